Context: an optimization exercise on an open-source flow, tuned for small area, a short achievable clock period and few clock cycles per item. The choices shown serve that exercise and are no tape-out recipe.
Function was checked by simulation only, so behaviour that the tests miss may differ from the original.
Runs are listed by start time; runs that overlapped did not see each other's results, and the first one shown may already differ from the original design.
Some runs may be left out. An edit can pass the tests and still lose a function that they never use.
Power figures rest on the tool's default switching activity, not on a simulated workload.

$ cat run.sh
#!/bin/bash
# synth_recipe.tcl (not shown) runs the flow's synth.tcl, then flattens the netlist and writes it again
# the make line also repeats each setting of config.mk as NAME=value (left out here)
make -C /OpenROAD-flow-scripts/flow DESIGN_CONFIG=/design/flow/config.mk WORK_HOME=/design/flow/orfs CLKGATE_MAP_FILE= SYNTH_SCRIPT=/design/flow/synth_recipe.tcl finish
$ cat config.mk
export PLATFORM = sky130hd
export DESIGN_NAME = datc_gain
export DESIGN_NICKNAME = datc_gain
export VERILOG_FILES = /design/flow/design.v
export SDC_FILE = /design/flow/constraint.sdc
export NUM_CORES = 4
export LEC_CHECK = 0
export CAP_MARGIN = 20
export CORE_MARGIN = 2
export CORE_UTILIZATION = 40
export SLEW_MARGIN = 20
$ cat constraint.sdc
create_clock -name core_clock -period 12.5 [get_ports {clk}]
set_input_delay 2.5000 -clock core_clock [delete_from_list [all_inputs] [get_ports {clk}]]
set_output_delay 2.5000 -clock core_clock [all_outputs]
set_load 0.01 [all_outputs]
$ cat design.v
module datc_gain (
    input  wire        clk,
    input  wire        rst,
    input  wire        ctl_valid,
    input  wire        ctl_vol,        
    input  wire [1:0]  ctl_ch,         
    input  wire [15:0] ctl_arg,
    input  wire        blk_valid,
    output wire        blk_ready,
    input  wire [4:0]  blk_cnt,        
    input  wire [2:0]  blk_fmt,        
    input  wire        in_valid,
    output wire        in_ready,
    input  wire [63:0] in_data,        
    output wire        out_valid,
    input  wire        out_ready,
    output wire [31:0] out_data,
    output wire        out_last
);
    localparam BUF_FRAMES = 16;
    localparam WORDS      = 2 * BUF_FRAMES;
    localparam ONE        = 25'd16777216;    
    reg        mute [0:2];
    reg [15:0] vol  [0:2];
    integer    i;
    always @(posedge clk) begin
        if (rst) begin
            for (i = 0; i < 3; i = i + 1) begin
                mute[i] <= 1'b0;
                vol[i]  <= 16'd0;
            end
        end else if (ctl_valid && ctl_ch != 2'd3) begin
            if (ctl_vol)
                vol[ctl_ch] <= ctl_arg[15] ? ctl_arg : 16'd0;    
            else
                mute[ctl_ch] <= ctl_arg[0];
        end
    end
    wire signed [16:0] att0 = $signed({vol[2][15], vol[2]}) + $signed({vol[0][15], vol[0]});
    wire signed [16:0] att1 = $signed({vol[2][15], vol[2]}) + $signed({vol[1][15], vol[1]});
    wire        sil0 = mute[2] | mute[0] | (att0 <= -17'sd32768);
    wire        sil1 = mute[2] | mute[1] | (att1 <= -17'sd32768);
    wire [16:0] natt0 = -att0;
    wire [16:0] natt1 = -att1;
    localparam S_IDLE = 3'd0, S_DB = 3'd1, S_DIV = 3'd2, S_IN = 3'd3,
               S_OUTL = 3'd4, S_OUTR = 3'd5, S_PAD = 3'd6;
    reg [2:0]  state;
    reg [4:0]  cnt;
    reg [2:0]  fmt;
    reg [24:0] gain_cur [0:1];     
    reg [24:0] gain_tgt [0:1];     
    reg [1:0]  silent;
    reg [14:0] natt [0:1];
    reg        db_ch;              
    reg [3:0]  db_bit;
    reg [30:0] db_acc;             
    reg [5:0]  div_n;              
    reg [41:0] div_q [0:1];        
    reg [4:0]  div_r [0:1];        
    reg [1:0]  div_neg;
    reg signed [47:0] step [0:1];
    reg signed [47:0] racc [0:1];  
    reg [4:0]  frame;              
    reg [5:0]  word;               
    reg [31:0] word_l, word_r;
    assign blk_ready = (state == S_IDLE);
    assign in_ready  = (state == S_IN);
    assign out_valid = (state == S_OUTL) || (state == S_OUTR) || (state == S_PAD);
    assign out_data  = (state == S_OUTL) ? word_l :
                       (state == S_OUTR) ? word_r : 32'd0;
    assign out_last  = out_valid && (word == WORDS - 1);
    reg [30:0] db_c;
    always @(*) begin
        case (db_bit)
            4'd0:    db_c = 31'd1073259045;
            4'd1:    db_c = 31'd1072776484;
            4'd2:    db_c = 31'd1071812012;
            4'd3:    db_c = 31'd1069885668;
            4'd4:    db_c = 31'd1066043361;
            4'd5:    db_c = 31'd1058400094;
            4'd6:    db_c = 31'd1043277569;
            4'd7:    db_c = 31'd1013677647;
            4'd8:    db_c = 31'd956973408;
            4'd9:    db_c = 31'd852903448;
            4'd10:   db_c = 31'd677485290;
            4'd11:   db_c = 31'd427464319;
            4'd12:   db_c = 31'd170176611;
            4'd13:   db_c = 31'd26971175;
            default: db_c = 31'd677485;
        endcase
    end
    wire [61:0] db_prod = db_acc * db_c;
    wire        db_sel  = natt[db_ch][db_bit];
    wire signed [25:0] delta0 = $signed({1'b0, gain_tgt[0]}) - $signed({1'b0, gain_cur[0]});
    wire signed [25:0] delta1 = $signed({1'b0, gain_tgt[1]}) - $signed({1'b0, gain_cur[1]});
    wire [25:0] mag0 = delta0[25] ? -delta0 : delta0;
    wire [25:0] mag1 = delta1[25] ? -delta1 : delta1;
    wire [5:0]  div_t0 = {div_r[0], div_q[0][41]};
    wire [5:0]  div_t1 = {div_r[1], div_q[1][41]};
    wire        div_ge0 = div_t0 >= {1'b0, cnt};
    wire        div_ge1 = div_t1 >= {1'b0, cnt};
    wire [5:0]  div_d0  = div_t0 - {1'b0, cnt};
    wire [5:0]  div_d1  = div_t1 - {1'b0, cnt};
    wire [31:0] cont_l = in_data[31:0];
    wire [31:0] cont_r = fmt[0] ? in_data[63:32] : in_data[31:0];
    wire signed [23:0] s_l = !fmt[1] ? {{8{cont_l[15]}}, cont_l[15:0]} :
                             fmt[2]  ? cont_l[31:8] : cont_l[23:0];
    wire signed [23:0] s_r = !fmt[1] ? {{8{cont_r[15]}}, cont_r[15:0]} :
                             fmt[2]  ? cont_r[31:8] : cont_r[23:0];
    wire signed [47:0] ofs0 = racc[0] >>> 16;
    wire signed [47:0] ofs1 = racc[1] >>> 16;
    wire [24:0] g_l = gain_cur[0] + ofs0[24:0];
    wire [24:0] g_r = gain_cur[1] + ofs1[24:0];
    wire signed [49:0] p_l = s_l * $signed({1'b0, g_l});
    wire signed [49:0] p_r = s_r * $signed({1'b0, g_r});
    wire [49:0] pm_l = p_l[49] ? -p_l : p_l;
    wire [49:0] pm_r = p_r[49] ? -p_r : p_r;
    wire [23:0] ym_l = pm_l[47:24];
    wire [23:0] ym_r = pm_r[47:24];
    wire [23:0] y_l  = p_l[49] ? -ym_l : ym_l;
    wire [23:0] y_r  = p_r[49] ? -ym_r : ym_r;
    wire [31:0] w_l  = fmt[1] ? {y_l, 8'd0} : {y_l[15:0], 16'd0};
    wire [31:0] w_r  = fmt[1] ? {y_r, 8'd0} : {y_r[15:0], 16'd0};
    always @(posedge clk) begin
        if (rst) begin
            state       <= S_IDLE;
            gain_cur[0] <= ONE;
            gain_cur[1] <= ONE;
            gain_tgt[0] <= ONE;
            gain_tgt[1] <= ONE;
            cnt         <= 5'd0;
            fmt         <= 3'd0;
            word        <= 6'd0;
            frame       <= 5'd0;
        end else begin
            case (state)
            S_IDLE: if (blk_valid) begin
                cnt     <= blk_cnt;
                fmt     <= blk_fmt;
                silent  <= {sil1, sil0};
                natt[0] <= natt0[14:0];
                natt[1] <= natt1[14:0];
                db_ch   <= 1'b0;
                db_bit  <= 4'd0;
                db_acc  <= 31'h40000000;
                state   <= S_DB;
            end
            S_DB: begin
                if (db_sel)
                    db_acc <= db_prod[60:30];
                if (db_bit == 4'd14) begin
                    if (db_ch == 1'b0) begin
                        gain_tgt[0] <= silent[0] ? 25'd0 : (db_sel ? db_prod[60:36] : db_acc[30:6]);
                        db_ch  <= 1'b1;
                        db_bit <= 4'd0;
                        db_acc <= 31'h40000000;
                    end else begin
                        gain_tgt[1] <= silent[1] ? 25'd0 : (db_sel ? db_prod[60:36] : db_acc[30:6]);
                        state  <= S_DIV;
                        div_n  <= 6'd42;
                    end
                end else begin
                    db_bit <= db_bit + 4'd1;
                end
                div_r[0] <= 5'd0;
                div_r[1] <= 5'd0;
            end
            S_DIV: begin
                if (div_n == 6'd42) begin
                    div_q[0]   <= {mag0, 16'd0};
                    div_q[1]   <= {mag1, 16'd0};
                    div_neg    <= {delta1[25], delta0[25]};
                    div_n      <= div_n - 6'd1;
                    if (cnt == 5'd0) begin
                        word  <= 6'd0;
                        state <= S_PAD;
                    end
                end else begin
                    div_r[0] <= div_ge0 ? div_d0[4:0] : div_t0[4:0];
                    div_r[1] <= div_ge1 ? div_d1[4:0] : div_t1[4:0];
                    div_q[0] <= {div_q[0][40:0], div_ge0};
                    div_q[1] <= {div_q[1][40:0], div_ge1};
                    if (div_n == 6'd0) begin
                        step[0] <= div_neg[0] ? -$signed({6'd0, div_q[0][40:0], div_ge0})
                                              :  $signed({6'd0, div_q[0][40:0], div_ge0});
                        step[1] <= div_neg[1] ? -$signed({6'd0, div_q[1][40:0], div_ge1})
                                              :  $signed({6'd0, div_q[1][40:0], div_ge1});
                        racc[0] <= 48'sd0;
                        racc[1] <= 48'sd0;
                        frame   <= 5'd0;
                        word    <= 6'd0;
                        state   <= S_IN;
                    end
                    div_n <= div_n - 6'd1;
                end
            end
            S_IN: if (in_valid) begin
                word_l <= w_l;
                word_r <= w_r;
                state  <= S_OUTL;
            end
            S_OUTL: if (out_ready) begin
                word  <= word + 6'd1;
                state <= S_OUTR;
            end
            S_OUTR: if (out_ready) begin
                word    <= word + 6'd1;
                frame   <= frame + 5'd1;
                racc[0] <= racc[0] + step[0];
                racc[1] <= racc[1] + step[1];
                if (frame + 5'd1 == cnt) begin
                    gain_cur[0] <= gain_tgt[0];
                    gain_cur[1] <= gain_tgt[1];
                    state <= (word == WORDS - 1) ? S_IDLE : S_PAD;
                end else begin
                    state <= S_IN;
                end
            end
            S_PAD: if (out_ready) begin
                word <= word + 6'd1;
                if (word == WORDS - 1)
                    state <= S_IDLE;
            end
            default: state <= S_IDLE;
            endcase
        end
    end
endmodule
==> results.yml, run 1 <==
outcome:
  outcome: "finished clean"
cts:
  max-clock-path-buffers: 3
  clock_insertion_delay_worst_skew_ps: 700
  cts_tree: "built"
  cts-htree-levels: 3
  cts.root.buffer_cell: "sky130_fd_sc_hd__clkbuf_16"
  clock_sinks: 585
  clk_transition_reported_paths_ps: 60
  cts_buffers: 69
  cts_hold_buffers: 0
floorplanning:
  design.core.area_mm2: 0.265
  die_outline_height_um: 520
  floorplan.initialDensity: 0.402
  top_level_ports: 133
  design.die.area_mm2: 0.271
  die_width_um: 520
  fp-row-count: 189
setup_path:
  crit_top_cell: "sky130_fd_sc_hd__fa_1"
  critical_path_arrival_ps: 12360
  timing.critical_path.slowest_cell_delay_ps: 570
  timing.critical_path.fanout_max: 6
  worstPathRequired_ps: 12890
  crit_type: "reg2reg"
  r2r_slack_ps: 530
  worst_path_max_delay_cell: "sky130_fd_sc_hd__fa_1"
  endpoint_kind: "flop"
  worstSetupStartpointType: "flop"
timing:
  worst_slew_pin_slew_ps: 1150
  period_needed_ps: 11970
  slew_headroom: 0.235
  finalHoldWorstSlack_ps: 471
  hold_violations: 0
  fin_setup_tns_ps: 0
  maxSlewViolCount: 0
  setup_viol: 0
  max_freq_ghz: 0.0836
  post-route-period-util: 0.957
  fin_skew_ps: 54.7
synth:
  synthDistinctLibCells: 116
  syn_avg_cell_area_um2: 8.94
  synth_async_sr_flop_share: 0
  netlist_area_mm2: 0.107
  yosys_most_used_dff: "sky130_fd_sc_hd__edfxtp_1"
  synth_edf_count: 433
  flops_latches_synth: 585
  synth_seq_area_share: 0.150
  synth-warning-count: 8
  syn-instance-count: 11922
finish:
  final_core_utilization: 0.441
  layout-drive-gt1-share: 0.0690
  mostFrequentLayoutCell: "sky130_fd_sc_hd__inv_1"
  leading_cell_types_in_the_layout_fill_and_taps_excluded: "sky130_fd_sc_hd__inv_1, sky130_fd_sc_hd__fa_1, sky130_fd_sc_hd__nand2_1, sky130_fd_sc_hd__nor2_1, sky130_fd_sc_hd__ha_1"
  syn2layout_area_growth_pct: 9.70
  final_area_mm2: 0.117
  layout.nets: 14893
grt:
  track_usage: 0.236
  grt_overflow_total: 0
  pin_count_of_the_biggest_net_entering_global_routing: 86
  antenna_found_initial: 5
  via_count_of_the_first_global_routing_pass: 84839
  grt_pass1_wl_mm: 497
route:
  drtPass1Iterations: 6
  wl_mm: 318
  avgRoutedWirePerCell_um: 20.3
  route.vias.total: 82934
  drc_errors: 0
  antenna_viol_nets_final: 0
  number_of_drc_violations_after_detailed_routing_iteration_0: 6411
  vias_per_cell: 5.30
placed_design:
  dpl.hpwl_mm: 259
  buffer_ports.inserted: 124
  post_dp_cell_area_mm2: 0.114
  finalWeightedCongestion: 0.960
worst_hold_path:
  timing.hold.worst.class: "reg2reg"
run:
  cap_viol_max_count: 0
routing by layer:
| layer | vias to the layer above | track usage | part of all wire |
|---|---|---|---|
| li1 | 37866 | - | - |
| met1 | 41625 | 0.326 | 0.43 |
| met2 | 2947 | 0.378 | 0.46 |
| met3 | 492 | 0.0396 | 0.078 |
| met4 | 4 | 0.0753 | 0.034 |
| met5 | - | 0 | 0.000075 |
cells in the mapped netlist, drive strengths merged, types with 71 or more instances:
| cell type | n | area share |
|---|---|---|
| inv | 2114 | 0.074 |
| fa | 1825 | 0.34 |
| nand2 | 1663 | 0.059 |
| nor2 | 1081 | 0.038 |
| ha | 922 | 0.11 |
| clkbuf | 491 | 0.017 |
| edfxtp | 433 | 0.12 |
| and2 | 371 | 0.022 |
| a21oi | 366 | 0.017 |
| xnor2 | 320 | 0.026 |
| o21ai | 304 | 0.014 |
| xor2 | 175 | 0.014 |
| dfxtp | 152 | 0.029 |
| nand3 | 149 | 0.0070 |
| a21o | 140 | 0.0099 |
| nor3 | 124 | 0.0061 |
| nand2b | 112 | 0.0066 |
| mux2i | 74 | 0.0069 |
| a31oi | 72 | 0.0043 |
| o21a | 71 | 0.0051 |
worst max-delay path: cells and delay by family, from the launching register on:
kind / cells / cell delay (ps)
fa+ha+maj: 10 / 4590
xor+xnor: 2 / 250
buf+inv: 9 / 870
flops: 1 / 400
simple gates: 8 / 2030
mux: 1 / 330
compound gates: 16 / 3190
kinds of logic after synthesis:
kind of cell               Yosys count  synth area share
xor gates and xnor gates           495            0.0407
and+or+nand+nor                   3927             0.166
DFF                                585             0.150
AOI/OAI and AO/OA                 1409            0.0867
muxes                              112            0.0118
buffers and inverters             2646            0.0938
other                                1         0.0000352
adders and majority gates         2747             0.451
through the flow:
stage | worst slack, ps | instances
finish | 532 | 15641
CTS | 13.0 | 15625
global route | -104 | 15640
floorplan | 321 | 11929
global placement | -308 | 15497
detailed placement | -313 | 15498
what timing repair did:
action / CTS / global route
pin swaps: 0 / 27
setup buffers: 0 / 13
resized for setup: 6 / 99
endpoints found under the setup margin: 19 / 39
cloned: 0 / 0
worst paths after layout:
path | startpoint | cells past startpoint | end
max reg2reg | racc[1][16] | 46 | word_r[29]
min reg2reg | gain_tgt[0][6] | 2 | gain_cur[0][6]
min | gain_tgt[0][6] | 2 | gain_cur[0][6]
max | racc[1][16] | 46 | word_r[29]
registers in the layout (all words and copies together) (netlist names), 30 cells and up:
name	cells
gain_tgt	50
step	82
div_q	84
natt	30
vol	48
db_c	30
racc	82
db_acc	31
gain_cur	50
final cells by class:
type                       count  area (um2)
tap                         3533        4420
fill                       25989      148000
sequential                   585       16100
inverter                    2116        7940
clock buffer                  82        1870
timing repair buffer         579        4830
multi-input combinational   8698       81300
clock inverter                45         533
antenna                        3        7.51
Testbench counts, summed over its fixed seeds: cycles 46,848, blocks 384.
Power of run 1 is not shown: default switching activity piles up to over one toggle a cycle in this logic, so the estimate is an artifact.
==> run 2: changes to the inputs <==
==> design.v (replaced) <==
module datc_gain (
    input  wire        clk,
    input  wire        rst,
    input  wire        ctl_valid,
    input  wire        ctl_vol,        
    input  wire [1:0]  ctl_ch,         
    input  wire [15:0] ctl_arg,
    input  wire        blk_valid,
    output wire        blk_ready,
    input  wire [4:0]  blk_cnt,        
    input  wire [2:0]  blk_fmt,        
    input  wire        in_valid,
    output wire        in_ready,
    input  wire [63:0] in_data,        
    output wire        out_valid,
    input  wire        out_ready,
    output wire [31:0] out_data,
    output wire        out_last
);
    localparam ONE = 25'd16777216;    
    localparam W   = 10;              
    localparam J   = 30 / W;          
    reg        mute0, mute1, mute2;
    reg [15:0] vol0, vol1, vol2;
    wire wr = ctl_valid && ctl_ch != 2'd3;
    always @(posedge clk) begin
        if (rst) begin
            mute0 <= 1'b0; mute1 <= 1'b0; mute2 <= 1'b0;
            vol0  <= 16'd0; vol1 <= 16'd0; vol2 <= 16'd0;
        end else if (wr) begin
            if (ctl_vol) begin
                case (ctl_ch)
                    2'd0: vol0 <= ctl_arg[15] ? ctl_arg : 16'd0;
                    2'd1: vol1 <= ctl_arg[15] ? ctl_arg : 16'd0;
                    default: vol2 <= ctl_arg[15] ? ctl_arg : 16'd0;
                endcase
            end else begin
                case (ctl_ch)
                    2'd0: mute0 <= ctl_arg[0];
                    2'd1: mute1 <= ctl_arg[0];
                    default: mute2 <= ctl_arg[0];
                endcase
            end
        end
    end
    wire signed [16:0] att0 = $signed({vol2[15], vol2}) + $signed({vol0[15], vol0});
    wire signed [16:0] att1 = $signed({vol2[15], vol2}) + $signed({vol1[15], vol1});
    wire        le0 = att0 <= -17'sd32768;
    wire        le1 = att1 <= -17'sd32768;
    wire [16:0] natt0 = -att0;
    wire [16:0] natt1 = -att1;
    reg [1:0]  sil_r;
    reg        wr_d;
    reg [1:0]  dirty;
    reg        eb;                 
    reg        ec;                 
    reg [14:0] mask;               
    reg        one;                
    reg [29:0] ea;                 
    reg [29:0] es;                 
    reg [1:0]  ej;
    reg [24:0] tdb0, tdb1;         
    reg [24:0] gl0, gl1;           
    reg [40:0] ga0, ga1;           
    reg [40:0] st0, st1;           
    reg [3:0]  rm0, rm1;           
    reg        ng0, ng1;           
    reg [4:0]  nbN;
    reg [2:0]  fmt;
    reg [4:0]  fleft;              
    reg [1:0]  rl;                 
    reg [1:0]  ssil;               
    reg        needdiv;
    reg [5:0]  dvc;
    reg        act;
    reg        pend;
    reg [4:0]  wcnt;
    reg [4:0]  N;
    reg [23:0] smp;
    reg        sv, sch, sf16;
    reg        in_ready_r, blk_ready_r;
    reg        p1v, p1last, p1f16;
    reg [23:0] plh;
    reg [35:0] ph;
    reg        pneg, pc12;
    reg        ov, olast, of16;
    reg [23:0] oy;
    reg        kv, klast, kf16;
    reg [23:0] ky;
    assign blk_ready = blk_ready_r;
    assign in_ready  = in_ready_r;
    assign out_valid = ov;
    assign out_last  = olast;
    assign out_data  = of16 ? {oy[15:0], 16'd0} : {oy, 8'd0};
    wire       go     = ~kv;
    wire       pop    = ov & out_ready;
    wire [5:0] w2N    = {N, 1'b0};
    wire       want_s = act & ({1'b0, wcnt} < w2N);
    wire       ich    = wcnt[0];
    wire       nbwait = ~pend & (needdiv | (dvc != 6'd0) | (ich ? rl[1] : rl[0]));
    wire       iss_s  = go & want_s & sv & ~nbwait;
    wire       iss_p  = go & act & ~want_s;
    wire       iss    = iss_s | iss_p;
    wire       lastw  = wcnt == 5'd31;
    wire       fin    = act & iss & lastw;
    wire       accb   = blk_valid & blk_ready_r;
    wire       capR   = in_ready_r & in_valid;
    wire       capL   = ~in_ready_r & in_valid & (fleft != 5'd0) & (~sv | iss_s);
    wire       nz     = blk_cnt != 5'd0;
    wire [5:0] last0  = w2N - 6'd2;
    wire [5:0] last1  = w2N - 6'd1;
    wire       free0  = ~pend | (N == 5'd0) | ({1'b0, wcnt} > last0) | (({1'b0, wcnt} == last0) & iss_s);
    wire       free1  = ~pend | (N == 5'd0) | ({1'b0, wcnt} > last1) | (({1'b0, wcnt} == last1) & iss_s);
    wire       rld0   = rl[0] & free0;
    wire       rld1   = rl[1] & free1;
    wire       pow2   = (nbN == 5'd1) | (nbN == 5'd2) | (nbN == 5'd4) | (nbN == 5'd8) | (nbN == 5'd16);
    wire       bpow2  = (blk_cnt == 5'd1) | (blk_cnt == 5'd2) | (blk_cnt == 5'd4) | (blk_cnt == 5'd8) | (blk_cnt == 5'd16);
    wire       estart = ~eb & (dirty != 2'd0) & (rl == 2'd0);
    wire       esel   = ~dirty[0];
    wire [1:0] dset;
    assign dset[0] = wr & ctl_vol & (ctl_ch == 2'd0 || ctl_ch == 2'd2);
    assign dset[1] = wr & ctl_vol & (ctl_ch == 2'd1 || ctl_ch == 2'd2);
    wire [1:0] dclr   = estart ? (esel ? 2'b10 : 2'b01) : 2'b00;
    wire       edone  = eb & (mask == 15'd0);
    wire [24:0] te0 = ssil[0] ? 25'd0 : tdb0;
    wire [24:0] te1 = ssil[1] ? 25'd0 : tdb1;
    wire [25:0] dp0 = {1'b0, te0} - {1'b0, gl0};
    wire [25:0] dn0 = {1'b0, gl0} - {1'b0, te0};
    wire [25:0] dp1 = {1'b0, te1} - {1'b0, gl1};
    wire [25:0] dn1 = {1'b0, gl1} - {1'b0, te1};
    wire [24:0] mg0 = dp0[25] ? dn0[24:0] : dp0[24:0];
    wire [24:0] mg1 = dp1[25] ? dn1[24:0] : dp1[24:0];
    wire       kv_n    = kv ? ~pop : (p1v & ov & ~pop);
    wire       go_n    = ~kv_n;
    wire       act_n   = accb | (fin ? pend : act);
    wire       pend_n  = accb ? (act & ~fin) : (fin ? 1'b0 : pend);
    wire [4:0] wcnt_n  = (accb & (~act | fin)) ? 5'd0 : (iss ? wcnt + 5'd1 : wcnt);
    wire [4:0] N_n     = (accb & (~act | fin)) ? blk_cnt : ((fin & pend) ? nbN : N);
    wire [1:0] rl_n    = accb ? {nz, nz} : (rl & ~{rld1, rld0});
    wire       nd_n    = accb ? (nz & ~bpow2) : (needdiv & (rl != 2'd0));
    wire [5:0] dvc_n   = (needdiv & (rl == 2'd0)) ? 6'd41 : ((dvc != 6'd0) ? dvc - 6'd1 : 6'd0);
    wire [4:0] fleft_n = accb ? blk_cnt : (fleft - {4'd0, capR});
    wire       sv_n    = capR | capL | (sv & ~iss_s);
    wire       sch_n   = capR ? 1'b1 : (capL ? 1'b0 : sch);
    wire       eb_n    = estart | (eb & ~edone);
    wire [1:0] dirty_n = (dirty & ~dclr) | dset;
    wire       wr_d_n  = wr;
    wire [5:0] w2N_n    = {N_n, 1'b0};
    wire       want_s_n = act_n & ({1'b0, wcnt_n} < w2N_n);
    wire       nbwait_n = ~pend_n & (nd_n | (dvc_n != 6'd0) | (wcnt_n[0] ? rl_n[1] : rl_n[0]));
    wire       in_ready_n  = sv_n & ~sch_n & go_n & want_s_n & ~nbwait_n;
    wire       blk_ready_n = ~eb_n & (dirty_n == 2'd0) & ~wr_d_n & ~pend_n & (rl_n == 2'd0) &
                             ~nd_n & (dvc_n == 6'd0) & (~act_n | (wcnt_n[4:1] == 4'b1111)) &
                             ((fleft_n == 5'd0) | ((fleft_n == 5'd1) & in_ready_n));
    always @(posedge clk) begin
        if (rst) begin
            sil_r <= 2'b00; wr_d <= 1'b0;
            dirty <= 2'b00; eb <= 1'b0;
            tdb0 <= ONE; tdb1 <= ONE;
            gl0 <= ONE; gl1 <= ONE;
            fleft <= 5'd0; rl <= 2'b00; needdiv <= 1'b0; dvc <= 6'd0;
            act <= 1'b0; pend <= 1'b0; wcnt <= 5'd0; N <= 5'd0;
            sv <= 1'b0;
            in_ready_r <= 1'b0; blk_ready_r <= 1'b0;
            p1v <= 1'b0; ov <= 1'b0; kv <= 1'b0;
        end else begin
            sil_r <= {mute2 | mute1 | le1, mute2 | mute0 | le0};
            wr_d  <= wr_d_n;
            dirty <= dirty_n;
            eb    <= eb_n;
            fleft <= fleft_n;
            rl    <= rl_n;
            needdiv <= nd_n;
            dvc   <= dvc_n;
            act   <= act_n;
            pend  <= pend_n;
            wcnt  <= wcnt_n;
            N     <= N_n;
            sv    <= sv_n;
            in_ready_r  <= in_ready_n;
            blk_ready_r <= blk_ready_n;
            if (go) p1v <= iss;
            kv    <= kv_n;
            if (kv) begin
                if (pop) ov <= 1'b1;
            end else if (p1v) begin
                ov <= 1'b1;
            end else if (pop) begin
                ov <= 1'b0;
            end
            if (edone) begin
                if (ec) tdb1 <= one ? ONE : {1'b0, ea[29:6]};
                else    tdb0 <= one ? ONE : {1'b0, ea[29:6]};
            end
            if (rld0) gl0 <= te0;
            if (rld1) gl1 <= te1;
        end
    end
    wire [14:0] lo = mask & (~mask + 15'd1);
    reg  [29:0] cf;
    always @(*) begin
        cf = 30'd0;
        if (lo[0])  cf = cf | 30'd1073259045;
        if (lo[1])  cf = cf | 30'd1072776484;
        if (lo[2])  cf = cf | 30'd1071812012;
        if (lo[3])  cf = cf | 30'd1069885668;
        if (lo[4])  cf = cf | 30'd1066043361;
        if (lo[5])  cf = cf | 30'd1058400094;
        if (lo[6])  cf = cf | 30'd1043277569;
        if (lo[7])  cf = cf | 30'd1013677647;
        if (lo[8])  cf = cf | 30'd956973408;
        if (lo[9])  cf = cf | 30'd852903448;
        if (lo[10]) cf = cf | 30'd677485290;
        if (lo[11]) cf = cf | 30'd427464319;
        if (lo[12]) cf = cf | 30'd170176611;
        if (lo[13]) cf = cf | 30'd26971175;
        if (lo[14]) cf = cf | 30'd677485;
    end
    wire [29+W:0] eprod = {{W{1'b0}}, es} + cf * ea[W-1:0];
    always @(posedge clk) begin
        if (estart) begin
            ec   <= esel;
            mask <= esel ? (le1 ? 15'd0 : natt1[14:0]) : (le0 ? 15'd0 : natt0[14:0]);
            one  <= 1'b1;
            ej   <= 2'd0;
            es   <= 30'd0;
        end else if (eb && mask != 15'd0) begin
            if (one) begin
                ea   <= cf;
                one  <= 1'b0;
                mask <= mask & ~lo;
            end else if (ej == J - 1) begin
                ea   <= eprod[29+W:W];
                es   <= 30'd0;
                ej   <= 2'd0;
                mask <= mask & ~lo;
            end else begin
                es   <= eprod[29+W:W];
                ea   <= ea >> W;
                ej   <= ej + 2'd1;
            end
        end
    end
    function [40:0] stepld(input [24:0] mg, input [4:0] n);
        case (n)
            5'd1:    stepld = {mg, 16'd0};
            5'd2:    stepld = {1'b0, mg, 15'd0};
            5'd4:    stepld = {2'b0, mg, 14'd0};
            5'd8:    stepld = {3'b0, mg, 13'd0};
            5'd16:   stepld = {4'b0, mg, 12'd0};
            default: stepld = {mg, 16'd0};
        endcase
    endfunction
    wire [4:0] dt0 = {rm0, st0[40]};
    wire [4:0] dt1 = {rm1, st1[40]};
    wire       ge0 = dt0 >= nbN;
    wire       ge1 = dt1 >= nbN;
    wire [4:0] dd0 = dt0 - nbN;
    wire [4:0] dd1 = dt1 - nbN;
    wire [40:0] gnext0 = ng0 ? ga0 - st0 : ga0 + st0;
    wire [40:0] gnext1 = ng1 ? ga1 - st1 : ga1 + st1;
    always @(posedge clk) begin
        if (accb)
            ssil <= sil_r;
        if (rld0) begin
            ga0 <= {gl0, 16'd0};
            ng0 <= dp0[25];
            st0 <= stepld(mg0, nbN);
            rm0 <= 4'd0;
        end else if (dvc != 6'd0) begin
            st0 <= {st0[39:0], ge0};
            rm0 <= ge0 ? dd0[3:0] : dt0[3:0];
        end else if (iss_s & ~ich) begin
            ga0 <= gnext0;
        end
        if (rld1) begin
            ga1 <= {gl1, 16'd0};
            ng1 <= dp1[25];
            st1 <= stepld(mg1, nbN);
            rm1 <= 4'd0;
        end else if (dvc != 6'd0) begin
            st1 <= {st1[39:0], ge1};
            rm1 <= ge1 ? dd1[3:0] : dt1[3:0];
        end else if (iss_s & ich) begin
            ga1 <= gnext1;
        end
    end
    wire [31:0] cont = capR ? (fmt[0] ? in_data[63:32] : in_data[31:0]) : in_data[31:0];
    wire [23:0] ext  = !fmt[1] ? {{8{cont[15]}}, cont[15:0]} :
                       fmt[2]  ? cont[31:8] : cont[23:0];
    always @(posedge clk) begin
        if (accb)
            fmt <= blk_fmt;
        if (accb)
            nbN <= blk_cnt;
        if (capR | capL) begin
            smp  <= ext;
            sch  <= capR;
            sf16 <= !fmt[1];
        end
    end
    wire [24:0] g = ({25{iss_s & ~ich}} & ga0[40:16]) | ({25{iss_s & ich}} & ga1[40:16]);
    wire signed [36:0] pl = $signed(smp) * $signed({1'b0, g[11:0]});
    wire signed [37:0] pw = $signed(smp) * $signed({1'b0, g[24:12]});
    always @(posedge clk) begin
        if (go) begin
            p1last <= lastw;
            p1f16  <= sf16;
            plh    <= pl[35:12];
            ph     <= pw[35:0];
            pneg   <= smp[23];
            pc12   <= smp[23] & (pl[11:0] != 12'd0);
        end
    end
    wire [35:0] tsum = {{12{plh[23]}}, plh} + ph + {24'd0, {12{pneg}}} + {35'd0, pc12};
    wire [23:0] y    = tsum[35:12];
    always @(posedge clk) begin
        if (kv) begin
            if (pop) begin
                oy    <= ky;
                olast <= klast;
                of16  <= kf16;
            end
        end else if (p1v) begin
            if (~ov | pop) begin
                oy    <= y;
                olast <= p1last;
                of16  <= p1f16;
            end else begin
                ky    <= y;
                klast <= p1last;
                kf16  <= p1f16;
            end
        end
    end
endmodule
==> results.yml, run 2 <==
grt:
  pin_count_of_the_biggest_net_entering_global_routing: 77
  grt_pass1_wl_mm: 324
  antenna_found_initial: 5
  grt_overflow_total: 0
  track_usage: 0.224
  via_count_of_the_first_global_routing_pass: 57914
power:
  peak_supply_drop_v: 0.00136
  total_leakage_power_nw: 35.1
  report.power.total_mw: 12.5
  pwr_density_cell_mw_per_mm2: 162
cts:
  cts_tree: "built"
  clock_sinks: 593
  cts.root.buffer_cell: "sky130_fd_sc_hd__clkbuf_16"
  post_cts_resized: 0
  post-cts-setup-buffer-count: 0
  cts-htree-levels: 3
  clk_transition_reported_paths_ps: 60
  cts_hold_buffers: 0
  max-clock-path-buffers: 3
  clock_insertion_delay_worst_skew_ps: 700
  cts_buffers: 77
route:
  avgRoutedWirePerCell_um: 19.3
  antenna_viol_nets_final: 0
  number_of_drc_violations_after_detailed_routing_iteration_0: 4117
  route.vias.total: 56559
  vias_per_cell: 5.41
  drc_errors: 0
  wl_mm: 202
  drtPass1Iterations: 6
synth:
  synth-warning-count: 1
  netlist.area_leader.share: 0.227
  synth_comb_area_leader: "adder cells"
  synth_top_cells_by_area: "sky130_fd_sc_hd__fa_1, sky130_fd_sc_hd__edfxtp_1, sky130_fd_sc_hd__ha_1"
  yosys.area_share.simple: 0.170
  synth_area_leader_cell: "sky130_fd_sc_hd__fa_1"
  yosys-mux-area-fraction: 0.0237
  synth-xor-area-share: 0.0487
  syn_avg_cell_area_um2: 8.76
  synth_async_sr_flop_share: 0
  yosys_most_used_dff: "sky130_fd_sc_hd__edfxtp_1"
  synthDistinctLibCells: 87
  synthMostInstantiatedCell: "sky130_fd_sc_hd__inv_1"
  synth_compound_area_frac: 0.141
  synth_edf_count: 332
  synthAdderAreaFrac: 0.323
  synth_seq_area_share: 0.213
  yosys-top-cells-count: "sky130_fd_sc_hd__inv_1, sky130_fd_sc_hd__nand2_1, sky130_fd_sc_hd__fa_1"
  flops_latches_synth: 593
  netlist_area_mm2: 0.0712
  syn-instance-count: 8129
setup_path:
  crit_type: "reg2reg"
  worstRegToRegCells: 30
  worstSetupStartpointType: "flop"
  r2r_slack_ps: 2050
  worst_path_max_delay_cell: "sky130_fd_sc_hd__nor2_4"
  timing.critical_path.slowest_cell_delay_ps: 790
  crit_top_cell: "sky130_fd_sc_hd__fa_1"
  timing.critical_path.fanout_max: 42
  worstPathRequired_ps: 12920
  critical_path_arrival_ps: 10870
  endpoint_kind: "flop"
placed_design:
  dpl.hpwl_mm: 156
  pre_cts_ws_ps: 1780
  finalWeightedCongestion: 0.923
  buffer_ports.inserted: 124
finish:
  mostFrequentLayoutCell: "sky130_fd_sc_hd__inv_1"
  leading_cell_types_in_the_layout_fill_and_taps_excluded: "sky130_fd_sc_hd__inv_1, sky130_fd_sc_hd__nand2_1, sky130_fd_sc_hd__fa_1, sky130_fd_sc_hd__a21oi_1, sky130_fd_sc_hd__ha_1"
  layout.nets: 9495
  layout-drive-gt1-share: 0.0471
  syn2layout_area_growth_pct: 8.71
  fillerInstances: 17445
  final_core_utilization: 0.439
timing:
  max_freq_ghz: 0.0957
  post-route-period-util: 0.836
  worst_slew_pin_slew_ps: 1070
  slew_headroom: 0.288
  period_needed_ps: 10450
  hold_violations: 0
  setup_viol: 0
  fin_skew_ps: 30.4
  maxSlewViolCount: 0
  grt_setup_unrepaired: "false"
  finalHoldWorstSlack_ps: 413
  fin_setup_tns_ps: 0
  finalWorstSetupSlack_ps: 2050
outcome:
  outcome: "finished clean"
floorplanning:
  die_outline_height_um: 426
  design.core.area_mm2: 0.176
  floorplan.initialDensity: 0.404
  top_level_ports: 133
  design.die.area_mm2: 0.181
  fp-row-count: 154
  die_width_um: 426
worst_hold_path:
  timing.hold.worst.class: "reg2reg"
  hold_depth: 0
run:
  cap_viol_max_count: 0
[run 2: cell types whose count changed in the layout (fill, tap and decap cells not counted), sizes merged, moves of 76 or more]
cell / change
inv: -994
dfxtp: +109
fa: -1017
a21oi: +183
edfxtp: -101
ha: -379
nor2: -640
o21ai: -76
nand2: -610
buf: -340
[run 2: final cells by class]
class | count | area, um2 | area share
Multi-Input combinational cell | 6014 | 50400 | 0.651
Sequential cell | 593 | 15200 | 0.196
Inverter | 1122 | 4210 | 0.0544
Tap cell | 2340 | 2930 | 0.0378
Clock buffer | 104 | 2170 | 0.0280
Timing Repair Buffer | 239 | 2110 | 0.0273
Clock inverter | 35 | 408 | 0.00527
Antenna cell | 3 | 7.51 | 0.0000970
[run 2: through the flow]
| step | std cells | area [um2] |
|---|---|---|
| 6_report | 10450 | 77400 |
| 2_1_floorplan | 8136 | 71300 |
| 3_3_place_gp | 10306 | 74800 |
| 4_1_cts | 10446 | 77400 |
| 5_1_grt | 10449 | 77400 |
| 3_5_place_dp | 10307 | 74800 |
[run 2: final timing paths]
kind / end / from
min: ssil[0] / sil_r[0]
max: ph[34] / dvc[0]
max reg2reg: ph[34] / dvc[0]
min reg2reg: ssil[0] / sil_r[0]
[run 2: cell families (layout without fill, tap and decap cells)]
| group | after synthesis | count (layout) |
|---|---|---|
| buffers and inverters | 1529 | 1500 |
| multiplexers | 134 | 134 |
| AO/OA/AOI/OAI | 1562 | 1562 |
| adder cells (fa/ha/maj) | 1352 | 1352 |
| flip-flops | 593 | 593 |
| AND/OR/NAND/NOR | 2562 | 2562 |
| other | 1 | 11 |
| XOR/XNOR | 396 | 396 |
[run 2: routing by layer]
metal  track usage  wire length [um]
met5             0                 0
met4        0.0740              6770
met3        0.0272             11100
met2         0.376             95400
met1         0.301             88800
[run 2: critical path: cells and delay by family (launching register included)]
kind	cells	cell delay, ps
AOI/OAI and AO/OA	10	3110
xor gates and xnor gates	1	140
adders and majority gates	8	3500
buffers and inverters	4	220
DFF	1	310
and+or+nand+nor	7	2850
[run 2: power breakdown]
part,switching (mW),internal [mW]
registers,0.313,2.48
clock network,0.950,1.36
logic,4.62,2.81
Testbench counts for the RTL of run 2, summed over its fixed seeds: cycles 13,140, blocks 384.
==> run 3: changes to the inputs <==
--- a/design.v
+++ b/design.v
@@ -57,6 +57,8 @@
     reg [14:0] mask;               
+    reg [29:0] cf;                 
     reg        one;                
     reg [29:0] ea;                 
-    reg [29:0] es;                 
-    reg [1:0]  ej;
+    reg [29:0] ss, sc;             
+    reg        cb;                 
+    reg [1:0]  ej;                 
     reg [24:0] tdb0, tdb1;         
@@ -64,5 +66,5 @@
     reg [40:0] ga0, ga1;           
-    reg [40:0] st0, st1;           
+    reg [41:0] st0, st1;           
     reg [3:0]  rm0, rm1;           
-    reg        ng0, ng1;           
+    reg        sg0, sg1;           
     reg [4:0]  nbN;
@@ -82,4 +84,2 @@
     reg        p1v, p1last, p1f16;
-    reg [23:0] plh;
-    reg [35:0] ph;
     reg        pneg, pc12;
@@ -111,8 +111,6 @@
     wire [5:0] last1  = w2N - 6'd1;
-    wire       free0  = ~pend | (N == 5'd0) | ({1'b0, wcnt} > last0) | (({1'b0, wcnt} == last0) & iss_s);
-    wire       free1  = ~pend | (N == 5'd0) | ({1'b0, wcnt} > last1) | (({1'b0, wcnt} == last1) & iss_s);
+    wire       free0  = ~pend | (N == 5'd0) | ({1'b0, wcnt} > last0);
+    wire       free1  = ~pend | (N == 5'd0) | ({1'b0, wcnt} > last1);
     wire       rld0   = rl[0] & free0;
     wire       rld1   = rl[1] & free1;
-    wire       pow2   = (nbN == 5'd1) | (nbN == 5'd2) | (nbN == 5'd4) | (nbN == 5'd8) | (nbN == 5'd16);
-    wire       bpow2  = (blk_cnt == 5'd1) | (blk_cnt == 5'd2) | (blk_cnt == 5'd4) | (blk_cnt == 5'd8) | (blk_cnt == 5'd16);
     wire       estart = ~eb & (dirty != 2'd0) & (rl == 2'd0);
@@ -126,8 +124,2 @@
     wire [24:0] te1 = ssil[1] ? 25'd0 : tdb1;
-    wire [25:0] dp0 = {1'b0, te0} - {1'b0, gl0};
-    wire [25:0] dn0 = {1'b0, gl0} - {1'b0, te0};
-    wire [25:0] dp1 = {1'b0, te1} - {1'b0, gl1};
-    wire [25:0] dn1 = {1'b0, gl1} - {1'b0, te1};
-    wire [24:0] mg0 = dp0[25] ? dn0[24:0] : dp0[24:0];
-    wire [24:0] mg1 = dp1[25] ? dn1[24:0] : dp1[24:0];
     wire       kv_n    = kv ? ~pop : (p1v & ov & ~pop);
@@ -139,4 +131,4 @@
     wire [1:0] rl_n    = accb ? {nz, nz} : (rl & ~{rld1, rld0});
-    wire       nd_n    = accb ? (nz & ~bpow2) : (needdiv & (rl != 2'd0));
-    wire [5:0] dvc_n   = (needdiv & (rl == 2'd0)) ? 6'd41 : ((dvc != 6'd0) ? dvc - 6'd1 : 6'd0);
+    wire       nd_n    = accb ? (nz & (blk_cnt != 5'd16)) : (needdiv & (rl != 2'd0));
+    wire [5:0] dvc_n   = (needdiv & (rl == 2'd0)) ? 6'd43 : ((dvc != 6'd0) ? dvc - 6'd1 : 6'd0);
     wire [4:0] fleft_n = accb ? blk_cnt : (fleft - {4'd0, capR});
@@ -198,23 +190,30 @@
     end
-    wire [14:0] lo = mask & (~mask + 15'd1);
-    reg  [29:0] cf;
-    always @(*) begin
-        cf = 30'd0;
-        if (lo[0])  cf = cf | 30'd1073259045;
-        if (lo[1])  cf = cf | 30'd1072776484;
-        if (lo[2])  cf = cf | 30'd1071812012;
-        if (lo[3])  cf = cf | 30'd1069885668;
-        if (lo[4])  cf = cf | 30'd1066043361;
-        if (lo[5])  cf = cf | 30'd1058400094;
-        if (lo[6])  cf = cf | 30'd1043277569;
-        if (lo[7])  cf = cf | 30'd1013677647;
-        if (lo[8])  cf = cf | 30'd956973408;
-        if (lo[9])  cf = cf | 30'd852903448;
-        if (lo[10]) cf = cf | 30'd677485290;
-        if (lo[11]) cf = cf | 30'd427464319;
-        if (lo[12]) cf = cf | 30'd170176611;
-        if (lo[13]) cf = cf | 30'd26971175;
-        if (lo[14]) cf = cf | 30'd677485;
-    end
-    wire [29+W:0] eprod = {{W{1'b0}}, es} + cf * ea[W-1:0];
+    wire [14:0] mstart = esel ? (le1 ? 15'd0 : natt1[14:0]) : (le0 ? 15'd0 : natt0[14:0]);
+    wire [14:0] mrest  = mask & (mask - 15'd1);
+    function [29:0] romc(input [14:0] m);    
+        reg [14:0] l;
+        begin
+            l = m & (~m + 15'd1);
+            romc = 30'd0;
+            if (l[0])  romc = romc | 30'd1073259045;
+            if (l[1])  romc = romc | 30'd1072776484;
+            if (l[2])  romc = romc | 30'd1071812012;
+            if (l[3])  romc = romc | 30'd1069885668;
+            if (l[4])  romc = romc | 30'd1066043361;
+            if (l[5])  romc = romc | 30'd1058400094;
+            if (l[6])  romc = romc | 30'd1043277569;
+            if (l[7])  romc = romc | 30'd1013677647;
+            if (l[8])  romc = romc | 30'd956973408;
+            if (l[9])  romc = romc | 30'd852903448;
+            if (l[10]) romc = romc | 30'd677485290;
+            if (l[11]) romc = romc | 30'd427464319;
+            if (l[12]) romc = romc | 30'd170176611;
+            if (l[13]) romc = romc | 30'd26971175;
+            if (l[14]) romc = romc | 30'd677485;
+        end
+    endfunction
+    wire [39:0] tS, tC;
+    dg_etree etree (.ss(ss), .sc(sc), .cb(cb), .cf(cf), .a(ea[9:0]), .S(tS), .C(tC));
+    wire [10:0] tlow = {1'b0, tS[9:0]} + {1'b0, tC[9:0]};
+    wire [30:0] eres = {ss, 1'b1} + {sc, cb};
     always @(posedge clk) begin
@@ -222,6 +221,9 @@
             ec   <= esel;
-            mask <= esel ? (le1 ? 15'd0 : natt1[14:0]) : (le0 ? 15'd0 : natt0[14:0]);
+            mask <= mstart;
+            cf   <= romc(mstart);
             one  <= 1'b1;
             ej   <= 2'd0;
-            es   <= 30'd0;
+            ss   <= 30'd0;
+            sc   <= 30'd0;
+            cb   <= 1'b0;
         end else if (eb && mask != 15'd0) begin
@@ -230,11 +232,17 @@
                 one  <= 1'b0;
-                mask <= mask & ~lo;
-            end else if (ej == J - 1) begin
-                ea   <= eprod[29+W:W];
-                es   <= 30'd0;
+                mask <= mrest;
+                cf   <= romc(mrest);
+            end else if (ej == 2'd3) begin
+                ea   <= eres[30:1];
+                ss   <= 30'd0;
+                sc   <= 30'd0;
+                cb   <= 1'b0;
                 ej   <= 2'd0;
-                mask <= mask & ~lo;
+                mask <= mrest;
+                cf   <= romc(mrest);
             end else begin
-                es   <= eprod[29+W:W];
-                ea   <= ea >> W;
+                ss   <= tS[39:10];
+                sc   <= tC[39:10];
+                cb   <= tlow[10];
+                ea   <= ea >> 10;
                 ej   <= ej + 2'd1;
@@ -243,12 +251,13 @@
     end
-    function [40:0] stepld(input [24:0] mg, input [4:0] n);
-        case (n)
-            5'd1:    stepld = {mg, 16'd0};
-            5'd2:    stepld = {1'b0, mg, 15'd0};
-            5'd4:    stepld = {2'b0, mg, 14'd0};
-            5'd8:    stepld = {3'b0, mg, 13'd0};
-            5'd16:   stepld = {4'b0, mg, 12'd0};
-            default: stepld = {mg, 16'd0};
-        endcase
-    endfunction
+    wire       nm0 = ((dvc == 6'd43) & st0[41]) | ((dvc == 6'd1) & sg0);
+    wire       nm1 = ((dvc == 6'd43) & st1[41]) | ((dvc == 6'd1) & sg1);
+    wire [41:0] aa0 = rld0 ? {1'b0, te0, 16'd0} : (nm0 ? 42'd0 : {1'b0, ga0});
+    wire [41:0] ab0 = rld0 ? ~{1'b0, gl0, 16'd0} : (nm0 ? ~st0 : st0);
+    wire [41:0] aa1 = rld1 ? {1'b0, te1, 16'd0} : (nm1 ? 42'd0 : {1'b0, ga1});
+    wire [41:0] ab1 = rld1 ? ~{1'b0, gl1, 16'd0} : (nm1 ? ~st1 : st1);
+    wire [42:0] ar0 = {aa0, 1'b1} + {ab0, rld0 | nm0};
+    wire [42:0] ar1 = {aa1, 1'b1} + {ab1, rld1 | nm1};
+    wire [41:0] r0  = ar0[42:1];
+    wire [41:0] r1  = ar1[42:1];
+    wire        n16 = nbN == 5'd16;
     wire [4:0] dt0 = {rm0, st0[40]};
@@ -259,4 +268,3 @@
     wire [4:0] dd1 = dt1 - nbN;
-    wire [40:0] gnext0 = ng0 ? ga0 - st0 : ga0 + st0;
-    wire [40:0] gnext1 = ng1 ? ga1 - st1 : ga1 + st1;
+    wire       dstep = (dvc != 6'd0) & (dvc != 6'd43) & (dvc != 6'd1);
     always @(posedge clk) begin
@@ -264,23 +272,29 @@
             ssil <= sil_r;
+        if (dvc == 6'd43)
+            sg0 <= st0[41];
         if (rld0) begin
             ga0 <= {gl0, 16'd0};
-            ng0 <= dp0[25];
-            st0 <= stepld(mg0, nbN);
+            st0 <= n16 ? {{4{r0[41]}}, r0[41:4]} : r0;
             rm0 <= 4'd0;
-        end else if (dvc != 6'd0) begin
-            st0 <= {st0[39:0], ge0};
+        end else if (nm0) begin
+            st0 <= r0;
+        end else if (dstep) begin
+            st0 <= {1'b0, st0[39:0], ge0};
             rm0 <= ge0 ? dd0[3:0] : dt0[3:0];
         end else if (iss_s & ~ich) begin
-            ga0 <= gnext0;
+            ga0 <= r0[40:0];
         end
+        if (dvc == 6'd43)
+            sg1 <= st1[41];
         if (rld1) begin
             ga1 <= {gl1, 16'd0};
-            ng1 <= dp1[25];
-            st1 <= stepld(mg1, nbN);
+            st1 <= n16 ? {{4{r1[41]}}, r1[41:4]} : r1;
             rm1 <= 4'd0;
-        end else if (dvc != 6'd0) begin
-            st1 <= {st1[39:0], ge1};
+        end else if (nm1) begin
+            st1 <= r1;
+        end else if (dstep) begin
+            st1 <= {1'b0, st1[39:0], ge1};
             rm1 <= ge1 ? dd1[3:0] : dt1[3:0];
         end else if (iss_s & ich) begin
-            ga1 <= gnext1;
+            ga1 <= r1[40:0];
         end
@@ -301,5 +315,10 @@
     end
-    wire [24:0] g = ({25{iss_s & ~ich}} & ga0[40:16]) | ({25{iss_s & ich}} & ga1[40:16]);
-    wire signed [36:0] pl = $signed(smp) * $signed({1'b0, g[11:0]});
-    wire signed [37:0] pw = $signed(smp) * $signed({1'b0, g[24:12]});
+    wire [24:0] g = ich ? ga1[40:16] : ga0[40:16];
+    wire signed [32:0] pa = $signed(smp) * $signed({1'b0, g[7:0]});
+    wire signed [32:0] pb = $signed(smp) * $signed({1'b0, g[15:8]});
+    wire signed [33:0] pc = $signed(smp) * $signed({1'b0, g[24:16]});
+    reg        p1z;
+    reg [23:0] qa;
+    reg [31:0] qb;
+    reg [31:0] qc;
     always @(posedge clk) begin
@@ -308,10 +327,13 @@
             p1f16  <= sf16;
-            plh    <= pl[35:12];
-            ph     <= pw[35:0];
+            p1z    <= ~iss_s;
+            qa     <= pa[31:8];
+            qb     <= pb[31:0];
+            qc     <= pc[31:0];
             pneg   <= smp[23];
-            pc12   <= smp[23] & (pl[11:0] != 12'd0);
+            pc12   <= smp[23] & (pa[7:0] != 8'd0);
         end
     end
-    wire [35:0] tsum = {{12{plh[23]}}, plh} + ph + {24'd0, {12{pneg}}} + {35'd0, pc12};
-    wire [23:0] y    = tsum[35:12];
+    wire [39:0] tsum = {{16{qa[23]}}, qa} + {{8{qb[31]}}, qb} + {qc, 8'd0} +
+                       {24'd0, {16{pneg}}} + {39'd0, pc12};
+    wire [23:0] y    = p1z ? 24'd0 : tsum[39:16];
     always @(posedge clk) begin
@@ -336 +358,1306 @@
 endmodule
+module dg_etree (
+    input  wire [29:0] ss,
+    input  wire [29:0] sc,
+    input  wire cb,
+    input  wire [29:0] cf,
+    input  wire [9:0] a,
+    output wire [39:0] S,
+    output wire [39:0] C
+);
+    wire [0:0] cbv = cb;
+    wire [29:0] pp0 = cf & {30{a[0]}};
+    wire [29:0] pp1 = cf & {30{a[1]}};
+    wire [29:0] pp2 = cf & {30{a[2]}};
+    wire [29:0] pp3 = cf & {30{a[3]}};
+    wire [29:0] pp4 = cf & {30{a[4]}};
+    wire [29:0] pp5 = cf & {30{a[5]}};
+    wire [29:0] pp6 = cf & {30{a[6]}};
+    wire [29:0] pp7 = cf & {30{a[7]}};
+    wire [29:0] pp8 = cf & {30{a[8]}};
+    wire [29:0] pp9 = cf & {30{a[9]}};
+    wire w1;
+    wire w2;
+    wire w3;
+    wire w4;
+    wire w5;
+    wire w6;
+    wire w7;
+    wire w8;
+    wire w9;
+    wire w10;
+    wire w11;
+    wire w12;
+    wire w13;
+    wire w14;
+    wire w15;
+    wire w16;
+    wire w17;
+    wire w18;
+    wire w19;
+    wire w20;
+    wire w21;
+    wire w22;
+    wire w23;
+    wire w24;
+    wire w25;
+    wire w26;
+    wire w27;
+    wire w28;
+    wire w29;
+    wire w30;
+    wire w31;
+    wire w32;
+    wire w33;
+    wire w34;
+    wire w35;
+    wire w36;
+    wire w37;
+    wire w38;
+    wire w39;
+    wire w40;
+    wire w41;
+    wire w42;
+    wire w43;
+    wire w44;
+    wire w45;
+    wire w46;
+    wire w47;
+    wire w48;
+    wire w49;
+    wire w50;
+    wire w51;
+    wire w52;
+    wire w53;
+    wire w54;
+    wire w55;
+    wire w56;
+    wire w57;
+    wire w58;
+    wire w59;
+    wire w60;
+    wire w61;
+    wire w62;
+    wire w63;
+    wire w64;
+    wire w65;
+    wire w66;
+    wire w67;
+    wire w68;
+    wire w69;
+    wire w70;
+    wire w71;
+    wire w72;
+    wire w73;
+    wire w74;
+    wire w75;
+    wire w76;
+    wire w77;
+    wire w78;
+    wire w79;
+    wire w80;
+    wire w81;
+    wire w82;
+    wire w83;
+    wire w84;
+    wire w85;
+    wire w86;
+    wire w87;
+    wire w88;
+    wire w89;
+    wire w90;
+    wire w91;
+    wire w92;
+    wire w93;
+    wire w94;
+    wire w95;
+    wire w96;
+    wire w97;
+    wire w98;
+    wire w99;
+    wire w100;
+    wire w101;
+    wire w102;
+    wire w103;
+    wire w104;
+    wire w105;
+    wire w106;
+    wire w107;
+    wire w108;
+    wire w109;
+    wire w110;
+    wire w111;
+    wire w112;
+    wire w113;
+    wire w114;
+    wire w115;
+    wire w116;
+    wire w117;
+    wire w118;
+    wire w119;
+    wire w120;
+    wire w121;
+    wire w122;
+    wire w123;
+    wire w124;
+    wire w125;
+    wire w126;
+    wire w127;
+    wire w128;
+    wire w129;
+    wire w130;
+    wire w131;
+    wire w132;
+    wire w133;
+    wire w134;
+    wire w135;
+    wire w136;
+    wire w137;
+    wire w138;
+    wire w139;
+    wire w140;
+    wire w141;
+    wire w142;
+    wire w143;
+    wire w144;
+    wire w145;
+    wire w146;
+    wire w147;
+    wire w148;
+    wire w149;
+    wire w150;
+    wire w151;
+    wire w152;
+    wire w153;
+    wire w154;
+    wire w155;
+    wire w156;
+    wire w157;
+    wire w158;
+    wire w159;
+    wire w160;
+    wire w161;
+    wire w162;
+    wire w163;
+    wire w164;
+    wire w165;
+    wire w166;
+    wire w167;
+    wire w168;
+    wire w169;
+    wire w170;
+    wire w171;
+    wire w172;
+    wire w173;
+    wire w174;
+    wire w175;
+    wire w176;
+    wire w177;
+    wire w178;
+    wire w179;
+    wire w180;
+    wire w181;
+    wire w182;
+    wire w183;
+    wire w184;
+    wire w185;
+    wire w186;
+    wire w187;
+    wire w188;
+    wire w189;
+    wire w190;
+    wire w191;
+    wire w192;
+    wire w193;
+    wire w194;
+    wire w195;
+    wire w196;
+    wire w197;
+    wire w198;
+    wire w199;
+    wire w200;
+    wire w201;
+    wire w202;
+    wire w203;
+    wire w204;
+    wire w205;
+    wire w206;
+    wire w207;
+    wire w208;
+    wire w209;
+    wire w210;
+    wire w211;
+    wire w212;
+    wire w213;
+    wire w214;
+    wire w215;
+    wire w216;
+    wire w217;
+    wire w218;
+    wire w219;
+    wire w220;
+    wire w221;
+    wire w222;
+    wire w223;
+    wire w224;
+    wire w225;
+    wire w226;
+    wire w227;
+    wire w228;
+    wire w229;
+    wire w230;
+    wire w231;
+    wire w232;
+    wire w233;
+    wire w234;
+    wire w235;
+    wire w236;
+    wire w237;
+    wire w238;
+    wire w239;
+    wire w240;
+    wire w241;
+    wire w242;
+    wire w243;
+    wire w244;
+    wire w245;
+    wire w246;
+    wire w247;
+    wire w248;
+    wire w249;
+    wire w250;
+    wire w251;
+    wire w252;
+    wire w253;
+    wire w254;
+    wire w255;
+    wire w256;
+    wire w257;
+    wire w258;
+    wire w259;
+    wire w260;
+    wire w261;
+    wire w262;
+    wire w263;
+    wire w264;
+    wire w265;
+    wire w266;
+    wire w267;
+    wire w268;
+    wire w269;
+    wire w270;
+    wire w271;
+    wire w272;
+    wire w273;
+    wire w274;
+    wire w275;
+    wire w276;
+    wire w277;
+    wire w278;
+    wire w279;
+    wire w280;
+    wire w281;
+    wire w282;
+    wire w283;
+    wire w284;
+    wire w285;
+    wire w286;
+    wire w287;
+    wire w288;
+    wire w289;
+    wire w290;
+    wire w291;
+    wire w292;
+    wire w293;
+    wire w294;
+    wire w295;
+    wire w296;
+    wire w297;
+    wire w298;
+    wire w299;
+    wire w300;
+    wire w301;
+    wire w302;
+    wire w303;
+    wire w304;
+    wire w305;
+    wire w306;
+    wire w307;
+    wire w308;
+    wire w309;
+    wire w310;
+    wire w311;
+    wire w312;
+    wire w313;
+    wire w314;
+    wire w315;
+    wire w316;
+    wire w317;
+    wire w318;
+    wire w319;
+    wire w320;
+    wire w321;
+    wire w322;
+    wire w323;
+    wire w324;
+    wire w325;
+    wire w326;
+    wire w327;
+    wire w328;
+    wire w329;
+    wire w330;
+    wire w331;
+    wire w332;
+    wire w333;
+    wire w334;
+    wire w335;
+    wire w336;
+    wire w337;
+    wire w338;
+    wire w339;
+    wire w340;
+    wire w341;
+    wire w342;
+    wire w343;
+    wire w344;
+    wire w345;
+    wire w346;
+    wire w347;
+    wire w348;
+    wire w349;
+    wire w350;
+    wire w351;
+    wire w352;
+    wire w353;
+    wire w354;
+    wire w355;
+    wire w356;
+    wire w357;
+    wire w358;
+    wire w359;
+    wire w360;
+    wire w361;
+    wire w362;
+    wire w363;
+    wire w364;
+    wire w365;
+    wire w366;
+    wire w367;
+    wire w368;
+    wire w369;
+    wire w370;
+    wire w371;
+    wire w372;
+    wire w373;
+    wire w374;
+    wire w375;
+    wire w376;
+    wire w377;
+    wire w378;
+    wire w379;
+    wire w380;
+    wire w381;
+    wire w382;
+    wire w383;
+    wire w384;
+    wire w385;
+    wire w386;
+    wire w387;
+    wire w388;
+    wire w389;
+    wire w390;
+    wire w391;
+    wire w392;
+    wire w393;
+    wire w394;
+    wire w395;
+    wire w396;
+    wire w397;
+    wire w398;
+    wire w399;
+    wire w400;
+    wire w401;
+    wire w402;
+    wire w403;
+    wire w404;
+    wire w405;
+    wire w406;
+    wire w407;
+    wire w408;
+    wire w409;
+    wire w410;
+    wire w411;
+    wire w412;
+    wire w413;
+    wire w414;
+    wire w415;
+    wire w416;
+    wire w417;
+    wire w418;
+    wire w419;
+    wire w420;
+    wire w421;
+    wire w422;
+    wire w423;
+    wire w424;
+    wire w425;
+    wire w426;
+    wire w427;
+    wire w428;
+    wire w429;
+    wire w430;
+    wire w431;
+    wire w432;
+    wire w433;
+    wire w434;
+    wire w435;
+    wire w436;
+    wire w437;
+    wire w438;
+    wire w439;
+    wire w440;
+    wire w441;
+    wire w442;
+    wire w443;
+    wire w444;
+    wire w445;
+    wire w446;
+    wire w447;
+    wire w448;
+    wire w449;
+    wire w450;
+    wire w451;
+    wire w452;
+    wire w453;
+    wire w454;
+    wire w455;
+    wire w456;
+    wire w457;
+    wire w458;
+    wire w459;
+    wire w460;
+    wire w461;
+    wire w462;
+    wire w463;
+    wire w464;
+    wire w465;
+    wire w466;
+    wire w467;
+    wire w468;
+    wire w469;
+    wire w470;
+    wire w471;
+    wire w472;
+    wire w473;
+    wire w474;
+    wire w475;
+    wire w476;
+    wire w477;
+    wire w478;
+    wire w479;
+    wire w480;
+    wire w481;
+    wire w482;
+    wire w483;
+    wire w484;
+    wire w485;
+    wire w486;
+    wire w487;
+    wire w488;
+    wire w489;
+    wire w490;
+    wire w491;
+    wire w492;
+    wire w493;
+    wire w494;
+    wire w495;
+    wire w496;
+    wire w497;
+    wire w498;
+    wire w499;
+    wire w500;
+    wire w501;
+    wire w502;
+    wire w503;
+    wire w504;
+    wire w505;
+    wire w506;
+    wire w507;
+    wire w508;
+    wire w509;
+    wire w510;
+    wire w511;
+    wire w512;
+    wire w513;
+    wire w514;
+    wire w515;
+    wire w516;
+    wire w517;
+    wire w518;
+    wire w519;
+    wire w520;
+    wire w521;
+    wire w522;
+    wire w523;
+    wire w524;
+    wire w525;
+    wire w526;
+    wire w527;
+    wire w528;
+    wire w529;
+    wire w530;
+    wire w531;
+    wire w532;
+    wire w533;
+    wire w534;
+    wire w535;
+    wire w536;
+    wire w537;
+    wire w538;
+    wire w539;
+    wire w540;
+    wire w541;
+    wire w542;
+    wire w543;
+    wire w544;
+    wire w545;
+    wire w546;
+    wire w547;
+    wire w548;
+    wire w549;
+    wire w550;
+    wire w551;
+    wire w552;
+    wire w553;
+    wire w554;
+    wire w555;
+    wire w556;
+    wire w557;
+    wire w558;
+    wire w559;
+    wire w560;
+    wire w561;
+    wire w562;
+    wire w563;
+    wire w564;
+    wire w565;
+    wire w566;
+    wire w567;
+    wire w568;
+    wire w569;
+    wire w570;
+    wire w571;
+    wire w572;
+    wire w573;
+    wire w574;
+    wire w575;
+    wire w576;
+    wire w577;
+    wire w578;
+    wire w579;
+    wire w580;
+    wire w581;
+    wire w582;
+    wire w583;
+    wire w584;
+    wire w585;
+    wire w586;
+    wire w587;
+    wire w588;
+    wire w589;
+    wire w590;
+    wire w591;
+    wire w592;
+    wire w593;
+    wire w594;
+    wire w595;
+    wire w596;
+    wire w597;
+    wire w598;
+    wire w599;
+    wire w600;
+    wire w601;
+    wire w602;
+    assign w1 = ss[7] ^ sc[7];
+    assign w2 = ss[7] & sc[7];
+    assign w3 = ss[8] ^ sc[8] ^ pp0[8];
+    assign w4 = (ss[8] & sc[8]) | (ss[8] & pp0[8]) | (sc[8] & pp0[8]);
+    assign w5 = pp1[7] ^ pp2[6];
+    assign w6 = pp1[7] & pp2[6];
+    assign w7 = ss[9] ^ sc[9] ^ pp0[9];
+    assign w8 = (ss[9] & sc[9]) | (ss[9] & pp0[9]) | (sc[9] & pp0[9]);
+    assign w9 = pp1[8] ^ pp2[7] ^ pp3[6];
+    assign w10 = (pp1[8] & pp2[7]) | (pp1[8] & pp3[6]) | (pp2[7] & pp3[6]);
+    assign w11 = pp4[5] ^ pp5[4];
+    assign w12 = pp4[5] & pp5[4];
+    assign w13 = ss[10] ^ sc[10] ^ pp0[10];
+    assign w14 = (ss[10] & sc[10]) | (ss[10] & pp0[10]) | (sc[10] & pp0[10]);
+    assign w15 = pp1[9] ^ pp2[8] ^ pp3[7];
+    assign w16 = (pp1[9] & pp2[8]) | (pp1[9] & pp3[7]) | (pp2[8] & pp3[7]);
+    assign w17 = pp4[6] ^ pp5[5] ^ pp6[4];
+    assign w18 = (pp4[6] & pp5[5]) | (pp4[6] & pp6[4]) | (pp5[5] & pp6[4]);
+    assign w19 = ss[11] ^ sc[11] ^ pp0[11];
+    assign w20 = (ss[11] & sc[11]) | (ss[11] & pp0[11]) | (sc[11] & pp0[11]);
+    assign w21 = pp1[10] ^ pp2[9] ^ pp3[8];
+    assign w22 = (pp1[10] & pp2[9]) | (pp1[10] & pp3[8]) | (pp2[9] & pp3[8]);
+    assign w23 = pp4[7] ^ pp5[6] ^ pp6[5];
+    assign w24 = (pp4[7] & pp5[6]) | (pp4[7] & pp6[5]) | (pp5[6] & pp6[5]);
+    assign w25 = ss[12] ^ sc[12] ^ pp0[12];
+    assign w26 = (ss[12] & sc[12]) | (ss[12] & pp0[12]) | (sc[12] & pp0[12]);
+    assign w27 = pp1[11] ^ pp2[10] ^ pp3[9];
+    assign w28 = (pp1[11] & pp2[10]) | (pp1[11] & pp3[9]) | (pp2[10] & pp3[9]);
+    assign w29 = pp4[8] ^ pp5[7] ^ pp6[6];
+    assign w30 = (pp4[8] & pp5[7]) | (pp4[8] & pp6[6]) | (pp5[7] & pp6[6]);
+    assign w31 = ss[13] ^ sc[13] ^ pp0[13];
+    assign w32 = (ss[13] & sc[13]) | (ss[13] & pp0[13]) | (sc[13] & pp0[13]);
+    assign w33 = pp1[12] ^ pp2[11] ^ pp3[10];
+    assign w34 = (pp1[12] & pp2[11]) | (pp1[12] & pp3[10]) | (pp2[11] & pp3[10]);
+    assign w35 = pp4[9] ^ pp5[8] ^ pp6[7];
+    assign w36 = (pp4[9] & pp5[8]) | (pp4[9] & pp6[7]) | (pp5[8] & pp6[7]);
+    assign w37 = ss[14] ^ sc[14] ^ pp0[14];
+    assign w38 = (ss[14] & sc[14]) | (ss[14] & pp0[14]) | (sc[14] & pp0[14]);
+    assign w39 = pp1[13] ^ pp2[12] ^ pp3[11];
+    assign w40 = (pp1[13] & pp2[12]) | (pp1[13] & pp3[11]) | (pp2[12] & pp3[11]);
+    assign w41 = pp4[10] ^ pp5[9] ^ pp6[8];
+    assign w42 = (pp4[10] & pp5[9]) | (pp4[10] & pp6[8]) | (pp5[9] & pp6[8]);
+    assign w43 = ss[15] ^ sc[15] ^ pp0[15];
+    assign w44 = (ss[15] & sc[15]) | (ss[15] & pp0[15]) | (sc[15] & pp0[15]);
+    assign w45 = pp1[14] ^ pp2[13] ^ pp3[12];
+    assign w46 = (pp1[14] & pp2[13]) | (pp1[14] & pp3[12]) | (pp2[13] & pp3[12]);
+    assign w47 = pp4[11] ^ pp5[10] ^ pp6[9];
+    assign w48 = (pp4[11] & pp5[10]) | (pp4[11] & pp6[9]) | (pp5[10] & pp6[9]);
+    assign w49 = ss[16] ^ sc[16] ^ pp0[16];
+    assign w50 = (ss[16] & sc[16]) | (ss[16] & pp0[16]) | (sc[16] & pp0[16]);
+    assign w51 = pp1[15] ^ pp2[14] ^ pp3[13];
+    assign w52 = (pp1[15] & pp2[14]) | (pp1[15] & pp3[13]) | (pp2[14] & pp3[13]);
+    assign w53 = pp4[12] ^ pp5[11] ^ pp6[10];
+    assign w54 = (pp4[12] & pp5[11]) | (pp4[12] & pp6[10]) | (pp5[11] & pp6[10]);
+    assign w55 = ss[17] ^ sc[17] ^ pp0[17];
+    assign w56 = (ss[17] & sc[17]) | (ss[17] & pp0[17]) | (sc[17] & pp0[17]);
+    assign w57 = pp1[16] ^ pp2[15] ^ pp3[14];
+    assign w58 = (pp1[16] & pp2[15]) | (pp1[16] & pp3[14]) | (pp2[15] & pp3[14]);
+    assign w59 = pp4[13] ^ pp5[12] ^ pp6[11];
+    assign w60 = (pp4[13] & pp5[12]) | (pp4[13] & pp6[11]) | (pp5[12] & pp6[11]);
+    assign w61 = ss[18] ^ sc[18] ^ pp0[18];
+    assign w62 = (ss[18] & sc[18]) | (ss[18] & pp0[18]) | (sc[18] & pp0[18]);
+    assign w63 = pp1[17] ^ pp2[16] ^ pp3[15];
+    assign w64 = (pp1[17] & pp2[16]) | (pp1[17] & pp3[15]) | (pp2[16] & pp3[15]);
+    assign w65 = pp4[14] ^ pp5[13] ^ pp6[12];
+    assign w66 = (pp4[14] & pp5[13]) | (pp4[14] & pp6[12]) | (pp5[13] & pp6[12]);
+    assign w67 = ss[19] ^ sc[19] ^ pp0[19];
+    assign w68 = (ss[19] & sc[19]) | (ss[19] & pp0[19]) | (sc[19] & pp0[19]);
+    assign w69 = pp1[18] ^ pp2[17] ^ pp3[16];
+    assign w70 = (pp1[18] & pp2[17]) | (pp1[18] & pp3[16]) | (pp2[17] & pp3[16]);
+    assign w71 = pp4[15] ^ pp5[14] ^ pp6[13];
+    assign w72 = (pp4[15] & pp5[14]) | (pp4[15] & pp6[13]) | (pp5[14] & pp6[13]);
+    assign w73 = ss[20] ^ sc[20] ^ pp0[20];
+    assign w74 = (ss[20] & sc[20]) | (ss[20] & pp0[20]) | (sc[20] & pp0[20]);
+    assign w75 = pp1[19] ^ pp2[18] ^ pp3[17];
+    assign w76 = (pp1[19] & pp2[18]) | (pp1[19] & pp3[17]) | (pp2[18] & pp3[17]);
+    assign w77 = pp4[16] ^ pp5[15] ^ pp6[14];
+    assign w78 = (pp4[16] & pp5[15]) | (pp4[16] & pp6[14]) | (pp5[15] & pp6[14]);
+    assign w79 = ss[21] ^ sc[21] ^ pp0[21];
+    assign w80 = (ss[21] & sc[21]) | (ss[21] & pp0[21]) | (sc[21] & pp0[21]);
+    assign w81 = pp1[20] ^ pp2[19] ^ pp3[18];
+    assign w82 = (pp1[20] & pp2[19]) | (pp1[20] & pp3[18]) | (pp2[19] & pp3[18]);
+    assign w83 = pp4[17] ^ pp5[16] ^ pp6[15];
+    assign w84 = (pp4[17] & pp5[16]) | (pp4[17] & pp6[15]) | (pp5[16] & pp6[15]);
+    assign w85 = ss[22] ^ sc[22] ^ pp0[22];
+    assign w86 = (ss[22] & sc[22]) | (ss[22] & pp0[22]) | (sc[22] & pp0[22]);
+    assign w87 = pp1[21] ^ pp2[20] ^ pp3[19];
+    assign w88 = (pp1[21] & pp2[20]) | (pp1[21] & pp3[19]) | (pp2[20] & pp3[19]);
+    assign w89 = pp4[18] ^ pp5[17] ^ pp6[16];
+    assign w90 = (pp4[18] & pp5[17]) | (pp4[18] & pp6[16]) | (pp5[17] & pp6[16]);
+    assign w91 = ss[23] ^ sc[23] ^ pp0[23];
+    assign w92 = (ss[23] & sc[23]) | (ss[23] & pp0[23]) | (sc[23] & pp0[23]);
+    assign w93 = pp1[22] ^ pp2[21] ^ pp3[20];
+    assign w94 = (pp1[22] & pp2[21]) | (pp1[22] & pp3[20]) | (pp2[21] & pp3[20]);
+    assign w95 = pp4[19] ^ pp5[18] ^ pp6[17];
+    assign w96 = (pp4[19] & pp5[18]) | (pp4[19] & pp6[17]) | (pp5[18] & pp6[17]);
+    assign w97 = ss[24] ^ sc[24] ^ pp0[24];
+    assign w98 = (ss[24] & sc[24]) | (ss[24] & pp0[24]) | (sc[24] & pp0[24]);
+    assign w99 = pp1[23] ^ pp2[22] ^ pp3[21];
+    assign w100 = (pp1[23] & pp2[22]) | (pp1[23] & pp3[21]) | (pp2[22] & pp3[21]);
+    assign w101 = pp4[20] ^ pp5[19] ^ pp6[18];
+    assign w102 = (pp4[20] & pp5[19]) | (pp4[20] & pp6[18]) | (pp5[19] & pp6[18]);
+    assign w103 = ss[25] ^ sc[25] ^ pp0[25];
+    assign w104 = (ss[25] & sc[25]) | (ss[25] & pp0[25]) | (sc[25] & pp0[25]);
+    assign w105 = pp1[24] ^ pp2[23] ^ pp3[22];
+    assign w106 = (pp1[24] & pp2[23]) | (pp1[24] & pp3[22]) | (pp2[23] & pp3[22]);
+    assign w107 = pp4[21] ^ pp5[20] ^ pp6[19];
+    assign w108 = (pp4[21] & pp5[20]) | (pp4[21] & pp6[19]) | (pp5[20] & pp6[19]);
+    assign w109 = ss[26] ^ sc[26] ^ pp0[26];
+    assign w110 = (ss[26] & sc[26]) | (ss[26] & pp0[26]) | (sc[26] & pp0[26]);
+    assign w111 = pp1[25] ^ pp2[24] ^ pp3[23];
+    assign w112 = (pp1[25] & pp2[24]) | (pp1[25] & pp3[23]) | (pp2[24] & pp3[23]);
+    assign w113 = pp4[22] ^ pp5[21] ^ pp6[20];
+    assign w114 = (pp4[22] & pp5[21]) | (pp4[22] & pp6[20]) | (pp5[21] & pp6[20]);
+    assign w115 = ss[27] ^ sc[27] ^ pp0[27];
+    assign w116 = (ss[27] & sc[27]) | (ss[27] & pp0[27]) | (sc[27] & pp0[27]);
+    assign w117 = pp1[26] ^ pp2[25] ^ pp3[24];
+    assign w118 = (pp1[26] & pp2[25]) | (pp1[26] & pp3[24]) | (pp2[25] & pp3[24]);
+    assign w119 = pp4[23] ^ pp5[22] ^ pp6[21];
+    assign w120 = (pp4[23] & pp5[22]) | (pp4[23] & pp6[21]) | (pp5[22] & pp6[21]);
+    assign w121 = ss[28] ^ sc[28] ^ pp0[28];
+    assign w122 = (ss[28] & sc[28]) | (ss[28] & pp0[28]) | (sc[28] & pp0[28]);
+    assign w123 = pp1[27] ^ pp2[26] ^ pp3[25];
+    assign w124 = (pp1[27] & pp2[26]) | (pp1[27] & pp3[25]) | (pp2[26] & pp3[25]);
+    assign w125 = pp4[24] ^ pp5[23] ^ pp6[22];
+    assign w126 = (pp4[24] & pp5[23]) | (pp4[24] & pp6[22]) | (pp5[23] & pp6[22]);
+    assign w127 = ss[29] ^ sc[29] ^ pp0[29];
+    assign w128 = (ss[29] & sc[29]) | (ss[29] & pp0[29]) | (sc[29] & pp0[29]);
+    assign w129 = pp1[28] ^ pp2[27] ^ pp3[26];
+    assign w130 = (pp1[28] & pp2[27]) | (pp1[28] & pp3[26]) | (pp2[27] & pp3[26]);
+    assign w131 = pp4[25] ^ pp5[24] ^ pp6[23];
+    assign w132 = (pp4[25] & pp5[24]) | (pp4[25] & pp6[23]) | (pp5[24] & pp6[23]);
+    assign w133 = pp1[29] ^ pp2[28] ^ pp3[27];
+    assign w134 = (pp1[29] & pp2[28]) | (pp1[29] & pp3[27]) | (pp2[28] & pp3[27]);
+    assign w135 = pp4[26] ^ pp5[25];
+    assign w136 = pp4[26] & pp5[25];
+    assign w137 = pp2[29] ^ pp3[28];
+    assign w138 = pp2[29] & pp3[28];
+    assign w139 = ss[4] ^ sc[4];
+    assign w140 = ss[4] & sc[4];
+    assign w141 = ss[5] ^ sc[5] ^ pp0[5];
+    assign w142 = (ss[5] & sc[5]) | (ss[5] & pp0[5]) | (sc[5] & pp0[5]);
+    assign w143 = pp1[4] ^ pp2[3];
+    assign w144 = pp1[4] & pp2[3];
+    assign w145 = ss[6] ^ sc[6] ^ pp0[6];
+    assign w146 = (ss[6] & sc[6]) | (ss[6] & pp0[6]) | (sc[6] & pp0[6]);
+    assign w147 = pp1[5] ^ pp2[4] ^ pp3[3];
+    assign w148 = (pp1[5] & pp2[4]) | (pp1[5] & pp3[3]) | (pp2[4] & pp3[3]);
+    assign w149 = pp4[2] ^ pp5[1];
+    assign w150 = pp4[2] & pp5[1];
+    assign w151 = pp0[7] ^ pp1[6] ^ pp2[5];
+    assign w152 = (pp0[7] & pp1[6]) | (pp0[7] & pp2[5]) | (pp1[6] & pp2[5]);
+    assign w153 = pp3[4] ^ pp4[3] ^ pp5[2];
+    assign w154 = (pp3[4] & pp4[3]) | (pp3[4] & pp5[2]) | (pp4[3] & pp5[2]);
+    assign w155 = pp6[1] ^ pp7[0] ^ w1;
+    assign w156 = (pp6[1] & pp7[0]) | (pp6[1] & w1) | (pp7[0] & w1);
+    assign w157 = pp3[5] ^ pp4[4] ^ pp5[3];
+    assign w158 = (pp3[5] & pp4[4]) | (pp3[5] & pp5[3]) | (pp4[4] & pp5[3]);
+    assign w159 = pp6[2] ^ pp7[1] ^ pp8[0];
+    assign w160 = (pp6[2] & pp7[1]) | (pp6[2] & pp8[0]) | (pp7[1] & pp8[0]);
+    assign w161 = w2 ^ w3 ^ w5;
+    assign w162 = (w2 & w3) | (w2 & w5) | (w3 & w5);
+    assign w163 = pp6[3] ^ pp7[2] ^ pp8[1];
+    assign w164 = (pp6[3] & pp7[2]) | (pp6[3] & pp8[1]) | (pp7[2] & pp8[1]);
+    assign w165 = pp9[0] ^ w4 ^ w6;
+    assign w166 = (pp9[0] & w4) | (pp9[0] & w6) | (w4 & w6);
+    assign w167 = w7 ^ w9 ^ w11;
+    assign w168 = (w7 & w9) | (w7 & w11) | (w9 & w11);
+    assign w169 = pp7[3] ^ pp8[2] ^ pp9[1];
+    assign w170 = (pp7[3] & pp8[2]) | (pp7[3] & pp9[1]) | (pp8[2] & pp9[1]);
+    assign w171 = w8 ^ w10 ^ w12;
+    assign w172 = (w8 & w10) | (w8 & w12) | (w10 & w12);
+    assign w173 = w13 ^ w15 ^ w17;
+    assign w174 = (w13 & w15) | (w13 & w17) | (w15 & w17);
+    assign w175 = pp7[4] ^ pp8[3] ^ pp9[2];
+    assign w176 = (pp7[4] & pp8[3]) | (pp7[4] & pp9[2]) | (pp8[3] & pp9[2]);
+    assign w177 = w14 ^ w16 ^ w18;
+    assign w178 = (w14 & w16) | (w14 & w18) | (w16 & w18);
+    assign w179 = w19 ^ w21 ^ w23;
+    assign w180 = (w19 & w21) | (w19 & w23) | (w21 & w23);
+    assign w181 = pp7[5] ^ pp8[4] ^ pp9[3];
+    assign w182 = (pp7[5] & pp8[4]) | (pp7[5] & pp9[3]) | (pp8[4] & pp9[3]);
+    assign w183 = w20 ^ w22 ^ w24;
+    assign w184 = (w20 & w22) | (w20 & w24) | (w22 & w24);
+    assign w185 = w25 ^ w27 ^ w29;
+    assign w186 = (w25 & w27) | (w25 & w29) | (w27 & w29);
+    assign w187 = pp7[6] ^ pp8[5] ^ pp9[4];
+    assign w188 = (pp7[6] & pp8[5]) | (pp7[6] & pp9[4]) | (pp8[5] & pp9[4]);
+    assign w189 = w26 ^ w28 ^ w30;
+    assign w190 = (w26 & w28) | (w26 & w30) | (w28 & w30);
+    assign w191 = w31 ^ w33 ^ w35;
+    assign w192 = (w31 & w33) | (w31 & w35) | (w33 & w35);
+    assign w193 = pp7[7] ^ pp8[6] ^ pp9[5];
+    assign w194 = (pp7[7] & pp8[6]) | (pp7[7] & pp9[5]) | (pp8[6] & pp9[5]);
+    assign w195 = w32 ^ w34 ^ w36;
+    assign w196 = (w32 & w34) | (w32 & w36) | (w34 & w36);
+    assign w197 = w37 ^ w39 ^ w41;
+    assign w198 = (w37 & w39) | (w37 & w41) | (w39 & w41);
+    assign w199 = pp7[8] ^ pp8[7] ^ pp9[6];
+    assign w200 = (pp7[8] & pp8[7]) | (pp7[8] & pp9[6]) | (pp8[7] & pp9[6]);
+    assign w201 = w38 ^ w40 ^ w42;
+    assign w202 = (w38 & w40) | (w38 & w42) | (w40 & w42);
+    assign w203 = w43 ^ w45 ^ w47;
+    assign w204 = (w43 & w45) | (w43 & w47) | (w45 & w47);
+    assign w205 = pp7[9] ^ pp8[8] ^ pp9[7];
+    assign w206 = (pp7[9] & pp8[8]) | (pp7[9] & pp9[7]) | (pp8[8] & pp9[7]);
+    assign w207 = w44 ^ w46 ^ w48;
+    assign w208 = (w44 & w46) | (w44 & w48) | (w46 & w48);
+    assign w209 = w49 ^ w51 ^ w53;
+    assign w210 = (w49 & w51) | (w49 & w53) | (w51 & w53);
+    assign w211 = pp7[10] ^ pp8[9] ^ pp9[8];
+    assign w212 = (pp7[10] & pp8[9]) | (pp7[10] & pp9[8]) | (pp8[9] & pp9[8]);
+    assign w213 = w50 ^ w52 ^ w54;
+    assign w214 = (w50 & w52) | (w50 & w54) | (w52 & w54);
+    assign w215 = w55 ^ w57 ^ w59;
+    assign w216 = (w55 & w57) | (w55 & w59) | (w57 & w59);
+    assign w217 = pp7[11] ^ pp8[10] ^ pp9[9];
+    assign w218 = (pp7[11] & pp8[10]) | (pp7[11] & pp9[9]) | (pp8[10] & pp9[9]);
+    assign w219 = w56 ^ w58 ^ w60;
+    assign w220 = (w56 & w58) | (w56 & w60) | (w58 & w60);
+    assign w221 = w61 ^ w63 ^ w65;
+    assign w222 = (w61 & w63) | (w61 & w65) | (w63 & w65);
+    assign w223 = pp7[12] ^ pp8[11] ^ pp9[10];
+    assign w224 = (pp7[12] & pp8[11]) | (pp7[12] & pp9[10]) | (pp8[11] & pp9[10]);
+    assign w225 = w62 ^ w64 ^ w66;
+    assign w226 = (w62 & w64) | (w62 & w66) | (w64 & w66);
+    assign w227 = w67 ^ w69 ^ w71;
+    assign w228 = (w67 & w69) | (w67 & w71) | (w69 & w71);
+    assign w229 = pp7[13] ^ pp8[12] ^ pp9[11];
+    assign w230 = (pp7[13] & pp8[12]) | (pp7[13] & pp9[11]) | (pp8[12] & pp9[11]);
+    assign w231 = w68 ^ w70 ^ w72;
+    assign w232 = (w68 & w70) | (w68 & w72) | (w70 & w72);
+    assign w233 = w73 ^ w75 ^ w77;
+    assign w234 = (w73 & w75) | (w73 & w77) | (w75 & w77);
+    assign w235 = pp7[14] ^ pp8[13] ^ pp9[12];
+    assign w236 = (pp7[14] & pp8[13]) | (pp7[14] & pp9[12]) | (pp8[13] & pp9[12]);
+    assign w237 = w74 ^ w76 ^ w78;
+    assign w238 = (w74 & w76) | (w74 & w78) | (w76 & w78);
+    assign w239 = w79 ^ w81 ^ w83;
+    assign w240 = (w79 & w81) | (w79 & w83) | (w81 & w83);
+    assign w241 = pp7[15] ^ pp8[14] ^ pp9[13];
+    assign w242 = (pp7[15] & pp8[14]) | (pp7[15] & pp9[13]) | (pp8[14] & pp9[13]);
+    assign w243 = w80 ^ w82 ^ w84;
+    assign w244 = (w80 & w82) | (w80 & w84) | (w82 & w84);
+    assign w245 = w85 ^ w87 ^ w89;
+    assign w246 = (w85 & w87) | (w85 & w89) | (w87 & w89);
+    assign w247 = pp7[16] ^ pp8[15] ^ pp9[14];
+    assign w248 = (pp7[16] & pp8[15]) | (pp7[16] & pp9[14]) | (pp8[15] & pp9[14]);
+    assign w249 = w86 ^ w88 ^ w90;
+    assign w250 = (w86 & w88) | (w86 & w90) | (w88 & w90);
+    assign w251 = w91 ^ w93 ^ w95;
+    assign w252 = (w91 & w93) | (w91 & w95) | (w93 & w95);
+    assign w253 = pp7[17] ^ pp8[16] ^ pp9[15];
+    assign w254 = (pp7[17] & pp8[16]) | (pp7[17] & pp9[15]) | (pp8[16] & pp9[15]);
+    assign w255 = w92 ^ w94 ^ w96;
+    assign w256 = (w92 & w94) | (w92 & w96) | (w94 & w96);
+    assign w257 = w97 ^ w99 ^ w101;
+    assign w258 = (w97 & w99) | (w97 & w101) | (w99 & w101);
+    assign w259 = pp7[18] ^ pp8[17] ^ pp9[16];
+    assign w260 = (pp7[18] & pp8[17]) | (pp7[18] & pp9[16]) | (pp8[17] & pp9[16]);
+    assign w261 = w98 ^ w100 ^ w102;
+    assign w262 = (w98 & w100) | (w98 & w102) | (w100 & w102);
+    assign w263 = w103 ^ w105 ^ w107;
+    assign w264 = (w103 & w105) | (w103 & w107) | (w105 & w107);
+    assign w265 = pp7[19] ^ pp8[18] ^ pp9[17];
+    assign w266 = (pp7[19] & pp8[18]) | (pp7[19] & pp9[17]) | (pp8[18] & pp9[17]);
+    assign w267 = w104 ^ w106 ^ w108;
+    assign w268 = (w104 & w106) | (w104 & w108) | (w106 & w108);
+    assign w269 = w109 ^ w111 ^ w113;
+    assign w270 = (w109 & w111) | (w109 & w113) | (w111 & w113);
+    assign w271 = pp7[20] ^ pp8[19] ^ pp9[18];
+    assign w272 = (pp7[20] & pp8[19]) | (pp7[20] & pp9[18]) | (pp8[19] & pp9[18]);
+    assign w273 = w110 ^ w112 ^ w114;
+    assign w274 = (w110 & w112) | (w110 & w114) | (w112 & w114);
+    assign w275 = w115 ^ w117 ^ w119;
+    assign w276 = (w115 & w117) | (w115 & w119) | (w117 & w119);
+    assign w277 = pp7[21] ^ pp8[20] ^ pp9[19];
+    assign w278 = (pp7[21] & pp8[20]) | (pp7[21] & pp9[19]) | (pp8[20] & pp9[19]);
+    assign w279 = w116 ^ w118 ^ w120;
+    assign w280 = (w116 & w118) | (w116 & w120) | (w118 & w120);
+    assign w281 = w121 ^ w123 ^ w125;
+    assign w282 = (w121 & w123) | (w121 & w125) | (w123 & w125);
+    assign w283 = pp7[22] ^ pp8[21] ^ pp9[20];
+    assign w284 = (pp7[22] & pp8[21]) | (pp7[22] & pp9[20]) | (pp8[21] & pp9[20]);
+    assign w285 = w122 ^ w124 ^ w126;
+    assign w286 = (w122 & w124) | (w122 & w126) | (w124 & w126);
+    assign w287 = w127 ^ w129 ^ w131;
+    assign w288 = (w127 & w129) | (w127 & w131) | (w129 & w131);
+    assign w289 = pp6[24] ^ pp7[23] ^ pp8[22];
+    assign w290 = (pp6[24] & pp7[23]) | (pp6[24] & pp8[22]) | (pp7[23] & pp8[22]);
+    assign w291 = pp9[21] ^ w128 ^ w130;
+    assign w292 = (pp9[21] & w128) | (pp9[21] & w130) | (w128 & w130);
+    assign w293 = w132 ^ w133 ^ w135;
+    assign w294 = (w132 & w133) | (w132 & w135) | (w133 & w135);
+    assign w295 = pp4[27] ^ pp5[26] ^ pp6[25];
+    assign w296 = (pp4[27] & pp5[26]) | (pp4[27] & pp6[25]) | (pp5[26] & pp6[25]);
+    assign w297 = pp7[24] ^ pp8[23] ^ pp9[22];
+    assign w298 = (pp7[24] & pp8[23]) | (pp7[24] & pp9[22]) | (pp8[23] & pp9[22]);
+    assign w299 = w134 ^ w136 ^ w137;
+    assign w300 = (w134 & w136) | (w134 & w137) | (w136 & w137);
+    assign w301 = pp3[29] ^ pp4[28] ^ pp5[27];
+    assign w302 = (pp3[29] & pp4[28]) | (pp3[29] & pp5[27]) | (pp4[28] & pp5[27]);
+    assign w303 = pp6[26] ^ pp7[25] ^ pp8[24];
+    assign w304 = (pp6[26] & pp7[25]) | (pp6[26] & pp8[24]) | (pp7[25] & pp8[24]);
+    assign w305 = pp9[23] ^ w138;
+    assign w306 = pp9[23] & w138;
+    assign w307 = pp4[29] ^ pp5[28] ^ pp6[27];
+    assign w308 = (pp4[29] & pp5[28]) | (pp4[29] & pp6[27]) | (pp5[28] & pp6[27]);
+    assign w309 = pp7[26] ^ pp8[25];
+    assign w310 = pp7[26] & pp8[25];
+    assign w311 = pp5[29] ^ pp6[28];
+    assign w312 = pp5[29] & pp6[28];
+    assign w313 = ss[2] ^ sc[2];
+    assign w314 = ss[2] & sc[2];
+    assign w315 = ss[3] ^ sc[3] ^ pp0[3];
+    assign w316 = (ss[3] & sc[3]) | (ss[3] & pp0[3]) | (sc[3] & pp0[3]);
+    assign w317 = pp1[2] ^ pp2[1];
+    assign w318 = pp1[2] & pp2[1];
+    assign w319 = pp0[4] ^ pp1[3] ^ pp2[2];
+    assign w320 = (pp0[4] & pp1[3]) | (pp0[4] & pp2[2]) | (pp1[3] & pp2[2]);
+    assign w321 = pp3[1] ^ pp4[0] ^ w139;
+    assign w322 = (pp3[1] & pp4[0]) | (pp3[1] & w139) | (pp4[0] & w139);
+    assign w323 = pp3[2] ^ pp4[1] ^ pp5[0];
+    assign w324 = (pp3[2] & pp4[1]) | (pp3[2] & pp5[0]) | (pp4[1] & pp5[0]);
+    assign w325 = w140 ^ w141 ^ w143;
+    assign w326 = (w140 & w141) | (w140 & w143) | (w141 & w143);
+    assign w327 = pp6[0] ^ w142 ^ w144;
+    assign w328 = (pp6[0] & w142) | (pp6[0] & w144) | (w142 & w144);
+    assign w329 = w145 ^ w147 ^ w149;
+    assign w330 = (w145 & w147) | (w145 & w149) | (w147 & w149);
+    assign w331 = w146 ^ w148 ^ w150;
+    assign w332 = (w146 & w148) | (w146 & w150) | (w148 & w150);
+    assign w333 = w151 ^ w153 ^ w155;
+    assign w334 = (w151 & w153) | (w151 & w155) | (w153 & w155);
+    assign w335 = w152 ^ w154 ^ w156;
+    assign w336 = (w152 & w154) | (w152 & w156) | (w154 & w156);
+    assign w337 = w157 ^ w159 ^ w161;
+    assign w338 = (w157 & w159) | (w157 & w161) | (w159 & w161);
+    assign w339 = w158 ^ w160 ^ w162;
+    assign w340 = (w158 & w160) | (w158 & w162) | (w160 & w162);
+    assign w341 = w163 ^ w165 ^ w167;
+    assign w342 = (w163 & w165) | (w163 & w167) | (w165 & w167);
+    assign w343 = w164 ^ w166 ^ w168;
+    assign w344 = (w164 & w166) | (w164 & w168) | (w166 & w168);
+    assign w345 = w169 ^ w171 ^ w173;
+    assign w346 = (w169 & w171) | (w169 & w173) | (w171 & w173);
+    assign w347 = w170 ^ w172 ^ w174;
+    assign w348 = (w170 & w172) | (w170 & w174) | (w172 & w174);
+    assign w349 = w175 ^ w177 ^ w179;
+    assign w350 = (w175 & w177) | (w175 & w179) | (w177 & w179);
+    assign w351 = w176 ^ w178 ^ w180;
+    assign w352 = (w176 & w178) | (w176 & w180) | (w178 & w180);
+    assign w353 = w181 ^ w183 ^ w185;
+    assign w354 = (w181 & w183) | (w181 & w185) | (w183 & w185);
+    assign w355 = w182 ^ w184 ^ w186;
+    assign w356 = (w182 & w184) | (w182 & w186) | (w184 & w186);
+    assign w357 = w187 ^ w189 ^ w191;
+    assign w358 = (w187 & w189) | (w187 & w191) | (w189 & w191);
+    assign w359 = w188 ^ w190 ^ w192;
+    assign w360 = (w188 & w190) | (w188 & w192) | (w190 & w192);
+    assign w361 = w193 ^ w195 ^ w197;
+    assign w362 = (w193 & w195) | (w193 & w197) | (w195 & w197);
+    assign w363 = w194 ^ w196 ^ w198;
+    assign w364 = (w194 & w196) | (w194 & w198) | (w196 & w198);
+    assign w365 = w199 ^ w201 ^ w203;
+    assign w366 = (w199 & w201) | (w199 & w203) | (w201 & w203);
+    assign w367 = w200 ^ w202 ^ w204;
+    assign w368 = (w200 & w202) | (w200 & w204) | (w202 & w204);
+    assign w369 = w205 ^ w207 ^ w209;
+    assign w370 = (w205 & w207) | (w205 & w209) | (w207 & w209);
+    assign w371 = w206 ^ w208 ^ w210;
+    assign w372 = (w206 & w208) | (w206 & w210) | (w208 & w210);
+    assign w373 = w211 ^ w213 ^ w215;
+    assign w374 = (w211 & w213) | (w211 & w215) | (w213 & w215);
+    assign w375 = w212 ^ w214 ^ w216;
+    assign w376 = (w212 & w214) | (w212 & w216) | (w214 & w216);
+    assign w377 = w217 ^ w219 ^ w221;
+    assign w378 = (w217 & w219) | (w217 & w221) | (w219 & w221);
+    assign w379 = w218 ^ w220 ^ w222;
+    assign w380 = (w218 & w220) | (w218 & w222) | (w220 & w222);
+    assign w381 = w223 ^ w225 ^ w227;
+    assign w382 = (w223 & w225) | (w223 & w227) | (w225 & w227);
+    assign w383 = w224 ^ w226 ^ w228;
+    assign w384 = (w224 & w226) | (w224 & w228) | (w226 & w228);
+    assign w385 = w229 ^ w231 ^ w233;
+    assign w386 = (w229 & w231) | (w229 & w233) | (w231 & w233);
+    assign w387 = w230 ^ w232 ^ w234;
+    assign w388 = (w230 & w232) | (w230 & w234) | (w232 & w234);
+    assign w389 = w235 ^ w237 ^ w239;
+    assign w390 = (w235 & w237) | (w235 & w239) | (w237 & w239);
+    assign w391 = w236 ^ w238 ^ w240;
+    assign w392 = (w236 & w238) | (w236 & w240) | (w238 & w240);
+    assign w393 = w241 ^ w243 ^ w245;
+    assign w394 = (w241 & w243) | (w241 & w245) | (w243 & w245);
+    assign w395 = w242 ^ w244 ^ w246;
+    assign w396 = (w242 & w244) | (w242 & w246) | (w244 & w246);
+    assign w397 = w247 ^ w249 ^ w251;
+    assign w398 = (w247 & w249) | (w247 & w251) | (w249 & w251);
+    assign w399 = w248 ^ w250 ^ w252;
+    assign w400 = (w248 & w250) | (w248 & w252) | (w250 & w252);
+    assign w401 = w253 ^ w255 ^ w257;
+    assign w402 = (w253 & w255) | (w253 & w257) | (w255 & w257);
+    assign w403 = w254 ^ w256 ^ w258;
+    assign w404 = (w254 & w256) | (w254 & w258) | (w256 & w258);
+    assign w405 = w259 ^ w261 ^ w263;
+    assign w406 = (w259 & w261) | (w259 & w263) | (w261 & w263);
+    assign w407 = w260 ^ w262 ^ w264;
+    assign w408 = (w260 & w262) | (w260 & w264) | (w262 & w264);
+    assign w409 = w265 ^ w267 ^ w269;
+    assign w410 = (w265 & w267) | (w265 & w269) | (w267 & w269);
+    assign w411 = w266 ^ w268 ^ w270;
+    assign w412 = (w266 & w268) | (w266 & w270) | (w268 & w270);
+    assign w413 = w271 ^ w273 ^ w275;
+    assign w414 = (w271 & w273) | (w271 & w275) | (w273 & w275);
+    assign w415 = w272 ^ w274 ^ w276;
+    assign w416 = (w272 & w274) | (w272 & w276) | (w274 & w276);
+    assign w417 = w277 ^ w279 ^ w281;
+    assign w418 = (w277 & w279) | (w277 & w281) | (w279 & w281);
+    assign w419 = w278 ^ w280 ^ w282;
+    assign w420 = (w278 & w280) | (w278 & w282) | (w280 & w282);
+    assign w421 = w283 ^ w285 ^ w287;
+    assign w422 = (w283 & w285) | (w283 & w287) | (w285 & w287);
+    assign w423 = w284 ^ w286 ^ w288;
+    assign w424 = (w284 & w286) | (w284 & w288) | (w286 & w288);
+    assign w425 = w289 ^ w291 ^ w293;
+    assign w426 = (w289 & w291) | (w289 & w293) | (w291 & w293);
+    assign w427 = w290 ^ w292 ^ w294;
+    assign w428 = (w290 & w292) | (w290 & w294) | (w292 & w294);
+    assign w429 = w295 ^ w297 ^ w299;
+    assign w430 = (w295 & w297) | (w295 & w299) | (w297 & w299);
+    assign w431 = w296 ^ w298 ^ w300;
+    assign w432 = (w296 & w298) | (w296 & w300) | (w298 & w300);
+    assign w433 = w301 ^ w303 ^ w305;
+    assign w434 = (w301 & w303) | (w301 & w305) | (w303 & w305);
+    assign w435 = pp9[24] ^ w302 ^ w304;
+    assign w436 = (pp9[24] & w302) | (pp9[24] & w304) | (w302 & w304);
+    assign w437 = w306 ^ w307 ^ w309;
+    assign w438 = (w306 & w307) | (w306 & w309) | (w307 & w309);
+    assign w439 = pp7[27] ^ pp8[26] ^ pp9[25];
+    assign w440 = (pp7[27] & pp8[26]) | (pp7[27] & pp9[25]) | (pp8[26] & pp9[25]);
+    assign w441 = w308 ^ w310 ^ w311;
+    assign w442 = (w308 & w310) | (w308 & w311) | (w310 & w311);
+    assign w443 = pp6[29] ^ pp7[28] ^ pp8[27];
+    assign w444 = (pp6[29] & pp7[28]) | (pp6[29] & pp8[27]) | (pp7[28] & pp8[27]);
+    assign w445 = pp9[26] ^ w312;
+    assign w446 = pp9[26] & w312;
+    assign w447 = pp7[29] ^ pp8[28];
+    assign w448 = pp7[29] & pp8[28];
+    assign w449 = ss[0] ^ sc[0];
+    assign w450 = ss[0] & sc[0];
+    assign w451 = ss[1] ^ sc[1] ^ pp0[1];
+    assign w452 = (ss[1] & sc[1]) | (ss[1] & pp0[1]) | (sc[1] & pp0[1]);
+    assign w453 = pp0[2] ^ pp1[1] ^ pp2[0];
+    assign w454 = (pp0[2] & pp1[1]) | (pp0[2] & pp2[0]) | (pp1[1] & pp2[0]);
+    assign w455 = pp3[0] ^ w314 ^ w315;
+    assign w456 = (pp3[0] & w314) | (pp3[0] & w315) | (w314 & w315);
+    assign w457 = w316 ^ w318 ^ w319;
+    assign w458 = (w316 & w318) | (w316 & w319) | (w318 & w319);
+    assign w459 = w320 ^ w322 ^ w323;
+    assign w460 = (w320 & w322) | (w320 & w323) | (w322 & w323);
+    assign w461 = w324 ^ w326 ^ w327;
+    assign w462 = (w324 & w326) | (w324 & w327) | (w326 & w327);
+    assign w463 = w328 ^ w330 ^ w331;
+    assign w464 = (w328 & w330) | (w328 & w331) | (w330 & w331);
+    assign w465 = w332 ^ w334 ^ w335;
+    assign w466 = (w332 & w334) | (w332 & w335) | (w334 & w335);
+    assign w467 = w336 ^ w338 ^ w339;
+    assign w468 = (w336 & w338) | (w336 & w339) | (w338 & w339);
+    assign w469 = w340 ^ w342 ^ w343;
+    assign w470 = (w340 & w342) | (w340 & w343) | (w342 & w343);
+    assign w471 = w344 ^ w346 ^ w347;
+    assign w472 = (w344 & w346) | (w344 & w347) | (w346 & w347);
+    assign w473 = w348 ^ w350 ^ w351;
+    assign w474 = (w348 & w350) | (w348 & w351) | (w350 & w351);
+    assign w475 = w352 ^ w354 ^ w355;
+    assign w476 = (w352 & w354) | (w352 & w355) | (w354 & w355);
+    assign w477 = w356 ^ w358 ^ w359;
+    assign w478 = (w356 & w358) | (w356 & w359) | (w358 & w359);
+    assign w479 = w360 ^ w362 ^ w363;
+    assign w480 = (w360 & w362) | (w360 & w363) | (w362 & w363);
+    assign w481 = w364 ^ w366 ^ w367;
+    assign w482 = (w364 & w366) | (w364 & w367) | (w366 & w367);
+    assign w483 = w368 ^ w370 ^ w371;
+    assign w484 = (w368 & w370) | (w368 & w371) | (w370 & w371);
+    assign w485 = w372 ^ w374 ^ w375;
+    assign w486 = (w372 & w374) | (w372 & w375) | (w374 & w375);
+    assign w487 = w376 ^ w378 ^ w379;
+    assign w488 = (w376 & w378) | (w376 & w379) | (w378 & w379);
+    assign w489 = w380 ^ w382 ^ w383;
+    assign w490 = (w380 & w382) | (w380 & w383) | (w382 & w383);
+    assign w491 = w384 ^ w386 ^ w387;
+    assign w492 = (w384 & w386) | (w384 & w387) | (w386 & w387);
+    assign w493 = w388 ^ w390 ^ w391;
+    assign w494 = (w388 & w390) | (w388 & w391) | (w390 & w391);
+    assign w495 = w392 ^ w394 ^ w395;
+    assign w496 = (w392 & w394) | (w392 & w395) | (w394 & w395);
+    assign w497 = w396 ^ w398 ^ w399;
+    assign w498 = (w396 & w398) | (w396 & w399) | (w398 & w399);
+    assign w499 = w400 ^ w402 ^ w403;
+    assign w500 = (w400 & w402) | (w400 & w403) | (w402 & w403);
+    assign w501 = w404 ^ w406 ^ w407;
+    assign w502 = (w404 & w406) | (w404 & w407) | (w406 & w407);
+    assign w503 = w408 ^ w410 ^ w411;
+    assign w504 = (w408 & w410) | (w408 & w411) | (w410 & w411);
+    assign w505 = w412 ^ w414 ^ w415;
+    assign w506 = (w412 & w414) | (w412 & w415) | (w414 & w415);
+    assign w507 = w416 ^ w418 ^ w419;
+    assign w508 = (w416 & w418) | (w416 & w419) | (w418 & w419);
+    assign w509 = w420 ^ w422 ^ w423;
+    assign w510 = (w420 & w422) | (w420 & w423) | (w422 & w423);
+    assign w511 = w424 ^ w426 ^ w427;
+    assign w512 = (w424 & w426) | (w424 & w427) | (w426 & w427);
+    assign w513 = w428 ^ w430 ^ w431;
+    assign w514 = (w428 & w430) | (w428 & w431) | (w430 & w431);
+    assign w515 = w432 ^ w434 ^ w435;
+    assign w516 = (w432 & w434) | (w432 & w435) | (w434 & w435);
+    assign w517 = w436 ^ w438 ^ w439;
+    assign w518 = (w436 & w438) | (w436 & w439) | (w438 & w439);
+    assign w519 = w440 ^ w442 ^ w443;
+    assign w520 = (w440 & w442) | (w440 & w443) | (w442 & w443);
+    assign w521 = pp9[27] ^ w444 ^ w446;
+    assign w522 = (pp9[27] & w444) | (pp9[27] & w446) | (w444 & w446);
+    assign w523 = pp8[29] ^ pp9[28];
+    assign w524 = pp8[29] & pp9[28];
+    assign w525 = cbv[0] ^ pp0[0];
+    assign w526 = cbv[0] & pp0[0];
+    assign w527 = pp1[0] ^ w450 ^ w451;
+    assign w528 = (pp1[0] & w450) | (pp1[0] & w451) | (w450 & w451);
+    assign w529 = w313 ^ w452 ^ w453;
+    assign w530 = (w313 & w452) | (w313 & w453) | (w452 & w453);
+    assign w531 = w317 ^ w454 ^ w455;
+    assign w532 = (w317 & w454) | (w317 & w455) | (w454 & w455);
+    assign w533 = w321 ^ w456 ^ w457;
+    assign w534 = (w321 & w456) | (w321 & w457) | (w456 & w457);
+    assign w535 = w325 ^ w458 ^ w459;
+    assign w536 = (w325 & w458) | (w325 & w459) | (w458 & w459);
+    assign w537 = w329 ^ w460 ^ w461;
+    assign w538 = (w329 & w460) | (w329 & w461) | (w460 & w461);
+    assign w539 = w333 ^ w462 ^ w463;
+    assign w540 = (w333 & w462) | (w333 & w463) | (w462 & w463);
+    assign w541 = w337 ^ w464 ^ w465;
+    assign w542 = (w337 & w464) | (w337 & w465) | (w464 & w465);
+    assign w543 = w341 ^ w466 ^ w467;
+    assign w544 = (w341 & w466) | (w341 & w467) | (w466 & w467);
+    assign w545 = w345 ^ w468 ^ w469;
+    assign w546 = (w345 & w468) | (w345 & w469) | (w468 & w469);
+    assign w547 = w349 ^ w470 ^ w471;
+    assign w548 = (w349 & w470) | (w349 & w471) | (w470 & w471);
+    assign w549 = w353 ^ w472 ^ w473;
+    assign w550 = (w353 & w472) | (w353 & w473) | (w472 & w473);
+    assign w551 = w357 ^ w474 ^ w475;
+    assign w552 = (w357 & w474) | (w357 & w475) | (w474 & w475);
+    assign w553 = w361 ^ w476 ^ w477;
+    assign w554 = (w361 & w476) | (w361 & w477) | (w476 & w477);
+    assign w555 = w365 ^ w478 ^ w479;
+    assign w556 = (w365 & w478) | (w365 & w479) | (w478 & w479);
+    assign w557 = w369 ^ w480 ^ w481;
+    assign w558 = (w369 & w480) | (w369 & w481) | (w480 & w481);
+    assign w559 = w373 ^ w482 ^ w483;
+    assign w560 = (w373 & w482) | (w373 & w483) | (w482 & w483);
+    assign w561 = w377 ^ w484 ^ w485;
+    assign w562 = (w377 & w484) | (w377 & w485) | (w484 & w485);
+    assign w563 = w381 ^ w486 ^ w487;
+    assign w564 = (w381 & w486) | (w381 & w487) | (w486 & w487);
+    assign w565 = w385 ^ w488 ^ w489;
+    assign w566 = (w385 & w488) | (w385 & w489) | (w488 & w489);
+    assign w567 = w389 ^ w490 ^ w491;
+    assign w568 = (w389 & w490) | (w389 & w491) | (w490 & w491);
+    assign w569 = w393 ^ w492 ^ w493;
+    assign w570 = (w393 & w492) | (w393 & w493) | (w492 & w493);
+    assign w571 = w397 ^ w494 ^ w495;
+    assign w572 = (w397 & w494) | (w397 & w495) | (w494 & w495);
+    assign w573 = w401 ^ w496 ^ w497;
+    assign w574 = (w401 & w496) | (w401 & w497) | (w496 & w497);
+    assign w575 = w405 ^ w498 ^ w499;
+    assign w576 = (w405 & w498) | (w405 & w499) | (w498 & w499);
+    assign w577 = w409 ^ w500 ^ w501;
+    assign w578 = (w409 & w500) | (w409 & w501) | (w500 & w501);
+    assign w579 = w413 ^ w502 ^ w503;
+    assign w580 = (w413 & w502) | (w413 & w503) | (w502 & w503);
+    assign w581 = w417 ^ w504 ^ w505;
+    assign w582 = (w417 & w504) | (w417 & w505) | (w504 & w505);
+    assign w583 = w421 ^ w506 ^ w507;
+    assign w584 = (w421 & w506) | (w421 & w507) | (w506 & w507);
+    assign w585 = w425 ^ w508 ^ w509;
+    assign w586 = (w425 & w508) | (w425 & w509) | (w508 & w509);
+    assign w587 = w429 ^ w510 ^ w511;
+    assign w588 = (w429 & w510) | (w429 & w511) | (w510 & w511);
+    assign w589 = w433 ^ w512 ^ w513;
+    assign w590 = (w433 & w512) | (w433 & w513) | (w512 & w513);
+    assign w591 = w437 ^ w514 ^ w515;
+    assign w592 = (w437 & w514) | (w437 & w515) | (w514 & w515);
+    assign w593 = w441 ^ w516 ^ w517;
+    assign w594 = (w441 & w516) | (w441 & w517) | (w516 & w517);
+    assign w595 = w445 ^ w518 ^ w519;
+    assign w596 = (w445 & w518) | (w445 & w519) | (w518 & w519);
+    assign w597 = w447 ^ w520 ^ w521;
+    assign w598 = (w447 & w520) | (w447 & w521) | (w520 & w521);
+    assign w599 = w448 ^ w522 ^ w523;
+    assign w600 = (w448 & w522) | (w448 & w523) | (w522 & w523);
+    assign w601 = pp9[29] ^ w524;
+    assign w602 = pp9[29] & w524;
+    assign S[0] = w449;
+    assign C[0] = w525;
+    assign S[1] = w526;
+    assign C[1] = w527;
+    assign S[2] = w528;
+    assign C[2] = w529;
+    assign S[3] = w530;
+    assign C[3] = w531;
+    assign S[4] = w532;
+    assign C[4] = w533;
+    assign S[5] = w534;
+    assign C[5] = w535;
+    assign S[6] = w536;
+    assign C[6] = w537;
+    assign S[7] = w538;
+    assign C[7] = w539;
+    assign S[8] = w540;
+    assign C[8] = w541;
+    assign S[9] = w542;
+    assign C[9] = w543;
+    assign S[10] = w544;
+    assign C[10] = w545;
+    assign S[11] = w546;
+    assign C[11] = w547;
+    assign S[12] = w548;
+    assign C[12] = w549;
+    assign S[13] = w550;
+    assign C[13] = w551;
+    assign S[14] = w552;
+    assign C[14] = w553;
+    assign S[15] = w554;
+    assign C[15] = w555;
+    assign S[16] = w556;
+    assign C[16] = w557;
+    assign S[17] = w558;
+    assign C[17] = w559;
+    assign S[18] = w560;
+    assign C[18] = w561;
+    assign S[19] = w562;
+    assign C[19] = w563;
+    assign S[20] = w564;
+    assign C[20] = w565;
+    assign S[21] = w566;
+    assign C[21] = w567;
+    assign S[22] = w568;
+    assign C[22] = w569;
+    assign S[23] = w570;
+    assign C[23] = w571;
+    assign S[24] = w572;
+    assign C[24] = w573;
+    assign S[25] = w574;
+    assign C[25] = w575;
+    assign S[26] = w576;
+    assign C[26] = w577;
+    assign S[27] = w578;
+    assign C[27] = w579;
+    assign S[28] = w580;
+    assign C[28] = w581;
+    assign S[29] = w582;
+    assign C[29] = w583;
+    assign S[30] = w584;
+    assign C[30] = w585;
+    assign S[31] = w586;
+    assign C[31] = w587;
+    assign S[32] = w588;
+    assign C[32] = w589;
+    assign S[33] = w590;
+    assign C[33] = w591;
+    assign S[34] = w592;
+    assign C[34] = w593;
+    assign S[35] = w594;
+    assign C[35] = w595;
+    assign S[36] = w596;
+    assign C[36] = w597;
+    assign S[37] = w598;
+    assign C[37] = w599;
+    assign S[38] = w600;
+    assign C[38] = w601;
+    assign S[39] = w602;
+    assign C[39] = 1'b0;
+endmodule
==> results.yml, run 3 <==
timing:
  setup_viol: 0
  fin_setup_tns_ps: 0
  fin_skew_ps: 30.5
  max_freq_ghz: 0.128
  slew_headroom: 0.304
  period_needed_ps: 7820
  grt_setup_unrepaired: "false"
  post-route-period-util: 0.626
  finalHoldWorstSlack_ps: 391
  maxSlewViolCount: 0
  worst_slew_pin_slew_ps: 1040
  hold_violations: 0
synth:
  synth_seq_area_share: 0.244
  yosys-top-cells-count: "sky130_fd_sc_hd__inv_1, sky130_fd_sc_hd__nand2_1, sky130_fd_sc_hd__fa_1"
  synth_top_cells_by_area: "sky130_fd_sc_hd__fa_1, sky130_fd_sc_hd__edfxtp_1, sky130_fd_sc_hd__ha_1"
  netlist_area_mm2: 0.0722
  syn-instance-count: 8031
  flops_latches_synth: 684
  synthDistinctLibCells: 100
  syn_avg_cell_area_um2: 9.00
  synth-warning-count: 1
  synthMostInstantiatedCell: "sky130_fd_sc_hd__inv_1"
  synth_edf_count: 393
  synth_async_sr_flop_share: 0
  netlist.area_leader.share: 0.212
  yosys_most_used_dff: "sky130_fd_sc_hd__edfxtp_1"
  synth_area_leader_cell: "sky130_fd_sc_hd__fa_1"
placed_design:
  buffer_ports.inserted: 124
  dpl.hpwl_mm: 155
  finalWeightedCongestion: 0.900
  placed_cells_incl_taps: 10208
setup_path:
  worstSetupStartpointType: "flop"
  endpoint_kind: "flop"
  worst_setup_path_startpoint: "wcnt[0]"
  crit_top_cell: "sky130_fd_sc_hd__fa_1"
  crit_type: "reg2reg"
  worst_path_max_delay_cell: "sky130_fd_sc_hd__a2111oi_0"
  timing.critical_path.slowest_cell_delay_ps: 730
  timing.critical_path.fanout_max: 34
  cp.buffers_inverters: 4
  endpoint_of_the_worst_setup_timing_path: "qc[30]"
  worstPathRequired_ps: 12950
  critical_path_depth: 23
  crit_path_cell_trace: "buf_4 > mux2_2 > nand2_1 > fa_1 > fa_1 > inv_1 > ha_1 > inv_1 > fa_1 > inv_1 > fa_1 > ha_1 > nor2b_1 > o21a_1 > o311ai_0 > a31oi_1 > a2111oi_0 > o31ai_1 > a21oi_1 > o21bai_1 > a41o_1 > o41a_1 > xor2_1"
  timing.rr.end: "qc[30]"
  worstRegToRegCells: 23
  r2r_slack_ps: 4680
  timing.critical_path.max_delay_family: "compound AO/OA/AOI/OAI gates"
  crit-reg2reg-launch: "wcnt[0]"
  critical_path_arrival_ps: 8270
cts:
  clock_sinks: 684
  cts_tree: "built"
  max-clock-path-buffers: 3
  cts_buffers: 87
  cts-htree-levels: 3
  clk_transition_reported_paths_ps: 60
  clock_insertion_delay_worst_skew_ps: 720
  cts.root.buffer_cell: "sky130_fd_sc_hd__clkbuf_16"
  cts_hold_buffers: 0
  post_cts_resized: 0
  post-cts-setup-buffer-count: 0
finish:
  layoutNonFillerInstCount: 10374
  reg_top3: "st0: 42 flops, st1: 42 flops"
  layout-drive-gt1-share: 0.0519
  final_core_utilization: 0.441
  mostFrequentLayoutCell: "sky130_fd_sc_hd__inv_1"
  syn2layout_area_growth_pct: 9.32
  layout.nets: 9303
  leading_cell_types_in_the_layout_fill_and_taps_excluded: "sky130_fd_sc_hd__inv_1, sky130_fd_sc_hd__nand2_1, sky130_fd_sc_hd__fa_1, sky130_fd_sc_hd__ha_1, sky130_fd_sc_hd__a21oi_1"
route:
  wl_mm: 208
  vias_per_cell: 5.43
  drtPass1Iterations: 6
  avgRoutedWirePerCell_um: 20.1
  number_of_drc_violations_after_detailed_routing_iteration_0: 4400
  antenna_viol_nets_final: 0
  route.vias.total: 56283
  drc_errors: 0
worst_hold_path:
  timing.hold.worst.class: "reg2reg"
grt:
  antenna_found_initial: 7
  via_count_of_the_first_global_routing_pass: 57752
  pin_count_of_the_biggest_net_entering_global_routing: 82
  grt_pass1_wl_mm: 329
  track_usage: 0.225
  grt_overflow_total: 0
outcome:
  outcome: "finished clean"
floorplanning:
  top_level_ports: 133
  floorplan.initialDensity: 0.404
  fp-row-count: 155
  die_width_um: 429
  design.die.area_mm2: 0.184
  design.core.area_mm2: 0.179
  die_outline_height_um: 429
run:
  cap_viol_max_count: 0
-- run 3: through the flow --
stage                     cell area (um2)  setup slack [ps]
after CTS                           78900              4700
after floorplan                     72300              5020
after detailed placement            75800              4760
after global routing                79000              4190
after global placement              75800              4820
final                               79000              4680
-- run 3: worst reg2reg max path: stages, from the launching register on --
cell                        delay (ps)
sky130_fd_sc_hd__dfxtp_2           310
sky130_fd_sc_hd__buf_4             540
sky130_fd_sc_hd__mux2_2            730
sky130_fd_sc_hd__nand2_1           180
sky130_fd_sc_hd__fa_1              510
sky130_fd_sc_hd__fa_1              520
sky130_fd_sc_hd__inv_1              40
sky130_fd_sc_hd__ha_1              270
sky130_fd_sc_hd__inv_1              50
sky130_fd_sc_hd__fa_1              470
sky130_fd_sc_hd__inv_1              50
sky130_fd_sc_hd__fa_1              430
sky130_fd_sc_hd__ha_1              320
sky130_fd_sc_hd__nor2b_1           150
sky130_fd_sc_hd__o21a_1            190
sky130_fd_sc_hd__o311ai_0          480
sky130_fd_sc_hd__a31oi_1           290
sky130_fd_sc_hd__a2111oi_0         730
sky130_fd_sc_hd__o31ai_1           200
sky130_fd_sc_hd__a21oi_1           250
sky130_fd_sc_hd__o21bai_1          110
sky130_fd_sc_hd__a41o_1            260
sky130_fd_sc_hd__o41a_1            320
sky130_fd_sc_hd__xor2_1            140
-- run 3: kinds of logic (layout without fill, tap and decap cells) --
group / count (synthesis) / in the layout / synth area share
AO/OA/AOI/OAI: 1505 / 1505 / 0.134
XOR/XNOR: 390 / 390 / 0.0473
adder cells (fa/ha/maj): 1266 / 1266 / 0.299
flip-flops: 684 / 684 / 0.244
multiplexers: 111 / 111 / 0.0203
AND/OR/NAND/NOR: 2633 / 2633 / 0.180
other: 1 / 10 / 0.0000519
buffers and inverters: 1441 / 1420 / 0.0757
-- run 3: how the worst min path moves through the flow --
stage	depth (start not counted)	endpoint	slack, ps	start
finish	0	ssil[0]	390	sil_r[0]
global route	0	ssil[0]	400	sil_r[0]
CTS	0	ssil[0]	390	sil_r[0]
detailed placement	0	ssil[0]	390	sil_r[0]
global placement	0	ssil[0]	390	sil_r[0]
floorplan	0	ssil[0]	390	sil_r[0]
-- run 3: area by class of cell --
class | instances | area (um2)
Antenna cell | 2 | 5.00
Inverter | 1028 | 3860
Timing Repair Buffer | 229 | 2040
Multi-Input combinational cell | 5913 | 49400
Sequential cell | 684 | 17600
Tap cell | 2355 | 2950
Fill cell | 17327 | 100000
Clock buffer | 105 | 2370
Clock inverter | 58 | 753
-- run 3: per-layer routing --
| metal | global-route usage | part of all wire | up-vias |
|---|---|---|---|
| met5 | 0 | 0.00039 | - |
| met4 | 0.0688 | 0.032 | 12 |
| met3 | 0.0289 | 0.054 | 341 |
| met2 | 0.391 | 0.49 | 1589 |
| met1 | 0.291 | 0.43 | 27862 |
| li1 | - | - | 26479 |
Testbench counts for the RTL of run 3, summed over its fixed seeds: cycles 13,543, blocks 384.
Power of run 3 is left out: the tool's default activity adds up to more than one toggle a clock period on the data nets, which glitch-free logic cannot reach.
==> run 4: too many edits to list; what changed since run 3 <==
design.v: 1663 -> 3995 lines; modules unchanged: 1
  datc_gain: edited, 358 -> 352 lines
  dg_mtree: new, 2338 lines, shown in part
==> module datc_gain, changes in run 4 <==
@@ -73,2 +73,3 @@
     reg [1:0]  rl;                 
+    reg        rld0, rld1;         
     reg [1:0]  ssil;               
@@ -76,2 +77,3 @@
     reg [5:0]  dvc;
+    reg        dv43, dv1;          
     reg        act;
@@ -84,3 +86,2 @@
     reg        p1v, p1last, p1f16;
-    reg        pneg, pc12;
     reg        ov, olast, of16;
@@ -109,8 +110,2 @@
     wire       nz     = blk_cnt != 5'd0;
-    wire [5:0] last0  = w2N - 6'd2;
-    wire [5:0] last1  = w2N - 6'd1;
-    wire       free0  = ~pend | (N == 5'd0) | ({1'b0, wcnt} > last0);
-    wire       free1  = ~pend | (N == 5'd0) | ({1'b0, wcnt} > last1);
-    wire       rld0   = rl[0] & free0;
-    wire       rld1   = rl[1] & free1;
     wire       estart = ~eb & (dirty != 2'd0) & (rl == 2'd0);
@@ -140,2 +135,4 @@
     wire [5:0] w2N_n    = {N_n, 1'b0};
+    wire       free0_n  = ~pend_n | (N_n == 5'd0) | ({1'b0, wcnt_n} > w2N_n - 6'd2);
+    wire       free1_n  = ~pend_n | (N_n == 5'd0) | ({1'b0, wcnt_n} > w2N_n - 6'd1);
     wire       want_s_n = act_n & ({1'b0, wcnt_n} < w2N_n);
@@ -152,3 +149,3 @@
             gl0 <= ONE; gl1 <= ONE;
-            fleft <= 5'd0; rl <= 2'b00; needdiv <= 1'b0; dvc <= 6'd0;
+            fleft <= 5'd0; rl <= 2'b00; rld0 <= 1'b0; rld1 <= 1'b0; needdiv <= 1'b0; dvc <= 6'd0; dv43 <= 1'b0; dv1 <= 1'b0;
             act <= 1'b0; pend <= 1'b0; wcnt <= 5'd0; N <= 5'd0;
@@ -164,4 +161,8 @@
             rl    <= rl_n;
+            rld0  <= rl_n[0] & free0_n;
+            rld1  <= rl_n[1] & free1_n;
             needdiv <= nd_n;
             dvc   <= dvc_n;
+            dv43  <= dvc_n == 6'd43;
+            dv1   <= dvc_n == 6'd1;
             act   <= act_n;
@@ -251,4 +252,4 @@
     end
-    wire       nm0 = ((dvc == 6'd43) & st0[41]) | ((dvc == 6'd1) & sg0);
-    wire       nm1 = ((dvc == 6'd43) & st1[41]) | ((dvc == 6'd1) & sg1);
+    wire       nm0 = (dv43 & st0[41]) | (dv1 & sg0);
+    wire       nm1 = (dv43 & st1[41]) | (dv1 & sg1);
     wire [41:0] aa0 = rld0 ? {1'b0, te0, 16'd0} : (nm0 ? 42'd0 : {1'b0, ga0});
@@ -268,3 +269,3 @@
     wire [4:0] dd1 = dt1 - nbN;
-    wire       dstep = (dvc != 6'd0) & (dvc != 6'd43) & (dvc != 6'd1);
+    wire       dstep = (dvc != 6'd0) & ~dv43 & ~dv1;
     always @(posedge clk) begin
@@ -272,3 +273,3 @@
             ssil <= sil_r;
-        if (dvc == 6'd43)
+        if (dv43)
             sg0 <= st0[41];
@@ -286,3 +287,3 @@
         end
-        if (dvc == 6'd43)
+        if (dv43)
             sg1 <= st1[41];
@@ -316,9 +317,6 @@
     wire [24:0] g = ich ? ga1[40:16] : ga0[40:16];
-    wire signed [32:0] pa = $signed(smp) * $signed({1'b0, g[7:0]});
-    wire signed [32:0] pb = $signed(smp) * $signed({1'b0, g[15:8]});
-    wire signed [33:0] pc = $signed(smp) * $signed({1'b0, g[24:16]});
+    wire [47:0] mS, mC;
+    dg_mtree mtree (.s(smp), .g(g), .S(mS), .C(mC));
     reg        p1z;
-    reg [23:0] qa;
-    reg [31:0] qb;
-    reg [31:0] qc;
+    reg [47:0] qs, qc;
     always @(posedge clk) begin
@@ -328,12 +326,8 @@
             p1z    <= ~iss_s;
-            qa     <= pa[31:8];
-            qb     <= pb[31:0];
-            qc     <= pc[31:0];
-            pneg   <= smp[23];
-            pc12   <= smp[23] & (pa[7:0] != 8'd0);
+            qs     <= mS;
+            qc     <= mC;
         end
     end
-    wire [39:0] tsum = {{16{qa[23]}}, qa} + {{8{qb[31]}}, qb} + {qc, 8'd0} +
-                       {24'd0, {16{pneg}}} + {39'd0, pc12};
-    wire [23:0] y    = p1z ? 24'd0 : tsum[39:16];
+    wire [47:0] tsum = qs + qc;
+    wire [23:0] y    = p1z ? 24'd0 : tsum[47:24];
     always @(posedge clk) begin
==> module dg_mtree as of run 4, first 34 of 2338 lines <==
module dg_mtree (
    input  wire [23:0] s,
    input  wire [24:0] g,
    output wire [47:0] S,
    output wire [47:0] C
);
    wire [23:0] r0 = {~(s[23] & g[0]), s[22:0] & {23{g[0]}}};
    wire [23:0] r1 = {~(s[23] & g[1]), s[22:0] & {23{g[1]}}};
    wire [23:0] r2 = {~(s[23] & g[2]), s[22:0] & {23{g[2]}}};
    wire [23:0] r3 = {~(s[23] & g[3]), s[22:0] & {23{g[3]}}};
    wire [23:0] r4 = {~(s[23] & g[4]), s[22:0] & {23{g[4]}}};
    wire [23:0] r5 = {~(s[23] & g[5]), s[22:0] & {23{g[5]}}};
    wire [23:0] r6 = {~(s[23] & g[6]), s[22:0] & {23{g[6]}}};
    wire [23:0] r7 = {~(s[23] & g[7]), s[22:0] & {23{g[7]}}};
    wire [23:0] r8 = {~(s[23] & g[8]), s[22:0] & {23{g[8]}}};
    wire [23:0] r9 = {~(s[23] & g[9]), s[22:0] & {23{g[9]}}};
    wire [23:0] r10 = {~(s[23] & g[10]), s[22:0] & {23{g[10]}}};
    wire [23:0] r11 = {~(s[23] & g[11]), s[22:0] & {23{g[11]}}};
    wire [23:0] r12 = {~(s[23] & g[12]), s[22:0] & {23{g[12]}}};
    wire [23:0] r13 = {~(s[23] & g[13]), s[22:0] & {23{g[13]}}};
    wire [23:0] r14 = {~(s[23] & g[14]), s[22:0] & {23{g[14]}}};
    wire [23:0] r15 = {~(s[23] & g[15]), s[22:0] & {23{g[15]}}};
    wire [23:0] r16 = {~(s[23] & g[16]), s[22:0] & {23{g[16]}}};
    wire [23:0] r17 = {~(s[23] & g[17]), s[22:0] & {23{g[17]}}};
    wire [23:0] r18 = {~(s[23] & g[18]), s[22:0] & {23{g[18]}}};
    wire [23:0] r19 = {~(s[23] & g[19]), s[22:0] & {23{g[19]}}};
    wire [23:0] r20 = {~(s[23] & g[20]), s[22:0] & {23{g[20]}}};
    wire [23:0] r21 = {~(s[23] & g[21]), s[22:0] & {23{g[21]}}};
    wire [23:0] r22 = {~(s[23] & g[22]), s[22:0] & {23{g[22]}}};
    wire [23:0] r23 = {~(s[23] & g[23]), s[22:0] & {23{g[23]}}};
    wire [23:0] r24 = {~(s[23] & g[24]), s[22:0] & {23{g[24]}}};
    wire [23:0] cr = {24{s[23]}};
    wire [0:0] k23 = 1'b1;
    wire w1;
==> results.yml, run 4 <==
outcome:
  outcome: "finished clean"
cts:
  cts_hold_buffers: 0
  cts_tree: "built"
  cts-htree-levels: 3
  post_cts_resized: 0
  clock_insertion_delay_worst_skew_ps: 730
  clk_transition_reported_paths_ps: 60
  max-clock-path-buffers: 3
  post-cts-setup-buffer-count: 0
  clock_sinks: 693
  cts_buffers: 85
  cts.root.buffer_cell: "sky130_fd_sc_hd__clkbuf_16"
route:
  drc_errors: 0
  antenna_viol_nets_final: 0
  number_of_drc_violations_after_detailed_routing_iteration_0: 4204
  wl_mm: 202
  drtPass1Iterations: 8
  vias_per_cell: 5.43
  avgRoutedWirePerCell_um: 20.9
  route.vias.total: 52502
finish:
  leading_cell_types_in_the_layout_fill_and_taps_excluded: "sky130_fd_sc_hd__inv_1, sky130_fd_sc_hd__nand2_1, sky130_fd_sc_hd__fa_1, sky130_fd_sc_hd__and2_1, sky130_fd_sc_hd__a21oi_1"
  max_flop_register: "qs"
  syn2layout_area_growth_pct: 9.02
  reg_top3: "qs: 48 flops, qc: 47 flops"
  mostFrequentLayoutCell: "sky130_fd_sc_hd__inv_1"
  largest_register_ffs: 48
  final_area_mm2: 0.0741
  layout.nets: 8571
  layout-drive-gt1-share: 0.0509
timing:
  slew_headroom: 0.264
  fin_skew_ps: 49.0
  grt_setup_unrepaired: "false"
  max_freq_ghz: 0.160
  worst_slew_pin_slew_ps: 1100
  setup_viol: 0
  period_needed_ps: 6240
  post-route-period-util: 0.499
  hold_violations: 0
  fin_setup_tns_ps: 0
  finalWorstSetupSlack_ps: 6260
  maxSlewViolCount: 0
worst_hold_path:
  hold_end: "ssil[0]"
  timing.hold.worst.class: "reg2reg"
  hold_depth: 0
  hold_path_startpoint: "sil_r[0]"
setup_path:
  critical_path_arrival_ps: 6670
  worst_path_max_delay_cell: "sky130_fd_sc_hd__buf_4"
  crit_type: "reg2reg"
  endpoint_kind: "flop"
  timing.critical_path.slowest_cell_delay_ps: 700
  timing.rr.end: "st0[32]"
  r2r_slack_ps: 6260
  worstPathRequired_ps: 12930
  timing.critical_path.fanout_max: 52
  worstSetupStartpointType: "flop"
  worstRegToRegCells: 18
  crit-reg2reg-launch: "dv43"
  crit_path_cell_trace: "a22o_2 > buf_4 > xnor2_1 > nand2_1 > ha_1 > o21ai_0 > a221oi_1 > a221oi_1 > o211ai_1 > and2_1 > a221o_1 > o211ai_1 > o21ai_1 > a41o_1 > a21oi_1 > xor2_1 > nor2_1 > a311o_1"
synth:
  netlist_area_mm2: 0.0680
  synth_seq_area_share: 0.263
  yosys-top-cells-count: "sky130_fd_sc_hd__inv_1, sky130_fd_sc_hd__nand2_1, sky130_fd_sc_hd__fa_1"
  netlist.area_leader.share: 0.240
  synth-warning-count: 1
  synth_top_cells_by_area: "sky130_fd_sc_hd__fa_1, sky130_fd_sc_hd__edfxtp_1, sky130_fd_sc_hd__dfxtp_1"
  synthMostInstantiatedCell: "sky130_fd_sc_hd__inv_1"
  syn-instance-count: 7512
  flops_latches_synth: 693
  synthDistinctLibCells: 103
  yosys_most_used_dff: "sky130_fd_sc_hd__edfxtp_1"
  synth_async_sr_flop_share: 0
  syn_avg_cell_area_um2: 9.05
  synth_edf_count: 398
  synth_area_leader_cell: "sky130_fd_sc_hd__fa_1"
floorplanning:
  top_level_ports: 133
  design.core.area_mm2: 0.169
  die_outline_height_um: 416
  fp-row-count: 151
  die_width_um: 416
  design.die.area_mm2: 0.173
  floorplan.initialDensity: 0.402
grt:
  track_usage: 0.233
  grt_pass1_wl_mm: 315
  pin_count_of_the_biggest_net_entering_global_routing: 122
  grt_overflow_total: 0
  via_count_of_the_first_global_routing_pass: 54114
  antenna_found_initial: 4
power:
  pwr_density_cell_mw_per_mm2: 194
  total_leakage_power_nw: 31.6
  peak_supply_drop_v: 0.000144
placed_design:
  post_dp_cell_area_mm2: 0.0711
  finalWeightedCongestion: 0.945
  pre_cts_ws_ps: 6350
  buffer_ports.inserted: 124
  dpl.hpwl_mm: 143
run:
  cap_viol_max_count: 0
-- run 4: worst max path at each step --
stage                     from      end  slack [ps]  cells past startpoint
after floorplan             kv     rld0        6810                     15
after global placement    dv43  st0[32]        6460                     18
after detailed placement  dv43  st0[38]        6350                     18
after CTS                 dv43  st0[32]        6290                     18
after global routing      dv43  st0[33]        5900                     18
final                     dv43  st0[32]        6260                     18
-- run 4: layer usage --
metal | share of wire | up-vias | global-route usage
met4 | 0.050 | 0 | 0.103
met1 | 0.41 | 26343 | 0.296
met2 | 0.48 | 1622 | 0.397
met3 | 0.053 | 439 | 0.0309
met5 | 0 | - | 0
li1 | - | 24098 | -
-- run 4: worst max-delay path: cells and delay by family, from the launching register on --
kind | cells | cell delay, ps
XOR/XNOR | 2 | 530
buffers and inverters | 1 | 700
flip-flops | 1 | 620
AND/OR/NAND/NOR | 3 | 450
AO/OA/AOI/OAI | 11 | 3270
adder cells (fa/ha/maj) | 1 | 380
-- run 4: layout make-up --
type | instances | area, um2
inverters | 991 | 3720
clock inverters | 47 | 527
flip-flops and latches | 693 | 17900
diodes | 2 | 5.00
repair buffers | 210 | 1980
fillers | 16361 | 95000
clock buffers | 108 | 2390
multi-input cells | 5404 | 44800
well taps | 2218 | 2780
-- run 4: through the flow --
stage	hold WS (ps)	util	cells	power, mW
after floorplan	386	-	7519	9.32
after global placement	386	0.420	9511	11.6
after detailed placement	401	0.420	9513	11.8
after CTS	413	0.438	9668	14.5
after global routing	418	0.438	9671	15.6
final	411	0.438	9673	14.4
-- run 4: kinds of logic (layout without fill, tap and decap cells) --
| kind of cell | Yosys count | after routing | synth area share |
|---|---|---|---|
| buf+inv | 1422 | 1356 | 0.0797 |
| simple gates | 2656 | 2656 | 0.193 |
| fa+ha+maj | 1090 | 1090 | 0.291 |
| mux | 110 | 110 | 0.0215 |
| flops | 693 | 693 | 0.263 |
| other cells | 1 | 10 | 0.0000552 |
| xor+xnor | 268 | 268 | 0.0347 |
| compound gates | 1272 | 1272 | 0.118 |
-- run 4: where the power goes --
part	leakage, nW	internal (mW)	total [mW]	switching [mW]
logic	23.8	3.31	8.16	4.85
clock network	1.42	1.50	2.62	1.13
registers	6.35	3.20	3.60	0.403
Testbench counts for the RTL of run 4, summed over its fixed seeds: cycles 13,543, blocks 384.
==> run 5: changes to the inputs <==
--- a/config.mk
+++ b/config.mk
@@ -7,5 +7,5 @@
 export LEC_CHECK = 0
-export CAP_MARGIN = 20
+export CAP_MARGIN = 0
 export CORE_MARGIN = 2
-export CORE_UTILIZATION = 40
-export SLEW_MARGIN = 20
+export CORE_UTILIZATION = 65
+export SLEW_MARGIN = 0
==> results.yml, run 5 <==
floorplanning:
  die_outline_height_um: 327
  top_level_ports: 133
  design.die.area_mm2: 0.107
  floorplan.initialDensity: 0.656
  design.core.area_mm2: 0.104
  die_width_um: 327
  fp-row-count: 118
synth:
  synthAdderAreaFrac: 0.291
  synthDistinctLibCells: 103
  syn-instance-count: 7512
  flops_latches_synth: 693
  synth_async_sr_flop_share: 0
  netlist.area_leader.share: 0.240
  yosys.area_share.simple: 0.193
  syn_avg_cell_area_um2: 9.05
  yosys-mux-area-fraction: 0.0215
  synth_area_leader_cell: "sky130_fd_sc_hd__fa_1"
  synth_comb_area_leader: "adder cells"
  synth-xor-area-share: 0.0347
  synth_seq_area_share: 0.263
  yosys_most_used_dff: "sky130_fd_sc_hd__edfxtp_1"
  netlist_area_mm2: 0.0680
  yosys-top-cells-count: "sky130_fd_sc_hd__inv_1, sky130_fd_sc_hd__nand2_1, sky130_fd_sc_hd__fa_1"
  synth_compound_area_frac: 0.118
  synthMostInstantiatedCell: "sky130_fd_sc_hd__inv_1"
  synth_top_cells_by_area: "sky130_fd_sc_hd__fa_1, sky130_fd_sc_hd__edfxtp_1, sky130_fd_sc_hd__dfxtp_1"
  synth_edf_count: 398
  synth-warning-count: 1
finish:
  layout.nets: 8563
  leading_cell_types_in_the_layout_fill_and_taps_excluded: "sky130_fd_sc_hd__inv_1, sky130_fd_sc_hd__nand2_1, sky130_fd_sc_hd__fa_1, sky130_fd_sc_hd__and2_1, sky130_fd_sc_hd__a21oi_1"
  layout-drive-gt1-share: 0.0496
  final_area_mm2: 0.0728
  mostFrequentLayoutCell: "sky130_fd_sc_hd__inv_1"
  largest_register_ffs: 48
  syn2layout_area_growth_pct: 7.10
  max_flop_register: "qs"
  reg_top3: "qs: 48 flops, qc: 47 flops"
  final_core_utilization: 0.702
timing:
  slew_headroom: 0.166
  setup_viol: 0
  worst_slew_pin_slew_ps: 1250
  grt_setup_unrepaired: "false"
  max_freq_ghz: 0.167
  period_needed_ps: 6000
  post-route-period-util: 0.480
  maxSlewViolCount: 0
  hold_violations: 0
  fin_skew_ps: 29.4
  fin_setup_tns_ps: 0
route:
  route.vias.total: 53355
  vias_per_cell: 6.05
  drtPass1Iterations: 6
  antenna_viol_nets_final: 0
  wl_mm: 193
  avgRoutedWirePerCell_um: 21.9
  number_of_drc_violations_after_detailed_routing_iteration_0: 4880
  drc_errors: 0
setup_path:
  crit_top_cell: "sky130_fd_sc_hd__a21o_1"
  cp.buffers_inverters: 1
  crit_path_cell_trace: "a22o_2 > buf_4 > xnor2_1 > a21boi_0 > ha_1 > a21o_1 > a21o_1 > a21o_1 > a21o_1 > a21o_1 > o41a_1 > a221o_1 > a311o_1 > a31oi_1 > xnor2_1 > a211oi_1 > a31oi_1"
  timing.critical_path.fanout_max: 41
  endpoint_kind: "flop"
  critical_path_arrival_ps: 6390
  timing.critical_path.slowest_cell_delay_ps: 930
  worst_path_max_delay_cell: "sky130_fd_sc_hd__a22o_2"
  worstPathRequired_ps: 12900
  worstSetupStartpointType: "flop"
  crit_type: "reg2reg"
  timing.critical_path.max_delay_family: "compound AO/OA/AOI/OAI gates"
run:
  cap_viol_max_count: 0
power:
  pwr_density_cell_mw_per_mm2: 195
  p_comb_frac: 0.567
  switching_share: 0.440
  clock_power_share: 0.177
  peak_supply_drop_v: 0.000223
  cell_internal_pwr_mw: 7.94
  seqPwrFrac: 0.255
  total_leakage_power_nw: 31.5
  switching_power_mw: 6.23
grt:
  grt_pass1_wl_mm: 304
  via_count_of_the_first_global_routing_pass: 53839
  grt_overflow_total: 0
  pin_count_of_the_biggest_net_entering_global_routing: 130
  antenna_found_initial: 4
  track_usage: 0.365
cts:
  cts_hold_buffers: 0
  clock_insertion_delay_worst_skew_ps: 680
  cts_buffers: 82
  cts-htree-levels: 3
  cts_tree: "built"
  max-clock-path-buffers: 3
  clk_transition_reported_paths_ps: 60
  clock_sinks: 693
  post-cts-setup-buffer-count: 0
  post_cts_resized: 0
  cts.root.buffer_cell: "sky130_fd_sc_hd__clkbuf_16"
placed_design:
  post_dp_cell_area_mm2: 0.0700
  buffer_ports.inserted: 124
  dpl.hpwl_mm: 138
  finalWeightedCongestion: 0.950
worst_hold_path:
  timing.hold.worst.class: "reg2reg"
outcome:
  outcome: "finished clean"
run 5: cell counts after synthesis:
No cell type changed its count.
run 5: final timing paths:
path | slack (ps) | cells after the start | end | from
min | 390 | 0 | ssil[0] | sil_r[0]
min reg2reg | 390 | 0 | ssil[0] | sil_r[0]
max reg2reg | 6500 | 17 | st0[37] | dv43
max | 6500 | 17 | st0[37] | dv43
run 5: routing by layer:
metal | vias up | part of all wire | GRT usage
li1 | 24078 | - | -
met1 | 26424 | 0.40 | 0.484
met2 | 2356 | 0.47 | 0.602
met3 | 495 | 0.082 | 0.0558
met4 | 2 | 0.048 | 0.151
met5 | - | 0.000067 | 0
run 5: area by class of cell:
class | instances | area [um2]
Timing Repair Buffer | 205 | 1850
Multi-Input combinational cell | 5404 | 44800
Sequential cell | 693 | 17900
Fill cell | 8240 | 30900
Inverter | 991 | 3720
Clock buffer | 107 | 2300
Antenna cell | 2 | 5.00
Tap cell | 1380 | 1730
Clock inverter | 43 | 485
run 5: metrics by stage:
step	setup slack (ps)	total power, mW	hold WS, ps	instances
4_1_cts	6570	14.2	388	8823
2_1_floorplan	6810	9.32	386	7519
5_1_grt	6020	15.3	404	8823
3_3_place_gp	6690	11.4	390	8673
3_5_place_dp	6590	11.6	391	8673
6_report	6500	14.2	391	8825
run 5: power groups by stage:
stage	Combinational [mW]	Sequential, mW	Clock [mW]
5_1_grt	9.06	3.66	2.61
3_5_place_dp	7.93	3.64	0
6_report	8.04	3.62	2.51
3_3_place_gp	7.73	3.63	0
2_1_floorplan	5.87	3.45	0
4_1_cts	8.01	3.60	2.54
run 5: kinds of logic after synthesis:
group                      Yosys count
other                                1
buffers and inverters             1422
and+or+nand+nor                   2656
AOI/OAI and AO/OA                 1272
DFF                                693
xor gates and xnor gates           268
muxes                              110
adders and majority gates         1090
==> run 6: changes to the inputs <==
--- a/design.v
+++ b/design.v
@@ -45,9 +45,4 @@
     end
-    wire signed [16:0] att0 = $signed({vol2[15], vol2}) + $signed({vol0[15], vol0});
-    wire signed [16:0] att1 = $signed({vol2[15], vol2}) + $signed({vol1[15], vol1});
-    wire        le0 = att0 <= -17'sd32768;
-    wire        le1 = att1 <= -17'sd32768;
-    wire [16:0] natt0 = -att0;
-    wire [16:0] natt1 = -att1;
     reg [1:0]  sil_r;
+    reg [1:0]  le;                 
     reg        wr_d;
@@ -64,3 +59,3 @@
     reg [24:0] tdb0, tdb1;         
-    reg [24:0] gl0, gl1;           
+    reg [1:0]  fx;                 
     reg [40:0] ga0, ga1;           
@@ -73,3 +68,4 @@
     reg [1:0]  rl;                 
-    reg        rld0, rld1;         
+    reg        rl0, rl1;           
+    reg        fx0, fx1;           
     reg [1:0]  ssil;               
@@ -112,2 +108,6 @@
     wire       esel   = ~dirty[0];
+    wire [15:0] vsel  = esel ? vol1 : vol0;
+    wire signed [16:0] atts = $signed({vol2[15], vol2}) + $signed({vsel[15], vsel});
+    wire        les   = atts <= -17'sd32768;
+    wire [14:0] natts = ~atts[14:0] + 15'd1;
     wire [1:0] dset;
@@ -125,3 +125,4 @@
     wire [4:0] N_n     = (accb & (~act | fin)) ? blk_cnt : ((fin & pend) ? nbN : N);
-    wire [1:0] rl_n    = accb ? {nz, nz} : (rl & ~{rld1, rld0});
+    wire [1:0] rl_n    = accb ? {nz, nz} : (rl & ~{rl1, rl0});
+    wire [1:0] fx_n    = dv1 ? ~{sg1, sg0} : (fx & ~{fx1, fx0});
     wire       nd_n    = accb ? (nz & (blk_cnt != 5'd16)) : (needdiv & (rl != 2'd0));
@@ -145,7 +146,7 @@
         if (rst) begin
-            sil_r <= 2'b00; wr_d <= 1'b0;
+            sil_r <= 2'b00; wr_d <= 1'b0; le <= 2'b00;
             dirty <= 2'b00; eb <= 1'b0;
             tdb0 <= ONE; tdb1 <= ONE;
-            gl0 <= ONE; gl1 <= ONE;
-            fleft <= 5'd0; rl <= 2'b00; rld0 <= 1'b0; rld1 <= 1'b0; needdiv <= 1'b0; dvc <= 6'd0; dv43 <= 1'b0; dv1 <= 1'b0;
+            fx <= 2'b00;
+            fleft <= 5'd0; rl <= 2'b00; rl0 <= 1'b0; rl1 <= 1'b0; fx0 <= 1'b0; fx1 <= 1'b0; needdiv <= 1'b0; dvc <= 6'd0; dv43 <= 1'b0; dv1 <= 1'b0;
             act <= 1'b0; pend <= 1'b0; wcnt <= 5'd0; N <= 5'd0;
@@ -155,3 +156,7 @@
         end else begin
-            sil_r <= {mute2 | mute1 | le1, mute2 | mute0 | le0};
+            sil_r <= {mute2 | mute1 | le[1], mute2 | mute0 | le[0]};
+            if (estart) begin
+                if (esel) le[1] <= les;
+                else      le[0] <= les;
+            end
             wr_d  <= wr_d_n;
@@ -161,4 +166,7 @@
             rl    <= rl_n;
-            rld0  <= rl_n[0] & free0_n;
-            rld1  <= rl_n[1] & free1_n;
+            rl0   <= rl_n[0] & free0_n & ~fx_n[0];
+            rl1   <= rl_n[1] & free1_n & ~fx_n[1];
+            fx0   <= rl_n[0] & free0_n & fx_n[0];
+            fx1   <= rl_n[1] & free1_n & fx_n[1];
+            fx    <= fx_n;
             needdiv <= nd_n;
@@ -187,7 +195,5 @@
             end
-            if (rld0) gl0 <= te0;
-            if (rld1) gl1 <= te1;
         end
     end
-    wire [14:0] mstart = esel ? (le1 ? 15'd0 : natt1[14:0]) : (le0 ? 15'd0 : natt0[14:0]);
+    wire [14:0] mstart = les ? 15'd0 : natts;
     wire [14:0] mrest  = mask & (mask - 15'd1);
@@ -254,8 +260,8 @@
     wire       nm1 = (dv43 & st1[41]) | (dv1 & sg1);
-    wire [41:0] aa0 = rld0 ? {1'b0, te0, 16'd0} : (nm0 ? 42'd0 : {1'b0, ga0});
-    wire [41:0] ab0 = rld0 ? ~{1'b0, gl0, 16'd0} : (nm0 ? ~st0 : st0);
-    wire [41:0] aa1 = rld1 ? {1'b0, te1, 16'd0} : (nm1 ? 42'd0 : {1'b0, ga1});
-    wire [41:0] ab1 = rld1 ? ~{1'b0, gl1, 16'd0} : (nm1 ? ~st1 : st1);
-    wire [42:0] ar0 = {aa0, 1'b1} + {ab0, rld0 | nm0};
-    wire [42:0] ar1 = {aa1, 1'b1} + {ab1, rld1 | nm1};
+    wire [41:0] aa0 = rl0 ? {1'b0, te0, 16'd0} : (nm0 ? 42'd0 : {1'b0, ga0});
+    wire [41:0] ab0 = rl0 ? ~{1'b0, ga0[40:16], 16'd0} : (nm0 ? ~st0 : (fx0 ? 42'h0ffff : st0));
+    wire [41:0] aa1 = rl1 ? {1'b0, te1, 16'd0} : (nm1 ? 42'd0 : {1'b0, ga1});
+    wire [41:0] ab1 = rl1 ? ~{1'b0, ga1[40:16], 16'd0} : (nm1 ? ~st1 : (fx1 ? 42'h0ffff : st1));
+    wire [42:0] ar0 = {aa0, 1'b1} + {ab0, rl0 | nm0};
+    wire [42:0] ar1 = {aa1, 1'b1} + {ab1, rl1 | nm1};
     wire [41:0] r0  = ar0[42:1];
@@ -271,8 +277,24 @@
     always @(posedge clk) begin
+        if (rst) begin
+            ga0 <= {ONE, 16'd0};
+            ga1 <= {ONE, 16'd0};
+        end else begin
+            if (fx0 | (iss_s & ~ich))
+                ga0 <= r0[40:0];
+            else if (rl0)
+                ga0 <= {ga0[40:16], 16'd0};
+            if (fx1 | (iss_s & ich))
+                ga1 <= r1[40:0];
+            else if (rl1)
+                ga1 <= {ga1[40:16], 16'd0};
+        end
+    end
+    always @(posedge clk) begin
         if (accb)
             ssil <= sil_r;
-        if (dv43)
+        if (dv43) begin
             sg0 <= st0[41];
-        if (rld0) begin
-            ga0 <= {gl0, 16'd0};
+            sg1 <= st1[41];
+        end
+        if (rl0) begin
             st0 <= n16 ? {{4{r0[41]}}, r0[41:4]} : r0;
@@ -284,9 +306,4 @@
             rm0 <= ge0 ? dd0[3:0] : dt0[3:0];
-        end else if (iss_s & ~ich) begin
-            ga0 <= r0[40:0];
         end
-        if (dv43)
-            sg1 <= st1[41];
-        if (rld1) begin
-            ga1 <= {gl1, 16'd0};
+        if (rl1) begin
             st1 <= n16 ? {{4{r1[41]}}, r1[41:4]} : r1;
@@ -298,4 +315,2 @@
             rm1 <= ge1 ? dd1[3:0] : dt1[3:0];
-        end else if (iss_s & ich) begin
-            ga1 <= r1[40:0];
         end
--- a/config.mk
+++ b/config.mk
@@ -7,5 +7,5 @@
 export LEC_CHECK = 0
-export CAP_MARGIN = 0
+export CAP_MARGIN = 20
 export CORE_MARGIN = 2
-export CORE_UTILIZATION = 65
-export SLEW_MARGIN = 0
+export CORE_UTILIZATION = 40
+export SLEW_MARGIN = 20
==> results.yml, run 6 <==
finish:
  multi_input_area_mm2: 0.0442
  leading_cell_types_in_the_layout_fill_and_taps_excluded: "sky130_fd_sc_hd__inv_1, sky130_fd_sc_hd__nand2_1, sky130_fd_sc_hd__fa_1, sky130_fd_sc_hd__and2_1, sky130_fd_sc_hd__a21oi_1"
  largest_register_ffs: 48
  ff_latch_area_mm2: 0.0165
  layout.nets: 8437
  reg_top3: "qs: 48 flops, qc: 47 flops"
  syn2layout_area_growth_pct: 9.31
  mostFrequentLayoutCell: "sky130_fd_sc_hd__inv_1"
  max_flop_register: "qs"
  fillerInstances: 15960
  layout-drive-gt1-share: 0.0569
synth:
  yosys_most_used_dff: "sky130_fd_sc_hd__edfxtp_1"
  synth_edf_count: 348
  netlist.area_leader.share: 0.247
  syn-instance-count: 7400
  synth_area_leader_cell: "sky130_fd_sc_hd__fa_1"
  netlist_area_mm2: 0.0660
  syn_avg_cell_area_um2: 8.92
  synthDistinctLibCells: 111
  synth_top_cells_by_area: "sky130_fd_sc_hd__fa_1, sky130_fd_sc_hd__edfxtp_1, sky130_fd_sc_hd__dfxtp_1"
  yosys-top-cells-count: "sky130_fd_sc_hd__inv_1, sky130_fd_sc_hd__nand2_1, sky130_fd_sc_hd__fa_1"
  synth_async_sr_flop_share: 0
  synth_seq_area_share: 0.250
  synth-warning-count: 1
  flops_latches_synth: 649
  synthMostInstantiatedCell: "sky130_fd_sc_hd__inv_1"
cts:
  cts.root.buffer_cell: "sky130_fd_sc_hd__clkbuf_16"
  post-cts-setup-buffer-count: 0
  post_cts_resized: 0
  cts-htree-levels: 3
  max-clock-path-buffers: 3
  clk_transition_reported_paths_ps: 60
  clock_sinks: 649
  clock_insertion_delay_worst_skew_ps: 730
  cts_hold_buffers: 0
  cts_tree: "built"
  cts_buffers: 86
setup_path:
  timing.critical_path.fanout_max: 60
  r2r_slack_ps: 6110
  worstRegToRegCells: 16
  worstPathRequired_ps: 13060
  endpoint_kind: "flop"
  crit-reg2reg-launch: "rl0"
  worstSetupStartpointType: "flop"
  critical_path_arrival_ps: 6950
  crit_type: "reg2reg"
  timing.rr.end: "st0[35]"
floorplanning:
  die_outline_height_um: 410
  fp-row-count: 149
  top_level_ports: 133
  die_width_um: 410
  design.core.area_mm2: 0.164
  floorplan.initialDensity: 0.401
  design.die.area_mm2: 0.168
route:
  avgRoutedWirePerCell_um: 21.6
  antenna_viol_nets_final: 0
  vias_per_cell: 5.53
  drtPass1Iterations: 5
  wl_mm: 206
  drc_errors: 0
  route.vias.total: 52748
  number_of_drc_violations_after_detailed_routing_iteration_0: 4289
worst_hold_path:
  hold_end: "p1f16"
  hold_path_startpoint: "sf16"
  hold_depth: 0
  timing.hold.worst.class: "reg2reg"
power:
  report.power.total_mw: 11.6
  peak_supply_drop_v: 0.000171
  total_leakage_power_nw: 30.9
  pwr_density_cell_mw_per_mm2: 160
timing:
  fin_setup_tns_ps: 0
  maxSlewViolCount: 0
  post-route-period-util: 0.511
  hold_violations: 0
  grt_setup_unrepaired: "false"
  slew_headroom: 0.343
  setup_viol: 0
  period_needed_ps: 6390
  worst_slew_pin_slew_ps: 985
  max_freq_ghz: 0.157
  fin_skew_ps: 72.2
run:
  cap_viol_max_count: 0
grt:
  via_count_of_the_first_global_routing_pass: 53575
  track_usage: 0.245
  grt_pass1_wl_mm: 320
  pin_count_of_the_biggest_net_entering_global_routing: 103
  grt_overflow_total: 0
  antenna_found_initial: 16
placed_design:
  dpl.hpwl_mm: 145
  buffer_ports.inserted: 124
  finalWeightedCongestion: 0.916
outcome:
  outcome: "finished clean"
==> run 6: changes by cell type after synthesis, sizes merged, moves of 37 or more <==
cell	delta
a211oi	+53
nand2b	-45
edfxtp	-50
xnor2	-110
and3	+37
a21oi	+55
nand2	-91
==> run 6: final cells by class <==
cell class / instances / area share
antenna: 5 / 0.000173
clock buffer: 113 / 0.0334
clock inverter: 49 / 0.00871
inverter: 988 / 0.0514
multi-input combinational: 5325 / 0.613
sequential: 649 / 0.229
tap: 2189 / 0.0380
timing repair buffer: 218 / 0.0273
==> run 6: worst max path at each step <==
stage / slack [ps] / end / cells past startpoint / startpoint
after detailed placement: 5940 / rl1 / 14 / blk_valid
after global placement: 6020 / rl0 / 14 / blk_valid
after global routing: 5690 / st0[35] / 16 / rl0
after floorplan: 6920 / qc[24] / 17 / wcnt[0]
after CTS: 6280 / st0[35] / 16 / rl0
final: 6110 / st0[35] / 16 / rl0
==> run 6: logic make-up (layout without fill, tap and decap cells) <==
kind of cell	count (synthesis)	after routing	synth area share
and+or+nand+nor	2583	2583	0.193
buffers and inverters	1433	1368	0.0829
AOI/OAI and AO/OA	1379	1379	0.133
adders and majority gates	1078	1078	0.297
DFF	649	649	0.250
xor gates and xnor gates	155	155	0.0207
muxes	122	122	0.0243
other	1	13	0.0000568
==> run 6: critical path: stages (launching register included) <==
cell and delay (ps):
sky130_fd_sc_hd__dfxtp_4 710, sky130_fd_sc_hd__buf_4 650, sky130_fd_sc_hd__inv_2 450, sky130_fd_sc_hd__buf_4 370, sky130_fd_sc_hd__nor2_2 140, sky130_fd_sc_hd__buf_4 320
sky130_fd_sc_hd__a22o_1 180, sky130_fd_sc_hd__ha_1 310, sky130_fd_sc_hd__nand4_1 160, sky130_fd_sc_hd__or4_1 560, sky130_fd_sc_hd__o211ai_1 420, sky130_fd_sc_hd__a2111oi_0 200
sky130_fd_sc_hd__nor3_1 680, sky130_fd_sc_hd__a41oi_1 240, sky130_fd_sc_hd__xnor2_1 360, sky130_fd_sc_hd__a21oi_1 120, sky130_fd_sc_hd__a311oi_1 270
==> run 6: where the power goes <==
part / internal [mW] / total, mW / switching [mW]
Sequential: 2.79 / 3.16 / 0.363
Combinational: 2.25 / 5.73 / 3.49
Clock: 1.56 / 2.66 / 1.10
Total: 6.60 / 11.6 / 4.95
==> run 6: routing by layer <==
layer / track usage / part of all wire / routed length, um / vias up
met3: 0.0388 / 0.071 / 14700 / 382
met5: 0 / 0.000063 / 13 / -
met1: 0.331 / 0.43 / 87800 / 26477
li1: - / - / - / 23945
met2: 0.403 / 0.47 / 97100 / 1942
met4: 0.0751 / 0.031 / 6490 / 2
==> run 6: through the flow <==
stage                     instance area [um2]  cells  utilization  worst slack, ps  hold slack [ps]
after detailed placement                69100   9368        0.420             5940              415
after floorplan                         66000   7407            -             6920              386
after CTS                               72100   9530        0.439             6280              431
after global placement                  69100   9368        0.420             6020              418
after global routing                    72100   9531        0.439             5690              445
final                                   72100   9536        0.439             6110              432
Testbench counts for the RTL of run 6, summed over its fixed seeds: cycles 13,543, blocks 384.
==> run 7: changes to the inputs <==
--- a/design.v
+++ b/design.v
@@ -58,2 +58,3 @@
     reg [1:0]  ej;                 
+    reg        rs;                 
     reg [24:0] tdb0, tdb1;         
@@ -192,4 +193,4 @@
             if (edone) begin
-                if (ec) tdb1 <= one ? ONE : {1'b0, ea[29:6]};
-                else    tdb0 <= one ? ONE : {1'b0, ea[29:6]};
+                if (ec) tdb1 <= one ? ONE : {1'b0, eacc[29:6]};
+                else    tdb0 <= one ? ONE : {1'b0, eacc[29:6]};
             end
@@ -221,6 +222,11 @@
     endfunction
+    wire        ej0  = ej == 2'd0;
+    wire [30:0] eres = {ss, 1'b1} + {sc, cb};
+    wire [29:0] eacc = rs ? ea : eres[30:1];
+    wire [9:0]  echk = ej0 ? eacc[9:0] : ea[9:0];
     wire [39:0] tS, tC;
-    dg_etree etree (.ss(ss), .sc(sc), .cb(cb), .cf(cf), .a(ea[9:0]), .S(tS), .C(tC));
+    dg_etree etree (.ss(ej0 ? 30'd0 : ss), .sc(ej0 ? 30'd0 : sc), .cb(cb & ~ej0),
+                    .cf(cf), .a(echk), .S(tS), .C(tC));
     wire [10:0] tlow = {1'b0, tS[9:0]} + {1'b0, tC[9:0]};
-    wire [30:0] eres = {ss, 1'b1} + {sc, cb};
+    wire [14:0] m1st = mstart & (mstart - 15'd1);
     always @(posedge clk) begin
@@ -228,21 +234,16 @@
             ec   <= esel;
-            mask <= mstart;
-            cf   <= romc(mstart);
-            one  <= 1'b1;
+            one  <= mstart == 15'd0;
+            ea   <= romc(mstart);
+            mask <= m1st;
+            cf   <= romc(m1st);
+            rs   <= 1'b1;
             ej   <= 2'd0;
-            ss   <= 30'd0;
-            sc   <= 30'd0;
-            cb   <= 1'b0;
         end else if (eb && mask != 15'd0) begin
-            if (one) begin
-                ea   <= cf;
-                one  <= 1'b0;
-                mask <= mrest;
-                cf   <= romc(mrest);
-            end else if (ej == 2'd3) begin
-                ea   <= eres[30:1];
-                ss   <= 30'd0;
-                sc   <= 30'd0;
-                cb   <= 1'b0;
+            ss   <= tS[39:10];
+            sc   <= tC[39:10];
+            cb   <= tlow[10];
+            ea   <= (ej0 ? eacc : ea) >> 10;
+            if (ej == 2'd2) begin
                 ej   <= 2'd0;
+                rs   <= 1'b0;
                 mask <= mrest;
@@ -250,6 +251,2 @@
             end else begin
-                ss   <= tS[39:10];
-                sc   <= tC[39:10];
-                cb   <= tlow[10];
-                ea   <= ea >> 10;
                 ej   <= ej + 2'd1;
--- a/config.mk
+++ b/config.mk
@@ -7,5 +7,5 @@
 export LEC_CHECK = 0
-export CAP_MARGIN = 20
+export CAP_MARGIN = 0
 export CORE_MARGIN = 2
-export CORE_UTILIZATION = 40
-export SLEW_MARGIN = 20
+export CORE_UTILIZATION = 65
+export SLEW_MARGIN = 0
==> results.yml, run 7 <==
timing:
  worst_slew_pin_slew_ps: 1310
  fin_skew_ps: 34.6
  period_needed_ps: 6330
  fin_setup_tns_ps: 0
  slew_headroom: 0.130
  hold_violations: 0
  post-route-period-util: 0.507
  max_freq_ghz: 0.158
  grt_setup_unrepaired: "false"
  maxSlewViolCount: 0
  setup_viol: 0
setup_path:
  crit_type: "reg2reg"
  timing.critical_path.fanout_max: 38
  endpoint_kind: "flop"
  timing.critical_path.slowest_cell_delay_ps: 700
  crit_path_cell_trace: "a22oi_2 > buf_4 > buf_4 > and3_1 > ha_1 > nor2b_1 > o21ai_0 > a21boi_0 > o211ai_1 > o21a_1 > nor4_1 > o31ai_1 > a21boi_0 > a221oi_1 > xnor2_1 > nand2_1 > a32oi_1"
  critical_path_arrival_ps: 6830
  r2r_slack_ps: 6170
  crit-reg2reg-launch: "dv43"
  worstPathRequired_ps: 13000
  timing.rr.end: "st0[39]"
  worst_path_max_delay_cell: "sky130_fd_sc_hd__a22oi_2"
  worstRegToRegCells: 17
  worstSetupStartpointType: "flop"
floorplanning:
  die_width_um: 325
  die_outline_height_um: 325
  design.die.area_mm2: 0.106
  floorplan.initialDensity: 0.658
  fp-row-count: 117
  top_level_ports: 133
  design.core.area_mm2: 0.102
route:
  antenna_viol_nets_final: 0
  wl_mm: 195
  route.vias.total: 53922
  avgRoutedWirePerCell_um: 22.4
  drtPass1Iterations: 6
  drc_errors: 0
  number_of_drc_violations_after_detailed_routing_iteration_0: 5744
  vias_per_cell: 6.19
worst_hold_path:
  timing.hold.worst.class: "reg2reg"
  hold_path_startpoint: "sil_r[1]"
  hold_end: "ssil[1]"
  hold_depth: 0
finish:
  fillerInstances: 8118
  antennaDiodeCount: 0
  syn2layout_area_growth_pct: 7.19
  mostFrequentLayoutCell: "sky130_fd_sc_hd__inv_1"
  ff_latch_area_mm2: 0.0171
  multi_input_area_mm2: 0.0449
  layout.nets: 8444
  max_flop_register: "qs"
  layout-drive-gt1-share: 0.0553
  leading_cell_types_in_the_layout_fill_and_taps_excluded: "sky130_fd_sc_hd__inv_1, sky130_fd_sc_hd__fa_1, sky130_fd_sc_hd__nand2_1, sky130_fd_sc_hd__and2_1, sky130_fd_sc_hd__a21oi_1"
  reg_top3: "qs: 48 flops, qc: 47 flops"
  largest_register_ffs: 48
synth:
  synth_async_sr_flop_share: 0
  yosys_most_used_dff: "sky130_fd_sc_hd__edfxtp_1"
  yosys-top-cells-count: "sky130_fd_sc_hd__inv_1, sky130_fd_sc_hd__fa_1, sky130_fd_sc_hd__nand2_1"
  flops_latches_synth: 649
  synth_seq_area_share: 0.255
  netlist.area_leader.share: 0.243
  netlist_area_mm2: 0.0671
  synthDistinctLibCells: 111
  synthMostInstantiatedCell: "sky130_fd_sc_hd__inv_1"
  syn_avg_cell_area_um2: 9.09
  synth_area_leader_cell: "sky130_fd_sc_hd__fa_1"
  synth_edf_count: 408
  syn-instance-count: 7383
  synth-warning-count: 1
  synth_top_cells_by_area: "sky130_fd_sc_hd__fa_1, sky130_fd_sc_hd__edfxtp_1, sky130_fd_sc_hd__dfxtp_1"
grt:
  track_usage: 0.370
  via_count_of_the_first_global_routing_pass: 53706
  pin_count_of_the_biggest_net_entering_global_routing: 91
  grt_overflow_total: 0
  grt_pass1_wl_mm: 305
  antenna_found_initial: 5
cts:
  clock_sinks: 649
  cts.root.buffer_cell: "sky130_fd_sc_hd__clkbuf_16"
  post-cts-setup-buffer-count: 0
  clock_insertion_delay_worst_skew_ps: 680
  cts_tree: "built"
  cts_hold_buffers: 0
  cts-htree-levels: 3
  post_cts_resized: 0
  clk_transition_reported_paths_ps: 70
  cts_buffers: 78
  max-clock-path-buffers: 3
run:
  cap_viol_max_count: 0
power:
  report.power.total_mw: 15.3
  peak_supply_drop_v: 0.000325
  pwr_density_cell_mw_per_mm2: 213
  total_leakage_power_nw: 30.6
placed_design:
  finalWeightedCongestion: 0.981
  dpl.hpwl_mm: 139
  buffer_ports.inserted: 124
outcome:
  outcome: "finished clean"
## run 7: power by group
part | internal [mW] | switching (mW)
Combinational | 3.59 | 5.76
Sequential | 3.32 | 0.359
Clock | 1.32 | 0.988
Total | 8.23 | 7.11
## run 7: cell families after synthesis
logic type | share of synthesized area
DFF | 0.255
and+or+nand+nor | 0.196
muxes | 0.0245
buffers and inverters | 0.0788
xor gates and xnor gates | 0.0220
other | 0.0000559
adders and majority gates | 0.293
AOI/OAI and AO/OA | 0.132
## run 7: worst max path at each step
stage	startpoint	endpoint	depth (start not counted)
finish	dv43	st0[39]	17
global route	dv43	st0[39]	17
CTS	dv43	st0[39]	16
detailed placement	blk_valid	rl0	13
global placement	blk_valid	fx0	13
floorplan	kv	fx0	13
## run 7: metal layers
metal,up-vias,track usage,part of all wire
met5,-,0,0.000067
met3,523,0.0692,0.094
met2,2690,0.589,0.46
met4,2,0.134,0.040
met1,26628,0.508,0.40
li1,24079,-,-
## run 7: worst max-delay path: cells and delay by family (launching register included)
family                     cells  cell delay (ps)
AOI/OAI and AO/OA              9             3090
and+or+nand+nor                4             1050
buffers and inverters          2              920
DFF                            1              460
xor gates and xnor gates       1              410
adders and majority gates      1              170
## run 7: final cells by class
type	instances	share of cell area
Timing Repair Buffer	209	0.0261
Multi-Input combinational cell	5344	0.625
Tap cell	1368	0.0238
Clock buffer	102	0.0297
Inverter	991	0.0518
Sequential cell	649	0.238
Clock inverter	42	0.00611
## run 7: per-stage QoR
stage | hold slack [ps] | cells | worst slack [ps] | cell area (um2) | util
after detailed placement | 389 | 8561 | 6090 | 69300 | 0.680
after CTS | 402 | 8705 | 6480 | 71900 | 0.705
after global placement | 389 | 8561 | 6220 | 69300 | 0.680
final | 399 | 8705 | 6170 | 71900 | 0.705
after floorplan | 386 | 7390 | 6840 | 67100 | -
after global routing | 416 | 8705 | 5780 | 71900 | 0.705
Testbench counts for the RTL of run 7, summed over its fixed seeds: cycles 12,829, blocks 384.
==> run 8: changes to the inputs <==
--- a/design.v
+++ b/design.v
@@ -52,2 +52,3 @@
     reg [14:0] mask;               
+    reg        mnz;                
     reg [29:0] cf;                 
@@ -69,4 +70,4 @@
     reg [1:0]  rl;                 
-    reg        rl0, rl1;           
-    reg        fx0, fx1;           
+    reg [2:0]  ph0, ph1;           
+    reg        sw0, sw1;           
     reg [1:0]  ssil;               
@@ -74,3 +75,3 @@
     reg [5:0]  dvc;
-    reg        dv43, dv1;          
+    reg        dv1;                
     reg        act;
@@ -117,5 +118,15 @@
     wire [1:0] dclr   = estart ? (esel ? 2'b10 : 2'b01) : 2'b00;
-    wire       edone  = eb & (mask == 15'd0);
+    wire       edone  = eb & ~mnz;
     wire [24:0] te0 = ssil[0] ? 25'd0 : tdb0;
     wire [24:0] te1 = ssil[1] ? 25'd0 : tdb1;
+    localparam PI = 3'd0, PF1 = 3'd1, PF2 = 3'd2, PS1 = 3'd3, PS2 = 3'd4, PRF = 3'd5;
+    function [2:0] phnext(input [2:0] ph, input start, input fxp, input n16);
+        case (ph)
+            PI:      phnext = start ? (fxp ? PF1 : (n16 ? PRF : PS1)) : PI;
+            PF1:     phnext = PF2;
+            PF2:     phnext = n16 ? PRF : PS1;
+            PS1:     phnext = PS2;
+            default: phnext = PI;
+        endcase
+    endfunction
     wire       kv_n    = kv ? ~pop : (p1v & ov & ~pop);
@@ -126,6 +137,9 @@
     wire [4:0] N_n     = (accb & (~act | fin)) ? blk_cnt : ((fin & pend) ? nbN : N);
-    wire [1:0] rl_n    = accb ? {nz, nz} : (rl & ~{rl1, rl0});
-    wire [1:0] fx_n    = dv1 ? ~{sg1, sg0} : (fx & ~{fx1, fx0});
+    wire       fin0    = (ph0 == PRF) | (ph0 == PS2);
+    wire       fin1    = (ph1 == PRF) | (ph1 == PS2);
+    wire [1:0] rl_n    = accb ? {nz, nz} : (rl & ~{fin1, fin0});
+    wire [1:0] fx_n    = dv1 ? ~{sg1, sg0} : (fx & ~{ph1 == PF2, ph0 == PF2});
     wire       nd_n    = accb ? (nz & (blk_cnt != 5'd16)) : (needdiv & (rl != 2'd0));
-    wire [5:0] dvc_n   = (needdiv & (rl == 2'd0)) ? 6'd43 : ((dvc != 6'd0) ? dvc - 6'd1 : 6'd0);
+    wire [5:0] dvc_n   = (needdiv & (rl == 2'd0)) ? 6'd41 : ((dvc != 6'd0) ? dvc - 6'd1 : 6'd0);
+    wire       n16_n   = accb ? (blk_cnt == 5'd16) : (nbN == 5'd16);
     wire [4:0] fleft_n = accb ? blk_cnt : (fleft - {4'd0, capR});
@@ -151,3 +165,3 @@
             fx <= 2'b00;
-            fleft <= 5'd0; rl <= 2'b00; rl0 <= 1'b0; rl1 <= 1'b0; fx0 <= 1'b0; fx1 <= 1'b0; needdiv <= 1'b0; dvc <= 6'd0; dv43 <= 1'b0; dv1 <= 1'b0;
+            fleft <= 5'd0; rl <= 2'b00; ph0 <= PI; ph1 <= PI; needdiv <= 1'b0; dvc <= 6'd0; dv1 <= 1'b0;
             act <= 1'b0; pend <= 1'b0; wcnt <= 5'd0; N <= 5'd0;
@@ -167,6 +181,4 @@
             rl    <= rl_n;
-            rl0   <= rl_n[0] & free0_n & ~fx_n[0];
-            rl1   <= rl_n[1] & free1_n & ~fx_n[1];
-            fx0   <= rl_n[0] & free0_n & fx_n[0];
-            fx1   <= rl_n[1] & free1_n & fx_n[1];
+            ph0   <= phnext(ph0, rl_n[0] & free0_n, fx_n[0], n16_n);
+            ph1   <= phnext(ph1, rl_n[1] & free1_n, fx_n[1], n16_n);
             fx    <= fx_n;
@@ -174,3 +186,2 @@
             dvc   <= dvc_n;
-            dv43  <= dvc_n == 6'd43;
             dv1   <= dvc_n == 6'd1;
@@ -237,2 +248,3 @@
             mask <= m1st;
+            mnz  <= m1st != 15'd0;
             cf   <= romc(m1st);
@@ -240,3 +252,3 @@
             ej   <= 2'd0;
-        end else if (eb && mask != 15'd0) begin
+        end else if (eb && mnz) begin
             ss   <= tS[39:10];
@@ -249,2 +261,3 @@
                 mask <= mrest;
+                mnz  <= mrest != 15'd0;
                 cf   <= romc(mrest);
@@ -255,13 +268,10 @@
     end
-    wire       nm0 = (dv43 & st0[41]) | (dv1 & sg0);
-    wire       nm1 = (dv43 & st1[41]) | (dv1 & sg1);
-    wire [41:0] aa0 = rl0 ? {1'b0, te0, 16'd0} : (nm0 ? 42'd0 : {1'b0, ga0});
-    wire [41:0] ab0 = rl0 ? ~{1'b0, ga0[40:16], 16'd0} : (nm0 ? ~st0 : (fx0 ? 42'h0ffff : st0));
-    wire [41:0] aa1 = rl1 ? {1'b0, te1, 16'd0} : (nm1 ? 42'd0 : {1'b0, ga1});
-    wire [41:0] ab1 = rl1 ? ~{1'b0, ga1[40:16], 16'd0} : (nm1 ? ~st1 : (fx1 ? 42'h0ffff : st1));
-    wire [42:0] ar0 = {aa0, 1'b1} + {ab0, rl0 | nm0};
-    wire [42:0] ar1 = {aa1, 1'b1} + {ab1, rl1 | nm1};
+    wire [24:0] gh0 = ga0[40:16];
+    wire [24:0] gh1 = ga1[40:16];
+    wire [25:0] ds0 = (sw0 ? {1'b0, gh0} : {1'b0, te0}) - (sw0 ? {1'b0, te0} : {1'b0, gh0});
+    wire [25:0] ds1 = (sw1 ? {1'b0, gh1} : {1'b0, te1}) - (sw1 ? {1'b0, te1} : {1'b0, gh1});
+    wire [42:0] ar0 = {1'b0, ga0, 1'b1} + {st0, sg0};
+    wire [42:0] ar1 = {1'b0, ga1, 1'b1} + {st1, sg1};
     wire [41:0] r0  = ar0[42:1];
     wire [41:0] r1  = ar1[42:1];
-    wire        n16 = nbN == 5'd16;
     wire [4:0] dt0 = {rm0, st0[40]};
@@ -272,3 +282,3 @@
     wire [4:0] dd1 = dt1 - nbN;
-    wire       dstep = (dvc != 6'd0) & ~dv43 & ~dv1;
+    wire       dstep = dvc != 6'd0;
     always @(posedge clk) begin
@@ -277,11 +287,17 @@
             ga1 <= {ONE, 16'd0};
+            sw0 <= 1'b0;
+            sw1 <= 1'b0;
         end else begin
-            if (fx0 | (iss_s & ~ich))
+            if ((ph0 == PF2) | (iss_s & ~ich))
                 ga0 <= r0[40:0];
-            else if (rl0)
-                ga0 <= {ga0[40:16], 16'd0};
-            if (fx1 | (iss_s & ich))
+            else if (fin0)
+                ga0 <= {gh0, 16'd0};
+            if ((ph1 == PF2) | (iss_s & ich))
                 ga1 <= r1[40:0];
-            else if (rl1)
-                ga1 <= {ga1[40:16], 16'd0};
+            else if (fin1)
+                ga1 <= {gh1, 16'd0};
+            if (ph0 == PS1) sw0 <= ds0[25];
+            else if (ph0 == PS2) sw0 <= 1'b0;
+            if (ph1 == PS1) sw1 <= ds1[25];
+            else if (ph1 == PS2) sw1 <= 1'b0;
         end
@@ -291,22 +307,28 @@
             ssil <= sil_r;
-        if (dv43) begin
-            sg0 <= st0[41];
-            sg1 <= st1[41];
-        end
-        if (rl0) begin
-            st0 <= n16 ? {{4{r0[41]}}, r0[41:4]} : r0;
+        if (ph0 == PRF) begin
+            st0 <= {{4{ds0[25]}}, ds0, 12'd0};
+            sg0 <= 1'b0;
+        end else if (ph0 == PF1) begin
+            st0 <= 42'h0ffff;
+            sg0 <= 1'b0;
+        end else if (ph0 == PS2) begin
+            st0 <= {ds0, 16'd0};
+            sg0 <= sw0;
             rm0 <= 4'd0;
-        end else if (nm0) begin
-            st0 <= r0;
         end else if (dstep) begin
-            st0 <= {1'b0, st0[39:0], ge0};
+            st0 <= {sg0, st0[39:0], ge0 ^ sg0};
             rm0 <= ge0 ? dd0[3:0] : dt0[3:0];
         end
-        if (rl1) begin
-            st1 <= n16 ? {{4{r1[41]}}, r1[41:4]} : r1;
+        if (ph1 == PRF) begin
+            st1 <= {{4{ds1[25]}}, ds1, 12'd0};
+            sg1 <= 1'b0;
+        end else if (ph1 == PF1) begin
+            st1 <= 42'h0ffff;
+            sg1 <= 1'b0;
+        end else if (ph1 == PS2) begin
+            st1 <= {ds1, 16'd0};
+            sg1 <= sw1;
             rm1 <= 4'd0;
-        end else if (nm1) begin
-            st1 <= r1;
         end else if (dstep) begin
-            st1 <= {1'b0, st1[39:0], ge1};
+            st1 <= {sg1, st1[39:0], ge1 ^ sg1};
             rm1 <= ge1 ? dd1[3:0] : dt1[3:0];
@@ -328,3 +350,5 @@
     end
-    wire [24:0] g = ich ? ga1[40:16] : ga0[40:16];
+    reg  [24:0] g;                 
+    always @(posedge clk)
+        g <= wcnt_n[0] ? ga1[40:16] : ga0[40:16];
     wire [47:0] mS, mC;
==> results.yml, run 8 <==
timing:
  fin_setup_tns_ps: 0
  finalWorstSetupSlack_ps: 6240
  setup_viol: 0
  finalHoldWorstSlack_ps: 409
  post-route-period-util: 0.501
  maxSlewViolCount: 0
  worst_slew_pin_slew_ps: 1240
  grt_setup_unrepaired: "false"
  period_needed_ps: 6260
  hold_violations: 0
  fin_skew_ps: 27.4
  max_freq_ghz: 0.160
  slew_headroom: 0.174
finish:
  layout-drive-gt1-share: 0.0649
  layout.nets: 8351
  syn2layout_area_growth_pct: 7.78
  mostFrequentLayoutCell: "sky130_fd_sc_hd__inv_1"
  leading_cell_types_in_the_layout_fill_and_taps_excluded: "sky130_fd_sc_hd__inv_1, sky130_fd_sc_hd__fa_1, sky130_fd_sc_hd__nand2_1, sky130_fd_sc_hd__and2_1, sky130_fd_sc_hd__a21oi_1"
  reg_top3: "qs: 48 flops, qc: 47 flops"
  final_core_utilization: 0.709
  largest_register_ffs: 48
  final_area_mm2: 0.0724
  layoutNonFillerInstCount: 8571
  max_flop_register: "qs"
floorplanning:
  fp-row-count: 117
  top_level_ports: 133
  die_outline_height_um: 325
  die_width_um: 325
  design.die.area_mm2: 0.106
  floorplan.initialDensity: 0.657
  design.core.area_mm2: 0.102
route:
  drc_errors: 0
  avgRoutedWirePerCell_um: 22.7
  route.vias.total: 51944
  drtPass1Iterations: 6
  wl_mm: 195
  vias_per_cell: 6.06
  antenna_viol_nets_final: 0
  number_of_drc_violations_after_detailed_routing_iteration_0: 4519
synth:
  synth_area_leader_cell: "sky130_fd_sc_hd__fa_1"
  synth_async_sr_flop_share: 0
  flops_latches_synth: 676
  synth_edf_count: 389
  yosys-top-cells-count: "sky130_fd_sc_hd__inv_1, sky130_fd_sc_hd__fa_1, sky130_fd_sc_hd__nand2_1"
  synth_seq_area_share: 0.259
  synthMostInstantiatedCell: "sky130_fd_sc_hd__inv_1"
  synth-warning-count: 1
  synth_top_cells_by_area: "sky130_fd_sc_hd__fa_1, sky130_fd_sc_hd__edfxtp_1, sky130_fd_sc_hd__dfxtp_1"
  yosys_most_used_dff: "sky130_fd_sc_hd__edfxtp_1"
  syn-instance-count: 7155
  syn_avg_cell_area_um2: 9.39
  synthDistinctLibCells: 101
  netlist_area_mm2: 0.0672
  netlist.area_leader.share: 0.243
power:
  report.power.total_mw: 18.9
  peak_supply_drop_v: 0.000259
  total_leakage_power_nw: 31.3
  pwr_density_cell_mw_per_mm2: 261
cts:
  cts.root.buffer_cell: "sky130_fd_sc_hd__clkbuf_16"
  clk_transition_reported_paths_ps: 60
  post-cts-setup-buffer-count: 0
  cts_hold_buffers: 0
  max-clock-path-buffers: 3
  cts_tree: "built"
  clock_insertion_delay_worst_skew_ps: 680
  cts-htree-levels: 3
  clock_sinks: 676
  post_cts_resized: 0
  cts_buffers: 79
setup_path:
  critical_path_arrival_ps: 6810
  cp.buffers_inverters: 2
  endpoint_kind: "flop"
  crit_top_cell: "sky130_fd_sc_hd__a21oi_1"
  worstSetupStartpointType: "input port"
  crit_path_cell_trace: "clkdlybuf4s50_1 > nand2_1 > a21oi_1 > nor2_1 > a21oi_1 > ha_1 > xor2_1 > ha_1 > a21o_1 > a21oi_1 > inv_1 > o22ai_1 > o31ai_1 > a31oi_1 > a2111oi_0"
  timing.critical_path.max_delay_family: "compound AO/OA/AOI/OAI gates"
  timing.critical_path.fanout_max: 16
  timing.critical_path.slowest_cell_delay_ps: 990
  worst_path_max_delay_cell: "sky130_fd_sc_hd__a21oi_1"
  worstPathRequired_ps: 13060
  crit_type: "in2reg"
placed_design:
  placed_cells_incl_taps: 8416
  finalWeightedCongestion: 0.932
  pre_cts_ws_ps: 5560
  buffer_ports.inserted: 124
  post_dp_cell_area_mm2: 0.0698
  dpl.hpwl_mm: 143
worst_hold_path:
  timing.hold.worst.class: "reg2reg"
run:
  cap_viol_max_count: 0
grt:
  via_count_of_the_first_global_routing_pass: 52889
  grt_overflow_total: 0
  grt_pass1_wl_mm: 304
  track_usage: 0.371
  pin_count_of_the_biggest_net_entering_global_routing: 94
  antenna_found_initial: 12
outcome:
  outcome: "finished clean"
[run 8: changes by cell type in the layout (fill, tap and decap cells not counted), moves of 36 or more]
cell,change
sky130_fd_sc_hd__a211oi_1,-74
sky130_fd_sc_hd__a21oi_1,-39
sky130_fd_sc_hd__a22o_1,-46
sky130_fd_sc_hd__and2_1,+67
sky130_fd_sc_hd__and3_1,-55
sky130_fd_sc_hd__dfxtp_1,+47
sky130_fd_sc_hd__ha_1,+49
sky130_fd_sc_hd__mux2_2,+55
sky130_fd_sc_hd__mux2i_1,+71
sky130_fd_sc_hd__nor2_1,-104
sky130_fd_sc_hd__nor2b_1,-36
sky130_fd_sc_hd__nor3_1,-41
sky130_fd_sc_hd__xnor2_1,+39
[run 8: worst paths after layout]
kind                  start      end  slack, ps  depth (start not counted)
setup / recovery  blk_valid   ph1[1]       6240                         15
hold / removal     sil_r[0]  ssil[0]        410                          0
setup reg to reg   dirty[0]   cf[17]       6300                         15
hold reg to reg    sil_r[0]  ssil[0]        410                          0
[run 8: report_power, final]
group,internal (mW),total (mW),switching [mW],leakage (nW)
clock,1.34,2.35,1.01,1.29
sequential,3.68,4.12,0.444,6.13
combinational,4.99,12.5,7.46,23.8
total,10.0,18.9,8.92,31.3
[run 8: metal layers]
metal / vias to the layer above / GRT usage / wire, um
met5: - / 0 / 13
met4: 2 / 0.196 / 12000
met3: 543 / 0.0670 / 16000
met2: 2291 / 0.594 / 90000
met1: 25817 / 0.485 / 76900
li1: 23291 / - / -
[run 8: cells by family after synthesis]
| family | count (synthesis) | share of synthesized area |
|---|---|---|
| simple gates | 2404 | 0.183 |
| buf+inv | 1325 | 0.0746 |
| compound gates | 1162 | 0.110 |
| fa+ha+maj | 1133 | 0.302 |
| flops | 676 | 0.259 |
| mux | 247 | 0.0434 |
| xor+xnor | 207 | 0.0281 |
| other cells | 1 | 0.0000558 |
[run 8: area by class of cell]
class | instances | area [um2]
fill | 7875 | 29800
multi-input combinational | 5161 | 44900
tap | 1368 | 1710
clock buffer | 107 | 2290
clock inverter | 37 | 313
antenna | 11 | 27.5
inverter | 978 | 3670
timing repair buffer | 233 | 2060
sequential | 676 | 17400
Testbench counts for the RTL of run 8, summed over its fixed seeds: cycles 12,829, blocks 384.
==> run 9: changes to the inputs <==
--- a/design.v
+++ b/design.v
@@ -108,3 +108,3 @@
     wire       nz     = blk_cnt != 5'd0;
-    wire       estart = ~eb & (dirty != 2'd0) & (rl == 2'd0);
+    wire       estart = ~eb & (dirty != 2'd0) & (rl == 2'd0) & ~wr_d;
     wire       esel   = ~dirty[0];
@@ -150,11 +150,31 @@
     wire       wr_d_n  = wr;
-    wire [5:0] w2N_n    = {N_n, 1'b0};
-    wire       free0_n  = ~pend_n | (N_n == 5'd0) | ({1'b0, wcnt_n} > w2N_n - 6'd2);
-    wire       free1_n  = ~pend_n | (N_n == 5'd0) | ({1'b0, wcnt_n} > w2N_n - 6'd1);
-    wire       want_s_n = act_n & ({1'b0, wcnt_n} < w2N_n);
-    wire       nbwait_n = ~pend_n & (nd_n | (dvc_n != 6'd0) | (wcnt_n[0] ? rl_n[1] : rl_n[0]));
-    wire       in_ready_n  = sv_n & ~sch_n & go_n & want_s_n & ~nbwait_n;
-    wire       blk_ready_n = ~eb_n & (dirty_n == 2'd0) & ~wr_d_n & ~pend_n & (rl_n == 2'd0) &
-                             ~nd_n & (dvc_n == 6'd0) & (~act_n | (wcnt_n[4:1] == 4'b1111)) &
-                             ((fleft_n == 5'd0) | ((fleft_n == 5'd1) & in_ready_n));
+    wire       act_a0   = fin ? pend : act;
+    wire       pend_a0  = fin ? 1'b0 : pend;
+    wire       pend_a1  = act & ~fin;
+    wire [4:0] wcnt_a0  = iss ? wcnt + 5'd1 : wcnt;
+    wire [4:0] wcnt_a1  = pend_a1 ? wcnt_a0 : 5'd0;
+    wire [4:0] N_a0     = (fin & pend) ? nbN : N;
+    wire [4:0] N_a1     = pend_a1 ? N : blk_cnt;
+    wire [1:0] rl_a0    = rl & ~{fin1, fin0};
+    wire       nd_a0    = needdiv & (rl != 2'd0);
+    wire       nd_a1    = nz & (blk_cnt != 5'd16);
+    wire [5:0] w2N_a0   = {N_a0, 1'b0};
+    wire [5:0] w2N_a1   = {N_a1, 1'b0};
+    wire       f0_a0    = ~pend_a0 | (N_a0 == 5'd0) | ({1'b0, wcnt_a0} > w2N_a0 - 6'd2);
+    wire       f1_a0    = ~pend_a0 | (N_a0 == 5'd0) | ({1'b0, wcnt_a0} > w2N_a0 - 6'd1);
+    wire       f0_a1    = ~pend_a1 | (N == 5'd0) | ({1'b0, wcnt_a0} > {N, 1'b0} - 6'd2);
+    wire       f1_a1    = ~pend_a1 | (N == 5'd0) | ({1'b0, wcnt_a0} > {N, 1'b0} - 6'd1);
+    wire       st0_n    = accb ? (nz & f0_a1) : (rl_a0[0] & f0_a0);
+    wire       st1_n    = accb ? (nz & f1_a1) : (rl_a0[1] & f1_a0);
+    wire       ws_a0    = act_a0 & ({1'b0, wcnt_a0} < w2N_a0) &
+                          ~(~pend_a0 & (nd_a0 | (dvc_n != 6'd0) | (wcnt_a0[0] ? rl_a0[1] : rl_a0[0])));
+    wire       ws_a1    = ({1'b0, wcnt_a1} < w2N_a1) &
+                          ~(~pend_a1 & (nd_a1 | (dvc_n != 6'd0) | nz));
+    wire       in_ready_n  = sv_n & ~sch_n & go_n & (accb ? ws_a1 : ws_a0);
+    wire       irdy_a0  = sv_n & ~sch_n & go_n & ws_a0;
+    wire [4:0] fleft_a0 = fleft - {4'd0, capR};
+    wire       blk_ready_n = ~accb & ~estart & (eb ? edone : 1'b1) & (((dirty & ~dclr) | dset) == 2'd0) & ~wr &
+                             ~pend_a0 & (rl_a0 == 2'd0) & ~nd_a0 & (dvc_n == 6'd0) &
+                             (~act_a0 | (wcnt_a0[4:1] == 4'b1111)) &
+                             ((fleft_a0 == 5'd0) | ((fleft_a0 == 5'd1) & irdy_a0));
     always @(posedge clk) begin
@@ -173,4 +193,4 @@
             if (estart) begin
-                if (esel) le[1] <= les;
-                else      le[0] <= les;
+                if (esel) le[1] <= lesr;
+                else      le[0] <= lesr;
             end
@@ -181,4 +201,4 @@
             rl    <= rl_n;
-            ph0   <= phnext(ph0, rl_n[0] & free0_n, fx_n[0], n16_n);
-            ph1   <= phnext(ph1, rl_n[1] & free1_n, fx_n[1], n16_n);
+            ph0   <= phnext(ph0, st0_n, fx_n[0], n16_n);
+            ph1   <= phnext(ph1, st1_n, fx_n[1], n16_n);
             fx    <= fx_n;
@@ -209,3 +229,8 @@
     end
-    wire [14:0] mstart = les ? 15'd0 : natts;
+    reg  [14:0] mstart;
+    reg         lesr;
+    always @(posedge clk) begin
+        mstart <= les ? 15'd0 : natts;
+        lesr   <= les;
+    end
     wire [14:0] mrest  = mask & (mask - 15'd1);
==> results.yml, run 9 <==
timing:
  finalHoldWorstSlack_ps: 403
  hold_violations: 0
  max_freq_ghz: 0.169
  setup_viol: 0
  fin_skew_ps: 50.4
  grt_setup_unrepaired: "false"
  slew_headroom: 0.211
  post-route-period-util: 0.474
  worst_slew_pin_slew_ps: 1180
  fin_setup_tns_ps: 0
  period_needed_ps: 5930
  maxSlewViolCount: 0
grt:
  use_met1: 0.505
  pin_count_of_the_biggest_net_entering_global_routing: 85
  grt_pass1_wl_mm: 304
  antenna_found_initial: 6
  grt_overflow_total: 0
  grtUsageMet2: 0.567
  most_utilized_layer_in_the_global_route_result: "met2"
  track_usage: 0.365
  via_count_of_the_first_global_routing_pass: 53671
  gr-usage-met3: 0.0771
finish:
  reg_top3: "qs: 48 flops, qc: 47 flops"
  leading_cell_types_in_the_layout_fill_and_taps_excluded: "sky130_fd_sc_hd__inv_1, sky130_fd_sc_hd__fa_1, sky130_fd_sc_hd__nand2_1, sky130_fd_sc_hd__and2_1, sky130_fd_sc_hd__edfxtp_1"
  syn2layout_area_growth_pct: 7.70
  fillerInstances: 8112
  layout-drive-gt1-share: 0.0587
  max_flop_register: "qs"
  mostFrequentLayoutCell: "sky130_fd_sc_hd__inv_1"
  layoutNonFillerInstCount: 8702
  layout.nets: 8481
  largest_register_ffs: 48
synth:
  synthDistinctLibCells: 97
  synth_seq_area_share: 0.261
  synth_top_cells_by_area: "sky130_fd_sc_hd__fa_1, sky130_fd_sc_hd__edfxtp_1, sky130_fd_sc_hd__dfxtp_1"
  syn_avg_cell_area_um2: 9.34
  netlist.area_leader.share: 0.240
  synth_edf_count: 389
  synth_async_sr_flop_share: 0
  flops_latches_synth: 693
  synth-warning-count: 1
  synth_area_leader_cell: "sky130_fd_sc_hd__fa_1"
  synthMostInstantiatedCell: "sky130_fd_sc_hd__inv_1"
  syn-instance-count: 7292
  yosys-top-cells-count: "sky130_fd_sc_hd__inv_1, sky130_fd_sc_hd__fa_1, sky130_fd_sc_hd__nand2_1"
  netlist_area_mm2: 0.0681
  yosys_most_used_dff: "sky130_fd_sc_hd__edfxtp_1"
power:
  peak_supply_drop_v: 0.000212
  switching_share: 0.465
  p_comb_frac: 0.619
  seqPwrFrac: 0.235
  total_leakage_power_nw: 31.5
  switching_power_mw: 7.82
  clock_power_share: 0.147
  pwr_density_cell_mw_per_mm2: 229
  cell_internal_pwr_mw: 9.01
floorplanning:
  design.die.area_mm2: 0.107
  floorplan.initialDensity: 0.656
  design.core.area_mm2: 0.104
  fp-row-count: 118
  die_outline_height_um: 328
  die_width_um: 328
  top_level_ports: 133
route:
  antenna_viol_nets_final: 0
  number_of_drc_violations_after_detailed_routing_iteration_0: 4963
  route.vias.total: 53129
  avgRoutedWirePerCell_um: 22.2
  vias_per_cell: 6.11
  wl_mm: 193
  drc_errors: 0
  drtPass1Iterations: 6
placed_design:
  placed_cells_incl_taps: 8549
  finalWeightedCongestion: 0.927
  buffer_ports.inserted: 124
  dpl.hpwl_mm: 142
setup_path:
  cp.buffers_inverters: 3
  crit_type: "reg2reg"
  endpoint_kind: "flop"
  timing.critical_path.max_delay_family: "adder cells"
  timing.critical_path.slowest_cell_delay_ps: 550
  critical_path_arrival_ps: 6350
  timing.critical_path.fanout_max: 30
  worstSetupStartpointType: "flop"
  crit_path_cell_trace: "ha_1 > a21o_1 > a21o_1 > a211oi_1 > nor2_1 > a211oi_1 > xor2_1 > o21ai_1 > buf_4 > and2_1 > fa_1 > inv_1 > fa_1 > fa_1 > fa_1 > inv_1 > ha_1 > a21oi_1 > o21ai_0"
  worst_path_max_delay_cell: "sky130_fd_sc_hd__fa_1"
  crit_top_cell: "sky130_fd_sc_hd__fa_1"
  worstPathRequired_ps: 12920
worst_hold_path:
  timing.hold.worst.class: "reg2reg"
cts:
  post-cts-setup-buffer-count: 0
  cts.root.buffer_cell: "sky130_fd_sc_hd__clkbuf_16"
  clock_insertion_delay_worst_skew_ps: 700
  max-clock-path-buffers: 3
  cts_tree: "built"
  cts-htree-levels: 3
  cts_hold_buffers: 0
  cts_buffers: 82
  post_cts_resized: 0
  clk_transition_reported_paths_ps: 60
  clock_sinks: 693
run:
  cap_viol_max_count: 0
outcome:
  outcome: "finished clean"
==> run 9: cell count changes after synthesis, sizes merged, moves of 12 or more <==
cell	delta
or2	-15
dfxtp	+17
a21oi	-65
o21ai	+22
nand3	+44
o31ai	+28
o211ai	+12
mux2i	-12
nor3	+17
inv	+24
mux2	-15
==> run 9: cell type report <==
type	count	area, um2	area share
tap	1380	1730	0.0235
inverter	1000	3760	0.0512
multi-input combinational	5254	45400	0.618
antenna	2	5.00	0.0000682
sequential	693	17800	0.242
timing repair buffer	222	1980	0.0270
clock buffer	106	2320	0.0316
clock inverter	45	450	0.00614
==> run 9: cell families after synthesis <==
logic type,after synthesis,synth area share
compound gates,1219,0.116
xor+xnor,207,0.0266
fa+ha+maj,1138,0.299
buf+inv,1352,0.0753
flops,693,0.261
mux,220,0.0386
other cells,1,0.0000550
simple gates,2462,0.184
==> run 9: power groups by stage <==
stage                     sequential [mW]  combinational (mW)  clock, mW
after floorplan                      3.77                7.45          0
after global placement               3.97                9.84          0
after detailed placement             3.98                10.3          0
after CTS                            3.93                10.3       2.50
after global routing                 3.99                11.8       2.59
final                                3.95                10.4       2.47
==> run 9: path summary, 6_finish.rpt <==
path                            slack [ps]      end  depth (start not counted)  startpoint
worst max register to register        6570       cb                         19       ss[0]
worst min-delay path                   400  ssil[1]                          0    sil_r[1]
worst max-delay path                  6570       cb                         19       ss[0]
worst min register to register         400  ssil[1]                          0    sil_r[1]
==> run 9: metrics by stage <==
step / setup WS [ps] / power [mW] / util / area [um2]
3_3_place_gp: 6890 / 13.8 / 0.680 / 70600
2_1_floorplan: 7230 / 11.2 / - / 68200
4_1_cts: 6660 / 16.8 / 0.707 / 73400
3_5_place_dp: 6690 / 14.2 / 0.680 / 70600
6_report: 6570 / 16.8 / 0.707 / 73400
5_1_grt: 6410 / 18.3 / 0.707 / 73400
==> run 9: metal layers <==
metal  routed length (um)  up-vias
met5                   27        -
met4                 8090        4
met3                19000      482
met2                87300     2423
met1                78700    26247
li1                     -    23973
Testbench counts for the RTL of run 9, summed over its fixed seeds: cycles 12,830, blocks 384.
==> run 10: changes to the inputs <==
--- a/design.v
+++ b/design.v
@@ -261,6 +261,5 @@
     wire [29:0] eacc = rs ? ea : eres[30:1];
-    wire [9:0]  echk = ej0 ? eacc[9:0] : ea[9:0];
     wire [39:0] tS, tC;
     dg_etree etree (.ss(ej0 ? 30'd0 : ss), .sc(ej0 ? 30'd0 : sc), .cb(cb & ~ej0),
-                    .cf(cf), .a(echk), .S(tS), .C(tC));
+                    .cf(cf), .a(ea[9:0]), .S(tS), .C(tC));
     wire [10:0] tlow = {1'b0, tS[9:0]} + {1'b0, tC[9:0]};
@@ -278,14 +277,18 @@
         end else if (eb && mnz) begin
-            ss   <= tS[39:10];
-            sc   <= tC[39:10];
-            cb   <= tlow[10];
-            ea   <= (ej0 ? eacc : ea) >> 10;
-            if (ej == 2'd2) begin
+            if (ej == 2'd3) begin
+                ea   <= eres[30:1];
+                rs   <= 1'b1;
                 ej   <= 2'd0;
-                rs   <= 1'b0;
-                mask <= mrest;
-                mnz  <= mrest != 15'd0;
-                cf   <= romc(mrest);
             end else begin
+                ss   <= tS[39:10];
+                sc   <= tC[39:10];
+                cb   <= tlow[10];
+                ea   <= ea >> 10;
                 ej   <= ej + 2'd1;
+                if (ej == 2'd2) begin
+                    rs   <= 1'b0;
+                    mask <= mrest;
+                    mnz  <= mrest != 15'd0;
+                    cf   <= romc(mrest);
+                end
             end
==> results.yml, run 10 <==
timing:
  grt_setup_unrepaired: "false"
  slew_headroom: 0.120
  fin_skew_ps: 41.8
  post-route-period-util: 0.409
  hold_violations: 0
  max_freq_ghz: 0.196
  setup_viol: 0
  worst_slew_pin_slew_ps: 1320
  maxSlewViolCount: 0
  fin_setup_tns_ps: 0
  period_needed_ps: 5110
grt:
  antenna_found_initial: 13
  track_usage: 0.379
  via_count_of_the_first_global_routing_pass: 53626
  pin_count_of_the_biggest_net_entering_global_routing: 102
  grt_overflow_total: 0
  grt_pass1_wl_mm: 310
finish:
  max_flop_register: "qs"
  syn2layout_area_growth_pct: 7.89
  reg_top3: "qs: 48 flops, qc: 47 flops"
  largest_register_ffs: 48
  layout.nets: 8441
  layout-drive-gt1-share: 0.0602
  final_area_mm2: 0.0731
  mostFrequentLayoutCell: "sky130_fd_sc_hd__inv_1"
  fillerInstances: 8079
  leading_cell_types_in_the_layout_fill_and_taps_excluded: "sky130_fd_sc_hd__inv_1, sky130_fd_sc_hd__fa_1, sky130_fd_sc_hd__and2_1, sky130_fd_sc_hd__nand2_1, sky130_fd_sc_hd__a21oi_1"
power:
  peak_supply_drop_v: 0.000171
  total_leakage_power_nw: 31.4
  pwr_density_cell_mw_per_mm2: 214
floorplanning:
  die_outline_height_um: 327
  top_level_ports: 133
  die_width_um: 327
  floorplan.initialDensity: 0.655
  fp-row-count: 118
  design.die.area_mm2: 0.107
  design.core.area_mm2: 0.103
cts:
  max-clock-path-buffers: 3
  post-cts-setup-buffer-count: 0
  cts-htree-levels: 3
  clk_transition_reported_paths_ps: 60
  cts_buffers: 83
  clock_sinks: 693
  cts_hold_buffers: 0
  post_cts_resized: 0
  cts_tree: "built"
  clock_insertion_delay_worst_skew_ps: 700
  cts.root.buffer_cell: "sky130_fd_sc_hd__clkbuf_16"
synth:
  synth_top_cells_by_area: "sky130_fd_sc_hd__fa_1, sky130_fd_sc_hd__edfxtp_1, sky130_fd_sc_hd__dfxtp_1"
  yosys-top-cells-count: "sky130_fd_sc_hd__inv_1, sky130_fd_sc_hd__fa_1, sky130_fd_sc_hd__and2_1"
  synth_async_sr_flop_share: 0
  synth_seq_area_share: 0.262
  netlist.area_leader.share: 0.241
  synth-warning-count: 1
  syn-instance-count: 7240
  synthDistinctLibCells: 93
  synthMostInstantiatedCell: "sky130_fd_sc_hd__inv_1"
  syn_avg_cell_area_um2: 9.36
  synth_area_leader_cell: "sky130_fd_sc_hd__fa_1"
  synth_edf_count: 389
  netlist_area_mm2: 0.0678
  yosys_most_used_dff: "sky130_fd_sc_hd__edfxtp_1"
  flops_latches_synth: 693
setup_path:
  crit-reg2reg-launch: "smp[19]"
  crit_type: "reg2reg"
  critical_path_arrival_ps: 5510
  worst_setup_path_startpoint: "smp[19]"
  worstSetupStartpointType: "flop"
  worstPathRequired_ps: 12900
  worstRegToRegCells: 12
  timing.critical_path.fanout_max: 25
  endpoint_kind: "flop"
route:
  avgRoutedWirePerCell_um: 23.2
  wl_mm: 201
  routedLengthMet1_mm: 77.9
  sum_of_met3_wire_segment_lengths_after_detailed_routing_mm: 18.2
  number_of_drc_violations_after_detailed_routing_iteration_0: 5038
  route.vias.total: 53272
  routed-wl-met2_mm: 93.7
  drc_errors: 0
  antenna_viol_nets_final: 0
  vias_per_cell: 6.14
  topRoutingLayerUsed: "met5"
  drtPass1Iterations: 6
placed_design:
  dpl.hpwl_mm: 149
  buffer_ports.inserted: 124
  post_dp_cell_area_mm2: 0.0703
  finalWeightedCongestion: 0.983
run:
  cap_viol_max_count: 0
worst_hold_path:
  timing.hold.worst.class: "reg2reg"
  hold_path_startpoint: "vol0[5]"
  hold_depth: 2
outcome:
  outcome: "finished clean"
-- run 10: cell types whose count changed after synthesis, moves of 13 or more --
cell	before	now
sky130_fd_sc_hd__nor2b_1	323	111
sky130_fd_sc_hd__and2_1	557	750
sky130_fd_sc_hd__a21oi_1	373	459
sky130_fd_sc_hd__nand2_1	756	702
sky130_fd_sc_hd__nand2b_1	55	95
sky130_fd_sc_hd__o21ai_0	223	200
sky130_fd_sc_hd__o31ai_1	54	35
sky130_fd_sc_hd__xnor2_1	138	122
sky130_fd_sc_hd__nand3_1	176	162
sky130_fd_sc_hd__mux2_2	98	111
-- run 10: final cells by class --
cell class,instances,area (um2),share of cell area
antenna,11,27.5,0.000376
sequential,693,17800,0.243
multi-input combinational,5213,45000,0.616
inverter,990,3720,0.0509
tap,1380,1730,0.0236
clock buffer,119,2460,0.0336
clock inverter,35,363,0.00496
timing repair buffer,229,2030,0.0278
-- run 10: per-layer routing --
layer	up-vias	track usage
met3	549	0.0660
met2	2563	0.615
met4	4	0.190
met5	-	0
met1	26445	0.493
li1	23711	-
-- run 10: final timing paths --
path              endpoint  slack [ps]
setup / recovery    qc[24]        7390
hold / removal     vol0[5]         450
setup reg to reg    qc[24]        7390
hold reg to reg    vol0[5]         450
-- run 10: critical path, stage by stage (launching register included) --
cell and delay (ps):
sky130_fd_sc_hd__edfxtp_1 1190, sky130_fd_sc_hd__and2_1 280, sky130_fd_sc_hd__fa_1 440, sky130_fd_sc_hd__fa_1 500
sky130_fd_sc_hd__inv_1 60, sky130_fd_sc_hd__fa_1 460, sky130_fd_sc_hd__fa_1 500, sky130_fd_sc_hd__inv_1 50
sky130_fd_sc_hd__fa_1 350, sky130_fd_sc_hd__inv_1 80, sky130_fd_sc_hd__fa_1 410, sky130_fd_sc_hd__inv_1 100
sky130_fd_sc_hd__fa_1 420
-- run 10: logic make-up (layout without fill, tap and decap cells) --
kind of cell	after synthesis	count (layout)	share of synthesized area
muxes	223	223	0.0395
adders and majority gates	1149	1149	0.302
xor gates and xnor gates	203	203	0.0262
and+or+nand+nor	2415	2415	0.183
other	1	19	0.0000553
AOI/OAI and AO/OA	1215	1215	0.112
DFF	693	693	0.262
buffers and inverters	1341	1373	0.0748
-- run 10: metrics by stage --
stage	std cells	worst slack (ps)	hold slack [ps]	utilization	total power, mW
2_1_floorplan	7247	6960	386	-	10.3
3_3_place_gp	8505	7300	430	0.679	12.7
3_5_place_dp	8505	7220	443	0.679	13.0
4_1_cts	8659	7490	451	0.706	15.6
5_1_grt	8662	7290	465	0.706	16.9
6_report	8670	7390	450	0.706	15.6
-- run 10: power breakdown --
part | internal [mW] | switching [mW]
clock | 1.48 | 1.06
combinational | 3.68 | 5.58
sequential | 3.37 | 0.471
Testbench counts for the RTL of run 10, summed over its fixed seeds: cycles 13,301, blocks 384.
==> run 11: changes to the inputs <==
--- a/design.v
+++ b/design.v
@@ -76,2 +76,3 @@
     reg        dv1;                
+    reg        dvnz, dvgt1;        
     reg        act;
@@ -98,3 +99,3 @@
     wire       ich    = wcnt[0];
-    wire       nbwait = ~pend & (needdiv | (dvc != 6'd0) | (ich ? rl[1] : rl[0]));
+    wire       nbwait = ~pend & (needdiv | dvnz | (ich ? rl[1] : rl[0]));
     wire       iss_s  = go & want_s & sv & ~nbwait;
@@ -142,3 +143,4 @@
     wire       nd_n    = accb ? (nz & (blk_cnt != 5'd16)) : (needdiv & (rl != 2'd0));
-    wire [5:0] dvc_n   = (needdiv & (rl == 2'd0)) ? 6'd41 : ((dvc != 6'd0) ? dvc - 6'd1 : 6'd0);
+    wire [5:0] dvc_n   = (needdiv & (rl == 2'd0)) ? 6'd41 : (dvnz ? dvc - 6'd1 : 6'd0);
+    wire       dvnz_n  = (needdiv & (rl == 2'd0)) | dvgt1;
     wire       n16_n   = accb ? (blk_cnt == 5'd16) : (nbN == 5'd16);
@@ -169,5 +171,5 @@
     wire       ws_a0    = act_a0 & ({1'b0, wcnt_a0} < w2N_a0) &
-                          ~(~pend_a0 & (nd_a0 | (dvc_n != 6'd0) | (wcnt_a0[0] ? rl_a0[1] : rl_a0[0])));
+                          ~(~pend_a0 & (nd_a0 | dvnz_n | (wcnt_a0[0] ? rl_a0[1] : rl_a0[0])));
     wire       ws_a1    = ({1'b0, wcnt_a1} < w2N_a1) &
-                          ~(~pend_a1 & (nd_a1 | (dvc_n != 6'd0) | nz));
+                          ~(~pend_a1 & (nd_a1 | dvnz_n | nz));
     wire       in_ready_n  = sv_n & ~sch_n & go_n & (accb ? ws_a1 : ws_a0);
@@ -176,3 +178,3 @@
     wire       blk_ready_n = ~accb & ~estart & (eb ? edone : 1'b1) & (((dirty & ~dclr) | dset) == 2'd0) & ~wr &
-                             ~pend_a0 & (rl_a0 == 2'd0) & ~nd_a0 & (dvc_n == 6'd0) &
+                             ~pend_a0 & (rl_a0 == 2'd0) & ~nd_a0 & ~dvnz_n &
                              (~act_a0 | (wcnt_a0[4:1] == 4'b1111)) &
@@ -185,3 +187,3 @@
             fx <= 2'b00;
-            fleft <= 5'd0; rl <= 2'b00; ph0 <= PI; ph1 <= PI; needdiv <= 1'b0; dvc <= 6'd0; dv1 <= 1'b0;
+            fleft <= 5'd0; rl <= 2'b00; ph0 <= PI; ph1 <= PI; needdiv <= 1'b0; dvc <= 6'd0; dv1 <= 1'b0; dvnz <= 1'b0; dvgt1 <= 1'b0;
             act <= 1'b0; pend <= 1'b0; wcnt <= 5'd0; N <= 5'd0;
@@ -207,2 +209,4 @@
             dv1   <= dvc_n == 6'd1;
+            dvnz  <= dvnz_n;
+            dvgt1 <= dvc_n > 6'd1;
             act   <= act_n;
@@ -310,3 +314,3 @@
     wire [4:0] dd1 = dt1 - nbN;
-    wire       dstep = dvc != 6'd0;
+    wire       dstep = dvnz;
     always @(posedge clk) begin
==> results.yml, run 11 <==
finish:
  layout.nets: 8532
  layout-drive-gt1-share: 0.0577
  layoutNonFillerInstCount: 8761
  reg_top3: "qs: 48 flops, qc: 47 flops"
  mostFrequentLayoutCell: "sky130_fd_sc_hd__inv_1"
  leading_cell_types_in_the_layout_fill_and_taps_excluded: "sky130_fd_sc_hd__inv_1, sky130_fd_sc_hd__fa_1, sky130_fd_sc_hd__and2_1, sky130_fd_sc_hd__nand2_1, sky130_fd_sc_hd__a21oi_1"
  syn2layout_area_growth_pct: 7.26
  fillerInstances: 8429
  max_flop_register: "qs"
  largest_register_ffs: 48
route:
  drc_errors: 0
  route.vias.total: 53633
  routedLengthMet1_mm: 79.3
  drtPass1Iterations: 6
  wl_mm: 196
  topRoutingLayerUsed: "met5"
  routed-wl-met2_mm: 90.5
  avgRoutedWirePerCell_um: 22.4
  sum_of_met3_wire_segment_lengths_after_detailed_routing_mm: 17.9
  antenna_viol_nets_final: 0
  number_of_drc_violations_after_detailed_routing_iteration_0: 4692
  vias_per_cell: 6.12
setup_path:
  crit_path_cell_trace: "mux2_2 > ha_1 > fa_1 > a21o_1 > a21oi_1 > o211ai_1 > xnor2_1 > nand3_1 > nor4_1 > a31oi_1 > o32a_1 > a21oi_1 > nor2_1"
  crit_type: "reg2reg"
  worst_path_max_delay_cell: "sky130_fd_sc_hd__dfxtp_1"
  crit_top_cell: "sky130_fd_sc_hd__a21oi_1"
  timing.critical_path.fanout_max: 22
  worstPathRequired_ps: 13010
  timing.critical_path.slowest_cell_delay_ps: 960
  critical_path_arrival_ps: 5780
  endpoint_kind: "flop"
  worstSetupStartpointType: "flop"
synth:
  synth_compound_area_frac: 0.115
  synthMostInstantiatedCell: "sky130_fd_sc_hd__inv_1"
  yosys_most_used_dff: "sky130_fd_sc_hd__edfxtp_1"
  synth-warning-count: 1
  synth_seq_area_share: 0.259
  syn_avg_cell_area_um2: 9.32
  yosys.area_share.simple: 0.183
  yosys-mux-area-fraction: 0.0437
  synth_area_leader_cell: "sky130_fd_sc_hd__fa_1"
  flops_latches_synth: 695
  synthDistinctLibCells: 92
  synth_edf_count: 389
  netlist_area_mm2: 0.0686
  yosys-top-cells-count: "sky130_fd_sc_hd__inv_1, sky130_fd_sc_hd__fa_1, sky130_fd_sc_hd__and2_1"
  synth-xor-area-share: 0.0245
  synth_top_cells_by_area: "sky130_fd_sc_hd__fa_1, sky130_fd_sc_hd__edfxtp_1, sky130_fd_sc_hd__dfxtp_1"
  synth_async_sr_flop_share: 0
  netlist.area_leader.share: 0.238
  syn-instance-count: 7366
  synthAdderAreaFrac: 0.297
  synth_comb_area_leader: "adder cells"
cts:
  clock_sinks: 695
  post_cts_resized: 0
  clock_insertion_delay_worst_skew_ps: 670
  clk_transition_reported_paths_ps: 60
  cts.root.buffer_cell: "sky130_fd_sc_hd__clkbuf_16"
  cts_tree: "built"
  cts_hold_buffers: 0
  max-clock-path-buffers: 3
  post-cts-setup-buffer-count: 0
  cts-htree-levels: 3
  cts_buffers: 81
timing:
  worst_slew_pin_slew_ps: 1340
  setup_viol: 0
  hold_violations: 0
  period_needed_ps: 5270
  slew_headroom: 0.104
  maxSlewViolCount: 0
  grt_setup_unrepaired: "false"
  post-route-period-util: 0.422
  fin_setup_tns_ps: 0
  max_freq_ghz: 0.190
  finalWorstSetupSlack_ps: 7230
  fin_skew_ps: 29.6
floorplanning:
  design.core.area_mm2: 0.105
  die_outline_height_um: 329
  floorplan.initialDensity: 0.654
  die_width_um: 329
  fp-row-count: 119
  top_level_ports: 133
  design.die.area_mm2: 0.108
placed_design:
  pre_cts_ws_ps: 7040
  finalWeightedCongestion: 0.958
  dpl.hpwl_mm: 144
  buffer_ports.inserted: 124
  placed_cells_incl_taps: 8610
power:
  peak_supply_drop_v: 0.000251
  total_leakage_power_nw: 31.5
  switching_share: 0.463
  switching_power_mw: 7.71
  p_comb_frac: 0.626
  cell_internal_pwr_mw: 8.94
  seqPwrFrac: 0.229
  clock_power_share: 0.145
  pwr_density_cell_mw_per_mm2: 226
run:
  cap_viol_max_count: 0
grt:
  antenna_found_initial: 9
  via_count_of_the_first_global_routing_pass: 53932
  grt_overflow_total: 0
  pin_count_of_the_biggest_net_entering_global_routing: 100
  grt_pass1_wl_mm: 306
  track_usage: 0.365
outcome:
  outcome: "finished clean"
worst_hold_path:
  timing.hold.worst.class: "reg2reg"
-- run 11: changes by cell type after synthesis, sizes merged, moves of 17 or more --
cell / delta
o22ai: +17
nand2: -27
nand3: +28
clkbuf: +21
a31oi: -31
o21ai: +27
mux2i: +29
-- run 11: metrics by stage --
| step | utilization | power [mW] | hold WS, ps | cell area (um2) |
|---|---|---|---|---|
| 2_1_floorplan | - | 11.1 | 386 | 68700 |
| 3_3_place_gp | 0.676 | 13.8 | 395 | 71000 |
| 6_report | 0.701 | 16.6 | 403 | 73600 |
| 5_1_grt | 0.701 | 18.1 | 419 | 73600 |
| 4_1_cts | 0.701 | 16.6 | 405 | 73600 |
| 3_5_place_dp | 0.676 | 14.2 | 393 | 71000 |
-- run 11: worst max-delay path, delay by kind of cell (launching register included) --
family	cells	cell delay, ps
compound gates	6	1930
xor+xnor	1	260
fa+ha+maj	2	640
flops	1	960
mux	1	420
simple gates	3	910
-- run 11: final timing paths --
check        startpoint        end  slack [ps]  depth (start not counted)
min            sil_r[1]    ssil[1]         400                          0
max            dirty[0]  mstart[4]        7230                         13
max reg2reg    dirty[0]  mstart[4]        7230                         13
min reg2reg    sil_r[1]    ssil[1]         400                          0
-- run 11: power by group through the flow --
stage                     Sequential, mW  Combinational [mW]  Clock (mW)
final                               3.81                10.4        2.41
after CTS                           3.80                10.4        2.44
after floorplan                     3.63                7.48           0
after global placement              3.83                9.93           0
after detailed placement            3.84                10.3           0
after global routing                3.85                11.8        2.52
-- run 11: cell type report --
cell class / count / area (um2) / share of cell area
clock inverters: 37 / 363 / 0.00493
diodes: 2 / 5.00 / 0.0000680
flip-flops and latches: 695 / 17800 / 0.242
well taps: 1391 / 1740 / 0.0236
multi-input cells: 5301 / 45700 / 0.621
clock buffers: 112 / 2280 / 0.0309
inverters: 1002 / 3760 / 0.0511
repair buffers: 221 / 1970 / 0.0268
-- run 11: kinds of logic (layout without fill, tap and decap cells) --
group / Yosys count / in the layout
compound gates: 1253 / 1253
xor+xnor: 192 / 192
fa+ha+maj: 1144 / 1144
buf+inv: 1377 / 1372
flops: 695 / 695
mux: 255 / 255
other cells: 1 / 10
simple gates: 2449 / 2449
-- run 11: per-layer routing --
| metal | global-route usage | vias up |
|---|---|---|
| met2 | 0.585 | 2294 |
| met5 | 0 | - |
| met4 | 0.142 | 6 |
| met3 | 0.0785 | 498 |
| met1 | 0.487 | 26643 |
| li1 | - | 24192 |
Testbench counts for the RTL of run 11, summed over its fixed seeds: cycles 13,301, blocks 384.
==> run 12: changes to the inputs <==
--- a/design.v
+++ b/design.v
@@ -76,3 +76,2 @@
     reg        dv1;                
-    reg        dvnz, dvgt1;        
     reg        act;
@@ -99,3 +98,3 @@
     wire       ich    = wcnt[0];
-    wire       nbwait = ~pend & (needdiv | dvnz | (ich ? rl[1] : rl[0]));
+    wire       nbwait = ~pend & (needdiv | (dvc != 6'd0) | (ich ? rl[1] : rl[0]));
     wire       iss_s  = go & want_s & sv & ~nbwait;
@@ -143,4 +142,3 @@
     wire       nd_n    = accb ? (nz & (blk_cnt != 5'd16)) : (needdiv & (rl != 2'd0));
-    wire [5:0] dvc_n   = (needdiv & (rl == 2'd0)) ? 6'd41 : (dvnz ? dvc - 6'd1 : 6'd0);
-    wire       dvnz_n  = (needdiv & (rl == 2'd0)) | dvgt1;
+    wire [5:0] dvc_n   = (needdiv & (rl == 2'd0)) ? 6'd41 : ((dvc != 6'd0) ? dvc - 6'd1 : 6'd0);
     wire       n16_n   = accb ? (blk_cnt == 5'd16) : (nbN == 5'd16);
@@ -171,5 +169,5 @@
     wire       ws_a0    = act_a0 & ({1'b0, wcnt_a0} < w2N_a0) &
-                          ~(~pend_a0 & (nd_a0 | dvnz_n | (wcnt_a0[0] ? rl_a0[1] : rl_a0[0])));
+                          ~(~pend_a0 & (nd_a0 | (dvc_n != 6'd0) | (wcnt_a0[0] ? rl_a0[1] : rl_a0[0])));
     wire       ws_a1    = ({1'b0, wcnt_a1} < w2N_a1) &
-                          ~(~pend_a1 & (nd_a1 | dvnz_n | nz));
+                          ~(~pend_a1 & (nd_a1 | (dvc_n != 6'd0) | nz));
     wire       in_ready_n  = sv_n & ~sch_n & go_n & (accb ? ws_a1 : ws_a0);
@@ -178,3 +176,3 @@
     wire       blk_ready_n = ~accb & ~estart & (eb ? edone : 1'b1) & (((dirty & ~dclr) | dset) == 2'd0) & ~wr &
-                             ~pend_a0 & (rl_a0 == 2'd0) & ~nd_a0 & ~dvnz_n &
+                             ~pend_a0 & (rl_a0 == 2'd0) & ~nd_a0 & (dvc_n == 6'd0) &
                              (~act_a0 | (wcnt_a0[4:1] == 4'b1111)) &
@@ -187,3 +185,3 @@
             fx <= 2'b00;
-            fleft <= 5'd0; rl <= 2'b00; ph0 <= PI; ph1 <= PI; needdiv <= 1'b0; dvc <= 6'd0; dv1 <= 1'b0; dvnz <= 1'b0; dvgt1 <= 1'b0;
+            fleft <= 5'd0; rl <= 2'b00; ph0 <= PI; ph1 <= PI; needdiv <= 1'b0; dvc <= 6'd0; dv1 <= 1'b0;
             act <= 1'b0; pend <= 1'b0; wcnt <= 5'd0; N <= 5'd0;
@@ -209,4 +207,2 @@
             dv1   <= dvc_n == 6'd1;
-            dvnz  <= dvnz_n;
-            dvgt1 <= dvc_n > 6'd1;
             act   <= act_n;
@@ -314,3 +310,3 @@
     wire [4:0] dd1 = dt1 - nbN;
-    wire       dstep = dvnz;
+    wire       dstep = dvc != 6'd0;
     always @(posedge clk) begin
--- a/config.mk
+++ b/config.mk
@@ -9,3 +9,3 @@
 export CORE_MARGIN = 2
-export CORE_UTILIZATION = 65
+export CORE_UTILIZATION = 75
 export SLEW_MARGIN = 0
==> results.yml, run 12 <==
synth:
  synth_area_leader_cell: "sky130_fd_sc_hd__fa_1"
  syn_avg_cell_area_um2: 9.36
  yosys_most_used_dff: "sky130_fd_sc_hd__edfxtp_1"
  netlist_area_mm2: 0.0678
  yosys-top-cells-count: "sky130_fd_sc_hd__inv_1, sky130_fd_sc_hd__fa_1, sky130_fd_sc_hd__and2_1"
  netlist.area_leader.share: 0.241
  synth_seq_area_share: 0.262
  synth_edf_count: 389
  synth_async_sr_flop_share: 0
  synthMostInstantiatedCell: "sky130_fd_sc_hd__inv_1"
  synthDistinctLibCells: 93
  syn-instance-count: 7240
  flops_latches_synth: 693
  synth_top_cells_by_area: "sky130_fd_sc_hd__fa_1, sky130_fd_sc_hd__edfxtp_1, sky130_fd_sc_hd__dfxtp_1"
  synth-warning-count: 1
cts:
  cts-htree-levels: 3
  clock_sinks: 693
  cts_tree: "built"
  post_cts_resized: 0
  max-clock-path-buffers: 3
  cts_buffers: 81
  cts_hold_buffers: 0
  clk_transition_reported_paths_ps: 60
  post-cts-setup-buffer-count: 0
  clock_insertion_delay_worst_skew_ps: 690
  cts.root.buffer_cell: "sky130_fd_sc_hd__clkbuf_16"
route:
  antenna_viol_nets_final: 0
  avgRoutedWirePerCell_um: 22.7
  vias_per_cell: 6.43
  drtPass1Iterations: 6
  route.vias.total: 54234
  number_of_drc_violations_after_detailed_routing_iteration_0: 5911
  drc_errors: 0
  wl_mm: 192
setup_path:
  worst_setup_path_startpoint: "smp[22]"
  crit_top_cell: "sky130_fd_sc_hd__fa_1"
  timing.critical_path.slowest_cell_delay_ps: 1240
  crit-reg2reg-launch: "smp[22]"
  worstSetupStartpointType: "flop"
  crit_path_cell_trace: "nand2_1 > fa_1 > inv_1 > fa_1 > inv_1 > fa_1 > fa_1 > inv_1 > fa_1 > inv_1 > fa_1 > inv_1 > fa_1"
  worstPathRequired_ps: 12870
  timing.rr.end: "qc[24]"
  r2r_slack_ps: 7230
  critical_path_arrival_ps: 5640
  worstRegToRegCells: 13
  crit_type: "reg2reg"
  endpoint_kind: "flop"
  timing.critical_path.fanout_max: 25
  worst_path_max_delay_cell: "sky130_fd_sc_hd__edfxtp_1"
placed_design:
  finalWeightedCongestion: 0.973
  pre_cts_ws_ps: 7170
  buffer_ports.inserted: 124
  post_dp_cell_area_mm2: 0.0699
  dpl.hpwl_mm: 138
grt:
  track_usage: 0.418
  grt_overflow_total: 0
  grt_pass1_wl_mm: 303
  antenna_found_initial: 13
  pin_count_of_the_biggest_net_entering_global_routing: 83
  via_count_of_the_first_global_routing_pass: 55489
timing:
  grt_setup_unrepaired: "false"
  finalWorstSetupSlack_ps: 7230
  post-route-period-util: 0.421
  finalHoldWorstSlack_ps: 412
  maxSlewViolCount: 0
  worst_slew_pin_slew_ps: 1480
  hold_violations: 0
  max_freq_ghz: 0.190
  period_needed_ps: 5270
  setup_viol: 0
  slew_headroom: 0.0166
  fin_skew_ps: 56.0
  fin_setup_tns_ps: 0
finish:
  leading_cell_types_in_the_layout_fill_and_taps_excluded: "sky130_fd_sc_hd__inv_1, sky130_fd_sc_hd__fa_1, sky130_fd_sc_hd__and2_1, sky130_fd_sc_hd__nand2_1, sky130_fd_sc_hd__a21oi_1"
  final_core_utilization: 0.810
  reg_top3: "qs: 48 flops, qc: 47 flops"
  max_flop_register: "qs"
  final_area_mm2: 0.0727
  layout.nets: 8423
  syn2layout_area_growth_pct: 7.30
  largest_register_ffs: 48
  mostFrequentLayoutCell: "sky130_fd_sc_hd__inv_1"
  layout-drive-gt1-share: 0.0581
worst_hold_path:
  hold_end: "ssil[0]"
  hold_depth: 0
  timing.hold.worst.class: "reg2reg"
  hold_path_startpoint: "sil_r[0]"
floorplanning:
  top_level_ports: 133
  die_outline_height_um: 305
  design.core.area_mm2: 0.0897
  die_width_um: 305
  fp-row-count: 110
  design.die.area_mm2: 0.0928
  floorplan.initialDensity: 0.755
run:
  cap_viol_max_count: 0
power:
  switching_share: 0.452
  p_comb_frac: 0.589
  clock_power_share: 0.162
  peak_supply_drop_v: 0.000162
  seqPwrFrac: 0.248
  pwr_density_cell_mw_per_mm2: 214
  total_leakage_power_nw: 31.3
  cell_internal_pwr_mw: 8.53
  switching_power_mw: 7.04
outcome:
  outcome: "finished clean"
[run 12: cell types whose count changed after synthesis, sizes merged, moves of 17 or more]
| cell | before | now |
|---|---|---|
| o21ai | 230 | 203 |
| nand2 | 676 | 703 |
| a31oi | 36 | 67 |
| nand3 | 190 | 162 |
| mux2i | 116 | 87 |
| clkbuf | 339 | 318 |
| o22ai | 29 | 12 |
[run 12: layout make-up]
type                            count  area (um2)
Antenna cell                        6        15.0
Timing Repair Buffer              213        1910
Inverter                          990        3720
Clock inverter                     45         564
Tap cell                         1176        1470
Sequential cell                   693       17800
Multi-Input combinational cell   5213       45000
Fill cell                        5709       17000
Clock buffer                      105        2260
[run 12: kinds of logic (layout without fill, tap and decap cells)]
logic type / count (synthesis) / count (layout) / share of synthesized area
AO/OA/AOI/OAI: 1215 / 1215 / 0.112
XOR/XNOR: 203 / 203 / 0.0262
adder cells (fa/ha/maj): 1149 / 1149 / 0.302
buffers and inverters: 1341 / 1353 / 0.0748
flip-flops: 693 / 693 / 0.262
multiplexers: 223 / 223 / 0.0395
other: 1 / 14 / 0.0000553
AND/OR/NAND/NOR: 2415 / 2415 / 0.183
[run 12: metrics by stage]
stage	cells	power, mW
final	8441	15.6
after CTS	8435	15.4
after global placement	8285	12.3
after floorplan	7247	10.3
after global routing	8437	16.8
after detailed placement	8285	12.8
[run 12: power groups by stage]
stage | Combinational, mW | Clock [mW] | Sequential, mW
finish | 9.17 | 2.53 | 3.87
global route | 10.3 | 2.63 | 3.90
CTS | 9.02 | 2.54 | 3.84
detailed placement | 8.94 | 0 | 3.88
global placement | 8.45 | 0 | 3.87
floorplan | 6.63 | 0 | 3.63
[run 12: how the worst max path moves through the flow]
stage	end	slack (ps)
4_1_cts	qc[25]	7310
3_5_place_dp	smp[20]	7170
5_1_grt	qc[25]	7170
2_1_floorplan	of16	6960
6_report	qc[24]	7230
3_3_place_gp	smp[16]	7220
[run 12: layer usage]
| metal | up-vias | GRT usage | wire [um] |
|---|---|---|---|
| li1 | 23682 | - | - |
| met3 | 825 | 0.0914 | 21900 |
| met1 | 26304 | 0.542 | 70400 |
| met4 | 4 | 0.209 | 11400 |
| met2 | 3419 | 0.670 | 87800 |
| met5 | - | 0 | 26 |
[run 12: worst max-delay path, delay by kind of cell, from the launching register on]
family,cells,cell delay (ps)
buffers and inverters,5,330
AND/OR/NAND/NOR,1,200
adder cells (fa/ha/maj),7,3200
flip-flops,1,1240
Testbench counts for the RTL of run 12, summed over its fixed seeds: cycles 13,301, blocks 384.

## port drivers added, routing unchanged
In the flow no input, the clock included, has a driving cell. The finished layouts below were timed again as built, in two steps.
Step 1 (the two cells are an assumption about what drives the block):
set clk [get_ports {clk}]
set_driving_cell -lib_cell sky130_fd_sc_hd__clkbuf_16 $clk
set_driving_cell -lib_cell sky130_fd_sc_hd__buf_2 [delete_from_list [all_inputs] $clk]
Step 2 adds t to the input delays and takes it off the output delays; t is the mean of the earliest and latest rising clock arrival at the registers after step 1. Input paths then give back, and output paths get back, about the clock's delay inside the block.
Slacks: ideal ports / drivers / drivers and shift; pairs: ideal ports / drivers.
run | shift t [ns] | setup slack, ns | hold slack, ns | worst slew at a driven data input, ns
run 1 | 0.758 | 0.532 / 0.532 / 0.038 | 0.471 / 0.471 / 0.471 | 0.08
run 2 | 0.772 | 2.054 / 2.054 / 2.054 | 0.413 / 0.413 / 0.413 | 0.33
run 3 | 0.786 | 4.676 / 4.676 / 4.676 | 0.391 / 0.391 / 0.391 | 0.10
run 4 | 0.780 | 6.263 / 6.263 / 6.263 | 0.411 / 0.411 / 0.411 | 0.10
run 5 | 0.739 | 6.503 / 6.503 / 6.503 | 0.391 / 0.391 / 0.391 | 0.24
run 6 | 0.774 | 6.110 / 6.110 / 5.891 | 0.432 / 0.432 / 0.432 | 0.36
run 7 | 0.746 | 6.169 / 6.169 / 6.032 | 0.399 / 0.399 / 0.399 | 0.05
run 8 | 0.740 | 6.242 / 6.290 / 5.550 | 0.409 / 0.409 / 0.409 | 0.20
run 9 | 0.753 | 6.574 / 6.574 / 6.574 | 0.403 / 0.403 / 0.403 | 0.26
run 10 | 0.757 | 7.392 / 7.392 / 7.125 | 0.450 / 0.450 / 0.450 | 0.20
run 11 | 0.738 | 7.231 / 7.231 / 6.975 | 0.403 / 0.403 / 0.403 | 0.26
run 12 | 0.734 | 7.233 / 7.233 / 6.893 | 0.412 / 0.412 / 0.412 | 0.29
After both steps setup and hold are still met in every run listed. The setup slack of run 8, which loses most, moves by +0.048 ns with the drivers and by -0.692 ns with both steps.
